What follows belongs to an exercise in optimizing a design on an open flow for small area; a production flow would make more cautious choices.
RTL that was checked went through simulation tests only; none was proved equivalent to the original.
Runs are listed by start time; runs that overlapped did not see each other's results, and the first one shown may already differ from the original design.
The series may have gaps, and a smaller design here may also do less where the tests do not look.
Only the layout flow was run in runs 8 to 10; the RTL was not checked for function there. No driver is modelled on the clock port, so clocking that relies on it looks cheaper here than on a real chip.

`design/flow/run.sh`:
```
#!/bin/bash
# synth_recipe.tcl (not shown) runs the flow's synth.tcl, then flattens the netlist and writes it again
# the make line also repeats each setting of config.mk as NAME=value (left out here)
make -C /OpenROAD-flow-scripts/flow DESIGN_CONFIG=/design/flow/config.mk WORK_HOME=/design/flow/orfs CLKGATE_MAP_FILE= SYNTH_SCRIPT=/design/flow/synth_recipe.tcl finish
```
`design/flow/design.v`:
```
module ld19_frame_core (
    input  wire         clk,
    input  wire         rst,         
    input  wire         in_valid,
    input  wire         in_eos,
    input  wire [7:0]   in_data,
    output wire         in_ready,
    input  wire         resume,      
    output reg          ev_valid,
    output reg  [2:0]   ev_kind,
    output reg  [604:0] ev_payload
);
    localparam [7:0] HEADER_BYTE = 8'h54;
    localparam [5:0] LAST_OFF    = 6'd48;    
    localparam [5:0] CRC_OFF     = 6'd46;    
    localparam [2:0] EV_DESYNC    = 3'd1;
    localparam [2:0] EV_FRAME     = 3'd2;
    localparam [2:0] EV_INVLEN    = 3'd4;
    localparam [2:0] EV_ENDED     = 3'd5;
    localparam MODE_SEEK = 1'b0;
    localparam MODE_READ = 1'b1;
    function [7:0] crc8_table(input [7:0] idx);
        case (idx)
        8'h00: crc8_table = 8'h00;
        8'h01: crc8_table = 8'h4D;
        8'h02: crc8_table = 8'h9A;
        8'h03: crc8_table = 8'hD7;
        8'h04: crc8_table = 8'h79;
        8'h05: crc8_table = 8'h34;
        8'h06: crc8_table = 8'hE3;
        8'h07: crc8_table = 8'hAE;
        8'h08: crc8_table = 8'hF2;
        8'h09: crc8_table = 8'hBF;
        8'h0A: crc8_table = 8'h68;
        8'h0B: crc8_table = 8'h25;
        8'h0C: crc8_table = 8'h8B;
        8'h0D: crc8_table = 8'hC6;
        8'h0E: crc8_table = 8'h11;
        8'h0F: crc8_table = 8'h5C;
        8'h10: crc8_table = 8'hA9;
        8'h11: crc8_table = 8'hE4;
        8'h12: crc8_table = 8'h33;
        8'h13: crc8_table = 8'h7E;
        8'h14: crc8_table = 8'hD0;
        8'h15: crc8_table = 8'h9D;
        8'h16: crc8_table = 8'h4A;
        8'h17: crc8_table = 8'h07;
        8'h18: crc8_table = 8'h5B;
        8'h19: crc8_table = 8'h16;
        8'h1A: crc8_table = 8'hC1;
        8'h1B: crc8_table = 8'h8C;
        8'h1C: crc8_table = 8'h22;
        8'h1D: crc8_table = 8'h6F;
        8'h1E: crc8_table = 8'hB8;
        8'h1F: crc8_table = 8'hF5;
        8'h20: crc8_table = 8'h1F;
        8'h21: crc8_table = 8'h52;
        8'h22: crc8_table = 8'h85;
        8'h23: crc8_table = 8'hC8;
        8'h24: crc8_table = 8'h66;
        8'h25: crc8_table = 8'h2B;
        8'h26: crc8_table = 8'hFC;
        8'h27: crc8_table = 8'hB1;
        8'h28: crc8_table = 8'hED;
        8'h29: crc8_table = 8'hA0;
        8'h2A: crc8_table = 8'h77;
        8'h2B: crc8_table = 8'h3A;
        8'h2C: crc8_table = 8'h94;
        8'h2D: crc8_table = 8'hD9;
        8'h2E: crc8_table = 8'h0E;
        8'h2F: crc8_table = 8'h43;
        8'h30: crc8_table = 8'hB6;
        8'h31: crc8_table = 8'hFB;
        8'h32: crc8_table = 8'h2C;
        8'h33: crc8_table = 8'h61;
        8'h34: crc8_table = 8'hCF;
        8'h35: crc8_table = 8'h82;
        8'h36: crc8_table = 8'h55;
        8'h37: crc8_table = 8'h18;
        8'h38: crc8_table = 8'h44;
        8'h39: crc8_table = 8'h09;
        8'h3A: crc8_table = 8'hDE;
        8'h3B: crc8_table = 8'h93;
        8'h3C: crc8_table = 8'h3D;
        8'h3D: crc8_table = 8'h70;
        8'h3E: crc8_table = 8'hA7;
        8'h3F: crc8_table = 8'hEA;
        8'h40: crc8_table = 8'h3E;
        8'h41: crc8_table = 8'h73;
        8'h42: crc8_table = 8'hA4;
        8'h43: crc8_table = 8'hE9;
        8'h44: crc8_table = 8'h47;
        8'h45: crc8_table = 8'h0A;
        8'h46: crc8_table = 8'hDD;
        8'h47: crc8_table = 8'h90;
        8'h48: crc8_table = 8'hCC;
        8'h49: crc8_table = 8'h81;
        8'h4A: crc8_table = 8'h56;
        8'h4B: crc8_table = 8'h1B;
        8'h4C: crc8_table = 8'hB5;
        8'h4D: crc8_table = 8'hF8;
        8'h4E: crc8_table = 8'h2F;
        8'h4F: crc8_table = 8'h62;
        8'h50: crc8_table = 8'h97;
        8'h51: crc8_table = 8'hDA;
        8'h52: crc8_table = 8'h0D;
        8'h53: crc8_table = 8'h40;
        8'h54: crc8_table = 8'hEE;
        8'h55: crc8_table = 8'hA3;
        8'h56: crc8_table = 8'h74;
        8'h57: crc8_table = 8'h39;
        8'h58: crc8_table = 8'h65;
        8'h59: crc8_table = 8'h28;
        8'h5A: crc8_table = 8'hFF;
        8'h5B: crc8_table = 8'hB2;
        8'h5C: crc8_table = 8'h1C;
        8'h5D: crc8_table = 8'h51;
        8'h5E: crc8_table = 8'h86;
        8'h5F: crc8_table = 8'hCB;
        8'h60: crc8_table = 8'h21;
        8'h61: crc8_table = 8'h6C;
        8'h62: crc8_table = 8'hBB;
        8'h63: crc8_table = 8'hF6;
        8'h64: crc8_table = 8'h58;
        8'h65: crc8_table = 8'h15;
        8'h66: crc8_table = 8'hC2;
        8'h67: crc8_table = 8'h8F;
        8'h68: crc8_table = 8'hD3;
        8'h69: crc8_table = 8'h9E;
        8'h6A: crc8_table = 8'h49;
        8'h6B: crc8_table = 8'h04;
        8'h6C: crc8_table = 8'hAA;
        8'h6D: crc8_table = 8'hE7;
        8'h6E: crc8_table = 8'h30;
        8'h6F: crc8_table = 8'h7D;
        8'h70: crc8_table = 8'h88;
        8'h71: crc8_table = 8'hC5;
        8'h72: crc8_table = 8'h12;
        8'h73: crc8_table = 8'h5F;
        8'h74: crc8_table = 8'hF1;
        8'h75: crc8_table = 8'hBC;
        8'h76: crc8_table = 8'h6B;
        8'h77: crc8_table = 8'h26;
        8'h78: crc8_table = 8'h7A;
        8'h79: crc8_table = 8'h37;
        8'h7A: crc8_table = 8'hE0;
        8'h7B: crc8_table = 8'hAD;
        8'h7C: crc8_table = 8'h03;
        8'h7D: crc8_table = 8'h4E;
        8'h7E: crc8_table = 8'h99;
        8'h7F: crc8_table = 8'hD4;
        8'h80: crc8_table = 8'h7C;
        8'h81: crc8_table = 8'h31;
        8'h82: crc8_table = 8'hE6;
        8'h83: crc8_table = 8'hAB;
        8'h84: crc8_table = 8'h05;
        8'h85: crc8_table = 8'h48;
        8'h86: crc8_table = 8'h9F;
        8'h87: crc8_table = 8'hD2;
        8'h88: crc8_table = 8'h8E;
        8'h89: crc8_table = 8'hC3;
        8'h8A: crc8_table = 8'h14;
        8'h8B: crc8_table = 8'h59;
        8'h8C: crc8_table = 8'hF7;
        8'h8D: crc8_table = 8'hBA;
        8'h8E: crc8_table = 8'h6D;
        8'h8F: crc8_table = 8'h20;
        8'h90: crc8_table = 8'hD5;
        8'h91: crc8_table = 8'h98;
        8'h92: crc8_table = 8'h4F;
        8'h93: crc8_table = 8'h02;
        8'h94: crc8_table = 8'hAC;
        8'h95: crc8_table = 8'hE1;
        8'h96: crc8_table = 8'h36;
        8'h97: crc8_table = 8'h7B;
        8'h98: crc8_table = 8'h27;
        8'h99: crc8_table = 8'h6A;
        8'h9A: crc8_table = 8'hBD;
        8'h9B: crc8_table = 8'hF0;
        8'h9C: crc8_table = 8'h5E;
        8'h9D: crc8_table = 8'h13;
        8'h9E: crc8_table = 8'hC4;
        8'h9F: crc8_table = 8'h89;
        8'hA0: crc8_table = 8'h63;
        8'hA1: crc8_table = 8'h2E;
        8'hA2: crc8_table = 8'hF9;
        8'hA3: crc8_table = 8'hB4;
        8'hA4: crc8_table = 8'h1A;
        8'hA5: crc8_table = 8'h57;
        8'hA6: crc8_table = 8'h80;
        8'hA7: crc8_table = 8'hCD;
        8'hA8: crc8_table = 8'h91;
        8'hA9: crc8_table = 8'hDC;
        8'hAA: crc8_table = 8'h0B;
        8'hAB: crc8_table = 8'h46;
        8'hAC: crc8_table = 8'hE8;
        8'hAD: crc8_table = 8'hA5;
        8'hAE: crc8_table = 8'h72;
        8'hAF: crc8_table = 8'h3F;
        8'hB0: crc8_table = 8'hCA;
        8'hB1: crc8_table = 8'h87;
        8'hB2: crc8_table = 8'h50;
        8'hB3: crc8_table = 8'h1D;
        8'hB4: crc8_table = 8'hB3;
        8'hB5: crc8_table = 8'hFE;
        8'hB6: crc8_table = 8'h29;
        8'hB7: crc8_table = 8'h64;
        8'hB8: crc8_table = 8'h38;
        8'hB9: crc8_table = 8'h75;
        8'hBA: crc8_table = 8'hA2;
        8'hBB: crc8_table = 8'hEF;
        8'hBC: crc8_table = 8'h41;
        8'hBD: crc8_table = 8'h0C;
        8'hBE: crc8_table = 8'hDB;
        8'hBF: crc8_table = 8'h96;
        8'hC0: crc8_table = 8'h42;
        8'hC1: crc8_table = 8'h0F;
        8'hC2: crc8_table = 8'hD8;
        8'hC3: crc8_table = 8'h95;
        8'hC4: crc8_table = 8'h3B;
        8'hC5: crc8_table = 8'h76;
        8'hC6: crc8_table = 8'hA1;
        8'hC7: crc8_table = 8'hEC;
        8'hC8: crc8_table = 8'hB0;
        8'hC9: crc8_table = 8'hFD;
        8'hCA: crc8_table = 8'h2A;
        8'hCB: crc8_table = 8'h67;
        8'hCC: crc8_table = 8'hC9;
        8'hCD: crc8_table = 8'h84;
        8'hCE: crc8_table = 8'h53;
        8'hCF: crc8_table = 8'h1E;
        8'hD0: crc8_table = 8'hEB;
        8'hD1: crc8_table = 8'hA6;
        8'hD2: crc8_table = 8'h71;
        8'hD3: crc8_table = 8'h3C;
        8'hD4: crc8_table = 8'h92;
        8'hD5: crc8_table = 8'hDF;
        8'hD6: crc8_table = 8'h08;
        8'hD7: crc8_table = 8'h45;
        8'hD8: crc8_table = 8'h19;
        8'hD9: crc8_table = 8'h54;
        8'hDA: crc8_table = 8'h83;
        8'hDB: crc8_table = 8'hCE;
        8'hDC: crc8_table = 8'h60;
        8'hDD: crc8_table = 8'h2D;
        8'hDE: crc8_table = 8'hFA;
        8'hDF: crc8_table = 8'hB7;
        8'hE0: crc8_table = 8'h5D;
        8'hE1: crc8_table = 8'h10;
        8'hE2: crc8_table = 8'hC7;
        8'hE3: crc8_table = 8'h8A;
        8'hE4: crc8_table = 8'h24;
        8'hE5: crc8_table = 8'h69;
        8'hE6: crc8_table = 8'hBE;
        8'hE7: crc8_table = 8'hF3;
        8'hE8: crc8_table = 8'hAF;
        8'hE9: crc8_table = 8'hE2;
        8'hEA: crc8_table = 8'h35;
        8'hEB: crc8_table = 8'h78;
        8'hEC: crc8_table = 8'hD6;
        8'hED: crc8_table = 8'h9B;
        8'hEE: crc8_table = 8'h4C;
        8'hEF: crc8_table = 8'h01;
        8'hF0: crc8_table = 8'hF4;
        8'hF1: crc8_table = 8'hB9;
        8'hF2: crc8_table = 8'h6E;
        8'hF3: crc8_table = 8'h23;
        8'hF4: crc8_table = 8'h8D;
        8'hF5: crc8_table = 8'hC0;
        8'hF6: crc8_table = 8'h17;
        8'hF7: crc8_table = 8'h5A;
        8'hF8: crc8_table = 8'h06;
        8'hF9: crc8_table = 8'h4B;
        8'hFA: crc8_table = 8'h9C;
        8'hFB: crc8_table = 8'hD1;
        8'hFC: crc8_table = 8'h7F;
        8'hFD: crc8_table = 8'h32;
        8'hFE: crc8_table = 8'hE5;
        8'hFF: crc8_table = 8'hA8;
        endcase
    endfunction
    reg        mode;
    reg [5:0]  bcnt;
    reg [7:0]  crc_acc;
    reg [7:0]  fbuf [0:48];
    reg        ended;
    reg        pend_ended;    
    assign in_ready = !rst && !ended && !pend_ended;
    wire take = in_valid && in_ready;
    wire [15:0] f_speed = {fbuf[3],  fbuf[2]};
    wire [15:0] f_start = {fbuf[5],  fbuf[4]};
    wire [15:0] f_end   = {fbuf[43], fbuf[42]};
    wire [15:0] f_tstmp = {fbuf[45], fbuf[44]};
    wire [7:0]  f_crcb  = fbuf[46];
    wire        f_valid = (crc_acc == f_crcb);
    wire signed [18:0] span = (f_end >= f_start)
                            ? ($signed({3'b000, f_end}) - $signed({3'b000, f_start}))
                            : ($signed({3'b000, f_end}) - $signed({3'b000, f_start}) + 19'sd36000);
    wire signed [22:0] base = $signed({7'd0, f_start}) * 23'sd11;
    reg [604:0] frame_payload;
    reg signed [22:0] lin;
    reg signed [22:0] ang;
    integer k;
    always @(*) begin
        frame_payload = 605'd0;
        for (k = 0; k < 12; k = k + 1) begin
            lin = base + span * $signed({1'b0, k[3:0]});
            if (lin >= 23'sd792000)
                ang = lin - 23'sd792000;
            else if (lin >= 23'sd396000)
                ang = lin - 23'sd396000;
            else
                ang = lin;
            frame_payload[43*k +: 16] = {fbuf[7 + 3*k], fbuf[6 + 3*k]};
            frame_payload[43*k + 16 +: 8] = fbuf[8 + 3*k];
            frame_payload[43*k + 24 +: 19] = ang[18:0];
        end
        frame_payload[523:516] = fbuf[0];
        frame_payload[531:524] = fbuf[1];
        frame_payload[547:532] = f_speed;
        frame_payload[563:548] = f_start;
        frame_payload[579:564] = f_end;
        frame_payload[595:580] = f_tstmp;
        frame_payload[603:596] = f_crcb;
        frame_payload[604]     = f_valid;
    end
    always @(posedge clk) begin
        if (rst) begin
            mode       <= MODE_SEEK;
            bcnt       <= 6'd0;
            crc_acc    <= 8'd0;
            ended      <= 1'b0;
            pend_ended <= 1'b0;
            ev_valid   <= 1'b0;
            ev_kind    <= 3'd0;
        end else begin
            ev_valid <= 1'b0;
            if (pend_ended) begin
                pend_ended <= 1'b0;
                ev_valid   <= 1'b1;
                ev_kind    <= EV_ENDED;
                ev_payload <= 605'd0;
            end else if (take) begin
                if (in_eos) begin
                    ended    <= 1'b1;
                    mode     <= MODE_SEEK;
                    bcnt     <= 6'd0;
                    ev_valid <= 1'b1;
                    if (mode == MODE_READ) begin
                        ev_kind    <= EV_INVLEN;
                        ev_payload <= {599'd0, bcnt};
                        pend_ended <= 1'b1;
                    end else begin
                        ev_kind    <= EV_ENDED;
                        ev_payload <= 605'd0;
                    end
                end else if (mode == MODE_SEEK) begin
                    if (in_data == HEADER_BYTE) begin
                        fbuf[0] <= in_data;
                        crc_acc <= crc8_table(8'd0 ^ in_data);
                        mode    <= MODE_READ;
                        bcnt    <= 6'd1;
                    end else begin
                        ev_valid   <= 1'b1;
                        ev_kind    <= EV_DESYNC;
                        ev_payload <= {597'd0, in_data};
                    end
                end else begin
                    fbuf[bcnt] <= in_data;
                    if (bcnt < CRC_OFF)
                        crc_acc <= crc8_table(crc_acc ^ in_data);
                    if (bcnt == LAST_OFF) begin
                        mode       <= MODE_SEEK;
                        bcnt       <= 6'd0;
                        ev_valid   <= 1'b1;
                        ev_kind    <= EV_FRAME;
                        ev_payload <= frame_payload;
                    end else begin
                        bcnt <= bcnt + 6'd1;
                    end
                end
            end else if (resume) begin
                ended <= 1'b0;
            end
        end
    end
endmodule
```
`design/flow/config.mk`:
```
export PLATFORM = sky130hd
export DESIGN_NAME = ld19_frame_core
export DESIGN_NICKNAME = ld19_frame_core
export VERILOG_FILES = /design/flow/design.v
export SDC_FILE = /design/flow/constraint.sdc
export NUM_CORES = 4
export LEC_CHECK = 0
export CAP_MARGIN = 20
export CORE_MARGIN = 2
export CORE_UTILIZATION = 40
export SLEW_MARGIN = 20
```
`design/flow/constraint.sdc`:
```
create_clock -name core_clock -period 12.0 [get_ports {clk}]
set_input_delay 2.4000 -clock core_clock [delete_from_list [all_inputs] [get_ports {clk}]]
set_output_delay 2.4000 -clock core_clock [all_outputs]
set_load 0.01 [all_outputs]
```
==> metrics.md, run 1 <==
| Metric | Value |
|---|---|
| Outcome | no timing/DRC/antenna violations |
| Reg clk slew, reported paths | 0.06 ns |
| I/O Buffers | 622 |
| FMAX | 0.105 GHz |
| P&R area growth vs syn | 19.1% |
| Gr ovfl total | 0 |
| Hold crit path type | register to register |
| Period Utilization, post-route | 0.792 |
| Largest net degree at the start of global routing | 175 |
| Final antenna-violating net count | 0 |
| Avg WL per Cell | 25.0 µm |
| Hold Path Stages | 1 |
| Ys async rst share | 0 |
| Clock tree buffer depth | 3 |
| Post-Route Skew | 0.0564 ns |
| Reg2reg end | ev_payload[292] |
| Initial Utilization | 0.404 |
| CTS Buf Count | 102 |
| CTS tree | built |
| Residual DRC | 0 |
| Final hold viol count | 0 |
| Worst r2r src | fbuf[4][0] |
| Mapped cell area | 62400 µm² |
| Crit Path Class | register to register |
| Nets | 6938 |
| HP Start | fbuf[45][0] |
| Hold EP | ev_payload[588] |
| Vias in the first global route | 46500 |
| Final Critical Period | 9.51 ns |
| RSZ-0062 raised after global routing | false |
| Later-pin clock latency in the skew report | 0.75 ns |
| CP startpoint kind | register |
| First-pass GRT wire length | 308000 µm |
| Initial antenna violation count | 10 |
| Number of synthesized flops with an enable pin | 960 |
| Via density | 5.78 |
| Clk sinks | 981 |
| Slowest stage delay, CP | 0.78 ns |
| H-Tree Depth | 3 |
| Fin util | 0.481 |
| Die area | 159000 µm² |
| GP Congestion | 0.938 |
| Slew headroom | 0.191 |
| Die Wd | 399 µm |
| Synth Instances | 5815 |
| DR vias | 49200 |
| Most common cell type on the critical path | ha_1 |
| Crit end category | register |
| WP data arrival | 10.04 ns |
| Pins Over Slew Limit | 0 |
| IO Count | 623 |
| Total track usage | 0.259 |
| Worst slew pin tran | 1.21 ns |
| Clk Tree Root Cell | clkbuf_16 |
| Pre-antenna DRT Iters | 6 |
| Cell taking the most area after synthesis | edfxtp_1 |
| Cell at the slowest stage of the critical path | a311oi_1 |
| Max Cap Violations | 0 |
| CP required | 12.54 ns |
| Post-synth cell types | 113 |
| Synth Flop Type | edfxtp_1 |
| Postcts setup bufs | 0 |
| 1st-iter DRT viols | 4551 |
| Sequential fraction of the synthesis area | 0.469 |
| Top fanout value on the critical path | 10 |
| DIE HEIGHT | 399 µm |
| Total negative slack | 0 ns |
| Synth top area share | 0.462 |
| Ys Warns | 1 |
| Post-DP HPWL | 157000 µm |
| CTS resizes | 0 |
| Routed WL | 213000 µm |
| Worst reg-to-reg path cell count | 32 |
| Synth Area per Inst | 10.7 µm² |
| Yosys reg bits | 981 |
| Reg2Reg Setup Slack | 2.49 ns |
| Cts hold-fix bufs | 0 |
| # setup viols final | 0 |
| Row count | 144 |
| Top post-synthesis cells by area | edfxtp_1 46%, ha_1 8.3%, and3_1 4.2%, fa_1 4.0%, xnor2_1 3.0% |
| Core area | 154000 µm² |
| Share of cells above drive strength 1 | 0.0621 |
stage by stage:
step	instances	setup slack (ns)	area, µm²	hold WS, ns
floorplan	5815	-1.53	62500	0.491
global placement	8328	2.79	70900	0.530
detailed placement	8328	2.67	70900	0.535
CTS	8515	2.59	74300	0.523
global route	8515	1.82	74300	0.540
finish	8517	2.49	74300	0.521
layout make-up:
cell class | instances | area (µm²)
fillers | 14100 | 80100
multi-input cells | 4182 | 30700
flip-flops and latches | 981 | 29200
repair buffers | 699 | 6800
clock buffers | 123 | 2670
well taps | 2044 | 2560
inverters | 422 | 1590
clock inverters | 64 | 749
diodes | 2 | 5.00
flip-flops by register name (all words and copies together), names as in the netlist:
register / count
bcnt: 6
ended: 1
ev_payload: 584
mode: 1
ev_valid: 1
crc_acc: 8
ev_kind: 3
pend_ended: 1
fbuf: 376
cell usage after synthesis (45+ instances only):
cell and instances:
nor3_1 126, nand3_1 123, nand4_1 45, or2_2 56
nand2_1 317, nand2b_1 59, o21ai_0 234, a211oi_1 72
clkbuf_1 183, or3_1 64, nor2_1 419, xor2_1 129
mux2i_1 75, a21o_1 106, edfxtp_1 960, o21a_1 77
a31oi_1 57, a21oi_1 336, fa_1 125, inv_1 421
xnor2_1 214, ha_1 412, and3_1 419, o211ai_1 56
per-layer routing:
layer	track usage	wire, µm	vias up
met1	0.361	93500	24300
met3	0.0363	12900	325
met2	0.415	99000	1780
met5	0	22	-
met4	0.0871	7640	4
li1	-	-	22800
worst max path at each step:
stage,endpoint,cells past startpoint,start
after detailed placement,ev_payload[300],32,fbuf[4][0]
final,ev_payload[292],32,fbuf[4][0]
after global placement,ev_payload[300],32,fbuf[4][0]
after floorplan,ev_payload[0],7,rst
after global routing,ev_payload[292],32,fbuf[4][0]
after CTS,ev_payload[292],32,fbuf[4][0]
logic make-up (layout without fill, tap and decap cells):
group / after synthesis / count (layout) / share of synthesized area
AOI/OAI and AO/OA: 1341 / 1341 / 0.147
buffers and inverters: 652 / 1308 / 0.0412
DFF: 981 / 981 / 0.469
other: 0 / 2 / 0
adders and majority gates: 539 / 539 / 0.123
and+or+nand+nor: 1862 / 1862 / 0.156
xor gates and xnor gates: 344 / 344 / 0.0484
muxes: 96 / 96 / 0.0159
placed cells by master, fill, tap and decap left out, drive strengths merged, types with 43 or more instances in the layout:
| cell type | synthesis | routed |
|---|---|---|
| a211oi | 74 | 74 |
| a21o | 106 | 106 |
| a21oi | 338 | 338 |
| a31oi | 58 | 58 |
| and2 | 46 | 46 |
| and3 | 419 | 419 |
| buf | 47 | 85 |
| clkbuf | 183 | 123 |
| clkdlybuf4s50 | 0 | 614 |
| clkinv | 0 | 46 |
| edfxtp | 960 | 960 |
| fa | 125 | 125 |
| ha | 412 | 412 |
| inv | 422 | 428 |
| mux2i | 76 | 76 |
| nand2 | 317 | 317 |
| nand2b | 59 | 59 |
| nand3 | 123 | 123 |
| nand4 | 46 | 46 |
| nor2 | 420 | 420 |
| nor2b | 43 | 43 |
| nor3 | 128 | 128 |
| o211ai | 56 | 56 |
| o21a | 77 | 77 |
| o21ai | 246 | 246 |
| or2 | 60 | 60 |
| or3 | 65 | 65 |
| xnor2 | 215 | 215 |
| xor2 | 129 | 129 |
worst max-delay path, delay by kind of cell (launching register included):
kind,cells,cell delay (ns)
xor gates and xnor gates,3,0.51
buffers and inverters,1,0.25
adders and majority gates,7,2.44
and+or+nand+nor,7,1.59
DFF,1,0.57
AOI/OAI and AO/OA,12,3.46
muxes,2,0.48
Power of run 1 is not shown: the default activity estimate is doubtful for this run.
==> run 2: changes to the inputs <==
==> design/flow/design.v (replaced) <==
module ld19_frame_core (
    input  wire         clk,
    input  wire         rst,         
    input  wire         in_valid,
    input  wire         in_eos,
    input  wire [7:0]   in_data,
    output wire         in_ready,
    input  wire         resume,      
    output reg          ev_valid,
    output reg  [2:0]   ev_kind,
    output wire [604:0] ev_payload
);
    localparam [2:0] EV_DESYNC = 3'd1;
    localparam [2:0] EV_FRAME  = 3'd2;
    localparam [2:0] EV_INVLEN = 3'd4;
    localparam [2:0] EV_ENDED  = 3'd5;
    function [7:0] crc_step(input [7:0] acc, input [7:0] b);
        reg [7:0] c;
        integer j;
        begin
            c = acc ^ b;
            for (j = 0; j < 8; j = j + 1)
                c = c[7] ? ((c << 1) ^ 8'h4D) : (c << 1);
            crc_step = c;
        end
    endfunction
    reg [3:0] ph;          
    reg       mode;        
    reg [5:0] bcnt;        
    reg       ended;
    reg       fpend;       
    reg       busy;        
    reg       inv_pend;    
    reg       nk_v;        
    reg [2:0] nk_kind;
    reg [7:0] crc;
    wire [3:0] q = bcnt % 12;
    wire ph0 = (ph == 4'd0);
    assign in_ready = !ended && !inv_pend &&
                      (mode ? ((bcnt >= 6'd47) || (ph == q)) : (!fpend && ph0));
    wire take = in_valid && in_ready && !rst;
    wire take_byte = take && mode && !in_eos;
    wire keep = mode | fpend;
    reg [95:0]  ra, rb, rc;    
    reg [47:0]  rd;            
    reg [31:0]  re;            
    reg [227:0] rg;            
    wire ld_a = (take && !mode) || (take_byte && bcnt <= 6'd12) || (inv_pend && ph0);
    wire ld_b = take_byte && bcnt >= 6'd13 && bcnt <= 6'd24;
    wire ld_c = take_byte && bcnt >= 6'd25 && bcnt <= 6'd36;
    wire ld_d = take_byte && bcnt >= 6'd37 && bcnt <= 6'd42;
    wire ld_e = take_byte && bcnt >= 6'd43 && bcnt <= 6'd46;
    wire [7:0] da = inv_pend ? {2'b00, bcnt} : (in_eos ? 8'd0 : in_data);
    wire [15:0] t_start = {ra[8*1 +: 8], ra[8*2 +: 8]};
    wire [15:0] t_end   = {in_data, rd[7:0]};
    wire [16:0] diff    = {1'b0, t_end} - {1'b0, t_start};
    wire [17:0] span    = diff[16] ? ({diff[16], diff} + 18'd36000) : {1'b0, diff};
    wire [19:0] base    = t_start * 5'd11;
    reg  [17:0] dreg;
    reg  [20:0] acc;
    wire start43 = take_byte && bcnt == 6'd43;
    wire [20:0] sub1 = acc - 21'd396000;
    wire [20:0] sub2 = acc - 21'd792000;
    wire [18:0] ang  = (acc >= 21'd792000) ? sub2[18:0] :
                       (acc >= 21'd396000) ? sub1[18:0] : acc[18:0];
    always @(posedge clk) begin
        if (start43) begin
            dreg <= span;
            acc  <= {1'b0, base};
        end else begin
            acc  <= acc + {{3{dreg[17]}}, dreg};
        end
    end
    always @(posedge clk) begin
        ra <= {ra[87:0],  ld_a ? da      : (keep ? ra[95:88]  : 8'd0)};
        rb <= {rb[87:0],  ld_b ? in_data : (keep ? rb[95:88]  : 8'd0)};
        rc <= {rc[87:0],  ld_c ? in_data : (keep ? rc[95:88]  : 8'd0)};
        rd <= {rd[39:0],  ld_d ? in_data : (keep ? rd[47:40]  : 8'd0)};
        re <= {re[23:0],  ld_e ? in_data : (keep ? re[31:24]  : 8'd0)};
        rg <= {rg[208:0], busy ? ang     : (keep ? rg[227:209] : 19'd0)};
    end
    always @(posedge clk) begin
        if (rst) begin
            ph       <= 4'd0;
            mode     <= 1'b0;
            ended    <= 1'b0;
            fpend    <= 1'b0;
            busy     <= 1'b0;
            inv_pend <= 1'b0;
            nk_v     <= 1'b0;
            ev_valid <= 1'b0;
        end else begin
            ph <= (ph == 4'd11) ? 4'd0 : ph + 4'd1;
            ev_valid <= 1'b0;
            if (ph == 4'd5 && fpend && !busy) begin
                ev_valid <= 1'b1;
                ev_kind  <= EV_FRAME;
                fpend    <= 1'b0;
            end
            if (ph == 4'd11 && nk_v) begin
                ev_valid <= 1'b1;
                ev_kind  <= nk_kind;
                nk_v     <= 1'b0;
            end
            if (ph0 && ev_valid && ev_kind == EV_INVLEN) begin
                ev_valid <= 1'b1;
                ev_kind  <= EV_ENDED;
            end
            if (start43)
                busy <= 1'b1;
            else if (ph == 4'd7 || (take && in_eos))
                busy <= 1'b0;
            if (inv_pend && ph0) begin
                inv_pend <= 1'b0;
                nk_v     <= 1'b1;
                nk_kind  <= EV_INVLEN;
            end
            if (take) begin
                if (!mode) begin
                    if (in_eos) begin
                        ended   <= 1'b1;
                        nk_v    <= 1'b1;
                        nk_kind <= EV_ENDED;
                    end else if (in_data == 8'h54) begin
                        mode <= 1'b1;
                        bcnt <= 6'd1;
                        crc  <= 8'hEE;
                    end else begin
                        nk_v    <= 1'b1;
                        nk_kind <= EV_DESYNC;
                    end
                end else if (in_eos) begin
                    ended    <= 1'b1;
                    mode     <= 1'b0;
                    inv_pend <= 1'b1;
                end else begin
                    if (bcnt <= 6'd46)
                        crc <= crc_step(crc, in_data);
                    if (bcnt == 6'd48) begin
                        mode  <= 1'b0;
                        fpend <= 1'b1;
                    end else begin
                        bcnt <= bcnt + 6'd1;
                    end
                end
            end else if (resume) begin
                ended <= 1'b0;
            end
        end
    end
    function integer stg(input integer n, input integer len);
        integer t;
        begin
            t = (5 - n) % len;
            if (t < 0) t = t + len;
            stg = t;
        end
    endfunction
    wire [7:0] fb [1:46];
    genvar gn;
    generate
        for (gn = 1; gn <= 46; gn = gn + 1) begin : g_fb
            if (gn <= 12)      assign fb[gn] = ra[8*stg(gn, 12) +: 8];
            else if (gn <= 24) assign fb[gn] = rb[8*stg(gn, 12) +: 8];
            else if (gn <= 36) assign fb[gn] = rc[8*stg(gn, 12) +: 8];
            else if (gn <= 42) assign fb[gn] = rd[8*stg(gn, 6) +: 8];
            else               assign fb[gn] = re[8*stg(gn, 4) +: 8];
        end
    endgenerate
    wire k1 = ev_kind[1];
    genvar gk;
    generate
        for (gk = 0; gk < 12; gk = gk + 1) begin : g_pt
            assign ev_payload[43*gk +: 16]      = {fb[7 + 3*gk], fb[6 + 3*gk]};
            assign ev_payload[43*gk + 16 +: 8]  = fb[8 + 3*gk];
            assign ev_payload[43*gk + 24 +: 19] = rg[19*((9 - gk + 12) % 12) +: 19];
        end
    endgenerate
    assign ev_payload[523:516] = {1'b0, k1, 1'b0, k1, 1'b0, k1, 2'b00};
    assign ev_payload[531:524] = fb[1];
    assign ev_payload[547:532] = {fb[3], fb[2]};
    assign ev_payload[563:548] = {fb[5], fb[4]};
    assign ev_payload[579:564] = {fb[43], fb[42]};
    assign ev_payload[595:580] = {fb[45], fb[44]};
    assign ev_payload[603:596] = fb[46];
    assign ev_payload[604]     = k1 && (crc == 8'd0);
endmodule
==> run 2 against run 1 <==
Fmax grew 55%. Final area shrank 60%. Critical endpoint is now in_ready. Global-route usage shrank 2.4 points. Setup slack gained 3.4 ns. Area after synthesis shrank 68%. Synthesized cell count shrank 72%. Count of clock-buffer cells in the layout shrank 26. Register-to-register slack gained 5.7 ns. Via count shrank 71%.
==> metrics.md, run 2 <==
| Metric | Value |
|---|---|
| Outcome | no timing/DRC/antenna violations |
| Worst r2r src | bcnt[5] |
| Reg clk slew, reported paths | 0.06 ns (about the same) |
| Final antenna-violating net count | 0 (unchanged) |
| FMAX | 0.163 GHz (+55%) |
| CP startpoint kind | register |
| Later-pin clock latency in the skew report | 0.62 ns (-0.13 ns) |
| Total track usage | 0.235 (-0.0244) |
| Cell taking the most area after synthesis | dfxtp_1 |
| Ys async rst share | 0 (unchanged) |
| Pre-antenna DRT Iters | 5 (-1) |
| Die Wd | 229 µm (-43%) |
| Die area | 52400 µm² (-67%) |
| CTS Buf Count | 68 (-33%) |
| RSZ-0062 raised after global routing | false |
| Core area | 50100 µm² (-68%) |
| Commonest non-fill, non-tap cell in the layout | dfxtp_1 |
| Largest net degree at the start of global routing | 60 (-66%) |
| Final hold viol count | 0 (unchanged) |
| Worst slew pin tran | 1.09 ns (-0.122 ns) |
| Synth Instances | 1603 (-72%) |
| Clk sinks | 666 (-32%) |
| Total negative slack | 0 ns (unchanged) |
| Synth Flop Type | dfxtp_1 |
| Sequential fraction of the synthesis area | 0.678 (+0.209) |
| 1st-iter DRT viols | 739 (-84%) |
| Top post-synthesis cells by area | dfxtp_1 62%, edfxtp_1 5.6%, ha_1 5.4%, mux2i_1 3.1%, xnor2_1 2.8% |
| Post-DP HPWL | 49700 µm (-68%) |
| Period Utilization, post-route | 0.510 (-0.282) |
| Xor-xnor portion of the synthesized cell area | 0.0398 (-0.00856) |
| Fin util | 0.587 (+0.105) |
| Simple-Gate Fraction of Synth Area | 0.0746 (-0.0815) |
| Via density | 4.72 (-18%) |
| CTS tree | built |
| Crit Path Class | register to output port |
| Mapped cell area | 20200 µm² (-68%) |
| Worst Path Buf+Inv | 2 (+1) |
| Final Critical Period | 6.12 ns (-3.38 ns) |
| Avg WL per Cell | 21.0 µm (-16%) |
| Ys Warns | 1 (unchanged) |
| Complex-gate fraction of the synthesized area | 0.0762 (-0.0705) |
| First-pass GRT wire length | 91500 µm (-70%) |
| Nets | 2374 (-66%) |
| Yosys reg bits | 666 (-32%) |
| Filler instances | 4234 (-70%) |
| DIE HEIGHT | 229 µm (-43%) |
| Post-synth cell types | 77 (-32%) |
| Max Cap Violations | 0 (unchanged) |
| Post-synthesis mux area share | 0.0324 (+0.0165) |
| Cell at the slowest stage of the critical path | clkdlybuf4s50_1 |
| Crit end category | output port |
| Hold crit path type | register to register |
| Most frequent cells after synthesis | 628 x dfxtp_1, 130 x nand2_1, 104 x inv_1 |
| CTS resizes | 0 (unchanged) |
| Postcts setup bufs | 0 (unchanged) |
| Main combinational cell family by area after synthesis | compound AO/OA/AOI/OAI gates |
| GP Congestion | 0.895 (-4.6%) |
| Routed WL | 62800 µm (-71%) |
| Clock tree buffer depth | 3 (unchanged) |
| Synth Area per Inst | 12.6 µm² (+18%) |
| Share of cells above drive strength 1 | 0.0593 (-0.00287) |
| Initial antenna violation count | 0 (-10) |
| Worst path top cell family by delay | compound AO/OA/AOI/OAI gates |
| DR vias | 14100 (-71%) |
| Max reg flops | 228 (-61%) |
| Commonest non-fill, non-tap cells in the layout | 628 x dfxtp_1, 617 x clkdlybuf4s50_1, 130 x nand2_1, 104 x inv_1, 88 x ha_1 |
| Vias in the first global route | 14100 (-70%) |
| Number of synthesized flops with an enable pin | 38 (-96%) |
| Most frequent cell after synthesis | dfxtp_1 |
| P&R area growth vs syn | 45.3% |
| CP required | 9.60 ns (-2.94 ns) |
| Adder-cell share of the synthesized area | 0.0693 (-0.0537) |
| Setup crit start | bcnt[5] |
| I/O Buffers | 617 (-0.80%) |
| Synth top area share | 0.622 (+0.160) |
| Clk Tree Root Cell | clkbuf_16 |
| HP Start | ra[47] |
| IO Count | 623 (unchanged) |
| Slew headroom | 0.275 (+0.0840) |
| Initial Utilization | 0.404 (about the same) |
| Slowest stage delay, CP | 0.55 ns (-0.23 ns) |
| Top fanout value on the critical path | 8 (-2) |
| Row count | 82 (-43%) |
| Pins Over Slew Limit | 0 (unchanged) |
| Post-Route Skew | 0.0275 ns (-0.0289 ns) |
| Gr ovfl total | 0 (unchanged) |
| Cts hold-fix bufs | 0 (unchanged) |
| Crit path cell chain | inv_1 > ha_1 > nand2b_1 > nor3b_1 > or3_1 > a221o_1 > a31oi_2 > o21a_1 > clkdlybuf4s50_1 |
| # setup viols final | 0 (unchanged) |
| Reg with most FFs | rg |
| Residual DRC | 0 (unchanged) |
| WP data arrival | 3.72 ns (-6.32 ns) |
| H-Tree Depth | 3 (unchanged) |
-- run 2: changes by cell type after synthesis, sizes merged, moves of 318 or more --
cell    before  now
dfxtp       21  628
nor2       420   60
ha         412   88
edfxtp     960   38
inv        422  104
and3       419    5
-- run 2: worst paths after layout --
check | slack [ns] | cells past startpoint | endpoint
setup / recovery | 5.88 | 9 | in_ready
hold / removal | 0.33 | 0 | ra[55]
setup reg to reg | 8.21 | 10 | rb[1]
hold reg to reg | 0.33 | 0 | ra[55]
-- run 2: metal layers --
layer	vias to the layer above	global-route usage	routed length, µm
li1	6729	-	-
met1	6759	0.288	26400
met2	499	0.387	29400
met3	91	0.0801	5120
met4	0	0.0775	1800
met5	-	0	0
-- run 2: cell type report --
cell class | instances | area [µm²] | share of cell area
clock inverters | 27 | 337 | 0.0115
multi-input cells | 797 | 5940 | 0.202
well taps | 672 | 841 | 0.0286
clock buffers | 97 | 1940 | 0.0661
inverters | 104 | 390 | 0.0133
diodes | 1 | 2.50 | 0.0000852
repair buffers | 621 | 6210 | 0.211
flip-flops and latches | 666 | 13700 | 0.467
-- run 2: stage by stage --
| step | worst slack (ns) | hold slack, ns | area, µm² | std cells |
|---|---|---|---|---|
| final | 5.88 | 0.329 | 29400 | 2985 |
| after detailed placement | 6.55 | 0.334 | 27100 | 2860 |
| after global placement | 6.49 | 0.333 | 27100 | 2860 |
| after global routing | 5.71 | 0.333 | 29400 | 2984 |
| after floorplan | 7.16 | 0.382 | 20200 | 1607 |
| after CTS | 5.88 | 0.324 | 29400 | 2984 |
-- run 2: kinds of logic after synthesis --
logic type	Yosys count
muxes	65
AOI/OAI and AO/OA	222
DFF	666
and+or+nand+nor	310
adders and majority gates	103
xor gates and xnor gates	92
other	1
buffers and inverters	144
Power of run 2 is not shown: the default activity estimate is doubtful for this run.
==> run 3: changes to the inputs <==
--- a/design/flow/design.v
+++ b/design/flow/design.v
@@ -29,7 +29,7 @@
     reg [5:0] bcnt;        
     reg       ended;
     reg       fpend;       
-    reg       busy;        
+    reg       rok;         
     reg       inv_pend;    
     reg       nk_v;        
     reg [2:0] nk_kind;
@@ -51,33 +51,104 @@
     wire ld_d = take_byte && bcnt >= 6'd37 && bcnt <= 6'd42;
     wire ld_e = take_byte && bcnt >= 6'd43 && bcnt <= 6'd46;
     wire [7:0] da = inv_pend ? {2'b00, bcnt} : (in_eos ? 8'd0 : in_data);
-    wire [15:0] t_start = {ra[8*1 +: 8], ra[8*2 +: 8]};
-    wire [15:0] t_end   = {in_data, rd[7:0]};
-    wire [16:0] diff    = {1'b0, t_end} - {1'b0, t_start};
-    wire [17:0] span    = diff[16] ? ({diff[16], diff} + 18'd36000) : {1'b0, diff};
-    wire [19:0] base    = t_start * 5'd11;
-    reg  [17:0] dreg;
+    wire [15:0] t_start = {ra[8*11 +: 8], ra[8*0 +: 8]};
+    wire [15:0] t_end   = {re[8*1 +: 8], rd[8*4 +: 8]};
+    genvar gi;
+    wire [16:0] dc;
+    wire [15:0] ds;
+    assign dc[0] = 1'b1;
+    generate
+        for (gi = 0; gi < 16; gi = gi + 1) begin : g_diff
+            assign ds[gi]   = t_end[gi] ^ ~t_start[gi] ^ dc[gi];
+            assign dc[gi+1] = (t_end[gi] & ~t_start[gi]) | (dc[gi] & (t_end[gi] ^ ~t_start[gi]));
+        end
+    endgenerate
+    wire [16:0] diff = {~dc[16], ds};
+    wire [16:0] b3c;
+    wire [16:0] b3;                   
+    assign b3[0]  = t_start[0];
+    assign b3c[1] = 1'b0;
+    generate
+        for (gi = 1; gi < 16; gi = gi + 1) begin : g_b3
+            assign b3[gi]    = t_start[gi] ^ t_start[gi-1] ^ b3c[gi];
+            assign b3c[gi+1] = (t_start[gi] & t_start[gi-1]) | (b3c[gi] & (t_start[gi] ^ t_start[gi-1]));
+        end
+    endgenerate
+    assign b3[16] = t_start[15] ^ b3c[16];
+    wire b3top = t_start[15] & b3c[16];
+    wire [19:0] base;
+    wire [19:0] bc;
+    assign base[2:0] = b3[2:0];
+    assign bc[3] = 1'b0;
+    generate
+        for (gi = 3; gi < 19; gi = gi + 1) begin : g_b11
+            wire x = (gi <= 16) ? b3[gi] : (gi == 17) ? b3top : 1'b0;
+            wire y = t_start[gi-3];
+            assign base[gi]  = x ^ y ^ bc[gi];
+            assign bc[gi+1]  = (x & y) | (bc[gi] & (x ^ y));
+        end
+    endgenerate
+    assign base[19] = bc[19];
+    reg  [16:0] dreg;
     reg  [20:0] acc;
-    wire start43 = take_byte && bcnt == 6'd43;
-    wire [20:0] sub1 = acc - 21'd396000;
-    wire [20:0] sub2 = acc - 21'd792000;
-    wire [18:0] ang  = (acc >= 21'd792000) ? sub2[18:0] :
-                       (acc >= 21'd396000) ? sub1[18:0] : acc[18:0];
+    wire ph5 = (ph == 4'd5);
+    wire        neg = dreg[16];
+    wire [17:0] k36 = 18'd36000 & {18{neg}};
+    wire [17:0] dx18 = {dreg[16], dreg};
+    wire [17:0] span;
+    wire [18:0] sc;
+    assign sc[0] = 1'b0;
+    generate
+        for (gi = 0; gi < 18; gi = gi + 1) begin : g_span
+            assign span[gi]  = dx18[gi] ^ k36[gi] ^ sc[gi];
+            assign sc[gi+1]  = (dx18[gi] & k36[gi]) | (sc[gi] & (dx18[gi] ^ k36[gi]));
+        end
+    endgenerate
+    wire [20:0] sp21 = {{3{span[17]}}, span};
+    wire [20:0] asum;
+    wire [21:0] ac;
+    assign ac[0] = 1'b0;
+    generate
+        for (gi = 0; gi < 21; gi = gi + 1) begin : g_acc
+            assign asum[gi]  = acc[gi] ^ sp21[gi] ^ ac[gi];
+            assign ac[gi+1]  = (acc[gi] & sp21[gi]) | (ac[gi] & (acc[gi] ^ sp21[gi]));
+        end
+    endgenerate
+    wire [15:0] hi  = acc[20:5];
+    wire [15:0] k1n = ~16'd12375;
+    wire [15:0] k2n = ~16'd24750;
+    wire [15:0] h1, h2;
+    wire [16:0] c1, c2;
+    assign c1[0] = 1'b1;
+    assign c2[0] = 1'b1;
+    generate
+        for (gi = 0; gi < 16; gi = gi + 1) begin : g_red
+            assign h1[gi]   = hi[gi] ^ k1n[gi] ^ c1[gi];
+            assign c1[gi+1] = (hi[gi] & k1n[gi]) | (c1[gi] & (hi[gi] ^ k1n[gi]));
+            assign h2[gi]   = hi[gi] ^ k2n[gi] ^ c2[gi];
+            assign c2[gi+1] = (hi[gi] & k2n[gi]) | (c2[gi] & (hi[gi] ^ k2n[gi]));
+        end
+    endgenerate
+    wire [13:0] ahi = c2[16] ? h2[13:0] : c1[16] ? h1[13:0] : hi[13:0];
+    wire [18:0] ang = {ahi, acc[4:0]};
     always @(posedge clk) begin
-        if (start43) begin
-            dreg <= span;
+        if (ph5) begin
+            dreg <= diff;
             acc  <= {1'b0, base};
         end else begin
-            acc  <= acc + {{3{dreg[17]}}, dreg};
+            acc  <= asum;
         end
     end
+    wire       ldx_a = ld_a | ~keep;
+    wire [7:0] dx_a  = da & {8{ld_a}};
+    wire [7:0] dx    = in_data & {8{mode}};
     always @(posedge clk) begin
-        ra <= {ra[87:0],  ld_a ? da      : (keep ? ra[95:88]  : 8'd0)};
-        rb <= {rb[87:0],  ld_b ? in_data : (keep ? rb[95:88]  : 8'd0)};
-        rc <= {rc[87:0],  ld_c ? in_data : (keep ? rc[95:88]  : 8'd0)};
-        rd <= {rd[39:0],  ld_d ? in_data : (keep ? rd[47:40]  : 8'd0)};
-        re <= {re[23:0],  ld_e ? in_data : (keep ? re[31:24]  : 8'd0)};
-        rg <= {rg[208:0], busy ? ang     : (keep ? rg[227:209] : 19'd0)};
+        ra <= {ra[87:0],  ldx_a ? dx_a : ra[95:88]};
+        rb <= {rb[87:0],  (ld_b | ~keep) ? dx : rb[95:88]};
+        rc <= {rc[87:0],  (ld_c | ~keep) ? dx : rc[95:88]};
+        rd <= {rd[39:0],  (ld_d | ~keep) ? dx : rd[47:40]};
+        re <= {re[23:0],  (ld_e | ~keep) ? dx : re[31:24]};
+        rg <= {rg[208:0], ang & {19{keep}}};
     end
     always @(posedge clk) begin
         if (rst) begin
@@ -85,17 +156,19 @@
             mode     <= 1'b0;
             ended    <= 1'b0;
             fpend    <= 1'b0;
-            busy     <= 1'b0;
             inv_pend <= 1'b0;
             nk_v     <= 1'b0;
             ev_valid <= 1'b0;
         end else begin
             ph <= (ph == 4'd11) ? 4'd0 : ph + 4'd1;
             ev_valid <= 1'b0;
-            if (ph == 4'd5 && fpend && !busy) begin
-                ev_valid <= 1'b1;
-                ev_kind  <= EV_FRAME;
-                fpend    <= 1'b0;
+            if (ph5) begin
+                if (fpend && rok) begin
+                    ev_valid <= 1'b1;
+                    ev_kind  <= EV_FRAME;
+                    fpend    <= 1'b0;
+                end
+                rok <= (mode && bcnt >= 6'd44) || fpend;
             end
             if (ph == 4'd11 && nk_v) begin
                 ev_valid <= 1'b1;
@@ -106,10 +179,6 @@
                 ev_valid <= 1'b1;
                 ev_kind  <= EV_ENDED;
             end
-            if (start43)
-                busy <= 1'b1;
-            else if (ph == 4'd7 || (take && in_eos))
-                busy <= 1'b0;
             if (inv_pend && ph0) begin
                 inv_pend <= 1'b0;
                 nk_v     <= 1'b1;
@@ -173,7 +242,7 @@
         for (gk = 0; gk < 12; gk = gk + 1) begin : g_pt
             assign ev_payload[43*gk +: 16]      = {fb[7 + 3*gk], fb[6 + 3*gk]};
             assign ev_payload[43*gk + 16 +: 8]  = fb[8 + 3*gk];
-            assign ev_payload[43*gk + 24 +: 19] = rg[19*((9 - gk + 12) % 12) +: 19];
+            assign ev_payload[43*gk + 24 +: 19] = rg[19*(11 - gk) +: 19];
         end
     endgenerate
     assign ev_payload[523:516] = {1'b0, k1, 1'b0, k1, 1'b0, k1, 2'b00};
==> design/flow/flow/run.sh (new file) <==
#!/bin/bash
# Layout flow: the standard ORFS flow, with every input and output port
# buffered by the smallest buffer (buf_1) instead of the default port buffer.
# Each tool's full output stays in the ORFS logs under orfs/logs; make's own
# output goes to flow_make.log in this folder.
set -euo pipefail
export BUFFER_PORTS_ARGS="-buffer_cell sky130_fd_sc_hd__buf_1"
bash standard.sh > flow_make.log 2>&1
==> design/flow/standard.sh (new file) <==
#!/bin/bash
# synth_recipe.tcl (not shown) runs the flow's synth.tcl, then flattens the netlist and writes it again
# the make line also repeats each setting of config.mk as NAME=value (left out here)
make -C /OpenROAD-flow-scripts/flow DESIGN_CONFIG=/design/flow/config.mk WORK_HOME=/design/flow/orfs CLKGATE_MAP_FILE= SYNTH_SCRIPT=/design/flow/synth_recipe.tcl "${@:-finish}"
--- a/design/flow/config.mk
+++ b/design/flow/config.mk
@@ -7,5 +7,5 @@
 export LEC_CHECK = 0
 export CAP_MARGIN = 20
 export CORE_MARGIN = 2
-export CORE_UTILIZATION = 40
+export CORE_UTILIZATION = 60
 export SLEW_MARGIN = 20
removed: design/flow/run.sh
==> run 3 against run 2 <==
Die area down 38%. Critical path depth up 15. Setup slack worse by 1.7 ns. Via count down 17%. Non-clock buffer count up 4. First-iteration DRC count down 16%.
==> metrics.md, run 3 <==
| Metric | Value |
|---|---|
| CTS Buf Count | 58 (-15%) |
| Cell taking the most area after synthesis | dfxtp_1 |
| Final hold viol count | 0 (unchanged) |
| Most frequent cell after synthesis | dfxtp_1 |
| Reg clk slew, reported paths | 0.06 ns (about the same) |
| Worst slew pin tran | 0.889 ns (-0.198 ns) |
| Final Critical Period | 7.87 ns (+1.75 ns) |
| Hold Path Stages | 0 (unchanged) |
| Ys Warns | 1 (unchanged) |
| Most common cell type on the critical path | fa_1 |
| Postcts setup bufs | 0 (unchanged) |
| Clk sinks | 665 (-0.15%) |
| Crit Path Class | register to register |
| Die Wd | 180 µm (-21%) |
| P&R area growth vs syn | 24.4% |
| Clock tree buffer depth | 3 (unchanged) |
| Nets | 2078 (-12%) |
| Commonest non-fill, non-tap cells in the layout | 627 x dfxtp_1, 617 x buf_1, 109 x inv_1, 66 x nand2_1, 65 x fa_1 |
| M1 WL | 19100 µm (-28%) |
| Top fanout value on the critical path | 6 (-2) |
| Slew headroom | 0.407 (+0.132) |
| First-pass GRT wire length | 72900 µm (-20%) |
| DIE HEIGHT | 180 µm (-21%) |
| Avg WL per Cell | 20.6 µm (-1.8%) |
| Mapped cell area | 18700 µm² (-7.6%) |
| Number of synthesized flops with an enable pin | 38 (unchanged) |
| RSZ-0062 raised after global routing | false |
| 1st-iter DRT viols | 623 (-16%) |
| Cell at the slowest stage of the critical path | dfxtp_1 |
| Dpl cells | 2286 (-20%) |
| Gr ovfl total | 0 (unchanged) |
| Initial antenna violation count | 1 (+1) |
| Share of cells above drive strength 1 | 0.0552 (-0.00406) |
| Core area | 30600 µm² (-39%) |
| Synth Flop Type | dfxtp_1 |
| Post-DP HPWL | 37800 µm (-24%) |
| Max reg flops | 228 (unchanged) |
| Via density | 4.91 (+4.1%) |
| Residual DRC | 0 (unchanged) |
| Sequential fraction of the synthesis area | 0.733 (+0.0548) |
| Later-pin clock latency in the skew report | 0.58 ns (-0.04 ns) |
| Period Utilization, post-route | 0.656 (+0.146) |
| CP startpoint kind | register |
| Sequential cell area | 13700 µm² (-0.15%) |
| DR vias | 11700 (-17%) |
| GP Congestion | 0.903 (+0.94%) |
| Worst path top cell family by delay | adder cells |
| H-Tree Depth | 2 (-1) |
| Initial Utilization | 0.611 (+0.207) |
| Crit path cell chain | ha_1 > fa_1 > inv_1 > fa_1 > fa_1 > fa_1 > fa_1 > fa_1 > fa_1 > fa_1 > fa_1 > fa_1 > fa_1 > fa_1 > fa_1 > fa_1 > fa_1 > fa_1 > inv_1 > ha_1 > or2_2 > ha_1 > nor2_1 > a21oi_1 |
| Clk Tree Root Cell | clkbuf_16 |
| CP required | 12.45 ns (+2.85 ns) |
| CTS resizes | 0 (unchanged) |
| Fin cells | 2389 (-20%) |
| Highest metal used | met5 |
| Worst Path Buf+Inv | 2 (unchanged) |
| # setup viols final | 0 (unchanged) |
| Reg with most FFs | rg |
| FMAX | 0.127 GHz (-22%) |
| Ys async rst share | 0 (unchanged) |
| I/O Buffers | 617 (unchanged) |
| Routed wl met2 | 25300 µm (-14%) |
| Filler instances | 2052 (-52%) |
| CTS tree | built |
| Most frequent cells after synthesis | 627 x dfxtp_1, 109 x inv_1, 66 x nand2_1 |
| Post-Route Skew | 0.0189 ns (-0.00869 ns) |
| Largest net degree at the start of global routing | 36 (-40%) |
| Commonest non-fill, non-tap cell in the layout | dfxtp_1 |
| Total track usage | 0.296 (+0.0608) |
| Max Cap Violations | 0 (unchanged) |
| Final antenna-violating net count | 0 (unchanged) |
| Routed WL | 49300 µm (-21%) |
| Number of diodes | 0 (-1) |
| Synth top area share | 0.672 (+0.0501) |
| Outcome | no timing/DRC/antenna violations |
| WP data arrival | 8.32 ns (+4.60 ns) |
| Crit end category | register |
| Multi-input gate area | 4280 µm² (-28%) |
| Synth Area per Inst | 14.1 µm² (+12%) |
| Pre-antenna DRT Iters | 6 (+1) |
| Total negative slack | 0 ns (unchanged) |
| Met3 routed WL | 3340 µm (-35%) |
| Worst reg-to-reg path cell count | 24 (+14) |
| Slowest stage delay, CP | 0.51 ns (-0.04 ns) |
| Row count | 64 (-22%) |
| Yosys reg bits | 665 (-0.15%) |
| Synth Instances | 1323 (-17%) |
| Vias in the first global route | 12000 (-15%) |
| Top post-synthesis cells by area | dfxtp_1 67%, fa_1 7.0%, edfxtp_1 6.1%, ha_1 3.3%, inv_1 2.2% |
| Hold crit path type | register to register |
| Post-synth cell types | 60 (-22%) |
| Cts hold-fix bufs | 0 (unchanged) |
| Die area | 32600 µm² (-38%) |
| Pins Over Slew Limit | 0 (unchanged) |
| Worst path depth | 24 (+15) |
| IO Count | 623 (unchanged) |
## run 3: area by class of cell
class | instances | share of cell area
repair buffers | 625 | 0.102
clock inverters | 15 | 0.00985
well taps | 396 | 0.0213
inverters | 109 | 0.0176
clock buffers | 87 | 0.0755
multi-input cells | 492 | 0.184
flip-flops and latches | 665 | 0.589
## run 3: per-layer routing
metal,up-vias,global-route usage
met5,-,0
met2,511,0.531
met1,5627,0.353
met4,2,0.0958
li1,5486,-
met3,101,0.0639
## run 3: cells by family (layout without fill, tap and decap cells)
kind of cell | count (synthesis) | after routing | share of synthesized area
fa+ha+maj | 114 | 114 | 0.102
compound gates | 97 | 97 | 0.0364
simple gates | 201 | 201 | 0.0505
buf+inv | 170 | 836 | 0.0396
xor+xnor | 36 | 36 | 0.0169
flops | 665 | 665 | 0.733
mux | 39 | 39 | 0.0210
other cells | 1 | 5 | 0.000201
## run 3: metrics by stage
step | hold WS, ns | utilization | setup WS [ns] | area [µm²]
after detailed placement | 0.333 | 0.694 | 4.19 | 21200
after floorplan | 0.382 | - | 4.65 | 18700
after global routing | 0.341 | 0.760 | 3.84 | 23200
after global placement | 0.330 | 0.694 | 4.32 | 21200
after CTS | 0.341 | 0.759 | 4.14 | 23200
final | 0.345 | 0.760 | 4.13 | 23200
## run 3: path summary, 6_finish.rpt
path	start	endpoint	slack [ns]
worst min-delay path	rb[81]	rb[89]	0.35
worst min register to register	rb[81]	rb[89]	0.35
worst max register to register	ra[1]	acc[18]	4.13
worst max-delay path	ra[1]	acc[18]	4.13
Power of run 3 is not shown: the default activity estimate is doubtful for this run.
==> run 4: changes to the inputs <==
--- a/design/flow/config.mk
+++ b/design/flow/config.mk
@@ -8,4 +8,5 @@
 export CAP_MARGIN = 20
 export CORE_MARGIN = 2
 export CORE_UTILIZATION = 60
+export CTS_BUF_LIST = sky130_fd_sc_hd__clkbuf_8
 export SLEW_MARGIN = 20
==> run 4 against run 3 <==
Still clean. Synthesized cell count unchanged. Area after synthesis unchanged. Register-to-register slack about the same. Critical endpoint unchanged. Highest routed layer is now met4.
==> metrics.md, run 4 <==
| Metric | Value |
|---|---|
| Outcome | no timing/DRC/antenna violations |
| Clock tree buffer depth | 3 (unchanged) |
| Slew headroom | 0.411 (+0.00410) |
| Post-Route Skew | 0.0221 ns (+0.00326 ns) |
| H-Tree Depth | 3 (+1) |
| DIE HEIGHT | 180 µm (unchanged) |
| Final hold viol count | 0 (unchanged) |
| Post-synth cell types | 60 (unchanged) |
| Ys Warns | 1 (unchanged) |
| RSZ-0062 raised after global routing | false |
| Crit end category | register |
| IO Count | 623 (unchanged) |
| Max reg flops | 228 (unchanged) |
| CTS resizes | 0 (unchanged) |
| Synth Area per Inst | 14.1 µm² (unchanged) |
| Most frequent cells after synthesis | 627 x dfxtp_1, 109 x inv_1, 66 x nand2_1 |
| Share of cells above drive strength 1 | 0.0805 (+0.0253) |
| Die area | 32600 µm² (unchanged) |
| Via density | 4.84 (-1.4%) |
| Clk Tree Root Cell | clkbuf_8 |
| Reg with most FFs | rg |
| Post-DP HPWL | 37800 µm (unchanged) |
| CP required | 12.50 ns (+0.05 ns) |
| Period Utilization, post-route | 0.657 (about the same) |
| 1st-iter DRT viols | 574 (-7.9%) |
| Cell at the slowest stage of the critical path | dfxtp_1 |
| Vias in the first global route | 12300 (+2.5%) |
| Final Critical Period | 7.88 ns (+0.00711 ns) |
| Ys async rst share | 0 (unchanged) |
| Slowest stage delay, CP | 0.51 ns (about the same) |
| Routed WL | 49100 µm (-0.40%) |
| Initial Utilization | 0.611 (unchanged) |
| Gr ovfl total | 0 (unchanged) |
| Synth Flop Type | dfxtp_1 |
| Commonest non-fill, non-tap cells in the layout | 627 x dfxtp_1, 617 x buf_1, 137 x inv_1, 126 x clkbuf_8, 66 x nand2_1 |
| WP data arrival | 8.38 ns (+0.06 ns) |
| Sequential fraction of the synthesis area | 0.733 (unchanged) |
| Initial antenna violation count | 0 (-1) |
| CTS Buf Count | 95 (+64%) |
| Yosys reg bits | 665 (unchanged) |
| CTS tree | built |
| Most common cell type on the critical path | fa_1 |
| P&R area growth vs syn | 24.6% |
| Synth top area share | 0.672 (unchanged) |
| Cts hold-fix bufs | 0 (unchanged) |
| Total negative slack | 0 ns (unchanged) |
| Residual DRC | 0 (unchanged) |
| Crit Path Class | register to register |
| Commonest non-fill, non-tap cell in the layout | dfxtp_1 |
| Cell taking the most area after synthesis | dfxtp_1 |
| Number of diodes | 0 (unchanged) |
| Reg clk slew, reported paths | 0.07 ns (about the same) |
| Number of synthesized flops with an enable pin | 38 (unchanged) |
| CP startpoint kind | register |
| Die Wd | 180 µm (unchanged) |
| Most frequent cell after synthesis | dfxtp_1 |
| Max Cap Violations | 0 (unchanged) |
| I/O Buffers | 617 (unchanged) |
| Mapped cell area | 18700 µm² (unchanged) |
| Row count | 64 (unchanged) |
| Hold crit path type | register to register |
| Total track usage | 0.297 (+0.00182) |
| Top fanout value on the critical path | 6 (unchanged) |
| GP Congestion | 0.903 (unchanged) |
| FMAX | 0.127 GHz (about the same) |
| Pins Over Slew Limit | 0 (unchanged) |
| First-pass GRT wire length | 72700 µm (-0.26%) |
| Pre-antenna DRT Iters | 5 (-1) |
| Final antenna-violating net count | 0 (unchanged) |
| DR vias | 11900 (+1.5%) |
| Clk sinks | 665 (unchanged) |
| Synth Instances | 1323 (unchanged) |
| # setup viols final | 0 (unchanged) |
| Core area | 30600 µm² (unchanged) |
| Fin util | 0.761 (+0.00139) |
| Crit path cell chain | ha_1 > fa_1 > inv_1 > fa_1 > fa_1 > fa_1 > fa_1 > fa_1 > fa_1 > fa_1 > fa_1 > fa_1 > fa_1 > fa_1 > fa_1 > fa_1 > fa_1 > fa_1 > inv_1 > ha_1 > or2_2 > ha_1 > nor2_1 > a21oi_1 |
| Nets | 2116 (+1.8%) |
| Later-pin clock latency in the skew report | 0.63 ns (+0.05 ns) |
| Avg WL per Cell | 20.0 µm (-3.2%) |
| Worst slew pin tran | 0.883 ns (-0.00616 ns) |
| Postcts setup bufs | 0 (unchanged) |
| Largest net degree at the start of global routing | 36 (unchanged) |
| Top post-synthesis cells by area | dfxtp_1 67%, fa_1 7.0%, edfxtp_1 6.1%, ha_1 3.3%, inv_1 2.2% |
[run 4: cell types whose count changed in the layout (fill, tap and decap cells not counted), sizes merged]
cell / previous run / this run
clkbuf: 87 / 128
buf: 625 / 624
clkinv: 4 / 12
clkinvlp: 0 / 1
bufinv: 5 / 3
inv: 115 / 138
[run 4: logic make-up (layout without fill, tap and decap cells)]
| kind of cell | count (synthesis) | count (layout) | share of synthesized area |
|---|---|---|---|
| flip-flops | 665 | 665 | 0.733 |
| other | 1 | 5 | 0.000201 |
| adder cells (fa/ha/maj) | 114 | 114 | 0.102 |
| buffers and inverters | 170 | 906 | 0.0396 |
| AO/OA/AOI/OAI | 97 | 97 | 0.0364 |
| multiplexers | 39 | 39 | 0.0210 |
| XOR/XNOR | 36 | 36 | 0.0169 |
| AND/OR/NAND/NOR | 201 | 201 | 0.0505 |
[run 4: final cells by class]
| class | instances | area (µm²) |
|---|---|---|
| Clock buffer | 126 | 1730 |
| Clock inverter | 45 | 294 |
| Fill cell | 2078 | 7310 |
| Inverter | 109 | 409 |
| Multi-Input combinational cell | 492 | 4270 |
| Sequential cell | 665 | 13700 |
| Tap cell | 396 | 495 |
| Timing Repair Buffer | 626 | 2380 |
[run 4: routing by layer]
metal | track usage | wire length [µm] | share of wire
met4 | 0.153 | 2260 | 0.046
met3 | 0.0841 | 3610 | 0.074
met5 | 0 | 0 | 0
met2 | 0.509 | 24500 | 0.50
met1 | 0.341 | 18800 | 0.38
[run 4: path summary, 6_finish.rpt]
path,start,cells after the start,end,slack (ns)
worst min register to register,ra[16],0,ra[24],0.34
worst min-delay path,ra[16],0,ra[24],0.34
worst max register to register,ra[1],24,acc[18],4.12
worst max-delay path,ra[1],24,acc[18],4.12
[run 4: per-stage QoR]
step           worst slack (ns)  cells  instance area [µm²]  hold WS (ns)
2_1_floorplan              4.65   1327                18700         0.382
3_3_place_gp               4.32   2286                21200         0.330
3_5_place_dp               4.19   2286                21200         0.333
4_1_cts                    4.15   2457                23300         0.334
5_1_grt                    3.80   2459                23300         0.334
6_report                   4.12   2459                23300         0.341
[run 4: worst max-delay path: cells and delay by family (launching register included)]
family	cells	cell delay, ns
AOI/OAI and AO/OA	1	0.05
adders and majority gates	19	6.87
buffers and inverters	2	0.11
DFF	1	0.51
and+or+nand+nor	2	0.21
Power of run 4 is not shown: the default activity estimate is doubtful for this run.
==> run 5: changes to the inputs <==
==> design/flow/flow/run.sh (replaced) <==
#!/bin/bash
# Layout flow: the standard ORFS flow, with every input and output port
# buffered by the smallest buffer (buf_1) instead of the default port buffer,
# and clock tree synthesis without dummy loads.
# Each tool's full output stays in the ORFS logs under orfs/logs; make's own
# output goes to flow_make.log in this folder.
set -euo pipefail
export BUFFER_PORTS_ARGS="-buffer_cell sky130_fd_sc_hd__buf_1"
export CTS_ARGS="-sink_clustering_enable -repair_clock_nets -sink_clustering_size 30 -sink_clustering_max_diameter 80 -dont_use_dummy_load"
bash standard.sh > flow_make.log 2>&1
--- a/design/flow/config.mk
+++ b/design/flow/config.mk
@@ -7,6 +7,7 @@
 export LEC_CHECK = 0
 export CAP_MARGIN = 20
 export CORE_MARGIN = 2
-export CORE_UTILIZATION = 60
-export CTS_BUF_LIST = sky130_fd_sc_hd__clkbuf_8
+export CORE_UTILIZATION = 70
+export CTS_CLUSTER_DIAMETER = 80
+export CTS_CLUSTER_SIZE = 30
 export SLEW_MARGIN = 20
==> run 5 against run 4 <==
The flow now stops in I/O pin placement (3_2_place_iop). Synthesized cell count is the same. Area after synthesis did not move.
==> metrics.md, run 5 <==
| Metric | Value |
|---|---|
| Outcome | did not finish |
| Stopped at | I/O pin placement (3_2_place_iop) |
| First Err | [ERROR PPL-0024] Number of IO pins (623) exceeds maximum number of available positions (598). Increase the die perimeter from 669.46um to 847.28um. |
| Top post-synthesis cells by area | dfxtp_1 67%, fa_1 7.0%, edfxtp_1 6.1%, ha_1 3.3%, inv_1 2.2% |
| Post-synthesis mux area share | 0.0210 (unchanged) |
| Synth Area per Inst | 14.1 µm² (unchanged) |
| Ys async rst share | 0 (unchanged) |
| Row count | 59 (-7.8%) |
| Initial Utilization | 0.715 (+0.104) |
| Synth Instances | 1323 (unchanged) |
| Synth Flop Type | dfxtp_1 |
| Number of synthesized flops with an enable pin | 38 (unchanged) |
| Sequential fraction of the synthesis area | 0.733 (unchanged) |
| Xor-xnor portion of the synthesized cell area | 0.0169 (unchanged) |
| Mapped cell area | 18700 µm² (unchanged) |
| Post-synth cell types | 60 (unchanged) |
| Most frequent cell after synthesis | dfxtp_1 |
| Die Wd | 167 µm (-7.3%) |
| Cell taking the most area after synthesis | dfxtp_1 |
| Adder-cell share of the synthesized area | 0.102 (unchanged) |
| Complex-gate fraction of the synthesized area | 0.0364 (unchanged) |
| Main combinational cell family by area after synthesis | adder cells |
| DIE HEIGHT | 167 µm (-7.3%) |
| Ys Warns | 1 (unchanged) |
| Simple-Gate Fraction of Synth Area | 0.0505 (unchanged) |
| Yosys reg bits | 665 (unchanged) |
| Most frequent cells after synthesis | 627 x dfxtp_1, 109 x inv_1, 66 x nand2_1 |
| Synth top area share | 0.672 (unchanged) |
-- run 5: cell counts after synthesis --
Identical to the previous run, type by type.
-- run 5: cell families after synthesis --
kind of cell / Yosys count
and+or+nand+nor: 201
DFF: 665
other: 1
xor gates and xnor gates: 36
buffers and inverters: 170
muxes: 39
AOI/OAI and AO/OA: 97
adders and majority gates: 114
==> run 6: changes to the inputs <==
==> design/flow/flow/run.sh (replaced) <==
#!/bin/bash
# Layout flow: the standard ORFS flow, with every input and output port
# buffered by the smallest buffer (buf_1) instead of the default port buffer.
# Each tool's full output stays in the ORFS logs under orfs/logs; make's own
# output goes to flow_make.log in this folder.
set -euo pipefail
export BUFFER_PORTS_ARGS="-buffer_cell sky130_fd_sc_hd__buf_1"
bash standard.sh > flow_make.log 2>&1
--- a/design/flow/config.mk
+++ b/design/flow/config.mk
@@ -8,6 +8,6 @@
 export CAP_MARGIN = 20
 export CORE_MARGIN = 2
 export CORE_UTILIZATION = 70
-export CTS_CLUSTER_DIAMETER = 80
-export CTS_CLUSTER_SIZE = 30
+export CTS_CLUSTER_DIAMETER = 100
+export CTS_CLUSTER_SIZE = 40
 export SLEW_MARGIN = 20
==> run 6 against run 5 <==
Area after synthesis stayed put. The flow again stops in I/O pin placement (3_2_place_iop). Synthesized cell count stayed put.
==> metrics.md, run 6 <==
| Metric | Value |
|---|---|
| Ys Warns | 1 (unchanged) |
| Synth Flop Type | dfxtp_1 |
| Die Wd | 167 µm (unchanged) |
| Stopped at | I/O pin placement (3_2_place_iop) |
| DIE HEIGHT | 167 µm (unchanged) |
| Mapped cell area | 18700 µm² (unchanged) |
| Ys async rst share | 0 (unchanged) |
| Synth Area per Inst | 14.1 µm² (unchanged) |
| Yosys reg bits | 665 (unchanged) |
| First Err | [ERROR PPL-0024] Number of IO pins (623) exceeds maximum number of available positions (598). Increase the die perimeter from 669.46um to 847.28um. |
| Initial Utilization | 0.715 (unchanged) |
| Synth top area share | 0.672 (unchanged) |
| Row count | 59 (unchanged) |
| Outcome | did not finish |
| Most frequent cells after synthesis | 627 x dfxtp_1, 109 x inv_1, 66 x nand2_1 |
| Most frequent cell after synthesis | dfxtp_1 |
| Top post-synthesis cells by area | dfxtp_1 67%, fa_1 7.0%, edfxtp_1 6.1%, ha_1 3.3%, inv_1 2.2% |
| Cell taking the most area after synthesis | dfxtp_1 |
| Number of synthesized flops with an enable pin | 38 (unchanged) |
| Sequential fraction of the synthesis area | 0.733 (unchanged) |
| Synth Instances | 1323 (unchanged) |
| Post-synth cell types | 60 (unchanged) |
run 6: cell families after synthesis:
| kind of cell | Yosys count | synth area share |
|---|---|---|
| AO/OA/AOI/OAI | 97 | 0.0364 |
| XOR/XNOR | 36 | 0.0169 |
| adder cells (fa/ha/maj) | 114 | 0.102 |
| buffers and inverters | 170 | 0.0396 |
| flip-flops | 665 | 0.733 |
| multiplexers | 39 | 0.0210 |
| other | 1 | 0.000201 |
| AND/OR/NAND/NOR | 201 | 0.0505 |
==> run 7: changes to the inputs <==
==> design/flow/flow/run.sh (replaced) <==
#!/bin/bash
# Layout flow: the standard ORFS flow, with every input and output port
# buffered by the smallest buffer (buf_1) instead of the default port buffer,
# and clock tree synthesis without dummy loads.
# Each tool's full output stays in the ORFS logs under orfs/logs; make's own
# output goes to flow_make.log in this folder.
set -euo pipefail
export BUFFER_PORTS_ARGS="-buffer_cell sky130_fd_sc_hd__buf_1"
export CTS_ARGS="-sink_clustering_enable -repair_clock_nets -sink_clustering_size 30 -sink_clustering_max_diameter 80 -dont_use_dummy_load"
bash standard.sh > flow_make.log 2>&1
--- a/design/flow/config.mk
+++ b/design/flow/config.mk
@@ -7,7 +7,7 @@
 export LEC_CHECK = 0
 export CAP_MARGIN = 20
 export CORE_MARGIN = 2
-export CORE_UTILIZATION = 70
-export CTS_CLUSTER_DIAMETER = 100
-export CTS_CLUSTER_SIZE = 40
+export CORE_UTILIZATION = 60
+export CTS_CLUSTER_DIAMETER = 80
+export CTS_CLUSTER_SIZE = 30
 export SLEW_MARGIN = 20
==> run 7 against run 6 <==
Now clean on timing, DRC and antenna. Synthesized cell count is the same. Area after synthesis stayed put.
==> metrics.md, run 7 <==
| Metric | Value |
|---|---|
| Outcome | no timing/DRC/antenna violations |
| Later-pin clock latency in the skew report | 0.57 ns |
| I/O Buffers | 617 |
| Total negative slack | 0 ns |
| Worst r2r src | ra[1] |
| Reg2reg end | acc[18] |
| Pre-antenna DRT Iters | 5 |
| WP data arrival | 8.25 ns |
| Total track usage | 0.284 |
| H-Tree Depth | 1 |
| 1st-iter DRT viols | 687 |
| Post-Route Skew | 0.0307 ns |
| Routed WL | 47500 µm |
| Vias in the first global route | 11400 |
| # setup viols final | 0 |
| Number of diodes | 0 |
| Crit Path Class | register to register |
| Worst slew pin tran | 0.877 ns |
| Post-synth cell types | 60 (unchanged) |
| Ys async rst share | 0 (unchanged) |
| CP required | 12.44 ns |
| Cell at the slowest stage of the critical path | dfxtp_1 |
| Slowest stage delay, CP | 0.51 ns |
| RSZ-0062 raised after global routing | false |
| Die area | 32600 µm² |
| DR vias | 11400 |
| Via density | 4.91 |
| Initial Utilization | 0.611 (-0.104) |
| Multi-input gate area | 4270 µm² |
| Mapped cell area | 18700 µm² (unchanged) |
| Core area | 30600 µm² |
| CTS resizes | 0 |
| Nets | 2047 |
| Synth Instances | 1323 (unchanged) |
| P&R area growth vs syn | 17.3% |
| Top post-synthesis cells by area | dfxtp_1 67%, fa_1 7.0%, edfxtp_1 6.1%, ha_1 3.3%, inv_1 2.2% |
| Sequential fraction of the synthesis area | 0.733 (unchanged) |
| Period Utilization, post-route | 0.651 |
| Clock tree buffer depth | 3 |
| Most common cell type on the critical path | fa_1 |
| Postcts setup bufs | 0 |
| Final antenna-violating net count | 0 |
| Die Wd | 180 µm (+7.8%) |
| Crit end category | register |
| Reg2Reg Setup Slack | 4.19 ns |
| Pins Over Slew Limit | 0 |
| Row count | 64 (+8.5%) |
| First-pass GRT wire length | 69900 µm |
| Synth Flop Type | dfxtp_1 |
| IO Count | 623 |
| Crit path cell chain | ha_1 > fa_1 > inv_1 > fa_1 > fa_1 > fa_1 > fa_1 > fa_1 > fa_1 > fa_1 > fa_1 > fa_1 > fa_1 > fa_1 > fa_1 > fa_1 > fa_1 > fa_1 > inv_1 > ha_1 > or2_2 > ha_1 > nor2_1 > a21oi_1 |
| CTS tree | built |
| Worst Path Buf+Inv | 2 |
| Most frequent cells after synthesis | 627 x dfxtp_1, 109 x inv_1, 66 x nand2_1 |
| Commonest non-fill, non-tap cells in the layout | 627 x dfxtp_1, 617 x buf_1, 109 x inv_1, 66 x nand2_1, 65 x fa_1 |
| Worst path top cell family by delay | adder cells |
| Filler instances | 2260 |
| CP startpoint kind | register |
| Synth top area share | 0.672 (unchanged) |
| Yosys reg bits | 665 (unchanged) |
| Slew headroom | 0.411 |
| DIE HEIGHT | 180 µm (+7.8%) |
| Max reg flops | 228 |
| Reg with most FFs | rg |
| Initial antenna violation count | 0 |
| Ys Warns | 1 (unchanged) |
| Hold Path Stages | 0 |
| Number of synthesized flops with an enable pin | 38 (unchanged) |
| Design area | 21900 µm² |
| Reg clk slew, reported paths | 0.11 ns |
| Commonest non-fill, non-tap cell in the layout | dfxtp_1 |
| Largest net degree at the start of global routing | 36 |
| Clk Tree Root Cell | clkbuf_16 |
| Cts hold-fix bufs | 0 |
| FMAX | 0.128 GHz |
| Gr ovfl total | 0 |
| Avg WL per Cell | 20.5 µm |
| GP Congestion | 0.903 |
| Synth Area per Inst | 14.1 µm² (unchanged) |
| Final hold viol count | 0 |
| Cell taking the most area after synthesis | dfxtp_1 |
| Worst Hold Slack | 0.345 ns |
| Placed cell areas | 21200 µm² |
| Residual DRC | 0 |
| Clk sinks | 665 |
| Hold crit path type | register to register |
| Max Cap Violations | 0 |
| Hold EP | re[8] |
| HP Start | re[0] |
| Most frequent cell after synthesis | dfxtp_1 |
| Share of cells above drive strength 1 | 0.0255 |
| Top fanout value on the critical path | 6 |
| Final Critical Period | 7.81 ns |
| CTS Buf Count | 26 |
| Sequential cell area | 13700 µm² |
| Worst reg-to-reg path cell count | 24 |
| Post-DP HPWL | 37800 µm |
run 7: worst max-delay path by stage:
stage / cells after the start / endpoint / slack [ns] / from
after floorplan: 24 / acc[18] / 4.65 / ra[1]
after global placement: 24 / acc[18] / 4.32 / ra[1]
after detailed placement: 24 / acc[18] / 4.19 / ra[1]
after CTS: 24 / acc[18] / 4.19 / ra[1]
after global routing: 24 / acc[18] / 3.84 / ra[1]
final: 24 / acc[18] / 4.19 / ra[1]
run 7: metrics by stage:
| stage | instances | util | worst slack, ns |
|---|---|---|---|
| floorplan | 1327 | - | 4.65 |
| global placement | 2286 | 0.694 | 4.32 |
| detailed placement | 2286 | 0.694 | 4.19 |
| CTS | 2312 | 0.716 | 4.19 |
| global route | 2314 | 0.716 | 3.84 |
| finish | 2314 | 0.716 | 4.19 |
run 7: logic make-up after synthesis:
kind of cell | count (synthesis) | synth area share
and+or+nand+nor | 201 | 0.0505
xor gates and xnor gates | 36 | 0.0169
AOI/OAI and AO/OA | 97 | 0.0364
buffers and inverters | 170 | 0.0396
adders and majority gates | 114 | 0.102
muxes | 39 | 0.0210
DFF | 665 | 0.733
other | 1 | 0.000201
run 7: final cells by class:
class,count,share of cell area
timing repair buffer,626,0.109
clock buffer,26,0.0297
sequential,665,0.625
multi-input combinational,492,0.195
inverter,109,0.0187
tap,396,0.0226
run 7: metal layers:
metal,up-vias,part of all wire,GRT usage
met5,-,0,0
met4,0,0.042,0.111
met3,93,0.068,0.0570
met2,477,0.50,0.496
met1,5405,0.39,0.347
li1,5379,-,-
Power of run 7 is not shown: the default activity estimate is doubtful for this run.
==> run 8: changes to the inputs <==
==> design/flow/design.v (replaced) <==
module ld19_frame_core (
    input  wire         clk,
    input  wire         rst,         
    input  wire         in_valid,
    input  wire         in_eos,
    input  wire [7:0]   in_data,
    output wire         in_ready,
    input  wire         resume,      
    output reg          ev_valid,
    output wire [2:0]   ev_kind,
    output wire [604:0] ev_payload
);
    function [7:0] crc_step(input [7:0] acc, input [7:0] b);
        reg [7:0] c;
        integer j;
        begin
            c = acc ^ b;
            for (j = 0; j < 8; j = j + 1)
                c = c[7] ? ((c << 1) ^ 8'h4D) : (c << 1);
            crc_step = c;
        end
    endfunction
    reg [1:0] ph4;         
    reg [1:0] ph3;         
    reg       mode;        
    reg [5:0] bcnt;        
    reg [1:0] n3;          
    reg       ended;
    reg       fpend;       
    reg       rok;         
    reg       inv_pend;    
    reg       nk_v;        
    reg       nk2, nk0;    
    reg [7:0] crc;
    wire p0  = (ph4 == 2'd0) && (ph3 == 2'd0);
    wire p5  = (ph4 == 2'd1) && (ph3 == 2'd2);
    wire p11 = (ph4 == 2'd3) && (ph3 == 2'd2);
    wire match = (ph4 == bcnt[1:0]) && (ph3 == n3);
    assign in_ready = !ended && !inv_pend && (mode ? match : (!fpend && p0));
    wire take      = in_valid && in_ready && !rst;
    wire take_byte = take && mode && !in_eos;
    wire keep      = mode | fpend;
    assign ev_kind = {~ph4[1] & nk2, ph4[1], ph4[0] | (~ph4[1] & nk0)};
    reg [95:0]  ra, rb, rc;    
    reg [47:0]  rd;            
    reg [31:0]  re;            
    reg [227:0] rg;            
    wire ld_a = (take && !mode) || (take_byte && bcnt <= 6'd12) || (inv_pend && p0);
    wire ld_b = take_byte && bcnt >= 6'd13 && bcnt <= 6'd24;
    wire ld_c = take_byte && bcnt >= 6'd25 && bcnt <= 6'd36;
    wire ld_d = take_byte && bcnt >= 6'd37 && bcnt <= 6'd42;
    wire ld_e = take_byte && bcnt >= 6'd43 && bcnt <= 6'd46;
    wire [7:0] da = inv_pend ? {2'b00, bcnt} : (in_eos ? 8'd0 : in_data);
    wire [7:0] dx_a = da & {8{ld_a}};
    wire [7:0] dx   = in_data & {8{mode}};
    wire [15:0] t_start = {ra[8*11 +: 8], ra[8*0 +: 8]};
    wire [15:0] t_end   = {re[8*1 +: 8], rd[8*4 +: 8]};
    genvar gi;
    wire [15:0] nst = ~t_start;
    wire [16:0] dc;
    wire [15:0] ds;
    assign dc[0] = 1'b1;
    generate
        for (gi = 0; gi < 16; gi = gi + 1) begin : g_diff
            ld19_fa u (.a(t_end[gi]), .b(nst[gi]), .c(dc[gi]), .s(ds[gi]), .co(dc[gi+1]));
        end
    endgenerate
    wire [16:0] diff = {~dc[16], ds};
    wire [17:0] b3;                   
    wire [16:0] b3c;
    assign b3[0]  = t_start[0];
    assign b3c[1] = 1'b0;
    generate
        for (gi = 1; gi < 16; gi = gi + 1) begin : g_b3
            ld19_fa u (.a(t_start[gi]), .b(t_start[gi-1]), .c(b3c[gi]), .s(b3[gi]), .co(b3c[gi+1]));
        end
    endgenerate
    assign b3[16] = t_start[15] ^ b3c[16];
    assign b3[17] = t_start[15] & b3c[16];
    wire [19:0] base;
    wire [19:0] bc;
    assign base[2:0] = b3[2:0];
    assign bc[3] = 1'b0;
    generate
        for (gi = 3; gi < 19; gi = gi + 1) begin : g_b11
            ld19_fa u (.a(b3[gi]), .b(t_start[gi-3]), .c(bc[gi]), .s(base[gi]), .co(bc[gi+1]));
        end
    endgenerate
    assign base[19] = bc[19];
    reg  [16:0] dreg;
    reg  [20:0] acc;
    wire        neg  = dreg[16];
    wire [17:0] k36  = 18'd36000 & {18{neg}};
    wire [17:0] dx18 = {dreg[16], dreg};
    wire [17:0] span;
    wire [18:0] sc;
    assign sc[0] = 1'b0;
    generate
        for (gi = 0; gi < 18; gi = gi + 1) begin : g_span
            ld19_fa u (.a(dx18[gi]), .b(k36[gi]), .c(sc[gi]), .s(span[gi]), .co(sc[gi+1]));
        end
    endgenerate
    wire [20:0] sp21 = {{3{span[17]}}, span};
    wire [20:0] asum;
    wire [21:0] ac;
    assign ac[0] = 1'b0;
    generate
        for (gi = 0; gi < 21; gi = gi + 1) begin : g_acc
            ld19_fa u (.a(acc[gi]), .b(sp21[gi]), .c(ac[gi]), .s(asum[gi]), .co(ac[gi+1]));
        end
    endgenerate
    wire [15:0] hi  = acc[20:5];
    wire        ge1 = acc >= 21'd396000;
    wire        ge2 = acc >= 21'd792000;
    wire [15:0] kn  = ~(ge2 ? 16'd24750 : ge1 ? 16'd12375 : 16'd0);
    wire [15:0] ahi;
    wire [16:0] rcy;
    assign rcy[0] = 1'b1;
    generate
        for (gi = 0; gi < 16; gi = gi + 1) begin : g_red
            ld19_fa u (.a(hi[gi]), .b(kn[gi]), .c(rcy[gi]), .s(ahi[gi]), .co(rcy[gi+1]));
        end
    endgenerate
    wire [18:0] ang = {ahi[13:0], acc[4:0]};
    always @(posedge clk) begin
        if (p5) begin
            dreg <= diff;
            acc  <= {1'b0, base};
        end else begin
            acc  <= asum;
        end
    end
    always @(posedge clk) begin
        ra <= {ra[87:0],  (ld_a | ~keep) ? dx_a : ra[95:88]};
        rb <= {rb[87:0],  (ld_b | ~keep) ? dx   : rb[95:88]};
        rc <= {rc[87:0],  (ld_c | ~keep) ? dx   : rc[95:88]};
        rd <= {rd[39:0],  (ld_d | ~keep) ? dx   : rd[47:40]};
        re <= {re[23:0],  (ld_e | ~keep) ? dx   : re[31:24]};
        rg <= {rg[208:0], ang & {19{keep}}};
    end
    always @(posedge clk) begin
        if (rst) begin
            ph4      <= 2'd0;
            ph3      <= 2'd0;
            mode     <= 1'b0;
            ended    <= 1'b0;
            fpend    <= 1'b0;
            inv_pend <= 1'b0;
            nk_v     <= 1'b0;
            ev_valid <= 1'b0;
        end else begin
            ph4 <= ph4 + 2'd1;
            ph3 <= (ph3 == 2'd2) ? 2'd0 : ph3 + 2'd1;
            ev_valid <= (p5 && fpend && rok) || (p11 && nk_v) ||
                        (p0 && ev_valid && nk2 && !nk0);
            if (p5) begin
                rok <= fpend;
                if (fpend && rok)
                    fpend <= 1'b0;
            end
            if (p11)
                nk_v <= 1'b0;
            if (inv_pend && p0) begin
                inv_pend <= 1'b0;
                nk_v     <= 1'b1;
                nk2      <= 1'b1;
                nk0      <= 1'b0;
            end
            if (take) begin
                if (!mode) begin
                    if (in_eos) begin
                        ended <= 1'b1;
                        nk_v  <= 1'b1;
                        nk2   <= 1'b1;
                        nk0   <= 1'b1;
                    end else if (in_data == 8'h54) begin
                        mode <= 1'b1;
                        bcnt <= 6'd1;
                        n3   <= 2'd1;
                        crc  <= 8'hEE;
                    end else begin
                        nk_v <= 1'b1;
                        nk2  <= 1'b0;
                        nk0  <= 1'b1;
                    end
                end else if (in_eos) begin
                    ended    <= 1'b1;
                    mode     <= 1'b0;
                    inv_pend <= 1'b1;
                end else begin
                    if (bcnt <= 6'd46)
                        crc <= crc_step(crc, in_data);
                    if (bcnt == 6'd48) begin
                        mode  <= 1'b0;
                        fpend <= 1'b1;
                    end else begin
                        bcnt <= bcnt + 6'd1;
                        n3   <= (n3 == 2'd2) ? 2'd0 : n3 + 2'd1;
                    end
                end
            end else if (resume) begin
                ended <= 1'b0;
            end
        end
    end
    function integer stg(input integer n, input integer len);
        integer t;
        begin
            t = (5 - n) % len;
            if (t < 0) t = t + len;
            stg = t;
        end
    endfunction
    wire [7:0] fb [1:46];
    genvar gn;
    generate
        for (gn = 1; gn <= 46; gn = gn + 1) begin : g_fb
            if (gn <= 12)      assign fb[gn] = ra[8*stg(gn, 12) +: 8];
            else if (gn <= 24) assign fb[gn] = rb[8*stg(gn, 12) +: 8];
            else if (gn <= 36) assign fb[gn] = rc[8*stg(gn, 12) +: 8];
            else if (gn <= 42) assign fb[gn] = rd[8*stg(gn, 6) +: 8];
            else               assign fb[gn] = re[8*stg(gn, 4) +: 8];
        end
    endgenerate
    wire k1 = ev_kind[1];
    genvar gk;
    generate
        for (gk = 0; gk < 12; gk = gk + 1) begin : g_pt
            assign ev_payload[43*gk +: 16]      = {fb[7 + 3*gk], fb[6 + 3*gk]};
            assign ev_payload[43*gk + 16 +: 8]  = fb[8 + 3*gk];
            assign ev_payload[43*gk + 24 +: 19] = rg[19*(11 - gk) +: 19];
        end
    endgenerate
    assign ev_payload[523:516] = {1'b0, k1, 1'b0, k1, 1'b0, k1, 2'b00};
    assign ev_payload[531:524] = fb[1];
    assign ev_payload[547:532] = {fb[3], fb[2]};
    assign ev_payload[563:548] = {fb[5], fb[4]};
    assign ev_payload[579:564] = {fb[43], fb[42]};
    assign ev_payload[595:580] = {fb[45], fb[44]};
    assign ev_payload[603:596] = fb[46];
    assign ev_payload[604]     = k1 && (crc == 8'd0);
endmodule
module ld19_fa (
    input  wire a,
    input  wire b,
    input  wire c,
    output wire s,
    output wire co
);
    assign s  = a ^ b ^ c;
    assign co = (a & b) | (c & (a ^ b));
endmodule
==> run 8 against run 7 <==
Largest cell class unchanged. Hold slack got worse by 0.031 ns. Via count is 4.9% lower. Global-route usage barely moved. First-iteration DRC count decreased by 19%. Clock skew is 0.011 ns higher. Fmax is 5.1% higher. Flip-flop and latch count is 2 lower. Sequential share of layout area rose by 1.2 points. Still clean. Routed wire length is 1.2% lower. Non-clock buffer count fell by 5.
==> metrics.md, run 8 <==
| Metric | Value |
|---|---|
| Outcome | no timing/DRC/antenna violations |
| Nets | 1951 (-4.7%) |
| Clk sinks | 663 (-0.30%) |
| Vias in the first global route | 10600 (-7.2%) |
| DIE HEIGHT | 179 µm (-0.98%) |
| Via density | 4.86 (-0.97%) |
| P&R area growth vs syn | 16.9% |
| Synth Instances | 1245 (-5.9%) |
| GP Congestion | 0.875 (-3.1%) |
| Share of cells above drive strength 1 | 0.0224 (-0.00317) |
| Commonest non-fill, non-tap cell in the layout | dfxtp_1 |
| Final Critical Period | 7.43 ns (-0.378 ns) |
| Top post-synthesis cells by area | dfxtp_1 69%, fa_1 8.0%, edfxtp_1 5.9%, mux2i_1 2.8%, inv_1 2.2% |
| Gr ovfl total | 0 (unchanged) |
| Synth Area per Inst | 14.7 µm² (+4.1%) |
| Top fanout value on the critical path | 1 (-5) |
| IO Count | 623 (unchanged) |
| Slew headroom | 0.314 (-0.0967) |
| Max Cap Violations | 0 (unchanged) |
| Later-pin clock latency in the skew report | 0.57 ns (about the same) |
| Total negative slack | 0 ns (unchanged) |
| DR vias | 10800 (-4.9%) |
| Number of diodes | 0 (unchanged) |
| Reg with most FFs | rg |
| Ys async rst share | 0 (unchanged) |
| CP required | 12.46 ns (+0.02 ns) |
| FMAX | 0.135 GHz (+5.1%) |
| CTS Buf Count | 26 (unchanged) |
| Clk Tree Root Cell | clkbuf_16 |
| Core area | 29900 µm² (-2.3%) |
| Cts hold-fix bufs | 0 (unchanged) |
| Hold crit path type | register to register |
| Avg WL per Cell | 21.1 µm (+2.9%) |
| Pins Over Slew Limit | 0 (unchanged) |
| Post-synth cell types | 54 (-10%) |
| WP data arrival | 7.89 ns (-0.36 ns) |
| CTS resizes | 0 (unchanged) |
| Post-Route Skew | 0.0420 ns (+0.0113 ns) |
| Commonest non-fill, non-tap cells in the layout | 627 x dfxtp_1, 617 x buf_1, 108 x inv_1, 78 x nand2_1, 73 x fa_1 |
| Crit end category | register |
| Initial Utilization | 0.613 (+0.00212) |
| Largest net degree at the start of global routing | 51 (+42%) |
| # setup viols final | 0 (unchanged) |
| I/O Buffers | 617 (unchanged) |
| Ys Warns | 2 (+1) |
| Residual DRC | 0 (unchanged) |
| CTS tree | built |
| Number of synthesized flops with an enable pin | 36 (-5.3%) |
| Reg clk slew, reported paths | 0.11 ns (about the same) |
| Die Wd | 179 µm (-0.98%) |
| First-pass GRT wire length | 65700 µm (-5.9%) |
| Synth top area share | 0.686 (+0.0137) |
| Max reg flops | 228 (unchanged) |
| Die area | 31900 µm² (-2.0%) |
| Post-DP HPWL | 37900 µm (+0.40%) |
| Final antenna-violating net count | 0 (unchanged) |
| Total track usage | 0.284 (about the same) |
| Postcts setup bufs | 0 (unchanged) |
| Crit Path Class | register to register |
| Filler instances | 2177 (-3.7%) |
| Most frequent cell after synthesis | dfxtp_1 |
| Cell taking the most area after synthesis | dfxtp_1 |
| Synth Flop Type | dfxtp_1 |
| Yosys reg bits | 663 (-0.30%) |
| Routed WL | 46900 µm (-1.2%) |
| H-Tree Depth | 1 (unchanged) |
| Sequential fraction of the synthesis area | 0.745 (+0.0116) |
| CP startpoint kind | register |
| RSZ-0062 raised after global routing | false |
| Final hold viol count | 0 (unchanged) |
| Pre-antenna DRT Iters | 5 (unchanged) |
| Clock tree buffer depth | 3 (unchanged) |
| Most frequent cells after synthesis | 627 x dfxtp_1, 108 x inv_1, 78 x nand2_1 |
| Period Utilization, post-route | 0.619 (-0.0315) |
| 1st-iter DRT viols | 559 (-19%) |
| Row count | 63 (-1.6%) |
| Worst slew pin tran | 1.01 ns (+0.136 ns) |
| Initial antenna violation count | 0 (unchanged) |
| Mapped cell area | 18300 µm² (-2.0%) |
## run 8: critical path, stage by stage (launching register included)
cell and delay [ns]:
edfxtp_1 0.34, ha_1 0.16, fa_1 0.20, fa_1 0.18, fa_1 0.19, fa_1 0.16, inv_1 0.05, fa_1 0.37
fa_1 0.40, fa_1 0.39, fa_1 0.39, fa_1 0.38, fa_1 0.38, fa_1 0.38, fa_1 0.39, fa_1 0.38
fa_1 0.40, fa_1 0.37, inv_1 0.07, fa_1 0.15, inv_1 0.05, fa_1 0.38, fa_1 0.39, fa_1 0.39
xnor2_1 0.18, xnor2_1 0.14, nor2_1 0.05
## run 8: area by class of cell
cell class | count | area, µm² | area share
Multi-Input combinational cell | 412 | 3860 | 0.180
Timing Repair Buffer | 621 | 2350 | 0.110
Tap cell | 390 | 488 | 0.0228
Inverter | 110 | 413 | 0.0193
Clock buffer | 26 | 651 | 0.0304
Sequential cell | 663 | 13600 | 0.637
## run 8: cells by family (layout without fill, tap and decap cells)
group           Yosys count  count (layout)  synth area share
simple gates            168             168            0.0452
flops                   663             663             0.745
fa+ha+maj               104             104             0.101
xor+xnor                 39              39            0.0187
other cells               1               5          0.000205
mux                      51              51            0.0279
buf+inv                 174             757            0.0458
compound gates           45              45            0.0167
## run 8: final timing paths
path                            slack, ns  cells after the start      end  startpoint
worst min-delay path                 0.31                      0   rg[50]      rg[31]
worst min register to register       0.31                      0   rg[50]      rg[31]
worst max-delay path                 4.57                     26  acc[20]     dreg[0]
worst max register to register       4.57                     26  acc[20]     dreg[0]
## run 8: metrics by stage
stage | instances | hold slack, ns | utilization | setup slack [ns] | cell area (µm²)
after detailed placement | 2196 | 0.333 | 0.694 | 4.50 | 20700
after floorplan | 1249 | 0.351 | - | 4.82 | 18300
after global routing | 2222 | 0.312 | 0.716 | 4.12 | 21400
after global placement | 2195 | 0.331 | 0.694 | 4.63 | 20700
after CTS | 2222 | 0.299 | 0.716 | 4.48 | 21400
final | 2222 | 0.314 | 0.716 | 4.57 | 21400
## run 8: routing by layer
metal / global-route usage / up-vias / wire (µm)
li1: - / 5019 / -
met1: 0.367 / 5324 / 19100
met2: 0.491 / 406 / 23300
met3: 0.0662 / 48 / 3580
met4: 0.0589 / 0 / 981
met5: 0 / - / 0
Power of run 8 is not shown: the default activity estimate is doubtful for this run.
==> run 9: changes to the inputs <==
--- a/design/flow/design.v
+++ b/design/flow/design.v
@@ -28,6 +28,7 @@
     reg       ended;
     reg       fpend;       
     reg       rok;         
+    reg       fresh;       
     reg       inv_pend;    
     reg       nk_v;        
     reg       nk2, nk0;    
@@ -36,7 +37,7 @@
     wire p5  = (ph4 == 2'd1) && (ph3 == 2'd2);
     wire p11 = (ph4 == 2'd3) && (ph3 == 2'd2);
     wire match = (ph4 == bcnt[1:0]) && (ph3 == n3);
-    assign in_ready = !ended && !inv_pend && (mode ? match : (!fpend && p0));
+    assign in_ready = !ended && !inv_pend && (mode ? match : (!fpend && !fresh && p0));
     wire take      = in_valid && in_ready && !rst;
     wire take_byte = take && mode && !in_eos;
     wire keep      = mode | fpend;
@@ -45,14 +46,13 @@
     reg [47:0]  rd;            
     reg [31:0]  re;            
     reg [227:0] rg;            
-    wire ld_a = (take && !mode) || (take_byte && bcnt <= 6'd12) || (inv_pend && p0);
+    wire is_hdr = !in_eos && in_data == 8'h54;
+    wire ld_a = (take && !mode && !is_hdr) || (take_byte && bcnt <= 6'd12) || (inv_pend && p0);
     wire ld_b = take_byte && bcnt >= 6'd13 && bcnt <= 6'd24;
     wire ld_c = take_byte && bcnt >= 6'd25 && bcnt <= 6'd36;
     wire ld_d = take_byte && bcnt >= 6'd37 && bcnt <= 6'd42;
     wire ld_e = take_byte && bcnt >= 6'd43 && bcnt <= 6'd46;
     wire [7:0] da = inv_pend ? {2'b00, bcnt} : (in_eos ? 8'd0 : in_data);
-    wire [7:0] dx_a = da & {8{ld_a}};
-    wire [7:0] dx   = in_data & {8{mode}};
     wire [15:0] t_start = {ra[8*11 +: 8], ra[8*0 +: 8]};
     wire [15:0] t_end   = {re[8*1 +: 8], rd[8*4 +: 8]};
     genvar gi;
@@ -131,17 +131,18 @@
         end
     end
     always @(posedge clk) begin
-        ra <= {ra[87:0],  (ld_a | ~keep) ? dx_a : ra[95:88]};
-        rb <= {rb[87:0],  (ld_b | ~keep) ? dx   : rb[95:88]};
-        rc <= {rc[87:0],  (ld_c | ~keep) ? dx   : rc[95:88]};
-        rd <= {rd[39:0],  (ld_d | ~keep) ? dx   : rd[47:40]};
-        re <= {re[23:0],  (ld_e | ~keep) ? dx   : re[31:24]};
+        ra <= {ra[87:0],  ({8{ld_a}} & da)      | ({8{keep}} & ra[95:88])};
+        rb <= {rb[87:0],  ({8{ld_b}} & in_data) | ({8{keep}} & rb[95:88])};
+        rc <= {rc[87:0],  ({8{ld_c}} & in_data) | ({8{keep}} & rc[95:88])};
+        rd <= {rd[39:0],  ({8{ld_d}} & in_data) | ({8{keep}} & rd[47:40])};
+        re <= {re[23:0],  ({8{ld_e}} & in_data) | ({8{keep}} & re[31:24])};
         rg <= {rg[208:0], ang & {19{keep}}};
     end
     always @(posedge clk) begin
         if (rst) begin
             ph4      <= 2'd0;
             ph3      <= 2'd0;
+            fresh    <= 1'b1;
             mode     <= 1'b0;
             ended    <= 1'b0;
             fpend    <= 1'b0;
@@ -155,11 +156,15 @@
                         (p0 && ev_valid && nk2 && !nk0);
             if (p5) begin
                 rok <= fpend;
-                if (fpend && rok)
+                if (fpend && rok) begin
                     fpend <= 1'b0;
+                    fresh <= 1'b1;
+                end
             end
             if (p11)
                 nk_v <= 1'b0;
+            if (p0)
+                fresh <= 1'b0;
             if (inv_pend && p0) begin
                 inv_pend <= 1'b0;
                 nk_v     <= 1'b1;
@@ -173,7 +178,7 @@
                         nk_v  <= 1'b1;
                         nk2   <= 1'b1;
                         nk0   <= 1'b1;
-                    end else if (in_data == 8'h54) begin
+                    end else if (is_hdr) begin
                         mode <= 1'b1;
                         bcnt <= 6'd1;
                         n3   <= 2'd1;
==> run 9 against run 8 <==
Setup slack worse by 0.018 ns. Routed wire length increased by 1.5%. Via count down 0.74%. Still clean. Critical endpoint unchanged. Clock skew fell by 0.013 ns. Critical path type unchanged. First-iteration DRC count is 28% higher.
==> metrics.md, run 9 <==
| Metric | Value |
|---|---|
| Most frequent cell after synthesis | dfxtp_1 |
| GP Congestion | 0.899 (+2.7%) |
| Sequential cell area | 13700 µm² (+0.15%) |
| Synth Area per Inst | 14.7 µm² (about the same) |
| IO Count | 623 (unchanged) |
| Slew headroom | 0.354 (+0.0390) |
| Sequential fraction of the synthesis area | 0.754 (+0.00918) |
| Top fanout value on the critical path | 1 (unchanged) |
| Commonest non-fill, non-tap cells in the layout | 628 x dfxtp_1, 617 x buf_1, 103 x inv_1, 73 x fa_1, 72 x nand2_1 |
| Initial antenna violation count | 1 (+1) |
| Routed WL | 47600 µm (+1.5%) |
| Hold crit path type | register to register |
| Gr ovfl total | 0 (unchanged) |
| Final Critical Period | 7.45 ns (+0.0184 ns) |
| 1st-iter DRT viols | 716 (+28%) |
| Crit Path Class | register to register |
| Pre-antenna DRT Iters | 5 (unchanged) |
| Row count | 63 (unchanged) |
| Number of synthesized flops with an enable pin | 36 (unchanged) |
| CTS tree | built |
| Synth top area share | 0.694 (+0.00854) |
| DR vias | 10700 (-0.74%) |
| WP data arrival | 7.90 ns (about the same) |
| Total track usage | 0.289 (+0.00524) |
| Total negative slack | 0 ns (unchanged) |
| Share of cells above drive strength 1 | 0.0247 (+0.00235) |
| Number of diodes | 0 (unchanged) |
| Clock tree buffer depth | 3 (unchanged) |
| H-Tree Depth | 1 (unchanged) |
| Reg with most FFs | rg |
| Die Wd | 178 µm (-0.53%) |
| Nets | 1939 (-0.62%) |
| Synth Flop Type | dfxtp_1 |
| Mapped cell area | 18100 µm² (-1.1%) |
| CP required | 12.45 ns (about the same) |
| Initial Utilization | 0.609 (-0.00336) |
| Crit end category | register |
| Commonest non-fill, non-tap cell in the layout | dfxtp_1 |
| Ys async rst share | 0 (unchanged) |
| Multi-input gate area | 3710 µm² (-3.9%) |
| Most frequent cells after synthesis | 628 x dfxtp_1, 103 x inv_1, 73 x fa_1 |
| Yosys reg bits | 664 (+0.15%) |
| Avg WL per Cell | 21.5 µm (+2.0%) |
| Outcome | no timing/DRC/antenna violations |
| # setup viols final | 0 (unchanged) |
| Max Cap Violations | 0 (unchanged) |
| Core area | 29700 µm² (-0.53%) |
| First-pass GRT wire length | 65600 µm (-0.27%) |
| CTS resizes | 0 (unchanged) |
| Postcts setup bufs | 0 (unchanged) |
| Largest net degree at the start of global routing | 44 (-14%) |
| Post-synth cell types | 48 (-11%) |
| Final antenna-violating net count | 0 (unchanged) |
| Post-DP HPWL | 38500 µm (+1.5%) |
| HP Start | rc[59] |
| I/O Buffers | 617 (unchanged) |
| Design area | 21200 µm² (-0.77%) |
| CTS Buf Count | 26 (unchanged) |
| Final hold viol count | 0 (unchanged) |
| Worst slew pin tran | 0.968 ns (-0.0453 ns) |
| Die area | 31600 µm² (-1.0%) |
| Synth Instances | 1231 (-1.1%) |
| Residual DRC | 0 (unchanged) |
| Filler instances | 2189 (+0.55%) |
| FMAX | 0.134 GHz (-0.25%) |
| Worst r2r src | dreg[0] |
| Ys Warns | 2 (unchanged) |
| Setup crit start | dreg[0] |
| Period Utilization, post-route | 0.621 (+0.00153) |
| Max reg flops | 228 (unchanged) |
| Top post-synthesis cells by area | dfxtp_1 69%, fa_1 8.1%, edfxtp_1 6.0%, ha_1 2.1%, inv_1 2.1% |
| Post-Route Skew | 0.0294 ns (-0.0126 ns) |
| Cell taking the most area after synthesis | dfxtp_1 |
| Later-pin clock latency in the skew report | 0.57 ns (about the same) |
| Cts hold-fix bufs | 0 (unchanged) |
| Via density | 4.85 (-0.20%) |
| Clk Tree Root Cell | clkbuf_16 |
| DIE HEIGHT | 178 µm (-0.53%) |
| P&R area growth vs syn | 17.2% |
| RSZ-0062 raised after global routing | false |
| Vias in the first global route | 10300 (-3.1%) |
| Reg clk slew, reported paths | 0.11 ns (about the same) |
| CP startpoint kind | register |
| Clk sinks | 664 (+0.15%) |
| Pins Over Slew Limit | 0 (unchanged) |
| Placed cell areas | 20600 µm² (-0.83%) |
==> run 9: changes by cell type after synthesis, moves of 4 or more <==
cell	previous run	this run
a32o_1	0	8
and2_1	11	15
inv_1	108	103
mux2i_1	51	12
nand2_1	78	72
nor2_1	35	23
nor2b_1	3	7
nor3b_1	8	4
o21ai_0	6	28
o21ai_2	0	8
o22ai_1	0	8
==> run 9: per-layer routing <==
| layer | track usage | part of all wire | vias up |
|---|---|---|---|
| met5 | 0.0256 | 0.0026 | - |
| li1 | - | - | 5021 |
| met4 | 0.0867 | 0.031 | 4 |
| met3 | 0.114 | 0.10 | 72 |
| met2 | 0.468 | 0.48 | 444 |
| met1 | 0.357 | 0.39 | 5176 |
==> run 9: logic make-up after synthesis <==
kind of cell,Yosys count,synth area share
adders and majority gates,104,0.102
DFF,664,0.754
muxes,12,0.00663
xor gates and xnor gates,39,0.0189
other,1,0.000207
buffers and inverters,165,0.0433
AOI/OAI and AO/OA,86,0.0320
and+or+nand+nor,160,0.0431
==> run 9: per-stage QoR <==
step                worst slack [ns]  hold slack, ns   util  instances
floorplan                       4.80           0.351      -       1235
global placement                4.63           0.331  0.692       2184
detailed placement              4.55           0.333  0.692       2184
CTS                             4.50           0.333  0.714       2210
global route                    4.26           0.339  0.714       2210
finish                          4.55           0.330  0.714       2210
==> run 9: worst paths after layout <==
check,to,cells after the start,slack [ns]
max,acc[20],26,4.55
min,rc[67],0,0.33
max reg2reg,acc[20],26,4.55
min reg2reg,rc[67],0,0.33
==> run 9: worst max-delay path, cell delays in order (launching register included) <==
cell and delay [ns]:
edfxtp_1 0.34, ha_1 0.18, fa_1 0.19, fa_1 0.19
fa_1 0.20, fa_1 0.17, inv_1 0.05, fa_1 0.37
fa_1 0.39, fa_1 0.39, fa_1 0.39, fa_1 0.38
fa_1 0.39, fa_1 0.40, fa_1 0.39, fa_1 0.39
fa_1 0.39, fa_1 0.37, inv_1 0.07, fa_1 0.16
inv_1 0.05, fa_1 0.37, fa_1 0.38, fa_1 0.38
xnor2_1 0.19, xnor2_1 0.14, nor2_1 0.05
==> run 9: layout make-up <==
class	count	area share
timing repair buffer	621	0.110
multi-input combinational	406	0.175
tap	390	0.0230
sequential	664	0.643
clock buffer	26	0.0306
inverter	103	0.0182
Power of run 9 is not shown: the default activity estimate is doubtful for this run.
==> run 10: changes to the inputs <==
--- a/design/flow/flow/run.sh
+++ b/design/flow/flow/run.sh
@@ -6,5 +6,5 @@
 # output goes to flow_make.log in this folder.
 set -euo pipefail
 export BUFFER_PORTS_ARGS="-buffer_cell sky130_fd_sc_hd__buf_1"
-export CTS_ARGS="-sink_clustering_enable -repair_clock_nets -sink_clustering_size 30 -sink_clustering_max_diameter 80 -dont_use_dummy_load"
+export CTS_ARGS="-sink_clustering_enable -repair_clock_nets -sink_clustering_size 36 -sink_clustering_max_diameter 60 -dont_use_dummy_load"
 bash standard.sh > flow_make.log 2>&1
==> run 10 against run 9 <==
Still clean. Clock skew is 0.030 ns higher. Global-route usage increased by 0.23 points. Final area up 1.1%. Setup slack better by 0.065 ns. Die area is the same. Routed wire length up 0.16%. Utilization up 0.76 points. Critical endpoint unchanged. Register-to-register slack better by 0.07 ns. Final cell count up 0.41%. Count of clock-buffer cells in the layout increased by 9.
==> metrics.md, run 10 <==
| Metric | Value |
|---|---|
| Crit end category | register |
| Synth Flop Type | dfxtp_1 |
| Most frequent cells after synthesis | 628 x dfxtp_1, 103 x inv_1, 73 x fa_1 |
| IO Count | 623 (unchanged) |
| Yosys reg bits | 664 (unchanged) |
| Post-synth cell types | 48 (unchanged) |
| P&R area growth vs syn | 18.5% |
| RSZ-0062 raised after global routing | false |
| Max Cap Violations | 0 (unchanged) |
| Post-DP HPWL | 38500 µm (unchanged) |
| Vias in the first global route | 10400 (+0.85%) |
| Period Utilization, post-route | 0.615 (-0.00542) |
| Cell taking the most area after synthesis | dfxtp_1 |
| DR vias | 10800 (+1.1%) |
| Dpl cells | 2184 (unchanged) |
| Sequential fraction of the synthesis area | 0.754 (unchanged) |
| I/O Buffers | 617 (unchanged) |
| Cts hold-fix bufs | 0 (unchanged) |
| Worst Path Buf+Inv | 3 (unchanged) |
| Total negative slack | 0 ns (unchanged) |
| Reg with most FFs | rg |
| Routed WL | 47700 µm (+0.16%) |
| Reg clk slew, reported paths | 0.11 ns (about the same) |
| DIE HEIGHT | 178 µm (unchanged) |
| Ys async rst share | 0 (unchanged) |
| Initial Utilization | 0.609 (unchanged) |
| Pins Over Slew Limit | 0 (unchanged) |
| Placed cell areas | 20600 µm² (unchanged) |
| Row count | 63 (unchanged) |
| Most common cell type on the critical path | fa_1 |
| Max reg flops | 228 (unchanged) |
| Mapped cell area | 18100 µm² (unchanged) |
| Residual DRC | 0 (unchanged) |
| Worst Hold Slack | 0.294 ns (-0.0357 ns) |
| Slew headroom | 0.333 (-0.0206) |
| Die Wd | 178 µm (unchanged) |
| Synth top area share | 0.694 (unchanged) |
| Nets | 1948 (+0.46%) |
| CTS tree | built |
| Largest net degree at the start of global routing | 44 (unchanged) |
| Top fanout value on the critical path | 1 (unchanged) |
| Total track usage | 0.291 (+0.00235) |
| Commonest non-fill, non-tap cell in the layout | dfxtp_1 |
| H-Tree Depth | 2 (+1) |
| CP startpoint kind | register |
| FMAX | 0.135 GHz (+0.88%) |
| Outcome | no timing/DRC/antenna violations |
| Later-pin clock latency in the skew report | 0.55 ns (-0.02 ns) |
| 1st-iter DRT viols | 658 (-8.1%) |
| Number of synthesized flops with an enable pin | 36 (unchanged) |
| Post-Route Skew | 0.0592 ns (+0.0298 ns) |
| Avg WL per Cell | 21.5 µm (-0.25%) |
| Via density | 4.88 (+0.71%) |
| Worst slew pin tran | 0.999 ns (+0.0309 ns) |
| Design area | 21500 µm² (+1.1%) |
| Slowest stage delay, CP | 0.40 ns (about the same) |
| Clk sinks | 664 (unchanged) |
| CTS Buf Count | 35 (+35%) |
| Crit Path Class | register to register |
| CTS resizes | 0 (unchanged) |
| Commonest non-fill, non-tap cells in the layout | 628 x dfxtp_1, 617 x buf_1, 103 x inv_1, 73 x fa_1, 72 x nand2_1 |
| Initial antenna violation count | 1 (unchanged) |
| Final antenna-violating net count | 0 (unchanged) |
| CP required | 12.44 ns (about the same) |
| Ys Warns | 2 (unchanged) |
| Top post-synthesis cells by area | dfxtp_1 69%, fa_1 8.1%, edfxtp_1 6.0%, ha_1 2.1%, inv_1 2.1% |
| Core area | 29700 µm² (unchanged) |
| Most frequent cell after synthesis | dfxtp_1 |
| Clock tree buffer depth | 3 (unchanged) |
| Final Critical Period | 7.38 ns (-0.0651 ns) |
| Die area | 31600 µm² (unchanged) |
| Synth Area per Inst | 14.7 µm² (unchanged) |
| WP data arrival | 7.82 ns (-0.08 ns) |
| Fin cells | 2219 (+0.41%) |
| Clk Tree Root Cell | clkbuf_16 |
| Hold crit path type | register to register |
| Share of cells above drive strength 1 | 0.0295 (+0.00480) |
| # setup viols final | 0 (unchanged) |
| Final hold viol count | 0 (unchanged) |
| GP Congestion | 0.899 (unchanged) |
| Gr ovfl total | 0 (unchanged) |
| Synth Instances | 1231 (unchanged) |
| Pre-antenna DRT Iters | 5 (unchanged) |
| First-pass GRT wire length | 66400 µm (+1.3%) |
| Number of diodes | 0 (unchanged) |
| Postcts setup bufs | 0 (unchanged) |
| Worst path top cell family by delay | adder cells |
| Cell at the slowest stage of the critical path | fa_1 |
==> run 10: cell counts after synthesis <==
Identical to the previous run, type by type.
==> run 10: cell families after synthesis <==
group / synth area share
AOI/OAI and AO/OA: 0.0320
xor gates and xnor gates: 0.0189
adders and majority gates: 0.102
buffers and inverters: 0.0433
DFF: 0.754
muxes: 0.00663
other: 0.000207
and+or+nand+nor: 0.0431
==> run 10: stage by stage <==
step,utilization,setup slack (ns)
6_report,0.722,4.62
5_1_grt,0.722,4.33
4_1_cts,0.722,4.57
3_5_place_dp,0.692,4.55
3_3_place_gp,0.692,4.63
2_1_floorplan,-,4.80
==> run 10: worst reg2reg max path, cell delays in order, from the launching register on <==
cell and delay (ns):
edfxtp_1 0.33, ha_1 0.16, fa_1 0.18, fa_1 0.19
fa_1 0.19, fa_1 0.17, inv_1 0.05, fa_1 0.37
fa_1 0.39, fa_1 0.39, fa_1 0.39, fa_1 0.38
fa_1 0.39, fa_1 0.40, fa_1 0.39, fa_1 0.39
fa_1 0.39, fa_1 0.37, inv_1 0.07, fa_1 0.16
inv_1 0.05, fa_1 0.37, fa_1 0.38, fa_1 0.38
xnor2_1 0.19, xnor2_1 0.14, nor2_1 0.05
==> run 10: routing by layer <==
metal | vias to the layer above | global-route usage | share of wire | routed length (µm)
met5 | - | 0 | 0 | 0
met4 | 0 | 0.0765 | 0.022 | 1050
met3 | 67 | 0.0878 | 0.090 | 4300
met1 | 5290 | 0.374 | 0.40 | 19200
li1 | 5046 | - | - | -
met2 | 434 | 0.484 | 0.49 | 23200
==> run 10: cell type report <==
type | instances | area, µm²
sequential | 664 | 13700
fill | 2150 | 8260
timing repair buffer | 621 | 2350
clock buffer | 35 | 876
inverter | 103 | 387
tap | 390 | 488
multi-input combinational | 406 | 3710
==> run 10: final timing paths <==
path | from | to | slack, ns | depth (start not counted)
setup / recovery | dreg[0] | acc[20] | 4.62 | 26
hold / removal | re[4] | re[12] | 0.29 | 0
setup reg to reg | dreg[0] | acc[20] | 4.62 | 26
hold reg to reg | re[4] | re[12] | 0.29 | 0
Power of run 10 is not shown: the default activity estimate is doubtful for this run.
==> run 11: changes to the inputs <==
--- a/design/flow/design.v
+++ b/design/flow/design.v
@@ -79,11 +79,12 @@
     assign b3[17] = t_start[15] & b3c[16];
     wire [19:0] base;
     wire [19:0] bc;
+    wire [18:0] b3x = {1'b0, b3};
     assign base[2:0] = b3[2:0];
     assign bc[3] = 1'b0;
     generate
         for (gi = 3; gi < 19; gi = gi + 1) begin : g_b11
-            ld19_fa u (.a(b3[gi]), .b(t_start[gi-3]), .c(bc[gi]), .s(base[gi]), .co(bc[gi+1]));
+            ld19_fa u (.a(b3x[gi]), .b(t_start[gi-3]), .c(bc[gi]), .s(base[gi]), .co(bc[gi+1]));
         end
     endgenerate
     assign base[19] = bc[19];
--- a/design/flow/flow/run.sh
+++ b/design/flow/flow/run.sh
@@ -6,5 +6,5 @@
 # output goes to flow_make.log in this folder.
 set -euo pipefail
 export BUFFER_PORTS_ARGS="-buffer_cell sky130_fd_sc_hd__buf_1"
-export CTS_ARGS="-sink_clustering_enable -repair_clock_nets -sink_clustering_size 36 -sink_clustering_max_diameter 60 -dont_use_dummy_load"
+export CTS_ARGS="-sink_clustering_enable -repair_clock_nets -sink_clustering_size 30 -sink_clustering_max_diameter 80 -dont_use_dummy_load"
 bash standard.sh > flow_make.log 2>&1
==> run 11 against run 10 <==
Die area about the same. Synthesized cell count down 2.5%. Critical endpoint is now acc[18]. Highest routed layer unchanged. Area after synthesis about the same.
==> metrics.md, run 11 <==
| Metric | Value |
|---|---|
| Outcome | no timing/DRC/antenna violations |
| Hold Path Stages | 0 (unchanged) |
| Mapped cell area | 18100 µm² (about the same) |
| Most common cell type on the critical path | fa_1 |
| Pre-antenna DRT Iters | 5 (unchanged) |
| Largest net degree at the start of global routing | 44 (unchanged) |
| Via density | 4.90 (+0.34%) |
| Die area | 31600 µm² (about the same) |
| Worst Path Buf+Inv | 2 (-1) |
| RSZ-0062 raised after global routing | false |
| CTS Buf Count | 27 (-23%) |
| Nets | 1908 (-2.1%) |
| Fin cells | 2180 (-1.8%) |
| WP data arrival | 8.07 ns (+0.25 ns) |
| Crit path cell chain | ha_1 > fa_1 > inv_1 > fa_1 > fa_1 > fa_1 > fa_1 > fa_1 > fa_1 > fa_1 > fa_1 > fa_1 > fa_1 > fa_1 > fa_1 > fa_1 > fa_1 > fa_1 > inv_1 > ha_1 > or2_2 > ha_1 > nor2_1 > a21oi_1 |
| Initial antenna violation count | 3 (+2) |
| Synth Flop Type | dfxtp_1 |
| Cell at the slowest stage of the critical path | fa_1 |
| Post-synth cell types | 54 (+13%) |
| Residual DRC | 0 (unchanged) |
| Postcts setup bufs | 0 (unchanged) |
| Final Critical Period | 7.62 ns (+0.235 ns) |
| 1st-iter DRT viols | 672 (+2.1%) |
| Final worst slack | 4.38 ns (-0.235 ns) |
| Core area | 29700 µm² (unchanged) |
| Later-pin clock latency in the skew report | 0.58 ns (+0.03 ns) |
| Synth top area share | 0.694 (about the same) |
| Crit Path Class | register to register |
| Place WS | 4.36 ns (-0.187 ns) |
| Reg with most FFs | rg |
| Most frequent cell after synthesis | dfxtp_1 |
| Routed WL | 49100 µm (+3.0%) |
| Hold crit path type | register to register |
| P&R area growth vs syn | 17.4% |
| DR vias | 10700 (-1.4%) |
| CTS tree | built |
| Reg clk slew, reported paths | 0.11 ns (about the same) |
| Max Cap Violations | 0 (unchanged) |
| Total negative slack | 0 ns (unchanged) |
| Commonest non-fill, non-tap cells in the layout | 628 x dfxtp_1, 617 x buf_1, 103 x inv_1, 73 x fa_1, 37 x nand2_1 |
| Max reg flops | 228 (unchanged) |
| Worst reg-to-reg path cell count | 24 (-7.7%) |
| Ys async rst share | 0 (unchanged) |
| Post-DP HPWL | 39600 µm (+2.9%) |
| H-Tree Depth | 1 (-1) |
| Dpl cells | 2151 (-1.5%) |
| Row count | 63 (unchanged) |
| Cts hold-fix bufs | 0 (unchanged) |
| Ys Warns | 1 (-1) |
| Slew headroom | 0.356 (+0.0229) |
| Final antenna-violating net count | 0 (unchanged) |
| Initial Utilization | 0.610 (about the same) |
| Filler instances | 2140 (-0.47%) |
| Worst slew pin tran | 0.966 ns (-0.0329 ns) |
| Vias in the first global route | 10400 (+0.16%) |
| Final hold viol count | 0 (unchanged) |
| Avg WL per Cell | 22.5 µm (+4.8%) |
| Synth Instances | 1200 (-2.5%) |
| Cell taking the most area after synthesis | dfxtp_1 |
| Most frequent cells after synthesis | 628 x dfxtp_1, 103 x inv_1, 73 x fa_1 |
| Die Wd | 178 µm (about the same) |
| Yosys reg bits | 664 (unchanged) |
| Sequential fraction of the synthesis area | 0.753 (about the same) |
| FMAX | 0.131 GHz (-3.1%) |
| I/O Buffers | 617 (unchanged) |
| Worst Hold Slack | 0.300 ns (+0.00596 ns) |
| IO Count | 623 (unchanged) |
| Share of cells above drive strength 1 | 0.0257 (-0.00380) |
| Synth Area per Inst | 15.1 µm² (+2.6%) |
| DIE HEIGHT | 178 µm (about the same) |
| CTS resizes | 0 (unchanged) |
| CP required | 12.45 ns (about the same) |
| CP startpoint kind | register |
| Gr ovfl total | 0 (unchanged) |
| Worst path depth | 24 (-7.7%) |
| Period Utilization, post-route | 0.635 (+0.0196) |
| Post-Route Skew | 0.0567 ns (-0.00250 ns) |
| # setup viols final | 0 (unchanged) |
| Crit end category | register |
| Pins Over Slew Limit | 0 (unchanged) |
| Clk sinks | 664 (unchanged) |
| First-pass GRT wire length | 67700 µm (+2.0%) |
| Top post-synthesis cells by area | dfxtp_1 69%, fa_1 8.1%, edfxtp_1 6.0%, ha_1 2.2%, inv_1 2.1% |
| Clk Tree Root Cell | clkbuf_16 |
| Top fanout value on the critical path | 6 (+5) |
| Clock tree buffer depth | 3 (unchanged) |
| Slowest stage delay, CP | 0.49 ns (+0.09 ns) |
| Total track usage | 0.299 (+0.00768) |
| Commonest non-fill, non-tap cell in the layout | dfxtp_1 |
| GP Congestion | 0.886 (-1.5%) |
| Number of synthesized flops with an enable pin | 36 (unchanged) |
| Worst path top cell family by delay | adder cells |
==> run 11: metrics by stage <==
stage               cell area, µm²   util
floorplan                    18100      -
global placement             20600  0.692
detailed placement           20600  0.693
CTS                          21300  0.715
global route                 21300  0.716
finish                       21300  0.716
==> run 11: layout make-up <==
class | count | area [µm²] | share of cell area
Multi-Input combinational cell | 374 | 3720 | 0.175
Clock buffer | 27 | 676 | 0.0318
Tap cell | 390 | 488 | 0.0229
Antenna cell | 2 | 5.00 | 0.000235
Inverter | 103 | 387 | 0.0182
Timing Repair Buffer | 620 | 2340 | 0.110
Sequential cell | 664 | 13700 | 0.642
==> run 11: final timing paths <==
kind,from,endpoint,slack (ns)
min reg2reg,ra[41],ra[49],0.30
min,ra[41],ra[49],0.30
max reg2reg,ra[1],acc[18],4.38
max,ra[1],acc[18],4.38
==> run 11: worst register-to-register path, stage by stage, from the launching register on <==
cell and delay [ns]:
dfxtp_1 0.48, ha_1 0.22, fa_1 0.17, inv_1 0.05
fa_1 0.38, fa_1 0.39, fa_1 0.39, fa_1 0.40
fa_1 0.49, fa_1 0.42, fa_1 0.38, fa_1 0.40
fa_1 0.39, fa_1 0.38, fa_1 0.38, fa_1 0.39
fa_1 0.38, fa_1 0.40, fa_1 0.37, inv_1 0.06
ha_1 0.13, or2_2 0.10, ha_1 0.21, nor2_1 0.10
a21oi_1 0.05
==> run 11: cells by family after synthesis <==
logic type	after synthesis	synth area share
DFF	664	0.753
buffers and inverters	166	0.0431
and+or+nand+nor	129	0.0388
adders and majority gates	105	0.103
AOI/OAI and AO/OA	83	0.0341
xor gates and xnor gates	39	0.0205
muxes	13	0.00718
other	1	0.000207
==> run 11: metal layers <==
metal  track usage  wire (µm)
met5             0          0
met4        0.0659       1040
met1         0.378      19300
met3         0.103       5080
met2         0.499      23700
Power of run 11 is not shown: the default activity estimate is doubtful for this run.
==> run 12: changes to the inputs <==
--- a/design/flow/flow/run.sh
+++ b/design/flow/flow/run.sh
@@ -6,5 +6,5 @@
 # output goes to flow_make.log in this folder.
 set -euo pipefail
 export BUFFER_PORTS_ARGS="-buffer_cell sky130_fd_sc_hd__buf_1"
-export CTS_ARGS="-sink_clustering_enable -repair_clock_nets -sink_clustering_size 30 -sink_clustering_max_diameter 80 -dont_use_dummy_load"
+export CTS_ARGS="-sink_clustering_enable -repair_clock_nets -sink_clustering_size 20 -sink_clustering_max_diameter 60 -buf_list sky130_fd_sc_hd__clkbuf_8 -dont_use_dummy_load"
 bash standard.sh > flow_make.log 2>&1
==> run 12 against run 11 <==
Clock skew down 0.017 ns. Die area unchanged. Area after synthesis unchanged. Sequential share of layout area up 0.34 points. Still clean. Critical path depth unchanged. Routed wire length about the same. Final area down 0.52%. Final cell count up 0.64%. Count of clock-buffer cells in the layout up 14. Largest cell class unchanged.
==> metrics.md, run 12 <==
| Metric | Value |
|---|---|
| FMAX | 0.132 GHz (+0.25%) |
| CTS Buf Count | 41 (+52%) |
| Pre-antenna DRT Iters | 5 (unchanged) |
| First-pass GRT wire length | 67600 µm (-0.14%) |
| CTS resizes | 0 (unchanged) |
| Postcts setup bufs | 0 (unchanged) |
| DIE HEIGHT | 178 µm (unchanged) |
| Vias in the first global route | 10400 (+0.43%) |
| Outcome | no timing/DRC/antenna violations |
| Number of synthesized flops with an enable pin | 36 (unchanged) |
| Hold crit path type | register to register |
| Ys Warns | 1 (unchanged) |
| Adder-cell share of the synthesized area | 0.103 (unchanged) |
| Post-synth cell types | 54 (unchanged) |
| Die area | 31600 µm² (unchanged) |
| Row count | 63 (unchanged) |
| Gr ovfl total | 0 (unchanged) |
| Sequential fraction of the synthesis area | 0.753 (unchanged) |
| Pins Over Slew Limit | 0 (unchanged) |
| Synth Instances | 1200 (unchanged) |
| Largest net degree at the start of global routing | 44 (unchanged) |
| H-Tree Depth | 2 (+1) |
| IO Count | 623 (unchanged) |
| DR vias | 10700 (+0.35%) |
| Main combinational cell family by area after synthesis | adder cells |
| Post-synthesis mux area share | 0.00718 (unchanged) |
| Ys async rst share | 0 (unchanged) |
| Final hold viol count | 0 (unchanged) |
| Final Critical Period | 7.60 ns (-0.0186 ns) |
| GP Congestion | 0.886 (unchanged) |
| CP required | 12.47 ns (+0.02 ns) |
| Worst slew pin tran | 0.990 ns (+0.0240 ns) |
| Post-DP HPWL | 39600 µm (unchanged) |
| Total negative slack | 0 ns (unchanged) |
| Commonest non-fill, non-tap cells in the layout | 628 x dfxtp_1, 617 x buf_1, 103 x inv_1, 73 x fa_1, 41 x clkbuf_8 |
| Nets | 1922 (+0.73%) |
| Top fanout value on the critical path | 6 (unchanged) |
| Top post-synthesis cells by area | dfxtp_1 69%, fa_1 8.1%, edfxtp_1 6.0%, ha_1 2.2%, inv_1 2.1% |
| P&R area growth vs syn | 16.7% |
| Most frequent cells after synthesis | 628 x dfxtp_1, 103 x inv_1, 73 x fa_1 |
| Clock tree buffer depth | 3 (unchanged) |
| Crit Path Class | register to register |
| Via density | 4.89 (-0.29%) |
| Max reg flops | 228 (unchanged) |
| RSZ-0062 raised after global routing | false |
| Mapped cell area | 18100 µm² (unchanged) |
| Synth Flop Type | dfxtp_1 |
| Core area | 29700 µm² (unchanged) |
| Reg with most FFs | rg |
| Xor-xnor portion of the synthesized cell area | 0.0205 (unchanged) |
| Met3 Usage GRT | 0.113 (+0.00964) |
| Complex-gate fraction of the synthesized area | 0.0341 (unchanged) |
| Max Cap Violations | 0 (unchanged) |
| Avg WL per Cell | 22.4 µm (-0.54%) |
| # setup viols final | 0 (unchanged) |
| Post-Route Skew | 0.0400 ns (-0.0166 ns) |
| CP startpoint kind | register |
| Met1 Resource Use GR | 0.372 (-0.00575) |
| Slew headroom | 0.340 (-0.0160) |
| Final antenna-violating net count | 0 (unchanged) |
| Initial antenna violation count | 4 (+1) |
| Die Wd | 178 µm (unchanged) |
| WP data arrival | 8.07 ns (about the same) |
| Cell taking the most area after synthesis | dfxtp_1 |
| Crit end category | register |
| Cts hold-fix bufs | 0 (unchanged) |
| 1st-iter DRT viols | 693 (+3.1%) |
| Share of cells above drive strength 1 | 0.0333 (+0.00757) |
| Worst Hold Slack | 0.301 ns (+0.000268 ns) |
| Yosys reg bits | 664 (unchanged) |
| Routed WL | 49200 µm (about the same) |
| Later-pin clock latency in the skew report | 0.58 ns (about the same) |
| Commonest non-fill, non-tap cell in the layout | dfxtp_1 |
| Clk Tree Root Cell | clkbuf_8 |
| Most frequent cell after synthesis | dfxtp_1 |
| Reg clk slew, reported paths | 0.12 ns (about the same) |
| Simple-Gate Fraction of Synth Area | 0.0388 (unchanged) |
| Residual DRC | 0 (unchanged) |
| Synth Area per Inst | 15.1 µm² (unchanged) |
| GR peak layer | met2 |
| Clk sinks | 664 (unchanged) |
| Period Utilization, post-route | 0.633 (-0.00155) |
| Initial Utilization | 0.610 (unchanged) |
| I/O Buffers | 617 (unchanged) |
| Total track usage | 0.300 (+0.000979) |
| CTS tree | built |
| GR Util met2 | 0.501 (+0.00145) |
| Synth top area share | 0.694 (unchanged) |
## run 12: cell families (layout without fill, tap and decap cells)
group | after synthesis | count (layout)
adders and majority gates | 105 | 105
and+or+nand+nor | 129 | 129
AOI/OAI and AO/OA | 83 | 83
DFF | 664 | 664
muxes | 13 | 13
buffers and inverters | 166 | 764
xor gates and xnor gates | 39 | 39
other | 1 | 7
## run 12: worst paths after layout
check,startpoint,to,slack (ns),cells past startpoint
worst max-delay path,ra[1],acc[18],4.40,24
worst min-delay path,rd[27],rd[35],0.30,0
worst max register to register,ra[1],acc[18],4.40,24
worst min register to register,rd[27],rd[35],0.30,0
## run 12: critical path, cell delays in order (launching register included)
cell,delay [ns]
dfxtp_1,0.48
ha_1,0.21
fa_1,0.17
inv_1,0.05
fa_1,0.37
fa_1,0.39
fa_1,0.39
fa_1,0.40
fa_1,0.49
fa_1,0.42
fa_1,0.38
fa_1,0.40
fa_1,0.39
fa_1,0.38
fa_1,0.38
fa_1,0.39
fa_1,0.38
fa_1,0.39
fa_1,0.37
inv_1,0.06
ha_1,0.13
or2_2,0.10
ha_1,0.21
nor2_1,0.10
a21oi_1,0.05
## run 12: routing by layer
layer	share of wire	routed length, µm
met5	0.00024	12
met4	0.020	972
met3	0.11	5310
met2	0.48	23600
met1	0.39	19200
## run 12: layout make-up
type                       count  area (µm²)
clock buffer                  41         564
tap                          390         488
fill                        2167        8560
timing repair buffer         620        2340
inverter                     103         387
sequential                   664       13700
antenna                        2        5.00
multi-input combinational    374        3720
## run 12: per-stage QoR
stage,instances,utilization,setup slack (ns),area [µm²]
2_1_floorplan,1204,-,4.69,18100
3_3_place_gp,2151,0.692,4.51,20600
3_5_place_dp,2151,0.693,4.36,20600
4_1_cts,2192,0.712,4.34,21100
5_1_grt,2194,0.712,4.04,21200
6_report,2194,0.712,4.40,21200
Power of run 12 is not shown: the default activity estimate is doubtful for this run.
==> run 13: changes to the inputs <==
--- a/design/flow/design.v
+++ b/design/flow/design.v
@@ -27,7 +27,6 @@
     reg [1:0] n3;          
     reg       ended;
     reg       fpend;       
-    reg       rok;         
     reg       fresh;       
     reg       inv_pend;    
     reg       nk_v;        
@@ -36,6 +35,8 @@
     wire p0  = (ph4 == 2'd0) && (ph3 == 2'd0);
     wire p5  = (ph4 == 2'd1) && (ph3 == 2'd2);
     wire p11 = (ph4 == 2'd3) && (ph3 == 2'd2);
+    wire p4  = (ph4 == 2'd0) && (ph3 == 2'd1);
+    wire p7  = (ph4 == 2'd3) && (ph3 == 2'd1);
     wire match = (ph4 == bcnt[1:0]) && (ph3 == n3);
     assign in_ready = !ended && !inv_pend && (mode ? match : (!fpend && !fresh && p0));
     wire take      = in_valid && in_ready && !rst;
@@ -53,9 +54,11 @@
     wire ld_d = take_byte && bcnt >= 6'd37 && bcnt <= 6'd42;
     wire ld_e = take_byte && bcnt >= 6'd43 && bcnt <= 6'd46;
     wire [7:0] da = inv_pend ? {2'b00, bcnt} : (in_eos ? 8'd0 : in_data);
-    wire [15:0] t_start = {ra[8*11 +: 8], ra[8*0 +: 8]};
-    wire [15:0] t_end   = {re[8*1 +: 8], rd[8*4 +: 8]};
     genvar gi;
+    wire p6  = (ph4 == 2'd2) && (ph3 == 2'd0);
+    wire [15:0] s6 = {ra[8*0 +: 8], ra[8*1 +: 8]};
+    wire [15:0] t_start = {ra[8*1 +: 8], ra[8*2 +: 8]};
+    wire [15:0] t_end   = {in_data, rd[8*0 +: 8]};
     wire [15:0] nst = ~t_start;
     wire [16:0] dc;
     wire [15:0] ds;
@@ -66,30 +69,14 @@
         end
     endgenerate
     wire [16:0] diff = {~dc[16], ds};
-    wire [17:0] b3;                   
-    wire [16:0] b3c;
-    assign b3[0]  = t_start[0];
-    assign b3c[1] = 1'b0;
-    generate
-        for (gi = 1; gi < 16; gi = gi + 1) begin : g_b3
-            ld19_fa u (.a(t_start[gi]), .b(t_start[gi-1]), .c(b3c[gi]), .s(b3[gi]), .co(b3c[gi+1]));
-        end
-    endgenerate
-    assign b3[16] = t_start[15] ^ b3c[16];
-    assign b3[17] = t_start[15] & b3c[16];
-    wire [19:0] base;
-    wire [19:0] bc;
-    wire [18:0] b3x = {1'b0, b3};
-    assign base[2:0] = b3[2:0];
-    assign bc[3] = 1'b0;
-    generate
-        for (gi = 3; gi < 19; gi = gi + 1) begin : g_b11
-            ld19_fa u (.a(b3x[gi]), .b(t_start[gi-3]), .c(bc[gi]), .s(base[gi]), .co(bc[gi+1]));
-        end
-    endgenerate
-    assign base[19] = bc[19];
     reg  [16:0] dreg;
     reg  [20:0] acc;
+    reg         pa;        
+    reg         busy;      
+    wire        win   = mode && bcnt >= 6'd6 && bcnt <= 6'd30;
+    wire        lda   = p6 && win;
+    wire        start = take_byte && bcnt == 6'd43;
+    wire        en   = pa | busy;
     wire        neg  = dreg[16];
     wire [17:0] k36  = 18'd36000 & {18{neg}};
     wire [17:0] dx18 = {dreg[16], dreg};
@@ -101,7 +88,7 @@
             ld19_fa u (.a(dx18[gi]), .b(k36[gi]), .c(sc[gi]), .s(span[gi]), .co(sc[gi+1]));
         end
     endgenerate
-    wire [20:0] sp21 = {{3{span[17]}}, span};
+    wire [20:0] sp21 = {{3{span[17]}}, span} & {21{en}};
     wire [20:0] asum;
     wire [21:0] ac;
     assign ac[0] = 1'b0;
@@ -124,12 +111,14 @@
     endgenerate
     wire [18:0] ang = {ahi[13:0], acc[4:0]};
     always @(posedge clk) begin
-        if (p5) begin
+        if (lda)
+            dreg <= {1'b0, s6};
+        else if (start)
             dreg <= diff;
-            acc  <= {1'b0, base};
-        end else begin
-            acc  <= asum;
-        end
+        if (lda)
+            acc <= {5'd0, s6};
+        else
+            acc <= asum;
     end
     always @(posedge clk) begin
         ra <= {ra[87:0],  ({8{ld_a}} & da)      | ({8{keep}} & ra[95:88])};
@@ -137,13 +126,15 @@
         rc <= {rc[87:0],  ({8{ld_c}} & in_data) | ({8{keep}} & rc[95:88])};
         rd <= {rd[39:0],  ({8{ld_d}} & in_data) | ({8{keep}} & rd[47:40])};
         re <= {re[23:0],  ({8{ld_e}} & in_data) | ({8{keep}} & re[31:24])};
-        rg <= {rg[208:0], ang & {19{keep}}};
+        rg <= {rg[208:0], (ang & {19{busy}}) | ({19{keep}} & rg[227:209])};
     end
     always @(posedge clk) begin
         if (rst) begin
             ph4      <= 2'd0;
             ph3      <= 2'd0;
             fresh    <= 1'b1;
+            pa       <= 1'b0;
+            busy     <= 1'b0;
             mode     <= 1'b0;
             ended    <= 1'b0;
             fpend    <= 1'b0;
@@ -153,15 +144,20 @@
         end else begin
             ph4 <= ph4 + 2'd1;
             ph3 <= (ph3 == 2'd2) ? 2'd0 : ph3 + 2'd1;
-            ev_valid <= (p5 && fpend && rok) || (p11 && nk_v) ||
+            ev_valid <= (p5 && fpend && !busy) || (p11 && nk_v) ||
                         (p0 && ev_valid && nk2 && !nk0);
-            if (p5) begin
-                rok <= fpend;
-                if (fpend && rok) begin
-                    fpend <= 1'b0;
-                    fresh <= 1'b1;
-                end
+            if (p5 && fpend && !busy) begin
+                fpend <= 1'b0;
+                fresh <= 1'b1;
             end
+            if (lda)
+                pa <= 1'b1;
+            else if (p4)
+                pa <= 1'b0;
+            if (start)
+                busy <= 1'b1;
+            else if (p7 || (take && in_eos))
+                busy <= 1'b0;
             if (p11)
                 nk_v <= 1'b0;
             if (p0)
@@ -234,7 +230,7 @@
         for (gk = 0; gk < 12; gk = gk + 1) begin : g_pt
             assign ev_payload[43*gk +: 16]      = {fb[7 + 3*gk], fb[6 + 3*gk]};
             assign ev_payload[43*gk + 16 +: 8]  = fb[8 + 3*gk];
-            assign ev_payload[43*gk + 24 +: 19] = rg[19*(11 - gk) +: 19];
+            assign ev_payload[43*gk + 24 +: 19] = rg[19*((21 - gk) % 12) +: 19];
         end
     endgenerate
     assign ev_payload[523:516] = {1'b0, k1, 1'b0, k1, 1'b0, k1, 2'b00};
--- a/design/flow/config.mk
+++ b/design/flow/config.mk
@@ -8,6 +8,4 @@
 export CAP_MARGIN = 20
 export CORE_MARGIN = 2
 export CORE_UTILIZATION = 60
-export CTS_CLUSTER_DIAMETER = 80
-export CTS_CLUSTER_SIZE = 30
 export SLEW_MARGIN = 20
==> run 13 against run 12 <==
Final area decreased by 1.8%. Fmax decreased by 9.7%. First-iteration DRC count fell by 30%. Area after synthesis down 2.8%. Setup slack got worse by 0.82 ns. Hold slack improved by 0.0095 ns. Count of clock-buffer cells in the layout grew 1. Utilization is 0.98 points higher. Global-route usage shrank 0.83 points. Routed wire length fell by 5.2%. Synthesized cell count decreased by 1.3%. Clock skew up 0.016 ns. Critical endpoint is now acc[20].
==> metrics.md, run 13 <==
| Metric | Value |
|---|---|
| Post-Route Skew | 0.0565 ns (+0.0164 ns) |
| HP Start | ra[37] |
| First-pass GRT wire length | 66300 µm (-1.9%) |
| Final Critical Period | 8.42 ns (+0.820 ns) |
| Ys async rst share | 0 (unchanged) |
| P&R area growth vs syn | 18.0% |
| Hold EP | ra[45] |
| Max reg flops | 228 (unchanged) |
| Clk sinks | 665 (+0.15%) |
| Gr ovfl total | 0 (unchanged) |
| Worst r2r src | busy |
| WP data arrival | 8.87 ns (+0.80 ns) |
| # setup viols final | 0 (unchanged) |
| DIE HEIGHT | 175 µm (-1.4%) |
| Largest net degree at the start of global routing | 62 (+41%) |
| RSZ-0062 raised after global routing | false |
| 1st-iter DRT viols | 486 (-30%) |
| Most frequent cell after synthesis | dfxtp_1 |
| Period Utilization, post-route | 0.702 (+0.0683) |
| Cell taking the most area after synthesis | dfxtp_1 |
| Later-pin clock latency in the skew report | 0.58 ns (about the same) |
| GP Congestion | 0.934 (+5.4%) |
| Commonest non-fill, non-tap cells in the layout | 631 x dfxtp_1, 617 x buf_1, 55 x nand2_1, 54 x inv_1, 46 x fa_1 |
| Number of diodes | 0 (-2) |
| Most frequent cells after synthesis | 631 x dfxtp_1, 55 x nand2_1, 54 x inv_1 |
| Reg2reg end | acc[20] |
| Crit Path Class | register to register |
| Post-synth cell types | 61 (+13%) |
| Fin util | 0.722 (+0.00979) |
| Slowest stage delay, CP | 0.67 ns (+0.18 ns) |
| Routed WL | 46600 µm (-5.2%) |
| Worst reg-to-reg path cell count | 29 (+21%) |
| FMAX | 0.119 GHz (-9.7%) |
| Synth top area share | 0.717 (+0.0237) |
| Final hold viol count | 0 (unchanged) |
| H-Tree Depth | 2 (unchanged) |
| Reg with most FFs | rg |
| Initial Utilization | 0.612 (+0.00195) |
| Postcts setup bufs | 0 (unchanged) |
| Clk Tree Root Cell | clkbuf_8 |
| Hold Path Stages | 0 (unchanged) |
| Clock tree buffer depth | 3 (unchanged) |
| Synth Instances | 1184 (-1.3%) |
| Reg2Reg Setup Slack | 3.58 ns (-0.82 ns) |
| Outcome | no timing/DRC/antenna violations |
| Max Cap Violations | 0 (unchanged) |
| Top post-synthesis cells by area | dfxtp_1 72%, edfxtp_1 5.8%, fa_1 5.2%, a22o_1 2.1%, ha_1 2.0% |
| Cts hold-fix bufs | 0 (unchanged) |
| CP required | 12.45 ns (-0.02 ns) |
| Row count | 62 (-1.6%) |
| Worst slew pin tran | 0.966 ns (-0.0241 ns) |
| Commonest non-fill, non-tap cell in the layout | dfxtp_1 |
| Die Wd | 175 µm (-1.4%) |
| Pins Over Slew Limit | 0 (unchanged) |
| Final antenna-violating net count | 0 (unchanged) |
| Share of cells above drive strength 1 | 0.0356 (+0.00228) |
| Reg clk slew, reported paths | 0.11 ns (about the same) |
| Total track usage | 0.292 (-0.00834) |
| CTS resizes | 0 (unchanged) |
| Initial antenna violation count | 1 (-3) |
| Most common cell type on the critical path | fa_1 |
| Core area | 28800 µm² (-3.2%) |
| Slew headroom | 0.351 (+0.0107) |
| Pre-antenna DRT Iters | 5 (unchanged) |
| Nets | 1888 (-1.8%) |
| I/O Buffers | 617 (unchanged) |
| Synth Flop Type | dfxtp_1 |
| Crit end category | register |
| CTS Buf Count | 42 (+2.4%) |
| Die area | 30700 µm² (-2.8%) |
| Residual DRC | 0 (unchanged) |
| Mapped cell area | 17600 µm² (-2.8%) |
| CTS tree | built |
| Ys Warns | 1 (unchanged) |
| Vias in the first global route | 10600 (+1.7%) |
| Number of synthesized flops with an enable pin | 34 (-5.6%) |
| Via density | 4.96 (+1.4%) |
| CP startpoint kind | register |
| Synth Area per Inst | 14.9 µm² (-1.5%) |
| Total negative slack | 0 ns (unchanged) |
| Sequential fraction of the synthesis area | 0.775 (+0.0221) |
| Avg WL per Cell | 21.4 µm (-4.7%) |
| Hold crit path type | register to register |
| IO Count | 623 (unchanged) |
| Cell at the slowest stage of the critical path | dfxtp_1 |
| Yosys reg bits | 665 (+0.15%) |
| Top fanout value on the critical path | 18 (+12) |
| Post-DP HPWL | 37000 µm (-6.7%) |
| DR vias | 10800 (+0.91%) |
==> run 13: changes by cell type after synthesis, moves of 12 or more <==
cell,delta
fa_1,-27
inv_1,-49
o21ai_1,+21
nand2_1,+18
a21oi_1,+25
clkbuf_1,+12
buf_4,-24
==> run 13: how the worst max path moves through the flow <==
| stage | from | end | slack [ns] | depth (start not counted) |
|---|---|---|---|---|
| 4_1_cts | busy | acc[20] | 3.60 | 29 |
| 6_report | busy | acc[20] | 3.58 | 29 |
| 3_3_place_gp | busy | acc[20] | 3.78 | 29 |
| 2_1_floorplan | busy | acc[19] | 4.53 | 28 |
| 5_1_grt | busy | acc[20] | 3.14 | 29 |
| 3_5_place_dp | busy | acc[20] | 3.60 | 29 |
==> run 13: critical path, delay by kind of cell, from the launching register on <==
kind / cells / cell delay [ns]
buffers and inverters: 4 / 0.27
AND/OR/NAND/NOR: 3 / 0.85
flip-flops: 1 / 0.67
adder cells (fa/ha/maj): 20 / 6.30
XOR/XNOR: 2 / 0.21
==> run 13: layer usage <==
layer,wire length (µm),share of wire,track usage,up-vias
met3,2860,0.061,0.0578,84
met1,18100,0.39,0.345,5254
met5,0,0,0,-
met4,1540,0.033,0.0965,0
li1,-,-,-,5054
met2,24100,0.52,0.531,426
==> run 13: metrics by stage <==
| stage | cells | instance area, µm² | hold WS (ns) | setup slack (ns) |
|---|---|---|---|---|
| floorplan | 1188 | 17600 | 0.351 | 4.53 |
| global placement | 2141 | 20200 | 0.331 | 3.78 |
| detailed placement | 2141 | 20200 | 0.334 | 3.60 |
| CTS | 2183 | 20800 | 0.311 | 3.60 |
| global route | 2183 | 20800 | 0.314 | 3.14 |
| finish | 2183 | 20800 | 0.310 | 3.58 |
==> run 13: cell families after synthesis <==
| kind of cell | synth area share |
|---|---|
| buffers and inverters | 0.0284 |
| other | 0.000213 |
| flip-flops | 0.775 |
| multiplexers | 0.00476 |
| AND/OR/NAND/NOR | 0.0487 |
| AO/OA/AOI/OAI | 0.0524 |
| adder cells (fa/ha/maj) | 0.0722 |
| XOR/XNOR | 0.0179 |
==> run 13: cell type report <==
class                   instances  area [µm²]
multi-input cells             412        3480
well taps                     384         480
flip-flops and latches        665       13700
inverters                      56         210
fillers                      2077        8010
clock buffers                  42         578
repair buffers                624        2370
Power of run 13 is not shown: the default activity estimate is doubtful for this run.
==> run 14: changes to the inputs <==
--- a/design/flow/flow/run.sh
+++ b/design/flow/flow/run.sh
@@ -6,5 +6,5 @@
 # output goes to flow_make.log in this folder.
 set -euo pipefail
 export BUFFER_PORTS_ARGS="-buffer_cell sky130_fd_sc_hd__buf_1"
-export CTS_ARGS="-sink_clustering_enable -repair_clock_nets -sink_clustering_size 20 -sink_clustering_max_diameter 60 -buf_list sky130_fd_sc_hd__clkbuf_8 -dont_use_dummy_load"
+export CTS_ARGS="-sink_clustering_enable -repair_clock_nets -sink_clustering_size 18 -sink_clustering_max_diameter 60 -buf_list sky130_fd_sc_hd__clkbuf_8 -dont_use_dummy_load"
 bash standard.sh > flow_make.log 2>&1
==> run 14 against run 13 <==
Final cell count rose by 0.14%. Via count increased by 0.62%. Critical endpoint unchanged. Fmax about the same. First-iteration DRC count shrank 6.0%. Area after synthesis unchanged. Synthesized cell count did not move. Critical path depth unchanged. Clock skew fell by 0.014 ns. Flip-flop and latch count is the same.
==> metrics.md, run 14 <==
| Metric | Value |
|---|---|
| Most common cell type on the critical path | fa_1 |
| First-pass GRT wire length | 66600 µm (+0.44%) |
| IO Count | 623 (unchanged) |
| Mapped cell area | 17600 µm² (unchanged) |
| Later-pin clock latency in the skew report | 0.59 ns (about the same) |
| Crit end category | register |
| Post-Route Skew | 0.0428 ns (-0.0137 ns) |
| Max reg flops | 228 (unchanged) |
| Sequential fraction of the synthesis area | 0.775 (unchanged) |
| Synth Area per Inst | 14.9 µm² (unchanged) |
| I/O Buffers | 617 (unchanged) |
| Residual DRC | 0 (unchanged) |
| Post-DP HPWL | 37000 µm (unchanged) |
| Initial antenna violation count | 1 (unchanged) |
| Number of synthesized flops with an enable pin | 34 (unchanged) |
| Vias in the first global route | 10700 (+0.44%) |
| Slew headroom | 0.347 (-0.00314) |
| Top fanout value on the critical path | 18 (unchanged) |
| Final hold viol count | 0 (unchanged) |
| Pre-antenna DRT Iters | 5 (unchanged) |
| Cts hold-fix bufs | 0 (unchanged) |
| P&R area growth vs syn | 18.2% |
| Most frequent cells after synthesis | 631 x dfxtp_1, 55 x nand2_1, 54 x inv_1 |
| Crit Path Class | register to register |
| DIE HEIGHT | 175 µm (unchanged) |
| Reg with most FFs | rg |
| Cell at the slowest stage of the critical path | dfxtp_1 |
| Total track usage | 0.293 (+0.00130) |
| Commonest non-fill, non-tap cell in the layout | dfxtp_1 |
| Pins Over Slew Limit | 0 (unchanged) |
| WP data arrival | 8.89 ns (+0.02 ns) |
| Outcome | no timing/DRC/antenna violations |
| Row count | 62 (unchanged) |
| Worst reg-to-reg path cell count | 29 (unchanged) |
| FMAX | 0.119 GHz (about the same) |
| Ys Warns | 1 (unchanged) |
| Max Cap Violations | 0 (unchanged) |
| Postcts setup bufs | 0 (unchanged) |
| Yosys reg bits | 665 (unchanged) |
| CP required | 12.46 ns (about the same) |
| RSZ-0062 raised after global routing | false |
| Multi-input gate area | 3480 µm² (unchanged) |
| Clock tree buffer depth | 3 (unchanged) |
| Post-synth cell types | 61 (unchanged) |
| Filler instances | 2048 (-1.4%) |
| Share of cells above drive strength 1 | 0.0372 (+0.00161) |
| Clk Tree Root Cell | clkbuf_8 |
| Via density | 4.98 (+0.48%) |
| Synth Flop Type | dfxtp_1 |
| CTS Buf Count | 45 (+7.1%) |
| 1st-iter DRT viols | 457 (-6.0%) |
| Commonest non-fill, non-tap cells in the layout | 631 x dfxtp_1, 617 x buf_1, 55 x nand2_1, 54 x inv_1, 46 x fa_1 |
| Reg2reg end | acc[20] |
| Synth Instances | 1184 (unchanged) |
| Reg2Reg Setup Slack | 3.57 ns (about the same) |
| H-Tree Depth | 2 (unchanged) |
| CP startpoint kind | register |
| Most frequent cell after synthesis | dfxtp_1 |
| CTS resizes | 0 (unchanged) |
| Avg WL per Cell | 21.4 µm (+0.24%) |
| Total negative slack | 0 ns (unchanged) |
| Core area | 28800 µm² (unchanged) |
| Hold Path Stages | 0 (unchanged) |
| Cell taking the most area after synthesis | dfxtp_1 |
| Slowest stage delay, CP | 0.67 ns (about the same) |
| HP Start | ra[37] |
| Gr ovfl total | 0 (unchanged) |
| Top post-synthesis cells by area | dfxtp_1 72%, edfxtp_1 5.8%, fa_1 5.2%, a22o_1 2.1%, ha_1 2.0% |
| Clk sinks | 665 (unchanged) |
| DR vias | 10900 (+0.62%) |
| # setup viols final | 0 (unchanged) |
| Ys async rst share | 0 (unchanged) |
| Die Wd | 175 µm (unchanged) |
| Final antenna-violating net count | 0 (unchanged) |
| Reg clk slew, reported paths | 0.10 ns (about the same) |
| Routed WL | 46800 µm (+0.38%) |
| Nets | 1891 (+0.16%) |
| Synth top area share | 0.717 (unchanged) |
| Final Critical Period | 8.43 ns (+0.00759 ns) |
| Number of diodes | 0 (unchanged) |
| Hold EP | ra[45] |
| Largest net degree at the start of global routing | 62 (unchanged) |
| Period Utilization, post-route | 0.702 (about the same) |
| Worst r2r src | busy |
| Hold crit path type | register to register |
| CTS tree | built |
| Die area | 30700 µm² (unchanged) |
| Worst slew pin tran | 0.971 ns (+0.00468 ns) |
| Sequential cell area | 13700 µm² (unchanged) |
| Initial Utilization | 0.612 (unchanged) |
| GP Congestion | 0.934 (unchanged) |
[run 14: cell counts after synthesis]
No cell type changed its count.
[run 14: worst max-delay path by stage]
stage / startpoint / end / slack [ns] / cells after the start
final: busy / acc[20] / 3.57 / 29
after global routing: busy / acc[20] / 3.14 / 29
after CTS: busy / acc[20] / 3.60 / 29
after detailed placement: busy / acc[20] / 3.60 / 29
after global placement: busy / acc[20] / 3.78 / 29
after floorplan: busy / acc[19] / 4.53 / 28
[run 14: area by class of cell]
class,instances,area share
Inverter,56,0.0101
Timing Repair Buffer,624,0.114
Multi-Input combinational cell,412,0.167
Tap cell,384,0.0231
Clock buffer,45,0.0298
Sequential cell,665,0.656
[run 14: critical path: cells and delay by family (launching register included)]
kind                       cells  cell delay [ns]
DFF                            1             0.67
xor gates and xnor gates       2             0.21
buffers and inverters          4             0.27
adders and majority gates     20             6.30
and+or+nand+nor                3             0.85
[run 14: kinds of logic after synthesis]
group | count (synthesis) | share of synthesized area
xor+xnor | 36 | 0.0179
other cells | 1 | 0.000213
compound gates | 130 | 0.0524
buf+inv | 111 | 0.0284
fa+ha+maj | 74 | 0.0722
mux | 8 | 0.00476
simple gates | 159 | 0.0487
flops | 665 | 0.775
[run 14: per-layer routing]
metal | global-route usage | wire length [µm] | part of all wire | vias to the layer above
met1 | 0.344 | 18100 | 0.39 | 5336
met5 | 0 | 0 | 0 | -
met3 | 0.0615 | 2920 | 0.062 | 76
met2 | 0.541 | 24500 | 0.52 | 421
met4 | 0.0840 | 1210 | 0.026 | 0
li1 | - | - | - | 5052
[run 14: stage by stage]
step	hold WS, ns	setup WS [ns]	instances	utilization	cell area, µm²
CTS	0.328	3.60	2186	0.723	20800
global placement	0.331	3.78	2141	0.702	20200
floorplan	0.351	4.53	1188	-	17600
finish	0.327	3.57	2186	0.723	20800
detailed placement	0.334	3.60	2141	0.702	20200
global route	0.328	3.14	2186	0.723	20800
Power of run 14 is not shown: the default activity estimate is doubtful for this run.
==> run 15: changes to the inputs <==
--- a/design/flow/design.v
+++ b/design/flow/design.v
@@ -35,7 +35,6 @@
     wire p0  = (ph4 == 2'd0) && (ph3 == 2'd0);
     wire p5  = (ph4 == 2'd1) && (ph3 == 2'd2);
     wire p11 = (ph4 == 2'd3) && (ph3 == 2'd2);
-    wire p4  = (ph4 == 2'd0) && (ph3 == 2'd1);
     wire p7  = (ph4 == 2'd3) && (ph3 == 2'd1);
     wire match = (ph4 == bcnt[1:0]) && (ph3 == n3);
     assign in_ready = !ended && !inv_pend && (mode ? match : (!fpend && !fresh && p0));
@@ -71,12 +70,10 @@
     wire [16:0] diff = {~dc[16], ds};
     reg  [16:0] dreg;
     reg  [20:0] acc;
-    reg         pa;        
     reg         busy;      
     wire        win   = mode && bcnt >= 6'd6 && bcnt <= 6'd30;
     wire        lda   = p6 && win;
     wire        start = take_byte && bcnt == 6'd43;
-    wire        en   = pa | busy;
     wire        neg  = dreg[16];
     wire [17:0] k36  = 18'd36000 & {18{neg}};
     wire [17:0] dx18 = {dreg[16], dreg};
@@ -88,7 +85,7 @@
             ld19_fa u (.a(dx18[gi]), .b(k36[gi]), .c(sc[gi]), .s(span[gi]), .co(sc[gi+1]));
         end
     endgenerate
-    wire [20:0] sp21 = {{3{span[17]}}, span} & {21{en}};
+    wire [20:0] sp21 = {{3{span[17]}}, span};
     wire [20:0] asum;
     wire [21:0] ac;
     assign ac[0] = 1'b0;
@@ -115,10 +112,9 @@
             dreg <= {1'b0, s6};
         else if (start)
             dreg <= diff;
-        if (lda)
-            acc <= {5'd0, s6};
-        else
-            acc <= asum;
+        else if (p5 && !busy)
+            dreg <= 17'd0;
+        acc <= asum & {21{~lda}};
     end
     always @(posedge clk) begin
         ra <= {ra[87:0],  ({8{ld_a}} & da)      | ({8{keep}} & ra[95:88])};
@@ -133,7 +129,6 @@
             ph4      <= 2'd0;
             ph3      <= 2'd0;
             fresh    <= 1'b1;
-            pa       <= 1'b0;
             busy     <= 1'b0;
             mode     <= 1'b0;
             ended    <= 1'b0;
@@ -150,10 +145,6 @@
                 fpend <= 1'b0;
                 fresh <= 1'b1;
             end
-            if (lda)
-                pa <= 1'b1;
-            else if (p4)
-                pa <= 1'b0;
             if (start)
                 busy <= 1'b1;
             else if (p7 || (take && in_eos))
==> run 15 against run 14 <==
Hold slack worse by 0.0086 ns. Still clean on timing, DRC and antenna. Critical endpoint is now acc[20]. Via count shrank 2.0%. Sequential share of layout area grew 0.11 points. Register-to-register slack lost 0.02 ns. Flip-flop and latch count is 1 lower. Utilization fell by 0.23 points. Critical path depth shrank 4.
==> metrics.md, run 15 <==
| Metric | Value |
|---|---|
| Outcome | no timing/DRC/antenna violations |
| P&R area growth vs syn | 18.1% (about the same) |
| Final hold viol count | 0 (unchanged) |
| Post-Route Skew | 0.0525 ns (+0.00975 ns) |
| 1st-iter DRT viols | 787 (+72%) |
| # setup viols final | 0 (unchanged) |
| Die Wd | 175 µm (-0.11%) |
| Number of diodes | 0 (unchanged) |
| Slowest stage delay, CP | 0.42 ns (-0.25 ns) |
| Cell at the slowest stage of the critical path | fa_1 |
| Reg with most FFs | rg |
| Nets | 1880 (-0.58%) |
| Most frequent cell after synthesis | dfxtp_1 |
| Later-pin clock latency in the skew report | 0.60 ns (about the same) |
| Most common cell type on the critical path | fa_1 |
| Total track usage | 0.308 (+0.0149) |
| Final antenna-violating net count | 0 (unchanged) |
| Worst path top cell family by delay | adder cells |
| Core area | 28800 µm² (unchanged) |
| Worst Path Buf+Inv | 2 (-2) |
| Initial antenna violation count | 1 (unchanged) |
| Max reg flops | 228 (unchanged) |
| Ys Warns | 1 (unchanged) |
| Placed cell areas | 20100 µm² (-0.28%) |
| Final Critical Period | 8.44 ns (+0.0172 ns) |
| RSZ-0062 raised after global routing | false |
| First-pass GRT wire length | 68600 µm (+3.0%) |
| DIE HEIGHT | 175 µm (-0.11%) |
| Total negative slack | 0 ns (unchanged) |
| Post-DP HPWL | 38900 µm (+5.3%) |
| Initial Utilization | 0.610 (-0.00139) |
| Die area | 30700 µm² (-0.22%) |
| Routed WL | 48700 µm (+4.1%) |
| Cts hold-fix bufs | 0 (unchanged) |
| Worst reg-to-reg path cell count | 25 (-14%) |
| Clk sinks | 664 (-0.15%) |
| Residual DRC | 0 (unchanged) |
| Fin util | 0.721 (-0.00226) |
| GP Congestion | 0.924 (-1.1%) |
| CTS tree | built |
| Vias in the first global route | 10600 (-0.89%) |
| CP required | 12.45 ns (about the same) |
| Worst r2r src | dreg[0] |
| Row count | 62 (unchanged) |
| CTS resizes | 0 (unchanged) |
| Cell taking the most area after synthesis | dfxtp_1 |
| Slew headroom | 0.395 (+0.0471) |
| CP startpoint kind | register |
| Commonest non-fill, non-tap cell in the layout | dfxtp_1 |
| Clock tree buffer depth | 3 (unchanged) |
| Largest net degree at the start of global routing | 60 (-3.2%) |
| Final worst slack | 3.56 ns (-0.0172 ns) |
| Top fanout value on the critical path | 1 (-17) |
| HP Start | rg[95] |
| Hold EP | rg[114] |
| Yosys reg bits | 664 (-0.15%) |
| Period Utilization, post-route | 0.704 (+0.00143) |
| Reg clk slew, reported paths | 0.11 ns (about the same) |
| WP data arrival | 8.90 ns (about the same) |
| Avg WL per Cell | 22.4 µm (+4.6%) |
| Hold crit path type | register to register |
| Pre-antenna DRT Iters | 5 (unchanged) |
| Ys async rst share | 0 (unchanged) |
| Share of cells above drive strength 1 | 0.0413 (+0.00414) |
| Max Cap Violations | 0 (unchanged) |
| Crit Path Class | register to register |
| Number of synthesized flops with an enable pin | 34 (unchanged) |
| Postcts setup bufs | 0 (unchanged) |
| CTS Buf Count | 44 (-2.2%) |
| DR vias | 10700 (-2.0%) |
| Place WS | 3.59 ns (-0.0126 ns) |
| Worst slew pin tran | 0.908 ns (-0.0626 ns) |
| H-Tree Depth | 2 (unchanged) |
| Synth Flop Type | dfxtp_1 |
| Post-synth cell types | 69 (+13%) |
| FMAX | 0.118 GHz (-0.20%) |
| Reg2Reg Setup Slack | 3.56 ns (-0.02 ns) |
| Clk Tree Root Cell | clkbuf_8 |
| Top post-synthesis cells by area | dfxtp_1 72%, edfxtp_1 5.8%, fa_1 5.2%, ha_1 2.0%, xnor2_1 1.7% |
| I/O Buffers | 617 (unchanged) |
| IO Count | 623 (unchanged) |
| Via density | 4.91 (-1.5%) |
| Sequential fraction of the synthesis area | 0.776 (about the same) |
| Commonest non-fill, non-tap cells in the layout | 630 x dfxtp_1, 617 x buf_1, 73 x nand2_1, 52 x inv_1, 46 x fa_1 |
| Gr ovfl total | 0 (unchanged) |
| Design area | 20700 µm² (-0.31%) |
| Reg2reg end | acc[20] |
| Hold Path Stages | 0 (unchanged) |
| Pins Over Slew Limit | 0 (unchanged) |
| Filler instances | 2119 (+3.5%) |
| Mapped cell area | 17600 µm² (-0.23%) |
| Most frequent cells after synthesis | 630 x dfxtp_1, 73 x nand2_1, 52 x inv_1 |
| Crit end category | register |
| Synth Area per Inst | 15.1 µm² (+1.3%) |
| Synth Instances | 1166 (-1.5%) |
| Synth top area share | 0.718 (about the same) |
-- run 15: cell types whose count changed in the layout (fill, tap and decap cells not counted), moves of 5 or more --
cell,delta
a21oi_1,-28
nor2b_1,+19
o21ai_1,+19
nand2_1,+18
a22o_1,-17
o21ai_0,+13
and2_1,-9
nor2_1,-8
nor3_1,-7
nor3b_1,+7
and3_1,+5
-- run 15: worst max path at each step --
stage               to  cells past startpoint    start
2_1_floorplan  acc[20]                     25  dreg[0]
3_3_place_gp   acc[20]                     25  dreg[0]
3_5_place_dp   acc[20]                     25  dreg[0]
4_1_cts        acc[20]                     25  dreg[0]
5_1_grt        acc[20]                     25  dreg[0]
6_report       acc[20]                     25  dreg[0]
-- run 15: per-stage QoR --
| stage | instances | hold slack, ns |
|---|---|---|
| 2_1_floorplan | 1170 | 0.351 |
| 3_3_place_gp | 2130 | 0.330 |
| 3_5_place_dp | 2130 | 0.333 |
| 4_1_cts | 2174 | 0.326 |
| 5_1_grt | 2175 | 0.318 |
| 6_report | 2175 | 0.319 |
-- run 15: area by class of cell --
type	count	area [µm²]	share of cell area
multi-input combinational	409	3490	0.168
sequential	664	13600	0.657
timing repair buffer	621	2340	0.113
clock buffer	44	606	0.0292
inverter	53	199	0.00959
tap	384	480	0.0232
-- run 15: worst register-to-register path, delay by kind of cell, from the launching register on --
family	cells	cell delay, ns
xor gates and xnor gates	2	0.32
DFF	1	0.37
adders and majority gates	20	7.45
and+or+nand+nor	1	0.05
buffers and inverters	2	0.13
-- run 15: per-layer routing --
| layer | routed length (µm) | track usage | vias to the layer above |
|---|---|---|---|
| li1 | - | - | 4976 |
| met1 | 19800 | 0.393 | 5161 |
| met2 | 23400 | 0.511 | 451 |
| met3 | 3940 | 0.0849 | 83 |
| met4 | 1560 | 0.0990 | 0 |
| met5 | 0 | 0 | - |
-- run 15: cell families (layout without fill, tap and decap cells) --
| group | after synthesis | after routing | share of synthesized area |
|---|---|---|---|
| adders and majority gates | 74 | 74 | 0.0724 |
| AOI/OAI and AO/OA | 117 | 117 | 0.0484 |
| and+or+nand+nor | 173 | 173 | 0.0556 |
| xor gates and xnor gates | 38 | 38 | 0.0189 |
| muxes | 2 | 2 | 0.00121 |
| buffers and inverters | 97 | 718 | 0.0273 |
| DFF | 664 | 664 | 0.776 |
| other | 1 | 5 | 0.000213 |
Power of run 15 is not shown: the default activity estimate is doubtful for this run.
==> run 16: changes to the inputs <==
--- a/design/flow/flow/run.sh
+++ b/design/flow/flow/run.sh
@@ -6,5 +6,5 @@
 # output goes to flow_make.log in this folder.
 set -euo pipefail
 export BUFFER_PORTS_ARGS="-buffer_cell sky130_fd_sc_hd__buf_1"
-export CTS_ARGS="-sink_clustering_enable -repair_clock_nets -sink_clustering_size 18 -sink_clustering_max_diameter 60 -buf_list sky130_fd_sc_hd__clkbuf_8 -dont_use_dummy_load"
+export CTS_ARGS="-sink_clustering_enable -repair_clock_nets -sink_clustering_size 10 -sink_clustering_max_diameter 40 -buf_list sky130_fd_sc_hd__clkbuf_4 -dont_use_dummy_load"
 bash standard.sh > flow_make.log 2>&1
==> run 16 against run 15 <==
Still clean on timing, DRC and antenna. Flip-flop and latch count unchanged. Sequential share of layout area up 0.063 points. Die area unchanged. Count of clock-buffer cells in the layout up 34. Critical path depth unchanged. Hold slack worse by 0.061 ns. Final area about the same. Area after synthesis unchanged. Register-to-register slack worse by 0.02 ns. Global-route usage up 0.40 points. Setup slack worse by 0.020 ns. Clock skew up 0.026 ns. Critical path type unchanged. Highest routed layer unchanged.
==> metrics.md, run 16 <==
| Metric | Value |
|---|---|
| # setup viols final | 0 (unchanged) |
| Total track usage | 0.312 (+0.00398) |
| Outcome | no timing/DRC/antenna violations |
| Crit Path Class | register to register |
| IO Count | 623 (unchanged) |
| Synth top area share | 0.718 (unchanged) |
| Number of synthesized flops with an enable pin | 34 (unchanged) |
| Most frequent cells after synthesis | 630 x dfxtp_1, 73 x nand2_1, 52 x inv_1 |
| Pins Over Slew Limit | 0 (unchanged) |
| 1st-iter DRT viols | 765 (-2.8%) |
| DR vias | 11000 (+2.7%) |
| Final hold viol count | 0 (unchanged) |
| Slew headroom | 0.399 (+0.00490) |
| Ys async rst share | 0 (unchanged) |
| Cts hold-fix bufs | 0 (unchanged) |
| Via density | 4.96 (+1.2%) |
| Post-Route Skew | 0.0790 ns (+0.0265 ns) |
| FMAX | 0.118 GHz (-0.24%) |
| Worst Path Buf+Inv | 2 (unchanged) |
| Most common cell type on the critical path | fa_1 |
| RSZ-0062 raised after global routing | false |
| Reg clk slew, reported paths | 0.10 ns (about the same) |
| Slowest stage delay, CP | 0.42 ns (about the same) |
| Die Wd | 175 µm (unchanged) |
| Clk Tree Root Cell | clkbuf_4 |
| Top post-synthesis cells by area | dfxtp_1 72%, edfxtp_1 5.8%, fa_1 5.2%, ha_1 2.0%, xnor2_1 1.7% |
| Avg WL per Cell | 22.2 µm (-0.91%) |
| CTS resizes | 0 (unchanged) |
| Routed WL | 49000 µm (+0.64%) |
| CP startpoint kind | register |
| I/O Buffers | 617 (unchanged) |
| CTS Buf Count | 78 (+77%) |
| DIE HEIGHT | 175 µm (unchanged) |
| Worst slew pin tran | 0.901 ns (-0.00735 ns) |
| Nets | 1914 (+1.8%) |
| Crit end category | register |
| Max reg flops | 228 (unchanged) |
| Post-DP HPWL | 38900 µm (unchanged) |
| Pre-antenna DRT Iters | 5 (unchanged) |
| Initial Utilization | 0.610 (unchanged) |
| Synth Flop Type | dfxtp_1 |
| Ys Warns | 1 (unchanged) |
| Later-pin clock latency in the skew report | 0.73 ns (+0.13 ns) |
| Yosys reg bits | 664 (unchanged) |
| CP required | 12.55 ns (+0.10 ns) |
| Mapped cell area | 17600 µm² (unchanged) |
| Sequential fraction of the synthesis area | 0.776 (unchanged) |
| Die area | 30700 µm² (unchanged) |
| Period Utilization, post-route | 0.705 (+0.00167) |
| GP Congestion | 0.924 (unchanged) |
| H-Tree Depth | 3 (+1) |
| Core area | 28800 µm² (unchanged) |
| Worst path top cell family by delay | adder cells |
| Largest net degree at the start of global routing | 60 (unchanged) |
| Cell at the slowest stage of the critical path | fa_1 |
| Hold crit path type | register to register |
| WP data arrival | 9.02 ns (+0.12 ns) |
| Postcts setup bufs | 0 (unchanged) |
| Filler instances | 2158 (+1.8%) |
| Commonest non-fill, non-tap cells in the layout | 630 x dfxtp_1, 617 x buf_1, 78 x clkbuf_4, 73 x nand2_1, 52 x inv_1 |
| Post-synth cell types | 69 (unchanged) |
| Share of cells above drive strength 1 | 0.0592 (+0.0179) |
| Total negative slack | 0 ns (unchanged) |
| Row count | 62 (unchanged) |
| Clk sinks | 664 (unchanged) |
| Vias in the first global route | 11000 (+3.7%) |
| CTS tree | built |
| Final antenna-violating net count | 0 (unchanged) |
| First-pass GRT wire length | 69500 µm (+1.2%) |
| Final Critical Period | 8.46 ns (+0.0200 ns) |
| Number of diodes | 0 (unchanged) |
| Synth Area per Inst | 15.1 µm² (unchanged) |
| Gr ovfl total | 0 (unchanged) |
| Commonest non-fill, non-tap cell in the layout | dfxtp_1 |
| Residual DRC | 0 (unchanged) |
| Cell taking the most area after synthesis | dfxtp_1 |
| Most frequent cell after synthesis | dfxtp_1 |
| Top fanout value on the critical path | 1 (unchanged) |
| Max Cap Violations | 0 (unchanged) |
| Reg with most FFs | rg |
| Synth Instances | 1166 (unchanged) |
| P&R area growth vs syn | 18.0% (about the same) |
| Clock tree buffer depth | 3 (unchanged) |
| Initial antenna violation count | 1 (unchanged) |
[run 16: cell count changes in the layout (fill, tap and decap cells not counted), sizes merged]
| cell | previous run | this run |
|---|---|---|
| clkbuf | 44 | 78 |
[run 16: cells by family (layout without fill, tap and decap cells)]
family | after synthesis | in the layout | synth area share
other | 1 | 5 | 0.000213
buffers and inverters | 97 | 752 | 0.0273
muxes | 2 | 2 | 0.00121
DFF | 664 | 664 | 0.776
AOI/OAI and AO/OA | 117 | 117 | 0.0484
adders and majority gates | 74 | 74 | 0.0724
xor gates and xnor gates | 38 | 38 | 0.0189
and+or+nand+nor | 173 | 173 | 0.0556
[run 16: final timing paths]
check,start,endpoint,slack [ns],depth (start not counted)
max reg2reg,dreg[0],acc[20],3.54,25
max,dreg[0],acc[20],3.54,25
min reg2reg,rg[37],rg[56],0.26,0
min,rg[37],rg[56],0.26,0
[run 16: area by class of cell]
type                            instances  area, µm²  share of cell area
Inverter                               53        199             0.00960
Clock buffer                           78        586              0.0282
Multi-Input combinational cell        409       3490               0.168
Sequential cell                       664      13600               0.658
Timing Repair Buffer                  621       2340               0.113
Tap cell                              384        480              0.0232
[run 16: metal layers]
layer | up-vias | track usage | wire length [µm] | share of wire
met4 | 0 | 0.105 | 1540 | 0.031
met1 | 5319 | 0.390 | 19700 | 0.40
met2 | 479 | 0.517 | 23700 | 0.48
li1 | 5072 | - | - | -
met5 | - | 0 | 0 | 0
met3 | 93 | 0.0955 | 4090 | 0.084
[run 16: metrics by stage]
| step | cells | hold slack (ns) | utilization | area (µm²) | setup slack [ns] |
|---|---|---|---|---|---|
| CTS | 2208 | 0.266 | 0.720 | 20700 | 3.55 |
| detailed placement | 2130 | 0.333 | 0.700 | 20100 | 3.59 |
| global placement | 2130 | 0.330 | 0.700 | 20100 | 3.69 |
| global route | 2209 | 0.279 | 0.720 | 20700 | 3.20 |
| finish | 2209 | 0.257 | 0.720 | 20700 | 3.54 |
| floorplan | 1170 | 0.351 | - | 17600 | 3.94 |
[run 16: worst register-to-register path, stage by stage (launching register included)]
cell,delay (ns)
edfxtp_1,0.38
ha_1,0.21
fa_1,0.39
fa_1,0.40
fa_1,0.40
fa_1,0.40
fa_1,0.39
fa_1,0.39
fa_1,0.39
fa_1,0.39
fa_1,0.39
fa_1,0.39
fa_1,0.39
fa_1,0.38
fa_1,0.39
fa_1,0.39
fa_1,0.41
fa_1,0.42
fa_1,0.38
inv_1,0.08
fa_1,0.16
inv_1,0.05
fa_1,0.38
xor2_1,0.19
xnor2_1,0.13
nor2_1,0.05
Power of run 16 is not shown: the default activity estimate is doubtful for this run.
==> run 17: changes to the inputs <==
==> design/flow/flow/run.sh (replaced) <==
#!/bin/bash
# Layout flow: the standard ORFS flow (standard.sh, with the standard
# synthesis, floorplan, power grid and tap cells), changed in two ways:
#  - every input and output port is still buffered, but by the smallest
#    buffer, sky130_fd_sc_hd__buf_1, instead of the default port buffer;
#  - clock tree synthesis clusters at most 18 flip-flops within 60 um per
#    clkbuf_8 leaf buffer and inserts no dummy loads.
# Each tool's full output stays in its own ORFS log under orfs/logs/; make's
# output goes to flow_make.log in this folder.
set -euo pipefail
export BUFFER_PORTS_ARGS="-buffer_cell sky130_fd_sc_hd__buf_1"
export CTS_ARGS="-sink_clustering_enable -repair_clock_nets -sink_clustering_size 18 -sink_clustering_max_diameter 60 -buf_list sky130_fd_sc_hd__clkbuf_8 -dont_use_dummy_load"
bash standard.sh > flow_make.log 2>&1
==> run 17 against run 16 <==
Via count fell by 2.7%. Clock skew fell by 0.026 ns. Count of clock-buffer cells in the layout fell by 34. Setup slack improved by 0.020 ns. Synthesized cell count did not move. Flip-flop and latch count did not move. Largest cell class unchanged.
==> metrics.md, run 17 <==
| Metric | Value |
|---|---|
| Outcome | no timing/DRC/antenna violations |
| Synth Area per Inst | 15.1 µm² (unchanged) |
| Worst reg-to-reg path cell count | 25 (unchanged) |
| Hold crit path type | register to register |
| Pre-antenna DRT Iters | 5 (unchanged) |
| Synth Instances | 1166 (unchanged) |
| Post-synth cell types | 69 (unchanged) |
| Die area | 30700 µm² (unchanged) |
| Cell at the slowest stage of the critical path | fa_1 |
| Via density | 4.91 (-1.1%) |
| Hold Path Stages | 0 (unchanged) |
| Cts hold-fix bufs | 0 (unchanged) |
| Met3 Usage GRT | 0.0849 (-0.0107) |
| Reg clk slew, reported paths | 0.11 ns (about the same) |
| Yosys reg bits | 664 (unchanged) |
| Most frequent cells after synthesis | 630 x dfxtp_1, 73 x nand2_1, 52 x inv_1 |
| GR Util met2 | 0.511 (-0.00558) |
| GR peak layer | met2 |
| IO Count | 623 (unchanged) |
| Worst path top cell family by delay | adder cells |
| Later-pin clock latency in the skew report | 0.60 ns (-0.13 ns) |
| DIE HEIGHT | 175 µm (unchanged) |
| Nets | 1880 (-1.8%) |
| Initial Utilization | 0.610 (unchanged) |
| Total track usage | 0.308 (-0.00398) |
| Clk Tree Root Cell | clkbuf_8 |
| DR vias | 10700 (-2.7%) |
| Total negative slack | 0 ns (unchanged) |
| GP Congestion | 0.924 (unchanged) |
| Top fanout value on the critical path | 1 (unchanged) |
| Gr ovfl total | 0 (unchanged) |
| Crit end category | register |
| CP startpoint kind | register |
| Pins Over Slew Limit | 0 (unchanged) |
| Final antenna-violating net count | 0 (unchanged) |
| Most frequent cell after synthesis | dfxtp_1 |
| Slowest stage delay, CP | 0.42 ns (about the same) |
| Core area | 28800 µm² (unchanged) |
| Reg with most FFs | rg |
| Postcts setup bufs | 0 (unchanged) |
| Die Wd | 175 µm (unchanged) |
| Ys async rst share | 0 (unchanged) |
| Residual DRC | 0 (unchanged) |
| Worst r2r src | dreg[0] |
| 1st-iter DRT viols | 787 (+2.9%) |
| H-Tree Depth | 2 (-1) |
| Synth top area share | 0.718 (unchanged) |
| Commonest non-fill, non-tap cells in the layout | 630 x dfxtp_1, 617 x buf_1, 73 x nand2_1, 52 x inv_1, 46 x fa_1 |
| Post-DP HPWL | 38900 µm (unchanged) |
| Top post-synthesis cells by area | dfxtp_1 72%, edfxtp_1 5.8%, fa_1 5.2%, ha_1 2.0%, xnor2_1 1.7% |
| Met1 Resource Use GR | 0.393 (+0.00252) |
| Mapped cell area | 17600 µm² (unchanged) |
| Clock tree buffer depth | 3 (unchanged) |
| Sequential fraction of the synthesis area | 0.776 (unchanged) |
| Commonest non-fill, non-tap cell in the layout | dfxtp_1 |
| Initial antenna violation count | 1 (unchanged) |
| Final Critical Period | 8.44 ns (-0.0200 ns) |
| Max Cap Violations | 0 (unchanged) |
| Reg2Reg Setup Slack | 3.56 ns (+0.02 ns) |
| CP required | 12.45 ns (-0.10 ns) |
| Row count | 62 (unchanged) |
| CTS Buf Count | 44 (-44%) |
| P&R area growth vs syn | 18.1% (about the same) |
| FMAX | 0.118 GHz (+0.24%) |
| First-pass GRT wire length | 68600 µm (-1.2%) |
| # setup viols final | 0 (unchanged) |
| CTS resizes | 0 (unchanged) |
| Worst Path Buf+Inv | 2 (unchanged) |
| Reg2reg end | acc[20] |
| HP Start | rg[95] |
| Largest net degree at the start of global routing | 60 (unchanged) |
| Cell taking the most area after synthesis | dfxtp_1 |
| CTS tree | built |
| Number of diodes | 0 (unchanged) |
| Number of synthesized flops with an enable pin | 34 (unchanged) |
| Worst slew pin tran | 0.908 ns (+0.00735 ns) |
| Final hold viol count | 0 (unchanged) |
| Vias in the first global route | 10600 (-3.5%) |
| I/O Buffers | 617 (unchanged) |
| Share of cells above drive strength 1 | 0.0413 (-0.0179) |
| Clk sinks | 664 (unchanged) |
| WP data arrival | 8.90 ns (-0.12 ns) |
| Most common cell type on the critical path | fa_1 |
| Avg WL per Cell | 22.4 µm (+0.92%) |
| Hold EP | rg[114] |
| Post-Route Skew | 0.0525 ns (-0.0265 ns) |
| Routed WL | 48700 µm (-0.64%) |
| Crit Path Class | register to register |
| Ys Warns | 1 (unchanged) |
| Period Utilization, post-route | 0.704 (-0.00167) |
| Synth Flop Type | dfxtp_1 |
| RSZ-0062 raised after global routing | false |
| Slew headroom | 0.395 (-0.00490) |
| Max reg flops | 228 (unchanged) |
-- run 17: cell counts after synthesis --
Identical to the previous run, type by type.
-- run 17: cells by family (layout without fill, tap and decap cells) --
family / count (synthesis) / after routing / synth area share
buffers and inverters: 97 / 718 / 0.0273
xor gates and xnor gates: 38 / 38 / 0.0189
adders and majority gates: 74 / 74 / 0.0724
other: 1 / 5 / 0.000213
AOI/OAI and AO/OA: 117 / 117 / 0.0484
DFF: 664 / 664 / 0.776
and+or+nand+nor: 173 / 173 / 0.0556
muxes: 2 / 2 / 0.00121
-- run 17: per-stage QoR --
stage          cells   util  hold WS (ns)  setup slack (ns)  instance area (µm²)
2_1_floorplan   1170      -         0.351              3.94                17600
3_3_place_gp    2130  0.700         0.330              3.69                20100
3_5_place_dp    2130  0.700         0.333              3.59                20100
4_1_cts         2174  0.721         0.326              3.57                20700
5_1_grt         2175  0.721         0.318              3.21                20700
6_report        2175  0.721         0.319              3.56                20700
-- run 17: final cells by class --
class / count / area (µm²)
clock buffer: 44 / 606
fill: 2119 / 8030
inverter: 53 / 199
multi-input combinational: 409 / 3490
sequential: 664 / 13600
tap: 384 / 480
timing repair buffer: 621 / 2340
-- run 17: worst max-delay path by stage --
| stage | end | startpoint | depth (start not counted) | slack (ns) |
|---|---|---|---|---|
| floorplan | acc[20] | dreg[0] | 25 | 3.94 |
| global placement | acc[20] | dreg[0] | 25 | 3.69 |
| detailed placement | acc[20] | dreg[0] | 25 | 3.59 |
| CTS | acc[20] | dreg[0] | 25 | 3.57 |
| global route | acc[20] | dreg[0] | 25 | 3.21 |
| finish | acc[20] | dreg[0] | 25 | 3.56 |
-- run 17: layer usage --
metal,wire length (µm),up-vias
met2,23400,451
met4,1560,0
met5,0,-
li1,-,4976
met1,19800,5161
met3,3940,83
Power of run 17 is not shown: the default activity estimate is doubtful for this run.
==> run 18: changes to the inputs <==
--- a/design/flow/design.v
+++ b/design/flow/design.v
@@ -47,12 +47,12 @@
     reg [31:0]  re;            
     reg [227:0] rg;            
     wire is_hdr = !in_eos && in_data == 8'h54;
-    wire ld_a = (take && !mode && !is_hdr) || (take_byte && bcnt <= 6'd12) || (inv_pend && p0);
+    wire ld_a = (take && !mode && !in_eos && in_data != 8'h54) || (take_byte && bcnt <= 6'd12) || (inv_pend && p0);
     wire ld_b = take_byte && bcnt >= 6'd13 && bcnt <= 6'd24;
     wire ld_c = take_byte && bcnt >= 6'd25 && bcnt <= 6'd36;
     wire ld_d = take_byte && bcnt >= 6'd37 && bcnt <= 6'd42;
     wire ld_e = take_byte && bcnt >= 6'd43 && bcnt <= 6'd46;
-    wire [7:0] da = inv_pend ? {2'b00, bcnt} : (in_eos ? 8'd0 : in_data);
+    wire [7:0] da = inv_pend ? {2'b00, bcnt} : in_data;
     genvar gi;
     wire p6  = (ph4 == 2'd2) && (ph3 == 2'd0);
     wire [15:0] s6 = {ra[8*0 +: 8], ra[8*1 +: 8]};
==> run 18 against run 17 <==
Synthesized cell count shrank 3.3%. Still clean. Register-to-register slack gained 0.05 ns. Critical path type unchanged. Area after synthesis shrank 0.70%. Final area shrank 0.32%. Count of clock-buffer cells in the layout shrank 1. Global-route usage shrank 0.33 points. Die area shrank 0.68%. Setup slack gained 0.053 ns. First-iteration DRC count shrank 27%.
==> metrics.md, run 18 <==
| Metric | Value |
|---|---|
| RSZ-0062 raised after global routing | false |
| Residual DRC | 0 (unchanged) |
| Reg clk slew, reported paths | 0.10 ns (about the same) |
| Top post-synthesis cells by area | dfxtp_1 72%, edfxtp_1 5.9%, fa_1 5.3%, a22o_1 2.9%, ha_1 2.0% |
| H-Tree Depth | 2 (unchanged) |
| Max reg flops | 228 (unchanged) |
| Most frequent cell after synthesis | dfxtp_1 |
| Outcome | no timing/DRC/antenna violations |
| Mapped cell area | 17400 µm² (-0.70%) |
| Final Critical Period | 8.39 ns (-0.0534 ns) |
| Clock tree buffer depth | 3 (unchanged) |
| Avg WL per Cell | 22.4 µm (-0.16%) |
| Sequential fraction of the synthesis area | 0.781 (+0.00545) |
| DIE HEIGHT | 175 µm (-0.34%) |
| Pre-antenna DRT Iters | 6 (+1) |
| Crit Path Class | register to register |
| Worst r2r src | dreg[0] |
| Reg with most FFs | rg |
| Cts hold-fix bufs | 0 (unchanged) |
| Synth Area per Inst | 15.5 µm² (+2.7%) |
| Slowest stage delay, CP | 0.41 ns (about the same) |
| # setup viols final | 0 (unchanged) |
| Setup crit start | dreg[0] |
| CTS resizes | 0 (unchanged) |
| Initial antenna violation count | 0 (-1) |
| Synth Instances | 1127 (-3.3%) |
| Number of diodes | 0 (unchanged) |
| Final worst slack | 3.61 ns (+0.0534 ns) |
| Hold crit path type | register to register |
| Pins Over Slew Limit | 0 (unchanged) |
| Clk Tree Root Cell | clkbuf_8 |
| Dpl cells | 2098 (-1.5%) |
| Worst slew pin tran | 0.958 ns (+0.0493 ns) |
| Via density | 4.95 (+0.95%) |
| Initial Utilization | 0.608 (-0.00262) |
| HP Start | rc[33] |
| P&R area growth vs syn | 18.6% |
| Postcts setup bufs | 0 (unchanged) |
| Ys async rst share | 0 (unchanged) |
| Final antenna-violating net count | 0 (unchanged) |
| FMAX | 0.119 GHz (+0.64%) |
| WP data arrival | 8.84 ns (-0.06 ns) |
| DR vias | 10600 (-0.63%) |
| Commonest non-fill, non-tap cells in the layout | 630 x dfxtp_1, 617 x buf_1, 58 x a22o_1, 53 x inv_1, 46 x fa_1 |
| CP required | 12.45 ns (about the same) |
| IO Count | 623 (unchanged) |
| First-pass GRT wire length | 68000 µm (-0.99%) |
| Synth Flop Type | dfxtp_1 |
| Slew headroom | 0.356 (-0.0382) |
| Worst Path Buf+Inv | 2 (unchanged) |
| Final hold viol count | 0 (unchanged) |
| Ys Warns | 1 (unchanged) |
| CP startpoint kind | register |
| Total negative slack | 0 ns (unchanged) |
| Core area | 28700 µm² (-0.27%) |
| Cell at the slowest stage of the critical path | fa_1 |
| Total track usage | 0.305 (-0.00326) |
| Synth top area share | 0.723 (+0.00505) |
| 1st-iter DRT viols | 571 (-27%) |
| Post-synth cell types | 62 (-10%) |
| Period Utilization, post-route | 0.699 (-0.00445) |
| Crit end category | register |
| Row count | 62 (unchanged) |
| Share of cells above drive strength 1 | 0.0387 (-0.00262) |
| Most common cell type on the critical path | fa_1 |
| Cell taking the most area after synthesis | dfxtp_1 |
| Max Cap Violations | 0 (unchanged) |
| Worst Hold Slack | 0.339 ns (+0.0200 ns) |
| I/O Buffers | 617 (unchanged) |
| Largest net degree at the start of global routing | 41 (-32%) |
| Top fanout value on the critical path | 1 (unchanged) |
| Vias in the first global route | 10500 (-0.97%) |
| Fin cells | 2141 (-1.6%) |
| Gr ovfl total | 0 (unchanged) |
| Place WS | 3.64 ns (+0.0466 ns) |
| Clk sinks | 664 (unchanged) |
| Later-pin clock latency in the skew report | 0.57 ns (-0.03 ns) |
| CTS tree | built |
| Commonest non-fill, non-tap cell in the layout | dfxtp_1 |
| Yosys reg bits | 664 (unchanged) |
| CTS Buf Count | 43 (-2.3%) |
| Routed WL | 47900 µm (-1.7%) |
| Die area | 30500 µm² (-0.68%) |
| Worst path top cell family by delay | adder cells |
| Filler instances | 2127 (+0.38%) |
| Nets | 1846 (-1.8%) |
| Number of synthesized flops with an enable pin | 34 (unchanged) |
| Die Wd | 175 µm (-0.34%) |
| GP Congestion | 0.883 (-4.4%) |
| Most frequent cells after synthesis | 630 x dfxtp_1, 58 x a22o_1, 53 x inv_1 |
| Post-Route Skew | 0.0232 ns (-0.0293 ns) |
| Post-DP HPWL | 38200 µm (-1.9%) |
-- run 18: changes by cell type in the layout (fill, tap and decap cells not counted), moves of 3 or more --
| cell | delta |
|---|---|
| nor2_1 | +5 |
| nor3b_1 | -5 |
| o21ai_1 | -40 |
| nor2b_1 | -3 |
| o21ai_0 | +4 |
| mux2i_1 | +6 |
| xor2_1 | +4 |
| a22o_1 | +32 |
| xnor2_1 | -5 |
| buf_4 | +6 |
| nor4_4 | +5 |
| nand2_1 | -34 |
| and3_1 | -4 |
-- run 18: final timing paths --
kind             end  slack [ns]  cells after the start
max          acc[20]        3.61                     25
min           rc[41]        0.34                      0
max reg2reg  acc[20]        3.61                     25
min reg2reg   rc[41]        0.34                      0
-- run 18: layer usage --
metal  part of all wire  track usage  routed length (µm)
met3              0.062       0.0654                2980
met2               0.52        0.550               24900
met4              0.050        0.138                2390
met5                  0            0                   0
met1               0.37        0.346               17600
-- run 18: cell type report --
class,count,area [µm²],area share
sequential,664,13600,0.659
multi-input combinational,370,3390,0.164
timing repair buffer,626,2380,0.115
clock buffer,43,592,0.0286
tap,384,480,0.0232
inverter,54,203,0.00980
-- run 18: per-stage QoR --
step	util	instance area (µm²)
after floorplan	-	17500
after global placement	0.700	20100
after detailed placement	0.700	20100
after CTS	0.721	20700
after global routing	0.721	20700
final	0.721	20700
-- run 18: logic make-up (layout without fill, tap and decap cells) --
kind of cell	after synthesis	count (layout)	share of synthesized area
AO/OA/AOI/OAI	114	114	0.0519
buffers and inverters	97	723	0.0257
XOR/XNOR	37	37	0.0186
AND/OR/NAND/NOR	133	133	0.0453
multiplexers	7	7	0.00402
adder cells (fa/ha/maj)	74	74	0.0729
other	1	5	0.000215
flip-flops	664	664	0.781
Power of run 18 is not shown: the default activity estimate is doubtful for this run.
==> run 19: changes to the inputs <==
==> design/flow/flow/run.sh (replaced) <==
#!/bin/bash
# Layout flow: the standard ORFS flow (standard.sh, with the standard
# synthesis, floorplan, power grid and tap cells), changed in two ways:
#  - every input and output port is still buffered, but by the smallest
#    buffer, sky130_fd_sc_hd__buf_1, instead of the default port buffer;
#  - clock tree synthesis clusters at most 10 flip-flops within 40 um per
#    clkbuf_4 leaf buffer and inserts no dummy loads.
# Each tool's full output stays in its own ORFS log under orfs/logs/; make's
# output goes to flow_make.log in this folder.
set -euo pipefail
export BUFFER_PORTS_ARGS="-buffer_cell sky130_fd_sc_hd__buf_1"
export CTS_ARGS="-sink_clustering_enable -repair_clock_nets -sink_clustering_size 10 -sink_clustering_max_diameter 40 -buf_list sky130_fd_sc_hd__clkbuf_4 -dont_use_dummy_load"
bash standard.sh > flow_make.log 2>&1
==> run 19 against run 18 <==
Still clean. Non-clock buffer count stayed put. Routed wire length is 1.1% higher. Flip-flop and latch count stayed put. Final area hardly changed. Area after synthesis stayed put. Count of clock-buffer cells in the layout is 35 higher. Global-route usage is 0.59 points higher. Sequential share of layout area hardly changed. Fmax is 0.57% higher. Setup slack better by 0.048 ns. Synthesized cell count stayed put. Via count is 2.2% higher.
==> metrics.md, run 19 <==
| Metric | Value |
|---|---|
| Outcome | no timing/DRC/antenna violations |
| Reg2reg end | acc[20] |
| P&R area growth vs syn | 18.5% (about the same) |
| Via density | 4.98 (+0.50%) |
| Reg2Reg Setup Slack | 3.66 ns (+0.05 ns) |
| # setup viols final | 0 (unchanged) |
| Largest net degree at the start of global routing | 41 (unchanged) |
| CP startpoint kind | register |
| Yosys reg bits | 664 (unchanged) |
| Total track usage | 0.311 (+0.00589) |
| Die area | 30500 µm² (unchanged) |
| Residual DRC | 0 (unchanged) |
| FMAX | 0.120 GHz (+0.57%) |
| Met3 routed WL | 3270 µm (+9.8%) |
| GP Congestion | 0.883 (unchanged) |
| Commonest non-fill, non-tap cell in the layout | dfxtp_1 |
| Synth top area share | 0.723 (unchanged) |
| Routed WL | 48400 µm (+1.1%) |
| Pins Over Slew Limit | 0 (unchanged) |
| DIE HEIGHT | 175 µm (unchanged) |
| First-pass GRT wire length | 69000 µm (+1.5%) |
| Final hold viol count | 0 (unchanged) |
| Slew headroom | 0.353 (-0.00367) |
| Max reg flops | 228 (unchanged) |
| CP required | 12.60 ns (+0.15 ns) |
| Post-synth cell types | 62 (unchanged) |
| Total negative slack | 0 ns (unchanged) |
| Crit end category | register |
| Worst r2r src | dreg[0] |
| Reg with most FFs | rg |
| Ys Warns | 1 (unchanged) |
| Synth Instances | 1127 (unchanged) |
| Share of cells above drive strength 1 | 0.0575 (+0.0188) |
| Worst slew pin tran | 0.963 ns (+0.00546 ns) |
| Later-pin clock latency in the skew report | 0.73 ns (+0.16 ns) |
| Top post-synthesis cells by area | dfxtp_1 72%, edfxtp_1 5.9%, fa_1 5.3%, a22o_1 2.9%, ha_1 2.0% |
| Setup crit start | dreg[0] |
| 1st-iter DRT viols | 527 (-7.7%) |
| Final antenna-violating net count | 0 (unchanged) |
| H-Tree Depth | 3 (+1) |
| Hold EP | rc[39] |
| Cell taking the most area after synthesis | dfxtp_1 |
| RSZ-0062 raised after global routing | false |
| Die Wd | 175 µm (unchanged) |
| I/O Buffers | 617 (unchanged) |
| Ys async rst share | 0 (unchanged) |
| Post-Route Skew | 0.0745 ns (+0.0513 ns) |
| Top fanout value on the critical path | 1 (unchanged) |
| Nets | 1881 (+1.9%) |
| Final Critical Period | 8.34 ns (-0.0475 ns) |
| Pre-antenna DRT Iters | 4 (-2) |
| Postcts setup bufs | 0 (unchanged) |
| Most frequent cell after synthesis | dfxtp_1 |
| IO Count | 623 (unchanged) |
| CTS tree | built |
| Hold Path Stages | 0 (unchanged) |
| Core area | 28700 µm² (unchanged) |
| Routed wl met2 | 25100 µm (+0.96%) |
| Vias in the first global route | 10800 (+3.0%) |
| WP data arrival | 8.94 ns (+0.10 ns) |
| HP Start | rc[31] |
| CTS Buf Count | 78 (+81%) |
| Synth Flop Type | dfxtp_1 |
| Clk Tree Root Cell | clkbuf_4 |
| DR vias | 10800 (+2.2%) |
| Initial antenna violation count | 1 (+1) |
| Reg clk slew, reported paths | 0.10 ns (about the same) |
| Commonest non-fill, non-tap cells in the layout | 630 x dfxtp_1, 617 x buf_1, 78 x clkbuf_4, 58 x a22o_1, 53 x inv_1 |
| Sequential fraction of the synthesis area | 0.781 (unchanged) |
| Initial Utilization | 0.608 (unchanged) |
| Worst reg-to-reg path cell count | 25 (unchanged) |
| Crit Path Class | register to register |
| Post-DP HPWL | 38200 µm (unchanged) |
| Period Utilization, post-route | 0.695 (-0.00396) |
| Highest metal used | met4 |
| Most frequent cells after synthesis | 630 x dfxtp_1, 58 x a22o_1, 53 x inv_1 |
| Max Cap Violations | 0 (unchanged) |
| Clk sinks | 664 (unchanged) |
| Clock tree buffer depth | 3 (unchanged) |
| Gr ovfl total | 0 (unchanged) |
| Hold crit path type | register to register |
| M1 WL | 17500 µm (-0.85%) |
| Row count | 62 (unchanged) |
| Avg WL per Cell | 22.2 µm (-0.59%) |
| Number of synthesized flops with an enable pin | 34 (unchanged) |
| Mapped cell area | 17400 µm² (unchanged) |
| Synth Area per Inst | 15.5 µm² (unchanged) |
| CTS resizes | 0 (unchanged) |
| Cts hold-fix bufs | 0 (unchanged) |
==> run 19: worst max path at each step <==
stage / to
floorplan: acc[20]
global placement: acc[20]
detailed placement: acc[20]
CTS: acc[20]
global route: acc[20]
finish: acc[20]
==> run 19: routing by layer <==
layer / track usage / up-vias
li1: - / 5008
met1: 0.344 / 5256
met2: 0.552 / 465
met3: 0.0833 / 107
met4: 0.152 / 0
met5: 0 / -
==> run 19: cells by family (layout without fill, tap and decap cells) <==
group | after synthesis | count (layout) | synth area share
flip-flops | 664 | 664 | 0.781
AO/OA/AOI/OAI | 114 | 114 | 0.0519
AND/OR/NAND/NOR | 133 | 133 | 0.0453
other | 1 | 6 | 0.000215
XOR/XNOR | 37 | 37 | 0.0186
adder cells (fa/ha/maj) | 74 | 74 | 0.0729
multiplexers | 7 | 7 | 0.00402
buffers and inverters | 97 | 758 | 0.0257
==> run 19: per-stage QoR <==
step	hold WS, ns	std cells	setup WS [ns]	utilization	area (µm²)
floorplan	0.351	1131	3.96	-	17500
global placement	0.331	2098	3.71	0.700	20100
detailed placement	0.333	2098	3.64	0.700	20100
CTS	0.301	2176	3.66	0.720	20700
global route	0.308	2177	3.37	0.720	20700
finish	0.316	2177	3.66	0.720	20700
==> run 19: final cells by class <==
| type | count | area [µm²] |
|---|---|---|
| Antenna cell | 1 | 2.50 |
| Fill cell | 2137 | 8020 |
| Clock buffer | 78 | 586 |
| Multi-Input combinational cell | 370 | 3390 |
| Sequential cell | 664 | 13600 |
| Timing Repair Buffer | 626 | 2380 |
| Inverter | 54 | 203 |
| Tap cell | 384 | 480 |
==> run 19: critical path: stages, from the launching register on <==
cell and delay, ns:
edfxtp_1 0.38, ha_1 0.22, fa_1 0.38, fa_1 0.40, fa_1 0.39, fa_1 0.39
fa_1 0.39, fa_1 0.39, fa_1 0.38, fa_1 0.40, fa_1 0.40, fa_1 0.39
fa_1 0.39, fa_1 0.40, fa_1 0.39, fa_1 0.40, fa_1 0.41, fa_1 0.39
fa_1 0.37, inv_1 0.07, fa_1 0.15, inv_1 0.05, fa_1 0.37, xor2_1 0.18
xnor2_1 0.14, nor2_1 0.05
Power of run 19 is not shown: the default activity estimate is doubtful for this run.

-- static timing again, ports no longer ideal --
The flow's constraints put no driver on any port. The routed layouts listed below were extracted and timed again, unchanged, in two steps. Step 1 sets driving cells, clkbuf_16 on the clock port and buf_2 on the other inputs (assumed; they add their load-dependent delay and slew). Step 2 moves the port delays by t, midway between the first and last clock arrival at a register: inputs arrive t later, outputs are due t later. That takes back most of the time a late clock gives input paths. Three values: no drivers, after step 1, after step 2; two values: the first two.
run	t, ns	slack for setup (ns)	clock arrival spread, ns
run 1	0.797	2.492 / 2.492 / 2.492	0.060 / 0.060
run 2	0.659	5.875 / 5.818 / 6.477	0.028 / 0.028
run 3	0.630	4.127 / 4.127 / 4.127	0.020 / 0.020
run 4	0.678	4.120 / 4.120 / 4.120	0.026 / 0.026
run 7	0.609	4.193 / 4.193 / 4.193	0.034 / 0.035
run 8	0.604	4.571 / 4.571 / 4.571	0.043 / 0.042
run 9	0.615	4.553 / 4.553 / 4.553	0.033 / 0.033
run 10	0.575	4.618 / 4.618 / 4.618	0.061 / 0.061
run 11	0.605	4.382 / 4.382 / 4.382	0.064 / 0.064
run 12	0.611	4.401 / 4.401 / 4.401	0.046 / 0.047
run 13	0.607	3.581 / 3.581 / 3.581	0.057 / 0.056
run 14	0.621	3.574 / 3.574 / 3.574	0.046 / 0.046
run 15	0.615	3.557 / 3.557 / 3.557	0.053 / 0.053
run 16	0.728	3.537 / 3.537 / 3.537	0.080 / 0.080
run 17	0.615	3.557 / 3.557 / 3.557	0.053 / 0.053
run 18	0.608	3.610 / 3.610 / 3.610	0.024 / 0.024
run 19	0.750	3.657 / 3.657 / 3.657	0.079 / 0.079
After both steps every run listed still meets setup and hold.
